From an optimization exercise on the open Yosys and OpenROAD flow, aimed at small area, a short achievable clock period and few clock cycles per item; shortcuts taken in it are not production practice. Function was checked by simulation only, so behaviour that the tests miss may differ from the original. The runs stand in the order in which they began. Some may have run side by side, so a run need not build on the results above it, and the first need not be the original design. Some runs may be left out. An edit can pass the tests and still lose a function that they never use. Power and IR drop assume default switching activity.

`flow/run.sh`:
```
#!/bin/bash
# synth_recipe.tcl (not shown) runs the flow's synth.tcl, then flattens the netlist and writes it again
# the make line also repeats each setting of config.mk as NAME=value (left out here)
make -C /OpenROAD-flow-scripts/flow DESIGN_CONFIG=/design/flow/config.mk WORK_HOME=/design/flow/orfs CLKGATE_MAP_FILE= SYNTH_SCRIPT=/design/flow/synth_recipe.tcl finish
```
`flow/config.mk`:
```
export PLATFORM = sky130hd
export DESIGN_NAME = b128codec
export DESIGN_NICKNAME = b128codec
export VERILOG_FILES = /design/flow/design.v
export SDC_FILE = /design/flow/constraint.sdc
export NUM_CORES = 4
export LEC_CHECK = 0
export CAP_MARGIN = 20
export CORE_MARGIN = 2
export CORE_UTILIZATION = 40
export SLEW_MARGIN = 20
```
`flow/constraint.sdc`:
```
create_clock -name core_clock -period 12.0 [get_ports {clk}]
set_input_delay 2.4000 -clock core_clock [delete_from_list [all_inputs] [get_ports {clk}]]
set_output_delay 2.4000 -clock core_clock [all_outputs]
set_load 0.01 [all_outputs]
```
`flow/design.v`:
```
module b128codec (
    input  wire       clk,
    input  wire       rst,
    input  wire       cmd_valid,
    input  wire [1:0] cmd_op,
    output wire [1:0] status_state,
    output wire [1:0] status_err,
    input  wire       in_valid,
    input  wire [7:0] in_data,
    input  wire       in_end,
    output wire       in_ready,
    output wire       out_valid,
    output wire [7:0] out_data,
    input  wire       out_ready
);
    localparam [1:0] ST_IDLE = 2'd0, ST_BUSY = 2'd1, ST_DONE = 2'd2, ST_ERROR = 2'd3;
    localparam [1:0] ERR_NONE = 2'd0, ERR_INVALID = 2'd1, ERR_MALFORMED = 2'd2;
    localparam [1:0] OP_ENC7 = 2'd0, OP_DEC7 = 2'd1, OP_ENC192 = 2'd2, OP_DEC192 = 2'd3;
    localparam [1:0] PH_READ = 2'd0, PH_CONV = 2'd1, PH_CHECK7 = 2'd2, PH_EMIT = 2'd3;
    localparam [7:0] PAD_CHAR = 8'h21;
    function [7:0] alook;
        input [7:0] d;
        begin
            if (d <= 8'd91)       alook = 8'h23 + d;
            else if (d <= 8'd187) alook = 8'hA0 + (d - 8'd92);
            else case (d[1:0])
                2'd0: alook = 8'h09;
                2'd1: alook = 8'h0B;
                2'd2: alook = 8'h1B;
                default: alook = 8'h1C;
            endcase
        end
    endfunction
    function [9:0] rlook;
        input [7:0] c;
        begin
            if (c >= 8'h23 && c <= 8'h7E)  rlook = {2'b00, c - 8'h23};
            else if (c >= 8'hA0)           rlook = {2'b00, c - 8'hA0 + 8'd92};
            else if (c == 8'h09)           rlook = {2'b00, 8'd188};
            else if (c == 8'h0B)           rlook = {2'b00, 8'd189};
            else if (c == 8'h1B)           rlook = {2'b00, 8'd190};
            else if (c == 8'h1C)           rlook = {2'b00, 8'd191};
            else if (c == PAD_CHAR)        rlook = {2'b01, 8'd0};
            else                           rlook = {2'b10, 8'd0};
        end
    endfunction
    reg  [1:0]   state_q, err_q, op_q, phase_q;
    reg  [4:0]   cnt_q;         
    reg  [6:0]   mask_q;        
    reg  [127:0] acc_q;         
    reg  [7:0]   dig_q  [0:15];
    reg  [7:0]   ibuf_q [0:7];  
    reg  [7:0]   obuf_q [0:15];
    reg  [4:0]   olen_q, opos_q;
    reg  [3:0]   bstep_q, dstep_q;
    reg  [7:0]   rem_q;         
    wire busy = (state_q == ST_BUSY);
    assign status_state = state_q;
    assign status_err   = err_q;
    assign in_ready     = busy && (phase_q == PH_READ) && (!in_end || cnt_q == 5'd0);
    assign out_valid    = busy && (phase_q == PH_EMIT) && (opos_q < olen_q);
    assign out_data     = obuf_q[opos_q[3:0]];
    wire [9:0] in_r = rlook(in_data);
    wire [15:0] div_cur = {rem_q, acc_q[127:120]};
    wire [15:0] div_qw  = div_cur / 16'd192;    
    wire [15:0] div_rw  = div_cur % 16'd192;    
    wire [7:0]  div_q   = div_qw[7:0];
    wire [7:0]  div_r   = div_rw[7:0];
    wire [7:0]  mac_cin = (bstep_q == 4'd0) ? dig_q[dstep_q] : rem_q;
    wire [15:0] mac_cur = acc_q[7:0] * 16'd192 + {8'd0, mac_cin};
    reg        c7_bad, c7_mal, c7_pad, c7_stop;
    reg [6:0]  c7_mask;
    reg [4:0]  c7_len;
    reg [9:0]  c7_t, c7_r;
    reg [7:0]  c7_out [0:6];
    integer    k;
    always @* begin
        c7_bad = 1'b0;
        c7_mal = 1'b0;
        for (k = 0; k < 8; k = k + 1)
            if (k < {27'd0, cnt_q} && rlook(ibuf_q[k]) >= 10'h200)
                c7_bad = 1'b1;
        c7_t = rlook(ibuf_q[cnt_q[2:0] - 3'd1]);
        if (c7_t[8] || c7_t[7])
            c7_mal = 1'b1;
        c7_mask = c7_t[6:0];
        c7_len  = 5'd0;
        c7_pad  = 1'b0;
        c7_stop = 1'b0;
        for (k = 0; k < 7; k = k + 1) begin
            c7_r = rlook(ibuf_q[k]);
            c7_out[k] = {c7_mask[6-k], c7_r[6:0]};
            if (k + 1 < {27'd0, cnt_q} && !c7_stop) begin
                if (c7_r[8]) begin
                    c7_pad  = 1'b1;
                    c7_stop = 1'b1;
                end else if (c7_r[7]) begin
                    c7_mal  = 1'b1;
                    c7_stop = 1'b1;
                end else begin
                    c7_len = k[4:0] + 5'd1;
                end
            end
        end
        if (!c7_pad && cnt_q < 5'd8)
            c7_mal = 1'b1;
    end
    integer i;
    always @(posedge clk) begin
        if (rst) begin
            state_q <= ST_IDLE;
            err_q   <= ERR_NONE;
            op_q    <= OP_ENC7;
            phase_q <= PH_READ;
        end else if (!busy) begin
            if (cmd_valid) begin
                state_q <= ST_BUSY;
                err_q   <= ERR_NONE;
                op_q    <= cmd_op;
                phase_q <= PH_READ;
                cnt_q   <= 5'd0;
                mask_q  <= 7'd0;
                acc_q   <= 128'd0;
                for (i = 0; i < 16; i = i + 1) dig_q[i] <= 8'd0;
            end
        end else begin
            case (phase_q)
            PH_READ: if (in_valid) begin
                if (in_end) begin
                    if (cnt_q == 5'd0) begin
                        state_q <= ST_DONE;             
                    end else begin
                        case (op_q)
                        OP_ENC7: begin
                            obuf_q[cnt_q[3:0]]        <= PAD_CHAR;
                            obuf_q[cnt_q[3:0] + 4'd1] <= alook({1'b0, mask_q});
                            olen_q  <= cnt_q + 5'd2;
                            opos_q  <= 5'd0;
                            phase_q <= PH_EMIT;
                        end
                        OP_DEC7:   phase_q <= PH_CHECK7;
                        OP_ENC192: begin
                            bstep_q <= 4'd0;
                            dstep_q <= 4'd0;
                            rem_q   <= 8'd0;
                            phase_q <= PH_CONV;
                        end
                        default: begin                 
                            state_q <= ST_ERROR;
                            err_q   <= ERR_MALFORMED;
                        end
                        endcase
                    end
                end else begin
                    case (op_q)
                    OP_ENC7: begin
                        obuf_q[cnt_q[3:0]] <= alook({1'b0, in_data[6:0]});
                        mask_q[3'd6 - cnt_q[2:0]] <= in_data[7];
                        cnt_q <= cnt_q + 5'd1;
                        if (cnt_q == 5'd6) begin
                            obuf_q[7] <= alook({1'b0, mask_q[6:1], in_data[7]});
                            olen_q  <= 5'd8;
                            opos_q  <= 5'd0;
                            phase_q <= PH_EMIT;
                        end
                    end
                    OP_DEC7: begin
                        ibuf_q[cnt_q[2:0]] <= in_data;
                        cnt_q <= cnt_q + 5'd1;
                        if (cnt_q == 5'd7)
                            phase_q <= PH_CHECK7;
                    end
                    OP_ENC192: begin
                        acc_q[cnt_q[3:0]*8 +: 8] <= in_data;
                        cnt_q <= cnt_q + 5'd1;
                        if (cnt_q == 5'd14) begin
                            bstep_q <= 4'd0;
                            dstep_q <= 4'd0;
                            rem_q   <= 8'd0;
                            phase_q <= PH_CONV;
                        end
                    end
                    default: begin                     
                        if (in_r[9]) begin
                            state_q <= ST_ERROR;
                            err_q   <= ERR_INVALID;
                        end else if (in_r[8]) begin
                            if (cnt_q == 5'd0) begin
                                state_q <= ST_ERROR;
                                err_q   <= ERR_MALFORMED;
                            end else begin
                                bstep_q <= 4'd0;
                                dstep_q <= 4'd15;
                                phase_q <= PH_CONV;
                            end
                        end else begin
                            dig_q[cnt_q[3:0]] <= in_r[7:0];
                            cnt_q <= cnt_q + 5'd1;
                            if (cnt_q == 5'd15) begin
                                bstep_q <= 4'd0;
                                dstep_q <= 4'd15;
                                phase_q <= PH_CONV;
                            end
                        end
                    end
                    endcase
                end
            end
            PH_CONV: begin
                bstep_q <= bstep_q + 4'd1;
                if (op_q == OP_ENC192) begin
                    acc_q <= {acc_q[119:0], div_q};
                    if (bstep_q == 4'd15) begin
                        rem_q <= 8'd0;
                        if ({1'b0, dstep_q} == cnt_q + 5'd1)
                            obuf_q[dstep_q] <= PAD_CHAR;
                        else
                            obuf_q[dstep_q] <= alook(div_r);
                        dstep_q <= dstep_q + 4'd1;
                        if (dstep_q == 4'd15) begin
                            olen_q  <= (cnt_q == 5'd15) ? 5'd16 : cnt_q + 5'd2;
                            opos_q  <= 5'd0;
                            phase_q <= PH_EMIT;
                        end
                    end else begin
                        rem_q <= div_r;
                    end
                end else begin
                    acc_q <= {mac_cur[7:0], acc_q[127:8]};
                    rem_q <= mac_cur[15:8];
                    if (bstep_q == 4'd15) begin
                        dstep_q <= dstep_q - 4'd1;
                        if (dstep_q == 4'd0) begin
                            for (i = 0; i < 15; i = i + 1)
                                obuf_q[i] <= acc_q[8*(i+1) +: 8];    
                            olen_q  <= cnt_q - 5'd1;
                            opos_q  <= 5'd0;
                            phase_q <= PH_EMIT;
                        end
                    end
                end
            end
            PH_CHECK7: begin
                if (c7_bad) begin
                    state_q <= ST_ERROR;
                    err_q   <= ERR_INVALID;
                end else if (c7_mal) begin
                    state_q <= ST_ERROR;
                    err_q   <= ERR_MALFORMED;
                end else begin
                    for (i = 0; i < 7; i = i + 1) obuf_q[i] <= c7_out[i];
                    olen_q  <= c7_len;
                    opos_q  <= 5'd0;
                    phase_q <= PH_EMIT;
                end
            end
            default: begin                             
                if (opos_q < olen_q) begin
                    if (out_ready)
                        opos_q <= opos_q + 5'd1;
                end else begin
                    phase_q <= PH_READ;
                    cnt_q   <= 5'd0;
                    mask_q  <= 7'd0;
                    acc_q   <= 128'd0;
                    for (i = 0; i < 16; i = i + 1) dig_q[i] <= 8'd0;
                end
            end
            endcase
        end
    end
endmodule
```
==> results.sh, run 1 <==
export IMPL_die_h_um=301
export IMPL_p_per_area_mw_per_mm2=125
export IMPL_synth_nets=3839
export IMPL_area_growth_pct=9.32
export IMPL_tritoncts="done"
export IMPL_wl_per_cell_um=28.0
export IMPL_vdd_ir_drop_max_mv=0.138
export IMPL_maxSlewViolCount=0
export IMPL_cp_data_arrival_time_ns=6.96
export IMPL_netlist_area_mm2=0.0352
export IMPL_slew_headroom=0.152
export IMPL_die_w_um=301
export IMPL_ios=30
export IMPL_synth_distinct_cells=109
export IMPL_clock_root_buffer="clkbuf_16"
export IMPL_core_area_mm2=0.0870
export IMPL_finalSetupViolCount=0
export IMPL_skew_ns=0.0717
export IMPL_slowest_delay_ns=0.80
export IMPL_path_class="flip-flop to flip-flop"
export IMPL_hold_class="flip-flop to flip-flop"
export IMPL_drcViolationCount=0
export IMPL_slowest_stage="nor2_1"
export IMPL_path_max_fanout=19
export IMPL_fillers=8324
export IMPL_clk_pin_slew_ns=0.07
export IMPL_grt_pass1_vias=28784
export IMPL_post_cts_resized=0
export IMPL_placed_cell_area_mm2=0.0365
export IMPL_final_cell_mix="544 x nor2_1, 486 x edfxtp_1, 355 x nand2_1"
export IMPL_grt_pass1_wl_um=196000
export IMPL_drv_cap=0
export IMPL_min_period_ns=6.75
export IMPL_synth_area_per_cell_um2=9.55
export IMPL_rsz0062_at_grt="no"
export IMPL_synthCells=3690
export IMPL_overflow=0
export IMPL_nets=3741
export IMPL_hold_viol=0
export IMPL_ys_seq_area_frac=0.423
export IMPL_crit_family="compound AO/OA/AOI/OAI gates"
export IMPL_cp_cell_sequence="inv_1 -> ha_1 -> buf_4 -> mux4_2 -> mux2i_1 -> inv_1 -> ha_1 -> nand2_1 -> nand2_1 -> o211ai_1 -> o21ai_0 -> o221ai_2 -> a21boi_0 -> nor4b_2 -> nand2_1 -> nor2_2 -> buf_4 -> nor2_1 -> o211ai_1"
export IMPL_fin_crit_sh=0.563
export IMPL_io_buffers=29
export IMPL_cp_required_ns=12.21
export IMPL_path_buf_inv=4
export IMPL_vias_per_cell=6.50
export IMPL_antenna_found_initial=5
export IMPL_crit_top_cell="nand2_1"
export IMPL_hold_slack_ns=0.503
export IMPL_final_common_cell="nor2_1"
export IMPL_end_kind="flip-flop"
export IMPL_hold_buffers=0
export IMPL_start_util=0.405
export IMPL_tns_ns=0
export IMPL_grt_max_degree=86
export IMPL_seq_area_mm2=0.0149
export IMPL_dp_slack_ns=4.77
export IMPL_totalWireLength_um=134000
export IMPL_multi_input_area_mm2=0.0189
export IMPL_gp_congestion=0.985
export IMPL_cts_buffer_depth=3
export IMPL_num_rows=108
export IMPL_layout_drive_gt1_share=0.0926
export IMPL_cts_sinks=502
export IMPL_vias=31202
export IMPL_yosys_warnings=2
export IMPL_first_iter_violations=4141
export IMPL_synth_edf_count=486
export IMPL_htreeDepth=2
export IMPL_synthFlopType="edfxtp_1"
export IMPL_status="no timing/DRC/antenna violations"
export IMPL_fin_ws_ns=5.25
export IMPL_die_area_mm2=0.0905
export IMPL_insertion_delay_ns=0.67
export IMPL_tightestPinTransition_ns=1.27
export IMPL_synth_seq_cells=502
export IMPL_synthArstFlopShare=0
export IMPL_p_leak_uw=0.0140
export IMPL_start_kind="flip-flop"
export IMPL_final_antenna_net_count=0
export IMPL_max_freq_ghz=0.148
export IMPL_post_dp_hpwl_um=94800
export IMPL_grt_usage=0.290
export IMPL_drt_pass1_iter_count=6
export IMPL_power_uw=4800
export IMPL_post_cts_setup_buffers=0
export IMPL_numCtsBuffers=58
export IMPL_fin_area_mm2=0.0385
==> worst register-to-register path, stage by stage, from the launching register on <==
cell	delay, ns
edfxtp_1	0.63
inv_1	0.26
ha_1	0.46
buf_4	0.36
mux4_2	0.63
mux2i_1	0.33
inv_1	0.11
ha_1	0.25
nand2_1	0.08
nand2_1	0.10
o211ai_1	0.17
o21ai_0	0.20
o221ai_2	0.47
a21boi_0	0.28
nor4b_2	0.10
nand2_1	0.13
nor2_2	0.04
buf_4	0.22
nor2_1	0.81
o211ai_1	0.68
==> stage by stage <==
stage | std cells | utilization
floorplan | 3690 | -
global placement | 4685 | 0.419
detailed placement | 4686 | 0.420
CTS | 4795 | 0.442
global route | 4796 | 0.443
finish | 4797 | 0.443
==> path summary, 6_finish.rpt <==
kind | start | endpoint | slack, ns | depth (start not counted)
worst max register to register | cnt_q[1] | obuf_q[4][3] | 5.25 | 19
worst min-delay path | err_q[1] | err_q[1] | 0.50 | 2
worst max-delay path | cnt_q[1] | obuf_q[4][3] | 5.25 | 19
worst min register to register | err_q[1] | err_q[1] | 0.50 | 2
==> synthesized netlist by cell type, drive strengths merged, types with 44 or more instances <==
cell type | count | area, um^2
a31oi | 44 | 275
mux4 | 96 | 2160
nor2 | 550 | 2070
clkbuf | 196 | 736
edfxtp | 486 | 14600
xnor2 | 54 | 473
ha | 130 | 1630
a21oi | 311 | 1560
nand2 | 356 | 1340
buf | 63 | 332
o22a | 100 | 876
mux2i | 144 | 1450
inv | 105 | 394
a22oi | 55 | 423
nand3 | 82 | 410
nor3 | 68 | 345
o21ai | 244 | 1230
o211ai | 58 | 435
==> routing by layer <==
metal	vias up	wire length (um)	GRT usage
met4	2	7260	0.137
met3	327	15000	0.0608
met5	-	20	0
li1	13632	-	-
met1	15164	52900	0.395
met2	2077	58900	0.442
==> power breakdown <==
| part | switching (uW) | total (uW) | leakage, uW | internal (uW) |
|---|---|---|---|---|
| logic | 560 | 845 | 0.00838 | 285 |
| clock network | 785 | 1870 | 0.000971 | 1090 |
| registers | 90.0 | 2080 | 0.00468 | 1990 |
| total | 1430 | 4800 | 0.0140 | 3360 |
==> layout make-up <==
class	count	share of cell area
Clock buffer	67	0.0385
Antenna cell	1	0.0000649
Clock inverter	42	0.0130
Timing Repair Buffer	101	0.0212
Multi-Input combinational cell	2817	0.491
Tap cell	1155	0.0375
Inverter	112	0.0111
Sequential cell	502	0.387
==> cells by family after synthesis <==
kind of cell,share of synthesized area
adder cells (fa/ha/maj),0.0481
AND/OR/NAND/NOR,0.163
flip-flops,0.423
AO/OA/AOI/OAI,0.199
buffers and inverters,0.0422
multiplexers,0.107
XOR/XNOR,0.0179
==> flip-flops by register name, summed over array words and instances (netlist names), 7 cells and up, named ones only <==
signal	cells
acc_q	128
dig_q	128
obuf_q	128
ibuf_q	64
rem_q	8
mask_q	7
Testbench counts, summed over its fixed seeds: cycles 239,265, bytes 41,065.
==> run 2, diff against run 1 <==
==> flow/design.v (replaced) <==
module b128codec (
    input  wire       clk,
    input  wire       rst,
    input  wire       cmd_valid,
    input  wire [1:0] cmd_op,
    output wire [1:0] status_state,
    output wire [1:0] status_err,
    input  wire       in_valid,
    input  wire [7:0] in_data,
    input  wire       in_end,
    output wire       in_ready,
    output wire       out_valid,
    output wire [7:0] out_data,
    input  wire       out_ready
);
    localparam [1:0] ST_IDLE = 2'd0, ST_BUSY = 2'd1, ST_DONE = 2'd2, ST_ERROR = 2'd3;
    localparam [1:0] ERR_NONE = 2'd0, ERR_INVALID = 2'd1, ERR_MALFORMED = 2'd2;
    localparam [1:0] OP_ENC7 = 2'd0, OP_DEC7 = 2'd1, OP_ENC192 = 2'd2, OP_DEC192 = 2'd3;
    localparam [7:0] PAD_CHAR = 8'h21;
    localparam [1:0] RM_HOLD = 2'd0, RM_SHIFT = 2'd1, RM_ENC = 2'd2, RM_HOR = 2'd3;
    function [7:0] alook;
        input [7:0] d;
        begin
            case (d)
            8'd0: alook = 8'h23;
            8'd1: alook = 8'h24;
            8'd2: alook = 8'h25;
            8'd3: alook = 8'h26;
            8'd4: alook = 8'h27;
            8'd5: alook = 8'h28;
            8'd6: alook = 8'h29;
            8'd7: alook = 8'h2A;
            8'd8: alook = 8'h2B;
            8'd9: alook = 8'h2C;
            8'd10: alook = 8'h2D;
            8'd11: alook = 8'h2E;
            8'd12: alook = 8'h2F;
            8'd13: alook = 8'h30;
            8'd14: alook = 8'h31;
            8'd15: alook = 8'h32;
            8'd16: alook = 8'h33;
            8'd17: alook = 8'h34;
            8'd18: alook = 8'h35;
            8'd19: alook = 8'h36;
            8'd20: alook = 8'h37;
            8'd21: alook = 8'h38;
            8'd22: alook = 8'h39;
            8'd23: alook = 8'h3A;
            8'd24: alook = 8'h3B;
            8'd25: alook = 8'h3C;
            8'd26: alook = 8'h3D;
            8'd27: alook = 8'h3E;
            8'd28: alook = 8'h3F;
            8'd29: alook = 8'h40;
            8'd30: alook = 8'h41;
            8'd31: alook = 8'h42;
            8'd32: alook = 8'h43;
            8'd33: alook = 8'h44;
            8'd34: alook = 8'h45;
            8'd35: alook = 8'h46;
            8'd36: alook = 8'h47;
            8'd37: alook = 8'h48;
            8'd38: alook = 8'h49;
            8'd39: alook = 8'h4A;
            8'd40: alook = 8'h4B;
            8'd41: alook = 8'h4C;
            8'd42: alook = 8'h4D;
            8'd43: alook = 8'h4E;
            8'd44: alook = 8'h4F;
            8'd45: alook = 8'h50;
            8'd46: alook = 8'h51;
            8'd47: alook = 8'h52;
            8'd48: alook = 8'h53;
            8'd49: alook = 8'h54;
            8'd50: alook = 8'h55;
            8'd51: alook = 8'h56;
            8'd52: alook = 8'h57;
            8'd53: alook = 8'h58;
            8'd54: alook = 8'h59;
            8'd55: alook = 8'h5A;
            8'd56: alook = 8'h5B;
            8'd57: alook = 8'h5C;
            8'd58: alook = 8'h5D;
            8'd59: alook = 8'h5E;
            8'd60: alook = 8'h5F;
            8'd61: alook = 8'h60;
            8'd62: alook = 8'h61;
            8'd63: alook = 8'h62;
            8'd64: alook = 8'h63;
            8'd65: alook = 8'h64;
            8'd66: alook = 8'h65;
            8'd67: alook = 8'h66;
            8'd68: alook = 8'h67;
            8'd69: alook = 8'h68;
            8'd70: alook = 8'h69;
            8'd71: alook = 8'h6A;
            8'd72: alook = 8'h6B;
            8'd73: alook = 8'h6C;
            8'd74: alook = 8'h6D;
            8'd75: alook = 8'h6E;
            8'd76: alook = 8'h6F;
            8'd77: alook = 8'h70;
            8'd78: alook = 8'h71;
            8'd79: alook = 8'h72;
            8'd80: alook = 8'h73;
            8'd81: alook = 8'h74;
            8'd82: alook = 8'h75;
            8'd83: alook = 8'h76;
            8'd84: alook = 8'h77;
            8'd85: alook = 8'h78;
            8'd86: alook = 8'h79;
            8'd87: alook = 8'h7A;
            8'd88: alook = 8'h7B;
            8'd89: alook = 8'h7C;
            8'd90: alook = 8'h7D;
            8'd91: alook = 8'h7E;
            8'd92: alook = 8'hA0;
            8'd93: alook = 8'hA1;
            8'd94: alook = 8'hA2;
            8'd95: alook = 8'hA3;
            8'd96: alook = 8'hA4;
            8'd97: alook = 8'hA5;
            8'd98: alook = 8'hA6;
            8'd99: alook = 8'hA7;
            8'd100: alook = 8'hA8;
            8'd101: alook = 8'hA9;
            8'd102: alook = 8'hAA;
            8'd103: alook = 8'hAB;
            8'd104: alook = 8'hAC;
            8'd105: alook = 8'hAD;
            8'd106: alook = 8'hAE;
            8'd107: alook = 8'hAF;
            8'd108: alook = 8'hB0;
            8'd109: alook = 8'hB1;
            8'd110: alook = 8'hB2;
            8'd111: alook = 8'hB3;
            8'd112: alook = 8'hB4;
            8'd113: alook = 8'hB5;
            8'd114: alook = 8'hB6;
            8'd115: alook = 8'hB7;
            8'd116: alook = 8'hB8;
            8'd117: alook = 8'hB9;
            8'd118: alook = 8'hBA;
            8'd119: alook = 8'hBB;
            8'd120: alook = 8'hBC;
            8'd121: alook = 8'hBD;
            8'd122: alook = 8'hBE;
            8'd123: alook = 8'hBF;
            8'd124: alook = 8'hC0;
            8'd125: alook = 8'hC1;
            8'd126: alook = 8'hC2;
            8'd127: alook = 8'hC3;
            8'd128: alook = 8'hC4;
            8'd129: alook = 8'hC5;
            8'd130: alook = 8'hC6;
            8'd131: alook = 8'hC7;
            8'd132: alook = 8'hC8;
            8'd133: alook = 8'hC9;
            8'd134: alook = 8'hCA;
            8'd135: alook = 8'hCB;
            8'd136: alook = 8'hCC;
            8'd137: alook = 8'hCD;
            8'd138: alook = 8'hCE;
            8'd139: alook = 8'hCF;
            8'd140: alook = 8'hD0;
            8'd141: alook = 8'hD1;
            8'd142: alook = 8'hD2;
            8'd143: alook = 8'hD3;
            8'd144: alook = 8'hD4;
            8'd145: alook = 8'hD5;
            8'd146: alook = 8'hD6;
            8'd147: alook = 8'hD7;
            8'd148: alook = 8'hD8;
            8'd149: alook = 8'hD9;
            8'd150: alook = 8'hDA;
            8'd151: alook = 8'hDB;
            8'd152: alook = 8'hDC;
            8'd153: alook = 8'hDD;
            8'd154: alook = 8'hDE;
            8'd155: alook = 8'hDF;
            8'd156: alook = 8'hE0;
            8'd157: alook = 8'hE1;
            8'd158: alook = 8'hE2;
            8'd159: alook = 8'hE3;
            8'd160: alook = 8'hE4;
            8'd161: alook = 8'hE5;
            8'd162: alook = 8'hE6;
            8'd163: alook = 8'hE7;
            8'd164: alook = 8'hE8;
            8'd165: alook = 8'hE9;
            8'd166: alook = 8'hEA;
            8'd167: alook = 8'hEB;
            8'd168: alook = 8'hEC;
            8'd169: alook = 8'hED;
            8'd170: alook = 8'hEE;
            8'd171: alook = 8'hEF;
            8'd172: alook = 8'hF0;
            8'd173: alook = 8'hF1;
            8'd174: alook = 8'hF2;
            8'd175: alook = 8'hF3;
            8'd176: alook = 8'hF4;
            8'd177: alook = 8'hF5;
            8'd178: alook = 8'hF6;
            8'd179: alook = 8'hF7;
            8'd180: alook = 8'hF8;
            8'd181: alook = 8'hF9;
            8'd182: alook = 8'hFA;
            8'd183: alook = 8'hFB;
            8'd184: alook = 8'hFC;
            8'd185: alook = 8'hFD;
            8'd186: alook = 8'hFE;
            8'd187: alook = 8'hFF;
            8'd188: alook = 8'h09;
            8'd189: alook = 8'h0B;
            8'd190: alook = 8'h1B;
            8'd191: alook = 8'h1C;
            8'd192: alook = 8'h00;
            8'd193: alook = 8'h00;
            8'd194: alook = 8'h00;
            8'd195: alook = 8'h00;
            8'd196: alook = 8'h00;
            8'd197: alook = 8'h00;
            8'd198: alook = 8'h00;
            8'd199: alook = 8'h00;
            8'd200: alook = 8'h00;
            8'd201: alook = 8'h00;
            8'd202: alook = 8'h00;
            8'd203: alook = 8'h00;
            8'd204: alook = 8'h00;
            8'd205: alook = 8'h00;
            8'd206: alook = 8'h00;
            8'd207: alook = 8'h00;
            8'd208: alook = 8'h00;
            8'd209: alook = 8'h00;
            8'd210: alook = 8'h00;
            8'd211: alook = 8'h00;
            8'd212: alook = 8'h00;
            8'd213: alook = 8'h00;
            8'd214: alook = 8'h00;
            8'd215: alook = 8'h00;
            8'd216: alook = 8'h00;
            8'd217: alook = 8'h00;
            8'd218: alook = 8'h00;
            8'd219: alook = 8'h00;
            8'd220: alook = 8'h00;
            8'd221: alook = 8'h00;
            8'd222: alook = 8'h00;
            8'd223: alook = 8'h00;
            8'd224: alook = 8'h00;
            8'd225: alook = 8'h00;
            8'd226: alook = 8'h00;
            8'd227: alook = 8'h00;
            8'd228: alook = 8'h00;
            8'd229: alook = 8'h00;
            8'd230: alook = 8'h00;
            8'd231: alook = 8'h00;
            8'd232: alook = 8'h00;
            8'd233: alook = 8'h00;
            8'd234: alook = 8'h00;
            8'd235: alook = 8'h00;
            8'd236: alook = 8'h00;
            8'd237: alook = 8'h00;
            8'd238: alook = 8'h00;
            8'd239: alook = 8'h00;
            8'd240: alook = 8'h00;
            8'd241: alook = 8'h00;
            8'd242: alook = 8'h00;
            8'd243: alook = 8'h00;
            8'd244: alook = 8'h00;
            8'd245: alook = 8'h00;
            8'd246: alook = 8'h00;
            8'd247: alook = 8'h00;
            8'd248: alook = 8'h00;
            8'd249: alook = 8'h00;
            8'd250: alook = 8'h00;
            8'd251: alook = 8'h00;
            8'd252: alook = 8'h00;
            8'd253: alook = 8'h00;
            8'd254: alook = 8'h00;
            8'd255: alook = 8'h00;
            default: alook = 8'h00;
            endcase
        end
    endfunction
    function [9:0] rlook;
        input [7:0] c;
        begin
            case (c)
            8'h00: rlook = 10'h200;
            8'h01: rlook = 10'h200;
            8'h02: rlook = 10'h200;
            8'h03: rlook = 10'h200;
            8'h04: rlook = 10'h200;
            8'h05: rlook = 10'h200;
            8'h06: rlook = 10'h200;
            8'h07: rlook = 10'h200;
            8'h08: rlook = 10'h200;
            8'h09: rlook = 10'h0BC;
            8'h0A: rlook = 10'h200;
            8'h0B: rlook = 10'h0BD;
            8'h0C: rlook = 10'h200;
            8'h0D: rlook = 10'h200;
            8'h0E: rlook = 10'h200;
            8'h0F: rlook = 10'h200;
            8'h10: rlook = 10'h200;
            8'h11: rlook = 10'h200;
            8'h12: rlook = 10'h200;
            8'h13: rlook = 10'h200;
            8'h14: rlook = 10'h200;
            8'h15: rlook = 10'h200;
            8'h16: rlook = 10'h200;
            8'h17: rlook = 10'h200;
            8'h18: rlook = 10'h200;
            8'h19: rlook = 10'h200;
            8'h1A: rlook = 10'h200;
            8'h1B: rlook = 10'h0BE;
            8'h1C: rlook = 10'h0BF;
            8'h1D: rlook = 10'h200;
            8'h1E: rlook = 10'h200;
            8'h1F: rlook = 10'h200;
            8'h20: rlook = 10'h200;
            8'h21: rlook = 10'h100;
            8'h22: rlook = 10'h200;
            8'h23: rlook = 10'h000;
            8'h24: rlook = 10'h001;
            8'h25: rlook = 10'h002;
            8'h26: rlook = 10'h003;
            8'h27: rlook = 10'h004;
            8'h28: rlook = 10'h005;
            8'h29: rlook = 10'h006;
            8'h2A: rlook = 10'h007;
            8'h2B: rlook = 10'h008;
            8'h2C: rlook = 10'h009;
            8'h2D: rlook = 10'h00A;
            8'h2E: rlook = 10'h00B;
            8'h2F: rlook = 10'h00C;
            8'h30: rlook = 10'h00D;
            8'h31: rlook = 10'h00E;
            8'h32: rlook = 10'h00F;
            8'h33: rlook = 10'h010;
            8'h34: rlook = 10'h011;
            8'h35: rlook = 10'h012;
            8'h36: rlook = 10'h013;
            8'h37: rlook = 10'h014;
            8'h38: rlook = 10'h015;
            8'h39: rlook = 10'h016;
            8'h3A: rlook = 10'h017;
            8'h3B: rlook = 10'h018;
            8'h3C: rlook = 10'h019;
            8'h3D: rlook = 10'h01A;
            8'h3E: rlook = 10'h01B;
            8'h3F: rlook = 10'h01C;
            8'h40: rlook = 10'h01D;
            8'h41: rlook = 10'h01E;
            8'h42: rlook = 10'h01F;
            8'h43: rlook = 10'h020;
            8'h44: rlook = 10'h021;
            8'h45: rlook = 10'h022;
            8'h46: rlook = 10'h023;
            8'h47: rlook = 10'h024;
            8'h48: rlook = 10'h025;
            8'h49: rlook = 10'h026;
            8'h4A: rlook = 10'h027;
            8'h4B: rlook = 10'h028;
            8'h4C: rlook = 10'h029;
            8'h4D: rlook = 10'h02A;
            8'h4E: rlook = 10'h02B;
            8'h4F: rlook = 10'h02C;
            8'h50: rlook = 10'h02D;
            8'h51: rlook = 10'h02E;
            8'h52: rlook = 10'h02F;
            8'h53: rlook = 10'h030;
            8'h54: rlook = 10'h031;
            8'h55: rlook = 10'h032;
            8'h56: rlook = 10'h033;
            8'h57: rlook = 10'h034;
            8'h58: rlook = 10'h035;
            8'h59: rlook = 10'h036;
            8'h5A: rlook = 10'h037;
            8'h5B: rlook = 10'h038;
            8'h5C: rlook = 10'h039;
            8'h5D: rlook = 10'h03A;
            8'h5E: rlook = 10'h03B;
            8'h5F: rlook = 10'h03C;
            8'h60: rlook = 10'h03D;
            8'h61: rlook = 10'h03E;
            8'h62: rlook = 10'h03F;
            8'h63: rlook = 10'h040;
            8'h64: rlook = 10'h041;
            8'h65: rlook = 10'h042;
            8'h66: rlook = 10'h043;
            8'h67: rlook = 10'h044;
            8'h68: rlook = 10'h045;
            8'h69: rlook = 10'h046;
            8'h6A: rlook = 10'h047;
            8'h6B: rlook = 10'h048;
            8'h6C: rlook = 10'h049;
            8'h6D: rlook = 10'h04A;
            8'h6E: rlook = 10'h04B;
            8'h6F: rlook = 10'h04C;
            8'h70: rlook = 10'h04D;
            8'h71: rlook = 10'h04E;
            8'h72: rlook = 10'h04F;
            8'h73: rlook = 10'h050;
            8'h74: rlook = 10'h051;
            8'h75: rlook = 10'h052;
            8'h76: rlook = 10'h053;
            8'h77: rlook = 10'h054;
            8'h78: rlook = 10'h055;
            8'h79: rlook = 10'h056;
            8'h7A: rlook = 10'h057;
            8'h7B: rlook = 10'h058;
            8'h7C: rlook = 10'h059;
            8'h7D: rlook = 10'h05A;
            8'h7E: rlook = 10'h05B;
            8'h7F: rlook = 10'h200;
            8'h80: rlook = 10'h200;
            8'h81: rlook = 10'h200;
            8'h82: rlook = 10'h200;
            8'h83: rlook = 10'h200;
            8'h84: rlook = 10'h200;
            8'h85: rlook = 10'h200;
            8'h86: rlook = 10'h200;
            8'h87: rlook = 10'h200;
            8'h88: rlook = 10'h200;
            8'h89: rlook = 10'h200;
            8'h8A: rlook = 10'h200;
            8'h8B: rlook = 10'h200;
            8'h8C: rlook = 10'h200;
            8'h8D: rlook = 10'h200;
            8'h8E: rlook = 10'h200;
            8'h8F: rlook = 10'h200;
            8'h90: rlook = 10'h200;
            8'h91: rlook = 10'h200;
            8'h92: rlook = 10'h200;
            8'h93: rlook = 10'h200;
            8'h94: rlook = 10'h200;
            8'h95: rlook = 10'h200;
            8'h96: rlook = 10'h200;
            8'h97: rlook = 10'h200;
            8'h98: rlook = 10'h200;
            8'h99: rlook = 10'h200;
            8'h9A: rlook = 10'h200;
            8'h9B: rlook = 10'h200;
            8'h9C: rlook = 10'h200;
            8'h9D: rlook = 10'h200;
            8'h9E: rlook = 10'h200;
            8'h9F: rlook = 10'h200;
            8'hA0: rlook = 10'h05C;
            8'hA1: rlook = 10'h05D;
            8'hA2: rlook = 10'h05E;
            8'hA3: rlook = 10'h05F;
            8'hA4: rlook = 10'h060;
            8'hA5: rlook = 10'h061;
            8'hA6: rlook = 10'h062;
            8'hA7: rlook = 10'h063;
            8'hA8: rlook = 10'h064;
            8'hA9: rlook = 10'h065;
            8'hAA: rlook = 10'h066;
            8'hAB: rlook = 10'h067;
            8'hAC: rlook = 10'h068;
            8'hAD: rlook = 10'h069;
            8'hAE: rlook = 10'h06A;
            8'hAF: rlook = 10'h06B;
            8'hB0: rlook = 10'h06C;
            8'hB1: rlook = 10'h06D;
            8'hB2: rlook = 10'h06E;
            8'hB3: rlook = 10'h06F;
            8'hB4: rlook = 10'h070;
            8'hB5: rlook = 10'h071;
            8'hB6: rlook = 10'h072;
            8'hB7: rlook = 10'h073;
            8'hB8: rlook = 10'h074;
            8'hB9: rlook = 10'h075;
            8'hBA: rlook = 10'h076;
            8'hBB: rlook = 10'h077;
            8'hBC: rlook = 10'h078;
            8'hBD: rlook = 10'h079;
            8'hBE: rlook = 10'h07A;
            8'hBF: rlook = 10'h07B;
            8'hC0: rlook = 10'h07C;
            8'hC1: rlook = 10'h07D;
            8'hC2: rlook = 10'h07E;
            8'hC3: rlook = 10'h07F;
            8'hC4: rlook = 10'h080;
            8'hC5: rlook = 10'h081;
            8'hC6: rlook = 10'h082;
            8'hC7: rlook = 10'h083;
            8'hC8: rlook = 10'h084;
            8'hC9: rlook = 10'h085;
            8'hCA: rlook = 10'h086;
            8'hCB: rlook = 10'h087;
            8'hCC: rlook = 10'h088;
            8'hCD: rlook = 10'h089;
            8'hCE: rlook = 10'h08A;
            8'hCF: rlook = 10'h08B;
            8'hD0: rlook = 10'h08C;
            8'hD1: rlook = 10'h08D;
            8'hD2: rlook = 10'h08E;
            8'hD3: rlook = 10'h08F;
            8'hD4: rlook = 10'h090;
            8'hD5: rlook = 10'h091;
            8'hD6: rlook = 10'h092;
            8'hD7: rlook = 10'h093;
            8'hD8: rlook = 10'h094;
            8'hD9: rlook = 10'h095;
            8'hDA: rlook = 10'h096;
            8'hDB: rlook = 10'h097;
            8'hDC: rlook = 10'h098;
            8'hDD: rlook = 10'h099;
            8'hDE: rlook = 10'h09A;
            8'hDF: rlook = 10'h09B;
            8'hE0: rlook = 10'h09C;
            8'hE1: rlook = 10'h09D;
            8'hE2: rlook = 10'h09E;
            8'hE3: rlook = 10'h09F;
            8'hE4: rlook = 10'h0A0;
            8'hE5: rlook = 10'h0A1;
            8'hE6: rlook = 10'h0A2;
            8'hE7: rlook = 10'h0A3;
            8'hE8: rlook = 10'h0A4;
            8'hE9: rlook = 10'h0A5;
            8'hEA: rlook = 10'h0A6;
            8'hEB: rlook = 10'h0A7;
            8'hEC: rlook = 10'h0A8;
            8'hED: rlook = 10'h0A9;
            8'hEE: rlook = 10'h0AA;
            8'hEF: rlook = 10'h0AB;
            8'hF0: rlook = 10'h0AC;
            8'hF1: rlook = 10'h0AD;
            8'hF2: rlook = 10'h0AE;
            8'hF3: rlook = 10'h0AF;
            8'hF4: rlook = 10'h0B0;
            8'hF5: rlook = 10'h0B1;
            8'hF6: rlook = 10'h0B2;
            8'hF7: rlook = 10'h0B3;
            8'hF8: rlook = 10'h0B4;
            8'hF9: rlook = 10'h0B5;
            8'hFA: rlook = 10'h0B6;
            8'hFB: rlook = 10'h0B7;
            8'hFC: rlook = 10'h0B8;
            8'hFD: rlook = 10'h0B9;
            8'hFE: rlook = 10'h0BA;
            8'hFF: rlook = 10'h0BB;
            default: rlook = 10'h200;
            endcase
        end
    endfunction
    function [2:0] ma;                       
        input [2:0] a, b;
        ma = {(a[0] & b[2]) | (a[1] & b[1]) | (a[2] & b[0]),
              (a[0] & b[1]) | (a[1] & b[0]) | (a[2] & b[2]),
              (a[0] & b[0]) | (a[1] & b[2]) | (a[2] & b[1])};
    endfunction
    function [2:0] pm;                       
        input [1:0] b;
        pm = {b[1] & ~b[0], ~b[1] & b[0], ~(b[1] ^ b[0])};
    endfunction
    function [1:0] pq;                       
        input [2:0] r;
        input [1:0] b;
        pq = {r[2] | (r[1] & b[1]),
              (r[0] & b[1] & b[0]) | (r[1] & ~b[1]) | (r[2] & (b[1] | b[0]))};
    endfunction
    reg  [1:0]  state_q, err_q, op_q;
    reg  [7:0]  s_q [0:15];
    reg  [4:0]  wp_q, rc_q, cnt_q;
    reg         ov_q, ir_q, end_q;
    reg  [7:0]  od_q;
    reg  [6:0]  mask_q;
    reg         trl_q;                           
    reg  [2:0]  oi_q;                            
    reg         bad_q, mal_q, pb_q, lpad_q, lhi_q;
    reg  [6:0]  ldig_q;
    reg  [3:0]  nwr_q;
    reg         act_q, padf_q;                   
    reg  [4:0]  rem_q;                           
    reg  [15:0] cm_q;                            
    reg  [15:0] ym_q;                            
    reg  [15:0] sm_q;                            
    reg         up_q;                            
    reg  [4:0]  ul_q;
    reg  [15:0] hm_q;                            
    reg         errp_q;
    reg  [1:0]  errc_q;
    wire busy = (state_q == ST_BUSY);
    assign status_state = state_q;
    assign status_err   = err_q;
    assign in_ready     = ir_q;
    assign out_valid    = ov_q;
    assign out_data     = od_q;
    wire take     = ir_q & in_valid;
    wire take_d   = take & ~in_end;
    wire take_e   = take & in_end;
    wire out_free = ~ov_q | out_ready;
    wire [9:0] rl    = rlook(in_data);
    wire       r_bad = rl[9];
    wire       r_pad = rl[8];
    wire [7:0] r_dig = rl[7:0];
    wire [127:0] X;
    genvar gi;
    generate
        for (gi = 0; gi < 16; gi = gi + 1) begin : g_x
            assign X[8*gi +: 8] = s_q[gi];
        end
    endgenerate
    wire [7:0]   enc_dig;
    wire [113:0] enc_q;
    wire [127:0] hor_x;
    reg  [1:0]  n_state, n_err, n_op;
    reg  [4:0]  n_wp, n_rc, n_cnt;
    reg         n_ov, n_ir, n_end;
    reg  [6:0]  n_mask;
    reg         n_trl;
    reg  [2:0]  n_oi;
    reg         n_bad, n_mal, n_pb, n_lpad, n_lhi;
    reg  [6:0]  n_ldig;
    reg  [3:0]  n_nwr;
    reg         n_act, n_padf;
    reg  [4:0]  n_rem;
    reg  [15:0] n_cm, n_ym, n_sm, sm_e;
    reg         n_up;
    reg  [4:0]  n_ul;
    reg  [15:0] n_hm;
    reg         n_errp;
    reg  [1:0]  n_errc;
    reg  [1:0]  rmode;
    reg         wr, oload, fin, close, trl_wr, start, step;
    reg  [4:0]  ws, wbase;
    reg         wdec;
    reg  [7:0]  wdata, odata;
    reg         e_padf, e_last;
    always @* begin
        n_state = state_q; n_err = err_q; n_op = op_q;
        n_wp = wp_q; n_rc = rc_q; n_cnt = cnt_q;
        n_ov = ov_q & ~out_ready; n_ir = ir_q; n_end = end_q | take_e;
        n_mask = mask_q; n_trl = trl_q; n_oi = oi_q;
        n_bad = bad_q; n_mal = mal_q; n_pb = pb_q; n_lpad = lpad_q; n_lhi = lhi_q;
        n_ldig = ldig_q; n_nwr = nwr_q;
        n_act = act_q; n_padf = padf_q; n_rem = rem_q;
        n_cm = cm_q; n_ym = ym_q; n_sm = sm_q; sm_e = sm_q;
        n_up = up_q; n_ul = ul_q; n_hm = hm_q;
        n_errp = errp_q; n_errc = errc_q;
        rmode = RM_HOLD; wr = 1'b0; ws = 5'd0; wdata = 8'd0;
        oload = 1'b0; odata = 8'd0; fin = 1'b0;
        close = 1'b0; trl_wr = 1'b0; start = 1'b0; step = 1'b0;
        wbase = wp_q; wdec = 1'b0; e_padf = 1'b0; e_last = 1'b0;
        if (!busy) begin
            if (cmd_valid) begin
                n_state = ST_BUSY; n_err = ERR_NONE; n_op = cmd_op;
                n_wp = 5'd0; n_rc = 5'd0; n_cnt = 5'd0; n_end = 1'b0;
                n_ov = 1'b0; n_ir = 1'b1;
                n_mask = 7'd0; n_trl = 1'b0; n_oi = 3'd0;
                n_bad = 1'b0; n_mal = 1'b0; n_pb = 1'b0; n_lpad = 1'b0; n_lhi = 1'b0;
                n_nwr = 4'd0; n_act = 1'b0; n_up = 1'b0; n_errp = 1'b0; n_errc = ERR_NONE;
                n_cm = 16'd0; n_ym = 16'd0;
            end
        end else begin
            case (op_q)
            OP_ENC7: begin
                if (wp_q != 5'd0 && out_free) begin
                    oload = 1'b1; odata = s_q[0]; rmode = RM_SHIFT;
                end
                wdec = oload;
                ws = wp_q - {4'd0, oload};
                if (trl_q) begin
                    if (wp_q != 5'd16 || oload) begin
                        wr = 1'b1; wdata = alook({1'b0, mask_q});
                        n_trl = 1'b0; n_mask = 7'd0; n_cnt = 5'd0;
                    end
                end else if (take_d) begin
                    wr = 1'b1; wdata = alook({1'b0, in_data[6:0]});
                    n_mask[3'd6 - cnt_q[2:0]] = in_data[7];
                    if (cnt_q == 5'd6) n_trl = 1'b1;
                    else n_cnt = cnt_q + 5'd1;
                end else if (take_e && cnt_q != 5'd0) begin
                    wr = 1'b1; wdata = PAD_CHAR; n_trl = 1'b1;
                end
                n_wp = ws + {4'd0, wr};
                fin = n_end & ~n_trl & (n_wp == 5'd0);
                n_ir = ~n_end & ~n_trl & (n_wp <= 5'd15);
            end
            OP_DEC7: begin
                if (rc_q != 5'd0 && out_free) begin
                    oload = 1'b1; rmode = RM_SHIFT;
                    odata = {mask_q[3'd6 - oi_q], s_q[0][6:0]};
                    n_oi = oi_q + 3'd1; n_rc = rc_q - 5'd1;
                end
                wdec = oload;
                ws = wp_q - {4'd0, oload};
                close = (cnt_q == 5'd8 || (end_q && cnt_q != 5'd0)) && rc_q == 5'd0;
                if (close) begin
                    trl_wr = ~pb_q & ~lpad_q;
                    wdec = trl_wr;
                    ws = wp_q - {4'd0, trl_wr};
                    if (bad_q) begin
                        n_errp = 1'b1; n_errc = ERR_INVALID;
                    end else if (lpad_q | lhi_q | mal_q | (~pb_q & cnt_q != 5'd8)) begin
                        n_errp = 1'b1; n_errc = ERR_MALFORMED;
                    end else begin
                        n_rc = {1'b0, nwr_q} - {4'd0, trl_wr};
                        n_mask = ldig_q; n_oi = 3'd0;
                    end
                    n_cnt = 5'd0; n_pb = 1'b0; n_mal = 1'b0; n_bad = 1'b0;
                    n_nwr = 4'd0; n_lpad = 1'b0; n_lhi = 1'b0;
                end
                if (take_d) begin
                    if (n_cnt != 5'd0) begin
                        if (!n_pb && n_lhi) n_mal = 1'b1;
                        n_pb = n_pb | n_lpad;
                    end
                    n_bad = n_bad | r_bad;
                    if (!n_pb && !r_pad) begin
                        wr = 1'b1; wdata = r_dig; n_nwr = n_nwr + 4'd1;
                    end
                    n_lpad = r_pad; n_lhi = r_dig[7]; n_ldig = r_dig[6:0];
                    n_cnt = n_cnt + 5'd1;
                end
                n_wp = ws + {4'd0, wr};
                fin = (n_errp | (n_end & n_cnt == 5'd0)) & (n_rc == 5'd0);
                n_ir = ~n_end & ~n_errp & (n_cnt < 5'd8 || n_rc == 5'd0);
            end
            OP_ENC192: begin
                start = ~act_q & (cnt_q == 5'd15 || (end_q && cnt_q != 5'd0));
                if (start) begin
                    e_padf = (cnt_q != 5'd15);
                    n_act = 1'b1; n_rem = cnt_q + 5'd1;
                    n_padf = (cnt_q != 5'd15); n_cnt = 5'd0;
                    n_cm = 16'd0;
                    wbase = 5'd16; sm_e = 16'hFFFF;
                end else begin
                    e_padf = padf_q; e_last = (rem_q == 5'd1);
                end
                n_sm = sm_e;
                if ((act_q | start) && out_free) begin
                    oload = 1'b1;
                    if (start || rem_q != 5'd0) begin
                        step = 1'b1; rmode = RM_ENC; odata = alook(enc_dig);
                        n_rem = (start ? cnt_q + 5'd1 : rem_q) - 5'd1;
                        n_sm = {1'b0, sm_e[15:1]};
                        if (e_last && !e_padf) n_act = 1'b0;
                    end else begin
                        odata = PAD_CHAR; n_act = 1'b0;
                    end
                end
                wdec = step;
                ws = wbase - {4'd0, step};
                if (take_d) begin
                    wr = 1'b1; wdata = in_data; n_cnt = n_cnt + 5'd1;
                    n_cm = {n_cm[14:0], 1'b1};
                end
                n_wp = ws + {4'd0, wr};
                if (!n_act)    n_ym = n_cm;
                else if (step) n_ym = ym_q & n_sm;
                fin = n_end & ~n_act & (n_cnt == 5'd0);
                n_ir = ~n_end & (n_cnt < 5'd15) & (n_wp <= 5'd15);
            end
            default: begin                         
                if (rc_q != 5'd0 && out_free) begin
                    oload = 1'b1; odata = s_q[0]; rmode = RM_SHIFT;
                    n_rc = rc_q - 5'd1;
                end
                wdec = oload;
                ws = wp_q - {4'd0, oload};
                if (up_q && rc_q == 5'd0) begin
                    if (!hm_q[0]) begin
                        rmode = RM_HOR; n_hm = hm_q | {1'b0, hm_q[15:1]};
                    end
                    if (hm_q[0] | hm_q[1]) begin
                        n_up = 1'b0; n_rc = ul_q - 5'd1; ws = ul_q - 5'd1;
                    end
                end
                if (take_d) begin
                    if (r_bad) begin
                        n_errp = 1'b1; n_errc = ERR_INVALID;
                    end else if (r_pad) begin
                        if (cnt_q == 5'd0) begin
                            n_errp = 1'b1; n_errc = ERR_MALFORMED;
                        end else begin
                            n_up = 1'b1; n_ul = cnt_q; n_cnt = 5'd0;
                            n_hm = 16'd1 << (cnt_q[3:0] - 4'd1);
                        end
                    end else begin
                        wr = 1'b1; wdata = r_dig;
                        if (cnt_q == 5'd15) begin
                            n_up = 1'b1; n_ul = 5'd16; n_cnt = 5'd0; n_hm = 16'h8000;
                        end else begin
                            n_cnt = cnt_q + 5'd1;
                        end
                    end
                end else if (take_e && cnt_q != 5'd0) begin
                    n_errp = 1'b1; n_errc = ERR_MALFORMED;
                end
                n_wp = ws + {4'd0, wr};
                fin = (n_errp | (n_end & n_cnt == 5'd0 & ~n_up)) & (n_rc == 5'd0);
                n_ir = ~n_end & ~n_errp & ~n_up & (n_wp <= 5'd15);
            end
            endcase
            if (oload) n_ov = 1'b1;
            if (fin && !n_ov) begin
                n_state = n_errp ? ST_ERROR : ST_DONE;
                n_err   = n_errp ? n_errc : ERR_NONE;
                n_ir    = 1'b0;
            end
        end
    end
    wire [119:0] Y;
    generate
        for (gi = 0; gi < 15; gi = gi + 1) begin : g_y
            assign Y[8*gi +: 8] = s_q[gi] & {8{ym_q[gi]}};
        end
    endgenerate
    wire [119:0] Z = {6'd0, Y[119:6]};       
    reg  [2:0] pv [0:59];
    reg  [2:0] gsum [0:14];
    reg  [2:0] p32 [0:14], p321 [0:14];
    reg  [2:0] ks [0:4][0:14];
    reg  [2:0] rin;
    reg  [119:0] qz;
    reg  [2:0] zm;
    integer k, l;
    always @* begin
        for (k = 0; k < 60; k = k + 1)
            pv[k] = pm(Z[2*k +: 2]);
        for (k = 0; k < 15; k = k + 1) begin
            p32[k]  = ma(pv[4*k+3], pv[4*k+2]);
            p321[k] = ma(p32[k], pv[4*k+1]);
            gsum[k] = ma(p32[k], ma(pv[4*k+1], pv[4*k]));
        end
        for (k = 0; k < 15; k = k + 1) ks[0][k] = gsum[k];
        for (l = 0; l < 4; l = l + 1)
            for (k = 0; k < 15; k = k + 1)
                if (k + (1 << l) < 15) ks[l+1][k] = ma(ks[l][k], ks[l][k + (1 << l)]);
                else                   ks[l+1][k] = ks[l][k];
        zm = ks[4][0];
        for (k = 0; k < 15; k = k + 1) begin
            rin = (k < 14) ? ks[4][k+1] : 3'b001;
            qz[8*k+6 +: 2] = pq(rin, Z[8*k+6 +: 2]);
            qz[8*k+4 +: 2] = pq(ma(rin, pv[4*k+3]), Z[8*k+4 +: 2]);
            qz[8*k+2 +: 2] = pq(ma(rin, p32[k]), Z[8*k+2 +: 2]);
            qz[8*k   +: 2] = pq(ma(rin, p321[k]), Z[8*k +: 2]);
        end
    end
    assign enc_q   = qz[113:0];
    assign enc_dig = {zm[2], zm[1], Y[5:0]};
    wire [127:0] hmask;
    generate
        for (gi = 0; gi < 16; gi = gi + 1) begin : g_hm
            assign hmask[8*gi +: 8] = {8{hm_q[gi]}};
        end
    endgenerate
    wire [127:0] xw = X & hmask;
    wire [127:0] hb = {2'b00, xw[127:2]};
    reg  [127:0] hg, hp, hpp, hs;
    integer hi, hl;
    always @* begin
        hpp = ~(X ^ hb);
        hg  = X & ~hb;
        hp  = hpp;
        hg[0] = hg[0] | hp[0];               
        for (hl = 0; hl < 7; hl = hl + 1)
            for (hi = (2 << hl) - 1; hi < 128; hi = hi + (2 << hl)) begin
                hg[hi] = hg[hi] | (hp[hi] & hg[hi - (1 << hl)]);
                hp[hi] = hp[hi] & hp[hi - (1 << hl)];
            end
        for (hl = 5; hl >= 0; hl = hl - 1)
            for (hi = 3 * (1 << hl) - 1; hi < 128; hi = hi + (2 << hl)) begin
                hg[hi] = hg[hi] | (hp[hi] & hg[hi - (1 << hl)]);
                hp[hi] = hp[hi] & hp[hi - (1 << hl)];
            end
        hs[0] = ~hpp[0];
        for (hi = 1; hi < 128; hi = hi + 1) hs[hi] = hpp[hi] ^ hg[hi-1];
    end
    assign hor_x = hs;
    wire [127:0] qx = {14'd0, enc_q};
    integer i;
    reg [16:0] bh;
    reg [15:0] we;
    always @* begin
        for (i = 0; i < 17; i = i + 1) bh[i] = (wbase == i[4:0]);
        for (i = 0; i < 16; i = i + 1) we[i] = wr & (wdec ? bh[i+1] : bh[i]);
    end
    always @(posedge clk) begin
        for (i = 0; i < 16; i = i + 1) begin
            if (we[i])
                s_q[i] <= wdata;
            else case (rmode)
                RM_SHIFT: s_q[i] <= (i < 15) ? s_q[(i + 1) % 16] : 8'd0;
                RM_ENC:   s_q[i] <= n_sm[i] ? qx[8*i +: 8]
                                            : ((i < 15) ? s_q[(i + 1) % 16] : 8'd0);
                RM_HOR:   s_q[i] <= hor_x[8*i +: 8];
                default:  ;
            endcase
        end
        if (oload) od_q <= odata;
        wp_q <= n_wp; rc_q <= n_rc; cnt_q <= n_cnt; end_q <= n_end;
        mask_q <= n_mask; trl_q <= n_trl; oi_q <= n_oi;
        bad_q <= n_bad; mal_q <= n_mal; pb_q <= n_pb; lpad_q <= n_lpad; lhi_q <= n_lhi;
        ldig_q <= n_ldig; nwr_q <= n_nwr;
        act_q <= n_act; padf_q <= n_padf; rem_q <= n_rem;
        cm_q <= n_cm; ym_q <= n_ym; sm_q <= n_sm;
        up_q <= n_up; ul_q <= n_ul; hm_q <= n_hm;
        errp_q <= n_errp; errc_q <= n_errc;
        op_q <= n_op;
        if (rst) begin
            state_q <= ST_IDLE;
            err_q   <= ERR_NONE;
            ov_q    <= 1'b0;
            ir_q    <= 1'b0;
        end else begin
            state_q <= n_state;
            err_q   <= n_err;
            ov_q    <= n_ov;
            ir_q    <= n_ir;
        end
    end
endmodule
==> results.sh, run 2 <==
export IMPL_status="no timing/DRC/antenna violations"
export IMPL_vias_per_cell=6.73
export IMPL_p_per_area_mw_per_mm2=139
export IMPL_antenna_found_initial=2
export IMPL_placed_cell_area_mm2=0.0374
export IMPL_grt_pass1_vias=33560
export IMPL_slew_headroom=0.227
export IMPL_grt_pass1_wl_um=203000
export IMPL_top_register="s_q"
export IMPL_post_dp_hpwl_um=101000
export IMPL_wl_per_cell_um=24.3
export IMPL_top_regs="s_q x128, hm_q x16, sm_q x16"
export IMPL_fin_area_mm2=0.0386
export IMPL_path_max_fanout=16
export IMPL_ys_seq_area_frac=0.220
export IMPL_synth_edf_count=243
export IMPL_vdd_ir_drop_max_mv=0.0840
export IMPL_final_antenna_net_count=0
export IMPL_synth_seq_cells=273
export IMPL_synth_common_cells="691 x nand2_1, 368 x ha_1, 335 x nor2_1"
export IMPL_fin_crit_sh=0.648
export IMPL_final_common_cell="nand2_1"
export IMPL_slowest_stage="a2111o_1"
export IMPL_nets=4850
export IMPL_hold_class="flip-flop to flip-flop"
export IMPL_tns_ns=0
export IMPL_numCtsBuffers=36
export IMPL_grt_usage=0.282
export IMPL_grt_max_degree=81
export IMPL_cts_sinks=273
export IMPL_yosysMostFrequentCell="nand2_1"
export IMPL_drt_pass1_iter_count=14
export IMPL_hold_buffers=0
export IMPL_maxSlewViolCount=0
export IMPL_skew_ns=0.0279
export IMPL_dp_slack_ns=3.87
export IMPL_first_iter_violations=6080
export IMPL_min_period_ns=7.77
export IMPL_overflow=0
export IMPL_finalSetupViolCount=0
export IMPL_post_cts_resized=0
export IMPL_synthCells=4509
export IMPL_final_cell_mix="689 x nand2_1, 366 x ha_1, 332 x nor2_1"
export IMPL_slowest_delay_ns=0.77
export IMPL_hold_viol=0
export IMPL_path_buf_inv=5
export IMPL_tightestPinTransition_ns=1.16
export IMPL_cts_buffer_depth=3
export IMPL_synthFlopType="edfxtp_1"
export IMPL_fin_ws_ns=4.23
export IMPL_max_freq_ghz=0.129
export IMPL_die_w_um=303
export IMPL_htreeDepth=2
export IMPL_cp_required_ns=12.22
export IMPL_start_util=0.404
export IMPL_drv_cap=0
export IMPL_layout_drive_gt1_share=0.0465
export IMPL_synthTopCellsByArea="edfxtp_1 20%, ha_1 13%, nand2_1 7.2%"
export IMPL_vias=37643
export IMPL_yosys_warnings=7
export IMPL_netlist_area_mm2=0.0359
export IMPL_crit_family="buffers and inverters"
export IMPL_largest_register_ffs=128
export IMPL_yosysTopAreaCell="edfxtp_1"
export IMPL_cp_data_arrival_time_ns=7.99
export IMPL_ios=30
export IMPL_io_buffers=29
export IMPL_die_h_um=303
export IMPL_start_kind="primary input"
export IMPL_totalWireLength_um=136000
export IMPL_end_kind="flip-flop"
export IMPL_synth_area_per_cell_um2=7.95
export IMPL_num_rows=109
export IMPL_clock_root_buffer="clkbuf_16"
export IMPL_gp_congestion=0.939
export IMPL_core_area_mm2=0.0886
export IMPL_rsz0062_at_grt="no"
export IMPL_clk_pin_slew_ns=0.06
export IMPL_synth_nets=4958
export IMPL_synth_top_cell_area_share=0.204
export IMPL_area_growth_pct=7.75
export IMPL_tritoncts="done"
export IMPL_post_cts_setup_buffers=0
export IMPL_synthArstFlopShare=0
export IMPL_path_class="primary input to flip-flop"
export IMPL_die_area_mm2=0.0920
export IMPL_antenna_cells=0
export IMPL_insertion_delay_ns=0.58
export IMPL_p_leak_uw=0.0151
export IMPL_drcViolationCount=0
export IMPL_cp_cell_sequence="clkdlybuf4s50_1 -> inv_1 -> ha_1 -> nor2_1 -> a2111oi_0 -> buf_4 -> o221a_2 -> nand2b_1 -> a21oi_1 -> buf_4 -> nand2_1 -> a2111o_1 -> nor2_1 -> inv_1 -> nand2_1"
export IMPL_synth_distinct_cells=83
export IMPL_fillers=8998
## run 2: cell count changes after synthesis, sizes merged, moves of 57 or more
cell | previous run | this run
nand2 | 356 | 691
edfxtp | 486 | 243
a222oi | 2 | 243
ha | 130 | 368
nor2 | 550 | 336
inv | 105 | 240
o22ai | 36 | 158
a21o | 17 | 114
mux4 | 96 | 4
o22a | 100 | 31
mux2i | 144 | 78
xor2 | 18 | 83
fa | 3 | 65
a221oi | 3 | 60
## run 2: logic make-up (layout without fill, tap and decap cells)
family / after synthesis / after routing / synth area share
multiplexers: 88 / 88 / 0.0262
flip-flops: 273 / 273 / 0.220
XOR/XNOR: 118 / 118 / 0.0288
AND/OR/NAND/NOR: 1446 / 1446 / 0.178
AO/OA/AOI/OAI: 1639 / 1639 / 0.328
buffers and inverters: 512 / 431 / 0.0539
adder cells (fa/ha/maj): 433 / 433 / 0.165
## run 2: final timing paths
| path | from | end | slack [ns] | cells after the start |
|---|---|---|---|---|
| setup reg to reg | cnt_q[0] | s_q[5][0] | 4.39 | 14 |
| hold / removal | err_q[0] | err_q[0] | 0.47 | 2 |
| setup / recovery | in_data[2] | s_q[5][0] | 4.23 | 15 |
| hold reg to reg | err_q[0] | err_q[0] | 0.47 | 2 |
## run 2: area by class of cell
type	instances	area (um^2)	share of cell area
Timing Repair Buffer	120	961	0.0249
Clock inverter	14	208	0.00538
Sequential cell	273	7900	0.204
Multi-Input combinational cell	3724	26200	0.677
Inverter	246	923	0.0239
Tap cell	1165	1460	0.0377
Clock buffer	51	1020	0.0264
## run 2: through the flow
stage          total power [uW]  std cells  utilization  hold WS, ns
6_report                   5380       5593        0.436        0.472
5_1_grt                    5650       5593        0.436        0.511
4_1_cts                    5280       5588        0.435        0.473
3_5_place_dp               4100       5523        0.421        0.461
3_3_place_gp               4070       5521        0.421        0.457
2_1_floorplan              3230       4509            -        0.482
## run 2: routing by layer
layer,global-route usage,wire length [um]
met5,0,0
met4,0.0929,4690
met3,0.0527,13900
met2,0.435,58800
met1,0.397,58400
## run 2: report_power, final
part	internal (uW)	total, uW	switching (uW)
combinational	995	2880	1890
sequential	1150	1320	171
clock	701	1180	477
total	2850	5380	2530
## run 2: worst register-to-register path, delay by kind of cell (launching register included)
family                   cells  cell delay, ns
AO/OA/AOI/OAI                5            1.86
adder cells (fa/ha/maj)      1            0.59
AND/OR/NAND/NOR              5            2.83
buffers and inverters        3            1.33
flip-flops                   1            0.66
Testbench counts for the RTL of run 2, summed over its fixed seeds: cycles 30,977, bytes 41,065.
==> run 3, diff against run 2 <==
--- a/flow/design.v
+++ b/flow/design.v
@@ -215,68 +215,68 @@
             8'd190: alook = 8'h1B;
             8'd191: alook = 8'h1C;
-            8'd192: alook = 8'h00;
-            8'd193: alook = 8'h00;
-            8'd194: alook = 8'h00;
-            8'd195: alook = 8'h00;
-            8'd196: alook = 8'h00;
-            8'd197: alook = 8'h00;
-            8'd198: alook = 8'h00;
-            8'd199: alook = 8'h00;
-            8'd200: alook = 8'h00;
-            8'd201: alook = 8'h00;
-            8'd202: alook = 8'h00;
-            8'd203: alook = 8'h00;
-            8'd204: alook = 8'h00;
-            8'd205: alook = 8'h00;
-            8'd206: alook = 8'h00;
-            8'd207: alook = 8'h00;
-            8'd208: alook = 8'h00;
-            8'd209: alook = 8'h00;
-            8'd210: alook = 8'h00;
-            8'd211: alook = 8'h00;
-            8'd212: alook = 8'h00;
-            8'd213: alook = 8'h00;
-            8'd214: alook = 8'h00;
-            8'd215: alook = 8'h00;
-            8'd216: alook = 8'h00;
-            8'd217: alook = 8'h00;
-            8'd218: alook = 8'h00;
-            8'd219: alook = 8'h00;
-            8'd220: alook = 8'h00;
-            8'd221: alook = 8'h00;
-            8'd222: alook = 8'h00;
-            8'd223: alook = 8'h00;
-            8'd224: alook = 8'h00;
-            8'd225: alook = 8'h00;
-            8'd226: alook = 8'h00;
-            8'd227: alook = 8'h00;
-            8'd228: alook = 8'h00;
-            8'd229: alook = 8'h00;
-            8'd230: alook = 8'h00;
-            8'd231: alook = 8'h00;
-            8'd232: alook = 8'h00;
-            8'd233: alook = 8'h00;
-            8'd234: alook = 8'h00;
-            8'd235: alook = 8'h00;
-            8'd236: alook = 8'h00;
-            8'd237: alook = 8'h00;
-            8'd238: alook = 8'h00;
-            8'd239: alook = 8'h00;
-            8'd240: alook = 8'h00;
-            8'd241: alook = 8'h00;
-            8'd242: alook = 8'h00;
-            8'd243: alook = 8'h00;
-            8'd244: alook = 8'h00;
-            8'd245: alook = 8'h00;
-            8'd246: alook = 8'h00;
-            8'd247: alook = 8'h00;
-            8'd248: alook = 8'h00;
-            8'd249: alook = 8'h00;
-            8'd250: alook = 8'h00;
-            8'd251: alook = 8'h00;
-            8'd252: alook = 8'h00;
-            8'd253: alook = 8'h00;
-            8'd254: alook = 8'h00;
-            8'd255: alook = 8'h00;
+            8'd192: alook = 8'h21;
+            8'd193: alook = 8'h21;
+            8'd194: alook = 8'h21;
+            8'd195: alook = 8'h21;
+            8'd196: alook = 8'h21;
+            8'd197: alook = 8'h21;
+            8'd198: alook = 8'h21;
+            8'd199: alook = 8'h21;
+            8'd200: alook = 8'h21;
+            8'd201: alook = 8'h21;
+            8'd202: alook = 8'h21;
+            8'd203: alook = 8'h21;
+            8'd204: alook = 8'h21;
+            8'd205: alook = 8'h21;
+            8'd206: alook = 8'h21;
+            8'd207: alook = 8'h21;
+            8'd208: alook = 8'h21;
+            8'd209: alook = 8'h21;
+            8'd210: alook = 8'h21;
+            8'd211: alook = 8'h21;
+            8'd212: alook = 8'h21;
+            8'd213: alook = 8'h21;
+            8'd214: alook = 8'h21;
+            8'd215: alook = 8'h21;
+            8'd216: alook = 8'h21;
+            8'd217: alook = 8'h21;
+            8'd218: alook = 8'h21;
+            8'd219: alook = 8'h21;
+            8'd220: alook = 8'h21;
+            8'd221: alook = 8'h21;
+            8'd222: alook = 8'h21;
+            8'd223: alook = 8'h21;
+            8'd224: alook = 8'h21;
+            8'd225: alook = 8'h21;
+            8'd226: alook = 8'h21;
+            8'd227: alook = 8'h21;
+            8'd228: alook = 8'h21;
+            8'd229: alook = 8'h21;
+            8'd230: alook = 8'h21;
+            8'd231: alook = 8'h21;
+            8'd232: alook = 8'h21;
+            8'd233: alook = 8'h21;
+            8'd234: alook = 8'h21;
+            8'd235: alook = 8'h21;
+            8'd236: alook = 8'h21;
+            8'd237: alook = 8'h21;
+            8'd238: alook = 8'h21;
+            8'd239: alook = 8'h21;
+            8'd240: alook = 8'h21;
+            8'd241: alook = 8'h21;
+            8'd242: alook = 8'h21;
+            8'd243: alook = 8'h21;
+            8'd244: alook = 8'h21;
+            8'd245: alook = 8'h21;
+            8'd246: alook = 8'h21;
+            8'd247: alook = 8'h21;
+            8'd248: alook = 8'h21;
+            8'd249: alook = 8'h21;
+            8'd250: alook = 8'h21;
+            8'd251: alook = 8'h21;
+            8'd252: alook = 8'h21;
+            8'd253: alook = 8'h21;
+            8'd254: alook = 8'h21;
+            8'd255: alook = 8'h21;
             default: alook = 8'h00;
             endcase
@@ -576,10 +576,8 @@
     reg         act_q, padf_q;                   
     reg  [4:0]  rem_q;                           
-    reg  [15:0] cm_q;                            
-    reg  [15:0] ym_q;                            
-    reg  [15:0] sm_q;                            
+    reg  [4:0]  dc_q;                            
+    reg  [15:0] m_q;                             
     reg         up_q;                            
     reg  [4:0]  ul_q;
-    reg  [15:0] hm_q;                            
     reg         errp_q;
     reg  [1:0]  errc_q;
@@ -619,16 +617,18 @@
     reg         n_act, n_padf;
     reg  [4:0]  n_rem;
-    reg  [15:0] n_cm, n_ym, n_sm, sm_e;
+    reg  [4:0]  n_dc, e_dc;
+    reg  [15:0] n_m, sm_n;
+    reg  [7:0]  al_in;
     reg         n_up;
     reg  [4:0]  n_ul;
-    reg  [15:0] n_hm;
     reg         n_errp;
     reg  [1:0]  n_errc;
     reg  [1:0]  rmode;
-    reg         wr, oload, fin, close, trl_wr, start, step;
+    reg         wr, wcnt, oload, fin, close, trl_wr, start, step;
     reg  [4:0]  ws, wbase;
     reg         wdec;
     reg  [7:0]  wdata, odata;
     reg         e_padf, e_last;
+    integer     j;
     always @* begin
         n_state = state_q; n_err = err_q; n_op = op_q;
@@ -639,8 +639,8 @@
         n_ldig = ldig_q; n_nwr = nwr_q;
         n_act = act_q; n_padf = padf_q; n_rem = rem_q;
-        n_cm = cm_q; n_ym = ym_q; n_sm = sm_q; sm_e = sm_q;
-        n_up = up_q; n_ul = ul_q; n_hm = hm_q;
+        n_dc = dc_q; e_dc = dc_q; n_m = m_q; sm_n = 16'd0; al_in = s_q[0];
+        n_up = up_q; n_ul = ul_q;
         n_errp = errp_q; n_errc = errc_q;
-        rmode = RM_HOLD; wr = 1'b0; ws = 5'd0; wdata = 8'd0;
+        rmode = RM_HOLD; wr = 1'b0; wcnt = 1'b0; ws = 5'd0; wdata = 8'd0;
         oload = 1'b0; odata = 8'd0; fin = 1'b0;
         close = 1'b0; trl_wr = 1'b0; start = 1'b0; step = 1'b0;
@@ -654,5 +654,5 @@
                 n_bad = 1'b0; n_mal = 1'b0; n_pb = 1'b0; n_lpad = 1'b0; n_lhi = 1'b0;
                 n_nwr = 4'd0; n_act = 1'b0; n_up = 1'b0; n_errp = 1'b0; n_errc = ERR_NONE;
-                n_cm = 16'd0; n_ym = 16'd0;
+                n_m = 16'd0;
             end
         end else begin
@@ -660,5 +660,5 @@
             OP_ENC7: begin
                 if (wp_q != 5'd0 && out_free) begin
-                    oload = 1'b1; odata = s_q[0]; rmode = RM_SHIFT;
+                    oload = 1'b1; odata = alook(al_in); rmode = RM_SHIFT;
                 end
                 wdec = oload;
@@ -666,14 +666,14 @@
                 if (trl_q) begin
                     if (wp_q != 5'd16 || oload) begin
-                        wr = 1'b1; wdata = alook({1'b0, mask_q});
+                        wr = 1'b1; wdata = {1'b0, mask_q};
                         n_trl = 1'b0; n_mask = 7'd0; n_cnt = 5'd0;
                     end
                 end else if (take_d) begin
-                    wr = 1'b1; wdata = alook({1'b0, in_data[6:0]});
+                    wr = 1'b1; wdata = {1'b0, in_data[6:0]};
                     n_mask[3'd6 - cnt_q[2:0]] = in_data[7];
                     if (cnt_q == 5'd6) n_trl = 1'b1;
                     else n_cnt = cnt_q + 5'd1;
                 end else if (take_e && cnt_q != 5'd0) begin
-                    wr = 1'b1; wdata = PAD_CHAR; n_trl = 1'b1;
+                    wr = 1'b1; wdata = 8'hFF; n_trl = 1'b1;     
                 end
                 n_wp = ws + {4'd0, wr};
@@ -711,11 +711,12 @@
                     end
                     n_bad = n_bad | r_bad;
+                    wr = 1'b1; wdata = r_dig;            
                     if (!n_pb && !r_pad) begin
-                        wr = 1'b1; wdata = r_dig; n_nwr = n_nwr + 4'd1;
+                        wcnt = 1'b1; n_nwr = n_nwr + 4'd1;
                     end
                     n_lpad = r_pad; n_lhi = r_dig[7]; n_ldig = r_dig[6:0];
                     n_cnt = n_cnt + 5'd1;
                 end
-                n_wp = ws + {4'd0, wr};
+                n_wp = ws + {4'd0, wcnt};
                 fin = (n_errp | (n_end & n_cnt == 5'd0)) & (n_rc == 5'd0);
                 n_ir = ~n_end & ~n_errp & (n_cnt < 5'd8 || n_rc == 5'd0);
@@ -727,19 +728,17 @@
                     n_act = 1'b1; n_rem = cnt_q + 5'd1;
                     n_padf = (cnt_q != 5'd15); n_cnt = 5'd0;
-                    n_cm = 16'd0;
-                    wbase = 5'd16; sm_e = 16'hFFFF;
+                    wbase = 5'd16; e_dc = 5'd0; n_dc = 5'd0;
                 end else begin
                     e_padf = padf_q; e_last = (rem_q == 5'd1);
                 end
-                n_sm = sm_e;
                 if ((act_q | start) && out_free) begin
                     oload = 1'b1;
                     if (start || rem_q != 5'd0) begin
-                        step = 1'b1; rmode = RM_ENC; odata = alook(enc_dig);
+                        step = 1'b1; rmode = RM_ENC; al_in = enc_dig; odata = alook(al_in);
                         n_rem = (start ? cnt_q + 5'd1 : rem_q) - 5'd1;
-                        n_sm = {1'b0, sm_e[15:1]};
+                        n_dc = e_dc + 5'd1;
                         if (e_last && !e_padf) n_act = 1'b0;
                     end else begin
-                        odata = PAD_CHAR; n_act = 1'b0;
+                        al_in = 8'hFF; odata = alook(al_in); n_act = 1'b0;
                     end
                 end
@@ -748,9 +747,12 @@
                 if (take_d) begin
                     wr = 1'b1; wdata = in_data; n_cnt = n_cnt + 5'd1;
-                    n_cm = {n_cm[14:0], 1'b1};
                 end
                 n_wp = ws + {4'd0, wr};
-                if (!n_act)    n_ym = n_cm;
-                else if (step) n_ym = ym_q & n_sm;
+                for (j = 0; j < 16; j = j + 1) sm_n[j] = (j[4:0] < 5'd15 - e_dc);
+                if (!n_act) begin
+                    for (j = 0; j < 16; j = j + 1) n_m[j] = (j[4:0] < n_cnt);
+                end else if (step) begin
+                    n_m = m_q & sm_n;
+                end
                 fin = n_end & ~n_act & (n_cnt == 5'd0);
                 n_ir = ~n_end & (n_cnt < 5'd15) & (n_wp <= 5'd15);
@@ -764,12 +766,13 @@
                 ws = wp_q - {4'd0, oload};
                 if (up_q && rc_q == 5'd0) begin
-                    if (!hm_q[0]) begin
-                        rmode = RM_HOR; n_hm = hm_q | {1'b0, hm_q[15:1]};
+                    if (!m_q[0]) begin
+                        rmode = RM_HOR; n_m = m_q | {1'b0, m_q[15:1]};
                     end
-                    if (hm_q[0] | hm_q[1]) begin
+                    if (m_q[0] | m_q[1]) begin
                         n_up = 1'b0; n_rc = ul_q - 5'd1; ws = ul_q - 5'd1;
                     end
                 end
                 if (take_d) begin
+                    wr = 1'b1; wdata = r_dig;            
                     if (r_bad) begin
                         n_errp = 1'b1; n_errc = ERR_INVALID;
@@ -779,10 +782,10 @@
                         end else begin
                             n_up = 1'b1; n_ul = cnt_q; n_cnt = 5'd0;
-                            n_hm = 16'd1 << (cnt_q[3:0] - 4'd1);
+                            n_m = 16'd1 << (cnt_q[3:0] - 4'd1);
                         end
                     end else begin
-                        wr = 1'b1; wdata = r_dig;
+                        wcnt = 1'b1;
                         if (cnt_q == 5'd15) begin
-                            n_up = 1'b1; n_ul = 5'd16; n_cnt = 5'd0; n_hm = 16'h8000;
+                            n_up = 1'b1; n_ul = 5'd16; n_cnt = 5'd0; n_m = 16'h8000;
                         end else begin
                             n_cnt = cnt_q + 5'd1;
@@ -792,5 +795,5 @@
                     n_errp = 1'b1; n_errc = ERR_MALFORMED;
                 end
-                n_wp = ws + {4'd0, wr};
+                n_wp = ws + {4'd0, wcnt};
                 fin = (n_errp | (n_end & n_cnt == 5'd0 & ~n_up)) & (n_rc == 5'd0);
                 n_ir = ~n_end & ~n_errp & ~n_up & (n_wp <= 5'd15);
@@ -808,5 +811,5 @@
     generate
         for (gi = 0; gi < 15; gi = gi + 1) begin : g_y
-            assign Y[8*gi +: 8] = s_q[gi] & {8{ym_q[gi]}};
+            assign Y[8*gi +: 8] = s_q[gi] & {8{m_q[gi]}};
         end
     endgenerate
@@ -847,5 +850,5 @@
     generate
         for (gi = 0; gi < 16; gi = gi + 1) begin : g_hm
-            assign hmask[8*gi +: 8] = {8{hm_q[gi]}};
+            assign hmask[8*gi +: 8] = {8{m_q[gi]}};
         end
     endgenerate
@@ -887,5 +890,5 @@
             else case (rmode)
                 RM_SHIFT: s_q[i] <= (i < 15) ? s_q[(i + 1) % 16] : 8'd0;
-                RM_ENC:   s_q[i] <= n_sm[i] ? qx[8*i +: 8]
+                RM_ENC:   s_q[i] <= sm_n[i] ? qx[8*i +: 8]
                                             : ((i < 15) ? s_q[(i + 1) % 16] : 8'd0);
                 RM_HOR:   s_q[i] <= hor_x[8*i +: 8];
@@ -899,6 +902,6 @@
         ldig_q <= n_ldig; nwr_q <= n_nwr;
         act_q <= n_act; padf_q <= n_padf; rem_q <= n_rem;
-        cm_q <= n_cm; ym_q <= n_ym; sm_q <= n_sm;
-        up_q <= n_up; ul_q <= n_ul; hm_q <= n_hm;
+        dc_q <= n_dc; m_q <= n_m;
+        up_q <= n_up; ul_q <= n_ul;
         errp_q <= n_errp; errc_q <= n_errc;
         op_q <= n_op;
--- a/flow/config.mk
+++ b/flow/config.mk
@@ -6,6 +6,8 @@
 export NUM_CORES = 4
 export LEC_CHECK = 0
+export ABC_CLOCK_PERIOD_IN_PS = 4000
 export CAP_MARGIN = 20
 export CORE_MARGIN = 2
-export CORE_UTILIZATION = 40
+export CORE_UTILIZATION = 50
+export SETUP_SLACK_MARGIN = 5
 export SLEW_MARGIN = 20
==> results.sh, run 3 <==
export IMPL_status="no timing/DRC/antenna violations"
export IMPL_path_max_fanout=25
export IMPL_rsz0062_at_grt="no"
export IMPL_numCtsBuffers=34
export IMPL_area_growth_pct=10.3
export IMPL_fin_crit_sh=0.563
export IMPL_antenna_found_initial=2
export IMPL_synth_distinct_cells=92
export IMPL_cp_required_ns=12.50
export IMPL_globalRouteMet3Util=0.0556
export IMPL_final_antenna_net_count=0
export IMPL_htreeDepth=2
export IMPL_grt_usage=0.362
export IMPL_clk_pin_slew_ns=0.05
export IMPL_maxSlewViolCount=0
export IMPL_overflow=0
export IMPL_ios=30
export IMPL_hold_viol=0
export IMPL_yosys_warnings=7
export IMPL_skew_ns=0.0337
export IMPL_vias_per_cell=6.99
export IMPL_largest_register_ffs=128
export IMPL_grt_max_degree=68
export IMPL_met2_usage=0.565
export IMPL_post_dp_hpwl_um=96300
export IMPL_synthFlopType="edfxtp_1"
export IMPL_cts_sinks=232
export IMPL_cp_cell_sequence="clkdlybuf4s50_1 -> nor2b_4 -> nor3_2 -> nand2_1 -> a21oi_1 -> ha_4 -> nor2_4 -> a221oi_1 -> nand2_1 -> a221o_1 -> a211o_1 -> a31oi_4 -> inv_1 -> ha_1 -> ha_1 -> a21oi_1 -> o21ai_0 -> o211ai_1"
export IMPL_netlist_area_mm2=0.0339
export IMPL_synth_nets=4665
export IMPL_top_regs="s_q x128, m_q x16, od_q x8"
export IMPL_insertion_delay_ns=0.58
export IMPL_cts_buffer_depth=3
export IMPL_utilization=0.557
export IMPL_wl_per_cell_um=25.5
export IMPL_gp_congestion=0.976
export IMPL_die_h_um=264
export IMPL_ys_seq_area_frac=0.201
export IMPL_grt_util_met1=0.494
export IMPL_start_kind="primary input"
export IMPL_top_usage_layer="met2"
export IMPL_synthTopCellsByArea="edfxtp_1 19%, ha_1 12%, nand2_1 5.7%"
export IMPL_drv_cap=0
export IMPL_min_period_ns=6.76
export IMPL_hold_buffers=0
export IMPL_grt_pass1_vias=33071
export IMPL_max_freq_ghz=0.148
export IMPL_p_per_area_mw_per_mm2=127
export IMPL_final_common_cell="nand2_1"
export IMPL_clock_root_buffer="clkbuf_16"
export IMPL_finalSetupViolCount=0
export IMPL_drcViolationCount=0
export IMPL_die_area_mm2=0.0699
export IMPL_cp_data_arrival_time_ns=7.26
export IMPL_fin_area_mm2=0.0374
export IMPL_io_buffers=29
export IMPL_placed_cell_area_mm2=0.0352
export IMPL_totalWireLength_um=132000
export IMPL_nets=4702
export IMPL_layout_drive_gt1_share=0.0888
export IMPL_die_w_um=264
export IMPL_final_cell_mix="509 x nand2_1, 337 x nor2_1, 319 x ha_1"
export IMPL_tritoncts="done"
export IMPL_synth_area_per_cell_um2=7.96
export IMPL_p_leak_uw=0.0146
export IMPL_vias=36346
export IMPL_dp_slack_ns=3.82
export IMPL_synth_common_cells="514 x nand2_1, 341 x nor2_1, 322 x ha_1"
export IMPL_synth_edf_count=217
export IMPL_num_rows=95
export IMPL_crit_family="compound AO/OA/AOI/OAI gates"
export IMPL_fin_ws_ns=5.24
export IMPL_core_area_mm2=0.0672
export IMPL_slowest_delay_ns=0.51
export IMPL_path_buf_inv=2
export IMPL_drt_pass1_iter_count=12
export IMPL_hold_class="flip-flop to flip-flop"
export IMPL_path_class="primary input to flip-flop"
export IMPL_tightestPinTransition_ns=1.12
export IMPL_tns_ns=0
export IMPL_power_uw=4770
export IMPL_slowest_stage="clkdlybuf4s50_1"
export IMPL_first_iter_violations=5218
export IMPL_yosysMostFrequentCell="nand2_1"
export IMPL_grt_pass1_wl_um=199000
export IMPL_synth_seq_cells=232
export IMPL_vdd_ir_drop_max_mv=0.0994
export IMPL_yosysTopAreaCell="edfxtp_1"
export IMPL_antenna_cells=0
export IMPL_synthArstFlopShare=0
export IMPL_start_util=0.505
export IMPL_slew_headroom=0.248
export IMPL_synthCells=4262
export IMPL_top_register="s_q"
export IMPL_end_kind="flip-flop"
export IMPL_synth_top_cell_area_share=0.192
run 3: area by class of cell:
type                            count  area, um^2
Timing Repair Buffer              222        1850
Clock inverter                     17         233
Fill cell                        6367       29700
Inverter                          246         927
Clock buffer                       43         946
Multi-Input combinational cell   3563       25600
Tap cell                          873        1090
Sequential cell                   232        6820
run 3: kinds of logic after synthesis:
logic type	after synthesis	synth area share
DFF	232	0.201
AOI/OAI and AO/OA	1575	0.335
buffers and inverters	468	0.0522
adders and majority gates	387	0.157
xor gates and xnor gates	117	0.0302
muxes	95	0.0303
and+or+nand+nor	1388	0.194
run 3: where the power goes:
group	leakage, uW	switching (uW)	internal [uW]
clock network	0.000571	422	666
registers	0.00220	159	1000
logic	0.0118	1590	935
total	0.0146	2170	2600
run 3: metal layers:
layer	routed length [um]	share of wire	up-vias
met5	0	0	-
met1	54600	0.41	17355
met2	57700	0.44	1945
li1	-	-	16711
met3	13200	0.10	335
met4	6840	0.052	0
run 3: final timing paths:
path,from,end,slack [ns],depth (start not counted)
worst max-delay path,out_ready,flip-flop,5.24,18
worst max register to register,m_q[7],flip-flop,5.29,24
worst min-delay path,err_q[0],err_q[0],0.52,2
worst min register to register,err_q[0],err_q[0],0.52,2
run 3: per-stage QoR:
stage,hold WS [ns],std cells
floorplan,0.522,4262
global placement,0.516,5023
detailed placement,0.520,5028
CTS,0.535,5138
global route,0.559,5196
finish,0.525,5196
run 3: repair_timing:
| item | CTS | global route |
|---|---|---|
| endpoints found under the hold margin | 0 | 0 |
| resized for setup | 8 | 23 |
| setup buffers | 49 | 58 |
| endpoints found under the setup margin | 23 | 23 |
| pin swaps | 28 | 10 |
| gates cloned | 1 | 0 |
run 3: tightest hold or removal path: stages (launching register included):
cell	delay [ns]
dfxtp_1	0.35
mux2i_1	0.07
nor2_1	0.07
Testbench counts for the RTL of run 3, summed over its fixed seeds: cycles 30,977, bytes 41,065.
==> run 4, diff against run 3 <==
--- a/flow/design.v
+++ b/flow/design.v
@@ -580,5 +580,5 @@
     reg         up_q;                            
     reg  [4:0]  ul_q;
-    reg         errp_q;
+    reg         errp_q, fin_q;
     reg  [1:0]  errc_q;
     wire busy = (state_q == ST_BUSY);
@@ -619,5 +619,4 @@
     reg  [4:0]  n_dc, e_dc;
     reg  [15:0] n_m, sm_n;
-    reg  [7:0]  al_in;
     reg         n_up;
     reg  [4:0]  n_ul;
@@ -639,5 +638,5 @@
         n_ldig = ldig_q; n_nwr = nwr_q;
         n_act = act_q; n_padf = padf_q; n_rem = rem_q;
-        n_dc = dc_q; e_dc = dc_q; n_m = m_q; sm_n = 16'd0; al_in = s_q[0];
+        n_dc = dc_q; e_dc = dc_q; n_m = m_q; sm_n = 16'd0;
         n_up = up_q; n_ul = ul_q;
         n_errp = errp_q; n_errc = errc_q;
@@ -654,4 +653,5 @@
                 n_bad = 1'b0; n_mal = 1'b0; n_pb = 1'b0; n_lpad = 1'b0; n_lhi = 1'b0;
                 n_nwr = 4'd0; n_act = 1'b0; n_up = 1'b0; n_errp = 1'b0; n_errc = ERR_NONE;
+                fin = 1'b0;
                 n_m = 16'd0;
             end
@@ -660,5 +660,5 @@
             OP_ENC7: begin
                 if (wp_q != 5'd0 && out_free) begin
-                    oload = 1'b1; odata = alook(al_in); rmode = RM_SHIFT;
+                    oload = 1'b1; odata = al_out; rmode = RM_SHIFT;
                 end
                 wdec = oload;
@@ -735,10 +735,10 @@
                     oload = 1'b1;
                     if (start || rem_q != 5'd0) begin
-                        step = 1'b1; rmode = RM_ENC; al_in = enc_dig; odata = alook(al_in);
+                        step = 1'b1; rmode = RM_ENC; odata = al_out;
                         n_rem = (start ? cnt_q + 5'd1 : rem_q) - 5'd1;
                         n_dc = e_dc + 5'd1;
                         if (e_last && !e_padf) n_act = 1'b0;
                     end else begin
-                        al_in = 8'hFF; odata = alook(al_in); n_act = 1'b0;
+                        odata = al_out; n_act = 1'b0;
                     end
                 end
@@ -801,8 +801,9 @@
             endcase
             if (oload) n_ov = 1'b1;
-            if (fin && !n_ov) begin
-                n_state = n_errp ? ST_ERROR : ST_DONE;
-                n_err   = n_errp ? n_errc : ERR_NONE;
+            if (fin_q && !(ov_q && !out_ready)) begin
+                n_state = errp_q ? ST_ERROR : ST_DONE;
+                n_err   = errp_q ? errc_q : ERR_NONE;
                 n_ir    = 1'b0;
+                fin     = 1'b0;
             end
         end
@@ -847,4 +848,13 @@
     assign enc_q   = qz[113:0];
     assign enc_dig = {zm[2], zm[1], Y[5:0]};
+    wire       enc192 = (op_q == OP_ENC192);
+    wire [5:0] al_lo  = enc192 ? Y[5:0] : s_q[0][5:0];
+    wire [7:0] al_c0  = alook({2'b00, al_lo});
+    wire [7:0] al_c1  = alook({2'b01, al_lo});
+    wire [7:0] al_c2  = alook({2'b10, al_lo});
+    wire [2:0] al_sel = enc192 ? (zm & {3{~(act_q & rem_q == 5'd0)}})
+                               : {s_q[0][7:6] == 2'b10, s_q[0][7:6] == 2'b01, s_q[0][7:6] == 2'b00};
+    wire [7:0] al_out = ({8{al_sel[0]}} & al_c0) | ({8{al_sel[1]}} & al_c1) |
+                        ({8{al_sel[2]}} & al_c2) | ((al_sel == 3'd0) ? PAD_CHAR : 8'd0);
     wire [127:0] hmask;
     generate
@@ -904,5 +914,5 @@
         dc_q <= n_dc; m_q <= n_m;
         up_q <= n_up; ul_q <= n_ul;
-        errp_q <= n_errp; errc_q <= n_errc;
+        errp_q <= n_errp; errc_q <= n_errc; fin_q <= fin;
         op_q <= n_op;
         if (rst) begin
--- a/flow/config.mk
+++ b/flow/config.mk
@@ -6,8 +6,8 @@
 export NUM_CORES = 4
 export LEC_CHECK = 0
-export ABC_CLOCK_PERIOD_IN_PS = 4000
 export CAP_MARGIN = 20
 export CORE_MARGIN = 2
-export CORE_UTILIZATION = 50
+export CORE_UTILIZATION = 60
+export PLACE_DENSITY = 0.7
 export SETUP_SLACK_MARGIN = 5
 export SLEW_MARGIN = 20
==> results.sh, run 4 <==
export IMPL_status="no timing/DRC/antenna violations"
export IMPL_post_dp_hpwl_um=93800
export IMPL_netlist_area_mm2=0.0348
export IMPL_utilization=0.645
export IMPL_vias_per_cell=7.29
export IMPL_cts_buffer_depth=3
export IMPL_yosysMostFrequentCell="nand2_1"
export IMPL_synthFlopType="edfxtp_1"
export IMPL_first_iter_violations=5581
export IMPL_p_per_area_mw_per_mm2=122
export IMPL_clk_pin_slew_ns=0.06
export IMPL_path_max_fanout=28
export IMPL_drcViolationCount=0
export IMPL_synthCells=4460
export IMPL_synth_compound_area_share=0.364
export IMPL_finalSetupViolCount=0
export IMPL_max_freq_ghz=0.147
export IMPL_cp_data_arrival_time_ns=7.13
export IMPL_placed_cell_area_mm2=0.0356
export IMPL_power_uw=4520
export IMPL_grt_usage=0.405
export IMPL_die_w_um=245
export IMPL_start_util=0.605
export IMPL_grt_pass1_vias=33130
export IMPL_final_common_cell="nand2_1"
export IMPL_synthArstFlopShare=0
export IMPL_insertion_delay_ns=0.64
export IMPL_overflow=0
export IMPL_die_area_mm2=0.0600
export IMPL_ys_seq_area_frac=0.192
export IMPL_dp_slack_ns=4.83
export IMPL_largest_register_ffs=128
export IMPL_yosysTopAreaCell="edfxtp_1"
export IMPL_top_regs="s_q x128, m_q x16, od_q x8"
export IMPL_area_growth_pct=6.60
export IMPL_top_register="s_q"
export IMPL_fin_crit_sh=0.565
export IMPL_synth_distinct_cells=104
export IMPL_slew_headroom=0.253
export IMPL_synth_top_cell_area_share=0.187
export IMPL_drv_cap=0
export IMPL_synthTopCellsByArea="edfxtp_1 19%, ha_1 11%, nand2_1 5.3%"
export IMPL_final_antenna_net_count=0
export IMPL_vdd_ir_drop_max_mv=0.114
export IMPL_drt_pass1_iter_count=14
export IMPL_end_kind="flip-flop"
export IMPL_synth_mux_area_frac=0.0205
export IMPL_totalWireLength_um=127000
export IMPL_vias=37509
export IMPL_core_area_mm2=0.0576
export IMPL_grt_max_degree=82
export IMPL_path_class="flip-flop to flip-flop"
export IMPL_grt_pass1_wl_um=193000
export IMPL_synth_common_cells="494 x nand2_1, 351 x nor2_1, 340 x a21oi_1"
export IMPL_numCtsBuffers=30
export IMPL_final_cell_mix="494 x nand2_1, 344 x nor2_1, 339 x a21oi_1"
export IMPL_synth_seq_cells=225
export IMPL_num_rows=88
export IMPL_tns_ns=0
export IMPL_synth_nets=4841
export IMPL_yosys_warnings=7
export IMPL_io_buffers=29
export IMPL_synth_simple_area_share=0.194
export IMPL_maxSlewViolCount=0
export IMPL_die_h_um=245
export IMPL_tightestPinTransition_ns=1.12
export IMPL_tritoncts="done"
export IMPL_ios=30
export IMPL_start_kind="flip-flop"
export IMPL_nets=4735
export IMPL_synth_area_per_cell_um2=7.81
export IMPL_clock_root_buffer="clkbuf_16"
export IMPL_wl_per_cell_um=24.7
export IMPL_synth_comb_area_leader="compound AO/OA/AOI/OAI gates"
export IMPL_fin_area_mm2=0.0371
export IMPL_antenna_found_initial=2
export IMPL_htreeDepth=1
export IMPL_cp_required_ns=12.34
export IMPL_synth_fa_ha_area_frac=0.145
export IMPL_skew_ns=0.0280
export IMPL_hold_viol=0
export IMPL_rsz0062_at_grt="yes"
export IMPL_min_period_ns=6.79
export IMPL_synth_edf_count=217
export IMPL_gp_congestion=1.00
export IMPL_cts_sinks=225
export IMPL_layout_drive_gt1_share=0.0649
export IMPL_p_leak_uw=0.0143
export IMPL_hold_class="flip-flop to flip-flop"
export IMPL_synth_xor_area_share=0.0309
export IMPL_fin_ws_ns=5.21
run 4: cell count changes in the layout (fill, tap and decap cells not counted), sizes merged, moves of 23 or more:
cell,before,now
a21oi,276,342
a221o,38,61
a222oi,170,124
a22oi,75,114
buf,190,106
inv,242,211
mux2i,80,53
nand2b,67,115
nand4b,34,8
o211ai,44,83
o21ai,278,321
o221ai,138,92
run 4: worst paths after layout:
check | from | endpoint | slack (ns) | cells past startpoint
worst max register to register | s_q[0][2] | s_q[12][7] | 5.21 | 25
worst min register to register | err_q[1] | err_q[1] | 0.51 | 2
worst max-delay path | s_q[0][2] | s_q[12][7] | 5.21 | 25
worst min-delay path | err_q[1] | err_q[1] | 0.51 | 2
run 4: what timing repair did:
action,in CTS,in global routing
gates resized for setup,0,4
setup buffers,0,32
hold endpoints to repair,0,0
hold buffers,0,0
setup endpoints to repair,0,32
run 4: area by class of cell:
| type | instances | area [um^2] |
|---|---|---|
| timing repair buffer | 139 | 1130 |
| tap | 765 | 957 |
| multi-input combinational | 3745 | 26400 |
| fill | 5166 | 20500 |
| clock buffer | 31 | 754 |
| inverter | 213 | 800 |
| antenna | 1 | 2.50 |
| clock inverter | 25 | 400 |
| sequential | 225 | 6680 |
run 4: layer usage:
layer / track usage / wire (um)
met1: 0.558 / 50700
met2: 0.600 / 53600
met3: 0.0829 / 15600
met4: 0.207 / 7310
met5: 0 / 9
run 4: cell families after synthesis:
family / after synthesis
AOI/OAI and AO/OA: 1782
and+or+nand+nor: 1410
buffers and inverters: 490
adders and majority gates: 365
DFF: 225
xor gates and xnor gates: 123
muxes: 65
run 4: worst max-delay path, stage by stage, from the launching register on:
cell and delay (ns):
edfxtp_1 0.32, buf_4 0.30, and2_1 0.18, ha_1 0.16, inv_1 0.06, fa_1 0.43, a21o_1 0.17, a21o_1 0.20
a21o_1 0.18, a21o_1 0.24, a31oi_1 0.41, a211oi_1 0.24, and3_1 0.31, o31ai_1 0.20, buf_4 0.22, o21bai_1 0.25
a21o_1 0.31, a21bo_2 0.26, a21boi_0 0.46, o21ai_0 0.25, a21o_1 0.22, a21o_1 0.18, fa_1 0.40, xor2_1 0.19
a221oi_1 0.24, mux2i_1 0.11
run 4: where the power goes:
group | total, uW | internal [uW] | switching [uW]
sequential | 1110 | 957 | 152
clock | 1080 | 655 | 424
combinational | 2330 | 851 | 1480
run 4: metrics by stage:
step	hold slack, ns	cells
2_1_floorplan	0.462	4460
3_3_place_gp	0.489	5047
3_5_place_dp	0.495	5050
4_1_cts	0.510	5106
5_1_grt	0.541	5143
6_report	0.508	5144
Testbench counts for the RTL of run 4, summed over its fixed seeds: cycles 30,977, bytes 41,065.
==> run 5, diff against run 4 <==
==> flow/design.v: back to that of run 3 <==
--- a/flow/config.mk
+++ b/flow/config.mk
@@ -6,8 +6,8 @@
 export NUM_CORES = 4
 export LEC_CHECK = 0
-export CAP_MARGIN = 20
+export CAP_MARGIN = 10
 export CORE_MARGIN = 2
-export CORE_UTILIZATION = 60
-export PLACE_DENSITY = 0.7
+export CORE_UTILIZATION = 50
+export CTS_BUF_LIST = sky130_fd_sc_hd__clkbuf_4 sky130_fd_sc_hd__clkbuf_8
 export SETUP_SLACK_MARGIN = 5
-export SLEW_MARGIN = 20
+export SLEW_MARGIN = 10
==> results.sh, run 5 <==
export IMPL_synth_compound_area_share=0.335
export IMPL_vias_per_cell=6.99
export IMPL_num_rows=95
export IMPL_drv_cap=0
export IMPL_core_area_mm2=0.0672
export IMPL_fin_cells=5211
export IMPL_drcViolationCount=0
export IMPL_synthFlopType="edfxtp_1"
export IMPL_synth_fa_ha_area_frac=0.157
export IMPL_slowest_delay_ns=0.52
export IMPL_cp_cell_sequence="clkdlybuf4s50_1 -> nand2b_1 -> nand2_2 -> a311o_1 -> inv_1 -> ha_4 -> inv_1 -> buf_4 -> nand2_1 -> nand2_1 -> a221o_1 -> a211o_1 -> a31oi_4 -> inv_1 -> ha_1 -> ha_1 -> a21oi_1 -> o21ai_0 -> o211ai_1"
export IMPL_crit_top_cell="inv_1"
export IMPL_slowest_stage="clkdlybuf4s50_1"
export IMPL_path_class="primary input to flip-flop"
export IMPL_switching_share=0.470
export IMPL_htreeDepth=2
export IMPL_power_switching_uw=2160
export IMPL_overflow=0
export IMPL_rsz0062_at_grt="yes"
export IMPL_power_frac_comb=0.549
export IMPL_die_h_um=264
export IMPL_p_int_uw=2440
export IMPL_post_dp_hpwl_um=96100
export IMPL_synth_simple_area_share=0.194
export IMPL_crit_start="out_ready"
export IMPL_regToRegStartpoint="m_q[8]"
export IMPL_tightestPinTransition_ns=1.20
export IMPL_synth_seq_cells=232
export IMPL_yosysTopAreaCell="edfxtp_1"
export IMPL_power_uw=4600
export IMPL_synth_comb_area_leader="compound AO/OA/AOI/OAI gates"
export IMPL_min_period_ns=6.85
export IMPL_io_buffers=29
export IMPL_top_register="s_q"
export IMPL_clk_pin_slew_ns=0.06
export IMPL_final_common_cell="nand2_1"
export IMPL_synth_area_per_cell_um2=7.96
export IMPL_ios=30
export IMPL_cts_sinks=232
export IMPL_clock_root_buffer="clkbuf_8"
export IMPL_yosysMostFrequentCell="nand2_1"
export IMPL_synth_edf_count=217
export IMPL_wl_per_cell_um=25.4
export IMPL_synth_mux_area_frac=0.0303
export IMPL_synthArstFlopShare=0
export IMPL_maxSlewViolCount=0
export IMPL_max_freq_ghz=0.146
export IMPL_final_antenna_net_count=0
export IMPL_hold_viol=0
export IMPL_die_w_um=264
export IMPL_end_kind="flip-flop"
export IMPL_area_growth_pct=9.53
export IMPL_yosys_warnings=7
export IMPL_p_per_area_mw_per_mm2=124
export IMPL_ys_seq_area_frac=0.201
export IMPL_synthCells=4262
export IMPL_clockPowerShare=0.199
export IMPL_synthTopCellsByArea="edfxtp_1 19%, ha_1 12%, nand2_1 5.7%"
export IMPL_antenna_found_initial=2
export IMPL_hold_class="flip-flop to flip-flop"
export IMPL_synth_common_cells="514 x nand2_1, 341 x nor2_1, 322 x ha_1"
export IMPL_path_max_fanout=22
export IMPL_nets=4705
export IMPL_cp_data_arrival_time_ns=7.45
export IMPL_synth_top_cell_area_share=0.192
export IMPL_dpl_cell_count=5025
export IMPL_final_cell_mix="512 x nand2_1, 336 x nor2_1, 320 x ha_1"
export IMPL_largest_register_ffs=128
export IMPL_gp_congestion=0.976
export IMPL_finalSetupViolCount=0
export IMPL_grt_max_degree=68
export IMPL_start_kind="primary input"
export IMPL_insertion_delay_ns=0.68
export IMPL_fillers=6375
export IMPL_tns_ns=0
export IMPL_cp_required_ns=12.60
export IMPL_synth_distinct_cells=92
export IMPL_p_leak_uw=0.0145
export IMPL_die_area_mm2=0.0699
export IMPL_drt_pass1_iter_count=14
export IMPL_p_seq_frac=0.252
export IMPL_synth_nets=4665
export IMPL_worstHoldStart="err_q[0]"
export IMPL_vdd_ir_drop_max_mv=0.130
export IMPL_top_regs="s_q x128, m_q x16, od_q x8"
export IMPL_slew_headroom=0.198
export IMPL_synth_xor_area_share=0.0302
export IMPL_fin_crit_sh=0.571
export IMPL_vias=36447
export IMPL_status="no timing/DRC/antenna violations"
export IMPL_first_iter_violations=4909
export IMPL_numCtsBuffers=46
export IMPL_start_util=0.505
export IMPL_tritoncts="done"
export IMPL_netlist_area_mm2=0.0339
export IMPL_cts_buffer_depth=3
export IMPL_hold_slack_ns=0.518
export IMPL_grt_pass1_vias=33235
export IMPL_layout_drive_gt1_share=0.0904
export IMPL_grt_pass1_wl_um=200000
export IMPL_totalWireLength_um=132000
export IMPL_grt_usage=0.362
export IMPL_skew_ns=0.0453
run 5: changes by cell type after synthesis, moves of 23 or more:
cell / previous run / this run
a21oi_1: 340 / 276
clkbuf_1: 235 / 187
nand2b_1: 115 / 67
a222oi_1: 124 / 170
o211ai_1: 83 / 44
a22oi_1: 113 / 75
o221ai_1: 80 / 118
inv_1: 208 / 241
mux2i_1: 53 / 80
nand4b_1: 8 / 34
o21ai_0: 290 / 266
a221o_1: 61 / 38
run 5: final cells by class:
type / instances / area [um^2] / area share
Multi-Input combinational cell: 3563 / 25500 / 0.687
Sequential cell: 232 / 6820 / 0.183
Timing Repair Buffer: 213 / 1800 / 0.0485
Tap cell: 873 / 1090 / 0.0294
Inverter: 246 / 927 / 0.0250
Clock buffer: 61 / 752 / 0.0202
Clock inverter: 22 / 230 / 0.00620
Antenna cell: 1 / 2.50 / 0.0000674
run 5: layer usage:
metal | up-vias | part of all wire | global-route usage
met5 | - | 0 | 0
met4 | 0 | 0.049 | 0.160
met3 | 344 | 0.094 | 0.0639
met2 | 1945 | 0.44 | 0.562
met1 | 17473 | 0.42 | 0.492
li1 | 16685 | - | -
run 5: cell families after synthesis:
logic type,count (synthesis)
mux,95
xor+xnor,117
fa+ha+maj,387
simple gates,1388
buf+inv,468
compound gates,1575
flops,232
run 5: metrics by stage:
stage / worst slack (ns) / area [um^2] / utilization
final: 5.15 / 37100 / 0.553
after global routing: 4.94 / 37100 / 0.553
after CTS: 5.01 / 36600 / 0.545
after detailed placement: 3.83 / 35200 / 0.524
after global placement: 3.93 / 35100 / 0.523
after floorplan: 5.78 / 33900 / -
run 5: path summary, 6_finish.rpt:
path | endpoint | slack (ns) | cells after the start
min | err_q[0] | 0.52 | 2
max reg2reg | flip-flop | 5.32 | 25
max | flip-flop | 5.15 | 19
min reg2reg | err_q[0] | 0.52 | 2
run 5: power groups by stage:
stage,registers [uW],clock network (uW),logic [uW]
after floorplan,1090,0,1690
final,1160,915,2520
after global routing,1170,952,2730
after detailed placement,1190,0,2290
after global placement,1190,0,2290
after CTS,1170,923,2380
run 5: worst max-delay path, delay by kind of cell:
family	cells	cell delay [ns]
AOI/OAI and AO/OA	7	1.69
buffers and inverters	5	1.33
adders and majority gates	3	0.94
and+or+nand+nor	4	1.06
run 5: timing repair:
action                     4_1_cts  5_1_grt
hold buffers                     0        0
cloned                           1        0
hold endpoints to repair         0        0
setup buffers                   55       46
setup endpoints to repair       23       24
gates resized for setup          6       18
pin swaps                       30        7
Testbench counts for the RTL of run 5, summed over its fixed seeds: cycles 30,977, bytes 41,065.
==> run 6, diff against run 5 <==
--- a/flow/design.v
+++ b/flow/design.v
@@ -580,5 +580,5 @@
     reg         up_q;                            
     reg  [4:0]  ul_q;
-    reg         errp_q;
+    reg         errp_q, fin_q;
     reg  [1:0]  errc_q;
     wire busy = (state_q == ST_BUSY);
@@ -654,4 +654,5 @@
                 n_bad = 1'b0; n_mal = 1'b0; n_pb = 1'b0; n_lpad = 1'b0; n_lhi = 1'b0;
                 n_nwr = 4'd0; n_act = 1'b0; n_up = 1'b0; n_errp = 1'b0; n_errc = ERR_NONE;
+                fin = 1'b0;
                 n_m = 16'd0;
             end
@@ -801,8 +802,9 @@
             endcase
             if (oload) n_ov = 1'b1;
-            if (fin && !n_ov) begin
-                n_state = n_errp ? ST_ERROR : ST_DONE;
-                n_err   = n_errp ? n_errc : ERR_NONE;
+            if (fin_q && !(ov_q && !out_ready)) begin
+                n_state = errp_q ? ST_ERROR : ST_DONE;
+                n_err   = errp_q ? errc_q : ERR_NONE;
                 n_ir    = 1'b0;
+                fin     = 1'b0;
             end
         end
@@ -904,5 +906,5 @@
         dc_q <= n_dc; m_q <= n_m;
         up_q <= n_up; ul_q <= n_ul;
-        errp_q <= n_errp; errc_q <= n_errc;
+        errp_q <= n_errp; errc_q <= n_errc; fin_q <= fin;
         op_q <= n_op;
         if (rst) begin
--- a/flow/config.mk
+++ b/flow/config.mk
@@ -8,5 +8,5 @@
 export CAP_MARGIN = 10
 export CORE_MARGIN = 2
-export CORE_UTILIZATION = 50
+export CORE_UTILIZATION = 55
 export CTS_BUF_LIST = sky130_fd_sc_hd__clkbuf_4 sky130_fd_sc_hd__clkbuf_8
 export SETUP_SLACK_MARGIN = 5
==> results.sh, run 6 <==
export IMPL_final_cell_mix="513 x nand2_1, 392 x nor2_1, 317 x ha_1"
export IMPL_grt_usage=0.378
export IMPL_insertion_delay_ns=0.72
export IMPL_grt_max_degree=76
export IMPL_cp_depth=27
export IMPL_p_per_area_mw_per_mm2=118
export IMPL_io_buffers=29
export IMPL_synthTopCellsByArea="edfxtp_1 19%, ha_1 12%, nand2_1 5.7%"
export IMPL_rsz0062_at_grt="yes"
export IMPL_fin_crit_sh=0.574
export IMPL_crit_family="compound AO/OA/AOI/OAI gates"
export IMPL_ys_seq_area_frac=0.202
export IMPL_seq_area_mm2=0.00684
export IMPL_synth_edf_count=217
export IMPL_clock_root_buffer="clkbuf_8"
export IMPL_ios=30
export IMPL_utilization=0.611
export IMPL_min_period_ns=6.88
export IMPL_crit_start="m_q[6]"
export IMPL_dpl_cell_count=4960
export IMPL_die_h_um=252
export IMPL_yosys_warnings=7
export IMPL_htreeDepth=2
export IMPL_clk_pin_slew_ns=0.06
export IMPL_synthCells=4326
export IMPL_start_kind="flip-flop"
export IMPL_hold_slack_ns=0.486
export IMPL_fillers=5667
export IMPL_tns_ns=0
export IMPL_post_dp_hpwl_um=91300
export IMPL_core_area_mm2=0.0614
export IMPL_synth_top_cell_area_share=0.192
export IMPL_vias_per_cell=7.01
export IMPL_path_buf_inv=7
export IMPL_synth_seq_cells=233
export IMPL_die_w_um=252
export IMPL_final_common_cell="nand2_1"
export IMPL_netlist_area_mm2=0.0339
export IMPL_num_rows=91
export IMPL_yosysMostFrequentCell="nand2_1"
export IMPL_synthArstFlopShare=0
export IMPL_multi_input_area_mm2=0.0255
export IMPL_totalWireLength_um=127000
export IMPL_synthFlopType="edfxtp_1"
export IMPL_slew_headroom=0.181
export IMPL_largest_register_ffs=128
export IMPL_p_leak_uw=0.0147
export IMPL_wl_per_cell_um=24.3
export IMPL_synth_common_cells="516 x nand2_1, 401 x nor2_1, 321 x ha_1"
export IMPL_vias=36569
export IMPL_max_freq_ghz=0.145
export IMPL_maxSlewViolCount=0
export IMPL_hold_viol=0
export IMPL_drv_cap=0
export IMPL_tritoncts="done"
export IMPL_top_register="s_q"
export IMPL_rrSetupSlack_ns=5.12
export IMPL_gp_congestion=0.976
export IMPL_yosysTopAreaCell="edfxtp_1"
export IMPL_layout_drive_gt1_share=0.104
export IMPL_grt_pass1_wl_um=191000
export IMPL_fin_cells=5215
export IMPL_skew_ns=0.0827
export IMPL_power_uw=4430
export IMPL_synth_nets=4728
export IMPL_drt_pass1_iter_count=14
export IMPL_numCtsBuffers=49
export IMPL_antenna_found_initial=2
export IMPL_regToRegStartpoint="m_q[6]"
export IMPL_status="no timing/DRC/antenna violations"
export IMPL_finalSetupViolCount=0
export IMPL_hold_class="flip-flop to flip-flop"
export IMPL_synth_area_per_cell_um2=7.84
export IMPL_synth_distinct_cells=88
export IMPL_grt_pass1_vias=32792
export IMPL_start_util=0.553
export IMPL_final_antenna_net_count=0
export IMPL_top_regs="s_q x128, m_q x16, od_q x8"
export IMPL_crit_top_cell="buf_4"
export IMPL_area_growth_pct=10.6
export IMPL_hold_buffers=0
export IMPL_slowest_delay_ns=0.51
export IMPL_rr_worst_depth=27
export IMPL_cp_data_arrival_time_ns=7.41
export IMPL_first_iter_violations=4880
export IMPL_nets=4788
export IMPL_cts_sinks=233
export IMPL_end_kind="flip-flop"
export IMPL_overflow=0
export IMPL_die_area_mm2=0.0637
export IMPL_drcViolationCount=0
export IMPL_slowest_stage="a222oi_1"
export IMPL_path_class="flip-flop to flip-flop"
export IMPL_cp_required_ns=12.53
export IMPL_tightestPinTransition_ns=1.22
export IMPL_path_max_fanout=18
export IMPL_cts_buffer_depth=3
export IMPL_vdd_ir_drop_max_mv=0.103
==> run 6: how the worst min path moves through the flow <==
stage | start | to | slack (ns) | depth (start not counted)
after floorplan | err_q[0] | err_q[0] | 0.49 | 2
after global placement | err_q[1] | err_q[1] | 0.48 | 2
after detailed placement | err_q[0] | err_q[0] | 0.47 | 2
after CTS | err_q[0] | err_q[0] | 0.49 | 2
after global routing | err_q[0] | err_q[0] | 0.52 | 2
final | err_q[1] | err_q[1] | 0.49 | 2
==> run 6: per-stage QoR <==
stage               cell area [um^2]  worst slack [ns]
floorplan                      33900              5.27
global placement               34900              3.65
detailed placement             34900              3.59
CTS                            36700              4.90
global route                   37500              4.87
finish                         37500              5.12
==> run 6: cell families (layout without fill, tap and decap cells) <==
kind of cell,count (synthesis),count (layout),share of synthesized area
compound gates,1618,1618,0.342
xor+xnor,117,117,0.0302
fa+ha+maj,386,386,0.157
buf+inv,509,606,0.0568
flops,233,233,0.202
mux,37,37,0.0131
other cells,0,2,0
simple gates,1426,1426,0.200
==> run 6: worst min-delay path, delay by kind of cell (launching register included) <==
family,cells,cell delay (ns)
flip-flops,1,0.31
AO/OA/AOI/OAI,2,0.13
==> run 6: power by group <==
| group | switching (uW) | total (uW) | internal (uW) |
|---|---|---|---|
| clock network | 440 | 985 | 545 |
| logic | 1440 | 2310 | 877 |
| registers | 138 | 1130 | 994 |
| total | 2010 | 4430 | 2420 |
==> run 6: layout make-up <==
class	instances	share of cell area
clock inverters	21	0.00617
inverters	255	0.0256
repair buffers	263	0.0570
flip-flops and latches	233	0.182
multi-input cells	3584	0.680
diodes	2	0.000133
well taps	790	0.0263
clock buffers	67	0.0224
==> run 6: timing repair <==
action,in CTS,in global routing
setup buffers,99,65
setup endpoints to repair,37,18
gates resized for setup,18,45
pin swaps,41,13
gates cloned,0,1
==> run 6: metal layers <==
metal | GRT usage | routed length (um) | vias to the layer above
li1 | - | - | 16944
met1 | 0.510 | 52200 | 17366
met2 | 0.589 | 55300 | 1927
met3 | 0.0559 | 11700 | 332
met4 | 0.195 | 7590 | 0
met5 | 0 | 0 | -
Testbench counts for the RTL of run 6, summed over its fixed seeds: cycles 30,977, bytes 41,065.
==> run 7, diff against run 6 <==
--- a/flow/design.v
+++ b/flow/design.v
@@ -580,5 +580,5 @@
     reg         up_q;                            
     reg  [4:0]  ul_q;
-    reg         errp_q, fin_q;
+    reg         errp_q;
     reg  [1:0]  errc_q;
     wire busy = (state_q == ST_BUSY);
@@ -654,5 +654,4 @@
                 n_bad = 1'b0; n_mal = 1'b0; n_pb = 1'b0; n_lpad = 1'b0; n_lhi = 1'b0;
                 n_nwr = 4'd0; n_act = 1'b0; n_up = 1'b0; n_errp = 1'b0; n_errc = ERR_NONE;
-                fin = 1'b0;
                 n_m = 16'd0;
             end
@@ -802,9 +801,8 @@
             endcase
             if (oload) n_ov = 1'b1;
-            if (fin_q && !(ov_q && !out_ready)) begin
-                n_state = errp_q ? ST_ERROR : ST_DONE;
-                n_err   = errp_q ? errc_q : ERR_NONE;
+            if (fin && !n_ov) begin
+                n_state = n_errp ? ST_ERROR : ST_DONE;
+                n_err   = n_errp ? n_errc : ERR_NONE;
                 n_ir    = 1'b0;
-                fin     = 1'b0;
             end
         end
@@ -836,6 +834,8 @@
         for (l = 0; l < 4; l = l + 1)
             for (k = 0; k < 15; k = k + 1)
-                if (k + (1 << l) < 15) ks[l+1][k] = ma(ks[l][k], ks[l][k + (1 << l)]);
-                else                   ks[l+1][k] = ks[l][k];
+                if (((14 - k) >> l) & 1)
+                    ks[l+1][k] = ma(ks[l][k], ks[l][14 - ((((14 - k) >> l) << l) - 1)]);
+                else
+                    ks[l+1][k] = ks[l][k];
         zm = ks[4][0];
         for (k = 0; k < 15; k = k + 1) begin
@@ -906,5 +906,5 @@
         dc_q <= n_dc; m_q <= n_m;
         up_q <= n_up; ul_q <= n_ul;
-        errp_q <= n_errp; errc_q <= n_errc; fin_q <= fin;
+        errp_q <= n_errp; errc_q <= n_errc;
         op_q <= n_op;
         if (rst) begin
==> flow/config.mk (replaced) <==
export PLATFORM = sky130hd
export DESIGN_NAME = b128codec
export DESIGN_NICKNAME = b128codec
export VERILOG_FILES = /design/flow/design.v
export SDC_FILE = /design/flow/constraint.sdc
export NUM_CORES = 4
export LEC_CHECK = 0
export ABC_CLOCK_PERIOD_IN_PS = 4000
export CAP_MARGIN = 20
export CORE_MARGIN = 2
export CORE_UTILIZATION = 50
export SETUP_SLACK_MARGIN = 5
export SLEW_MARGIN = 20
==> results.sh, run 7 <==
export IMPL_status="no timing/DRC/antenna violations"
export IMPL_synth_simple_area_share=0.197
export IMPL_ios=30
export IMPL_totalWireLength_um=120000
export IMPL_synth_compound_area_share=0.330
export IMPL_tns_ns=0
export IMPL_num_rows=94
export IMPL_largest_register_ffs=128
export IMPL_core_area_mm2=0.0659
export IMPL_top_usage_layer="met2"
export IMPL_cp_data_arrival_time_ns=7.24
export IMPL_ys_seq_area_frac=0.204
export IMPL_die_h_um=262
export IMPL_synthCells=4205
export IMPL_post_dp_hpwl_um=86100
export IMPL_synthArstFlopShare=0
export IMPL_synthFlopType="edfxtp_1"
export IMPL_vdd_ir_drop_max_mv=0.112
export IMPL_cp_cell_sequence="nand2_1 -> ha_1 -> o221ai_1 -> a222oi_1 -> buf_4 -> buf_4 -> nor2_1 -> nor2_1 -> o221ai_2 -> a222oi_1 -> buf_6 -> o22ai_1 -> or2_1 -> a222oi_1 -> o22ai_1 -> nor3_1 -> o31ai_1 -> o31ai_2 -> buf_4 -> ha_1 -> inv_1 -> or4_1 -> o211ai_1 -> a22o_1"
export IMPL_drt_pass1_iter_count=10
export IMPL_start_kind="flip-flop"
export IMPL_tightestPinTransition_ns=1.14
export IMPL_hold_viol=0
export IMPL_synth_edf_count=217
export IMPL_htreeDepth=1
export IMPL_crit_family="compound AO/OA/AOI/OAI gates"
export IMPL_path_class="flip-flop to flip-flop"
export IMPL_overflow=0
export IMPL_top_regs="s_q x128, m_q x16, od_q x8"
export IMPL_gp_congestion=0.971
export IMPL_synth_distinct_cells=94
export IMPL_rr_worst_depth=24
export IMPL_die_area_mm2=0.0688
export IMPL_grt_util_met1=0.475
export IMPL_yosysTopAreaCell="edfxtp_1"
export IMPL_grt_max_degree=79
export IMPL_antenna_found_initial=0
export IMPL_yosysMostFrequentCell="nand2_1"
export IMPL_synth_top_cell_area_share=0.195
export IMPL_die_w_um=262
export IMPL_slowest_stage="edfxtp_1"
export IMPL_path_buf_inv=5
export IMPL_whs_path_depth=2
export IMPL_clock_root_buffer="clkbuf_16"
export IMPL_slowest_delay_ns=0.61
export IMPL_rrSetupSlack_ns=5.29
export IMPL_synth_nets=4612
export IMPL_io_buffers=29
export IMPL_antenna_cells=0
export IMPL_nets=4579
export IMPL_skew_ns=0.0164
export IMPL_p_per_area_mw_per_mm2=123
export IMPL_slew_headroom=0.238
export IMPL_fin_crit_sh=0.559
export IMPL_drcViolationCount=0
export IMPL_p_leak_uw=0.0142
export IMPL_area_growth_pct=8.67
export IMPL_start_util=0.506
export IMPL_finalSetupViolCount=0
export IMPL_max_freq_ghz=0.149
export IMPL_grt_pass1_vias=31307
export IMPL_vias_per_cell=6.89
export IMPL_met2_usage=0.511
export IMPL_yosys_warnings=7
export IMPL_first_iter_violations=4660
export IMPL_path_max_fanout=20
export IMPL_clk_pin_slew_ns=0.07
export IMPL_rsz0062_at_grt="yes"
export IMPL_synth_seq_cells=232
export IMPL_end_kind="flip-flop"
export IMPL_synth_fa_ha_area_frac=0.161
export IMPL_min_to="err_q[0]"
export IMPL_final_cell_mix="494 x nand2_1, 369 x nor2_1, 324 x ha_1"
export IMPL_drv_cap=0
export IMPL_netlist_area_mm2=0.0333
export IMPL_synth_area_per_cell_um2=7.93
export IMPL_final_antenna_net_count=0
export IMPL_min_period_ns=6.71
export IMPL_fin_area_mm2=0.0362
export IMPL_globalRouteMet3Util=0.0401
export IMPL_insertion_delay_ns=0.59
export IMPL_cts_buffer_depth=3
export IMPL_cp_required_ns=12.53
export IMPL_synth_mux_area_frac=0.0206
export IMPL_regToRegStartpoint="m_q[9]"
export IMPL_cts_sinks=232
export IMPL_synth_common_cells="495 x nand2_1, 372 x nor2_1, 326 x ha_1"
export IMPL_layout_drive_gt1_share=0.0768
export IMPL_synth_comb_area_leader="compound AO/OA/AOI/OAI gates"
export IMPL_worstHoldStart="err_q[0]"
export IMPL_numCtsBuffers=29
export IMPL_grt_usage=0.329
export IMPL_final_common_cell="nand2_1"
export IMPL_top_register="s_q"
export IMPL_tritoncts="done"
export IMPL_synth_xor_area_share=0.0305
export IMPL_placed_cell_area_mm2=0.0343
export IMPL_synthTopCellsByArea="edfxtp_1 20%, ha_1 12%, nand2_1 5.6%"
export IMPL_hold_class="flip-flop to flip-flop"
export IMPL_vias=34870
export IMPL_maxSlewViolCount=0
export IMPL_wl_per_cell_um=23.8
export IMPL_grt_pass1_wl_um=184000
## run 7: cell types whose count changed in the layout (fill, tap and decap cells not counted), sizes merged, moves of 19 or more
cell,delta
o21ai,+40
a22oi,-56
nor2,-33
a21oi,+30
a222oi,+39
nand3b,-19
o221ai,-28
nand2,-21
a31oi,-40
o22ai,-34
o211ai,-68
a21o,+22
clkbuf,-33
buf,-89
## run 7: layer usage
metal	vias up	wire [um]
met5	-	0
met3	222	10900
met4	0	4330
met2	1743	52900
li1	16166	-
met1	16739	52300
## run 7: logic make-up (layout without fill, tap and decap cells)
family                     Yosys count  after routing
and+or+nand+nor                   1371           1371
adders and majority gates          391            391
AOI/OAI and AO/OA                 1544           1544
xor gates and xnor gates           116            116
buffers and inverters              490            480
muxes                               61             61
DFF                                232            232
## run 7: worst max-delay path by stage
| stage | startpoint | endpoint | depth (start not counted) |
|---|---|---|---|
| final | m_q[9] | flip-flop | 24 |
| after global routing | s_q[12][4] | flip-flop | 25 |
| after floorplan | out_ready | flip-flop | 20 |
| after detailed placement | out_ready | flip-flop | 19 |
| after CTS | m_q[13] | flip-flop | 23 |
| after global placement | out_ready | flip-flop | 19 |
## run 7: what timing repair did
item,in CTS,in global routing
pin swaps,11,23
endpoints found under the setup margin,21,38
resized for setup,9,31
setup buffers,31,56
hold buffers,0,0
## run 7: layout make-up
cell class | instances | area, um^2
Fill cell | 6336 | 29600
Multi-Input combinational cell | 3483 | 24900
Sequential cell | 232 | 6820
Timing Repair Buffer | 172 | 1400
Tap cell | 864 | 1080
Inverter | 254 | 960
Clock buffer | 36 | 792
Clock inverter | 18 | 256
## run 7: metrics by stage
| step | power, uW | hold WS [ns] | instances | setup slack, ns | util |
|---|---|---|---|---|---|
| CTS | 4340 | 0.505 | 5002 | 4.87 | 0.541 |
| finish | 4460 | 0.501 | 5059 | 5.29 | 0.550 |
| global placement | 3300 | 0.481 | 4917 | 3.94 | 0.521 |
| global route | 4730 | 0.557 | 5059 | 4.94 | 0.550 |
| floorplan | 2710 | 0.507 | 4205 | 5.49 | - |
| detailed placement | 3300 | 0.486 | 4917 | 3.78 | 0.521 |
## run 7: power breakdown
part | internal, uW | total (uW) | switching [uW]
clock network | 598 | 995 | 397
logic | 875 | 2300 | 1430
registers | 1000 | 1160 | 159
## run 7: worst reg2reg max path, cell delays in order, from the launching register on
cell	delay (ns)
edfxtp_1	0.61
nand2_1	0.24
ha_1	0.47
o221ai_1	0.40
a222oi_1	0.48
buf_4	0.19
buf_4	0.12
nor2_1	0.05
nor2_1	0.24
o221ai_2	0.27
a222oi_1	0.44
buf_6	0.31
o22ai_1	0.25
or2_1	0.29
a222oi_1	0.40
o22ai_1	0.15
nor3_1	0.25
o31ai_1	0.14
o31ai_2	0.23
buf_4	0.17
ha_1	0.18
inv_1	0.04
or4_1	0.51
o211ai_1	0.10
a22o_1	0.14
Testbench counts for the RTL of run 7, summed over its fixed seeds: cycles 30,977, bytes 41,065.
==> run 8, diff against run 7 <==
--- a/flow/design.v
+++ b/flow/design.v
@@ -834,5 +834,5 @@
         for (l = 0; l < 4; l = l + 1)
             for (k = 0; k < 15; k = k + 1)
-                if (((14 - k) >> l) & 1)
+                if ((((14 - k) >> l) & 1) != 0)
                     ks[l+1][k] = ma(ks[l][k], ks[l][14 - ((((14 - k) >> l) << l) - 1)]);
                 else
@@ -865,13 +865,9 @@
         hg[0] = hg[0] | hp[0];               
         for (hl = 0; hl < 7; hl = hl + 1)
-            for (hi = (2 << hl) - 1; hi < 128; hi = hi + (2 << hl)) begin
-                hg[hi] = hg[hi] | (hp[hi] & hg[hi - (1 << hl)]);
-                hp[hi] = hp[hi] & hp[hi - (1 << hl)];
-            end
-        for (hl = 5; hl >= 0; hl = hl - 1)
-            for (hi = 3 * (1 << hl) - 1; hi < 128; hi = hi + (2 << hl)) begin
-                hg[hi] = hg[hi] | (hp[hi] & hg[hi - (1 << hl)]);
-                hp[hi] = hp[hi] & hp[hi - (1 << hl)];
-            end
+            for (hi = 0; hi < 128; hi = hi + 1)
+                if (((hi >> hl) & 1) != 0) begin
+                    hg[hi] = hg[hi] | (hp[hi] & hg[((hi >> hl) << hl) - 1]);
+                    hp[hi] = hp[hi] & hp[((hi >> hl) << hl) - 1];
+                end
         hs[0] = ~hpp[0];
         for (hi = 1; hi < 128; hi = hi + 1) hs[hi] = hpp[hi] ^ hg[hi-1];
==> results.sh, run 8 <==
export IMPL_status="no timing/DRC/antenna violations"
export IMPL_synth_seq_cells=232
export IMPL_min_period_ns=6.70
export IMPL_tightestPinTransition_ns=1.02
export IMPL_fillers=6356
export IMPL_synth_xor_area_share=0.0402
export IMPL_final_antenna_net_count=0
export IMPL_vias=35404
export IMPL_cts_buffer_depth=3
export IMPL_htreeDepth=1
export IMPL_seq_area_mm2=0.00682
export IMPL_path_class="flip-flop to flip-flop"
export IMPL_top_regs="s_q x128, m_q x16, od_q x8"
export IMPL_multi_input_area_mm2=0.0246
export IMPL_synth_compound_area_share=0.324
export IMPL_drt_pass1_iter_count=11
export IMPL_fin_crit_sh=0.559
export IMPL_clock_root_buffer="clkbuf_16"
export IMPL_nets=4711
export IMPL_slowest_stage="or4b_2"
export IMPL_slowest_delay_ns=0.63
export IMPL_synth_distinct_cells=87
export IMPL_synthArstFlopShare=0
export IMPL_ios=30
export IMPL_hold_viol=0
export IMPL_synth_area_per_cell_um2=7.52
export IMPL_final_cell_mix="601 x nand2_1, 414 x nor2_1, 324 x a21oi_1"
export IMPL_vias_per_cell=6.74
export IMPL_synth_fa_ha_area_frac=0.129
export IMPL_clk_pin_slew_ns=0.06
export IMPL_synthCells=4373
export IMPL_drcViolationCount=0
export IMPL_finalSetupViolCount=0
export IMPL_synth_common_cells="602 x nand2_1, 419 x nor2_1, 326 x a21oi_1"
export IMPL_cp_required_ns=12.48
export IMPL_final_common_cell="nand2_1"
export IMPL_io_buffers=29
export IMPL_post_dp_hpwl_um=87700
export IMPL_vdd_ir_drop_max_mv=0.114
export IMPL_antenna_found_initial=0
export IMPL_overflow=0
export IMPL_totalWireLength_um=120000
export IMPL_p_per_area_mw_per_mm2=121
export IMPL_yosysTopAreaCell="edfxtp_1"
export IMPL_crit_family="compound AO/OA/AOI/OAI gates"
export IMPL_yosys_warnings=7
export IMPL_power_uw=4320
export IMPL_path_max_fanout=10
export IMPL_netlist_area_mm2=0.0329
export IMPL_gp_congestion=0.964
export IMPL_synth_simple_area_share=0.231
export IMPL_die_area_mm2=0.0678
export IMPL_synth_mux_area_frac=0.0179
export IMPL_crit_top_cell="a21o_1"
export IMPL_path_buf_inv=3
export IMPL_yosysMostFrequentCell="nand2_1"
export IMPL_largest_register_ffs=128
export IMPL_start_util=0.503
export IMPL_rrSetupSlack_ns=5.30
export IMPL_area_growth_pct=8.98
export IMPL_die_h_um=260
export IMPL_start_kind="flip-flop"
export IMPL_core_area_mm2=0.0654
export IMPL_tns_ns=0
export IMPL_synthTopCellsByArea="edfxtp_1 20%, ha_1 12%, nand2_1 6.9%"
export IMPL_wl_per_cell_um=22.8
export IMPL_synthFlopType="edfxtp_1"
export IMPL_grt_pass1_wl_um=183000
export IMPL_tritoncts="done"
export IMPL_maxSlewViolCount=0
export IMPL_skew_ns=0.0253
export IMPL_grt_pass1_vias=31606
export IMPL_synth_top_cell_area_share=0.198
export IMPL_max_freq_ghz=0.149
export IMPL_insertion_delay_ns=0.62
export IMPL_top_register="s_q"
export IMPL_ys_seq_area_frac=0.207
export IMPL_worstHoldStart="err_q[1]"
export IMPL_grt_usage=0.338
export IMPL_num_rows=94
export IMPL_synth_nets=4723
export IMPL_cp_cell_sequence="nand2_1 -> inv_1 -> ha_1 -> inv_1 -> fa_1 -> a21o_1 -> a21o_1 -> a21o_1 -> a21oi_1 -> o21bai_1 -> a21o_1 -> a21oi_1 -> buf_4 -> o32a_1 -> a21oi_1 -> o211ai_1 -> a311oi_2 -> o21ai_1 -> o21ai_1 -> a21boi_0 -> or4b_2 -> nand3_1"
export IMPL_end_kind="flip-flop"
export IMPL_grt_max_degree=69
export IMPL_drv_cap=0
export IMPL_die_w_um=260
export IMPL_slew_headroom=0.319
export IMPL_numCtsBuffers=31
export IMPL_regToRegStartpoint="s_q[0][2]"
export IMPL_cts_sinks=232
export IMPL_synth_edf_count=217
export IMPL_hold_class="flip-flop to flip-flop"
export IMPL_layout_drive_gt1_share=0.0705
export IMPL_crit_start="s_q[0][2]"
export IMPL_synth_comb_area_leader="compound AO/OA/AOI/OAI gates"
export IMPL_first_iter_violations=4503
export IMPL_cp_data_arrival_time_ns=7.18
export IMPL_rsz0062_at_grt="yes"
export IMPL_p_leak_uw=0.0142
[run 8: final timing paths]
| kind | to | cells past startpoint |
|---|---|---|
| min | err_q[1] | 2 |
| max reg2reg | s_q[13][5] | 22 |
| min reg2reg | err_q[1] | 2 |
| max | s_q[13][5] | 22 |
[run 8: layout make-up]
| cell class | count | share of cell area |
|---|---|---|
| diodes | 3 | 0.000210 |
| inverters | 245 | 0.0257 |
| flip-flops and latches | 232 | 0.190 |
| well taps | 864 | 0.0302 |
| multi-input cells | 3694 | 0.686 |
| clock inverters | 20 | 0.00890 |
| clock buffers | 37 | 0.0228 |
| repair buffers | 157 | 0.0358 |
[run 8: worst register-to-register path, delay by kind of cell, from the launching register on]
| family | cells | cell delay, ns |
|---|---|---|
| adders and majority gates | 2 | 0.44 |
| AOI/OAI and AO/OA | 14 | 4.21 |
| buffers and inverters | 3 | 0.41 |
| and+or+nand+nor | 3 | 0.98 |
| DFF | 1 | 0.55 |
[run 8: kinds of logic after synthesis]
kind of cell	after synthesis
AOI/OAI and AO/OA	1514
xor gates and xnor gates	151
adders and majority gates	334
buffers and inverters	448
DFF	232
muxes	53
and+or+nand+nor	1641
[run 8: layer usage]
layer | vias up | track usage | wire (um) | share of wire
met4 | 0 | 0.112 | 3870 | 0.032
li1 | 16644 | - | - | -
met1 | 16835 | 0.488 | 53400 | 0.45
met2 | 1697 | 0.521 | 52000 | 0.43
met5 | - | 0 | 0 | 0
met3 | 228 | 0.0428 | 10600 | 0.089
[run 8: report_power, final]
| part | switching [uW] | leakage [uW] | internal (uW) |
|---|---|---|---|
| sequential | 125 | 0.00220 | 991 |
| clock | 407 | 0.000560 | 657 |
| combinational | 1340 | 0.0114 | 801 |
[run 8: stage by stage]
| stage | util | cell area [um^2] | hold slack, ns | setup WS (ns) | cells |
|---|---|---|---|---|---|
| after detailed placement | 0.521 | 34000 | 0.447 | 3.45 | 5125 |
| after global routing | 0.548 | 35800 | 0.496 | 4.85 | 5249 |
| after floorplan | - | 32900 | 0.470 | 5.34 | 4373 |
| final | 0.548 | 35800 | 0.458 | 5.30 | 5252 |
| after global placement | 0.521 | 34000 | 0.447 | 3.61 | 5124 |
| after CTS | 0.542 | 35400 | 0.458 | 4.88 | 5210 |
[run 8: what timing repair did]
| action | 4_1_cts | 5_1_grt |
|---|---|---|
| setup buffers | 27 | 39 |
| endpoints found under the setup margin | 80 | 29 |
| cloned | 1 | 0 |
| pin swaps | 8 | 19 |
| gates resized for setup | 7 | 19 |
| hold buffers | 0 | 0 |
Testbench counts for the RTL of run 8, summed over its fixed seeds: cycles 30,977, bytes 41,065.
==> run 9, diff against run 8 <==
--- a/flow/design.v
+++ b/flow/design.v
@@ -580,5 +580,5 @@
     reg         up_q;                            
     reg  [4:0]  ul_q;
-    reg         errp_q;
+    reg         errp_q, fin_q;
     reg  [1:0]  errc_q;
     wire busy = (state_q == ST_BUSY);
@@ -654,4 +654,5 @@
                 n_bad = 1'b0; n_mal = 1'b0; n_pb = 1'b0; n_lpad = 1'b0; n_lhi = 1'b0;
                 n_nwr = 4'd0; n_act = 1'b0; n_up = 1'b0; n_errp = 1'b0; n_errc = ERR_NONE;
+                fin = 1'b0;
                 n_m = 16'd0;
             end
@@ -801,8 +802,9 @@
             endcase
             if (oload) n_ov = 1'b1;
-            if (fin && !n_ov) begin
-                n_state = n_errp ? ST_ERROR : ST_DONE;
-                n_err   = n_errp ? n_errc : ERR_NONE;
+            if (fin_q && !(ov_q && !out_ready)) begin
+                n_state = errp_q ? ST_ERROR : ST_DONE;
+                n_err   = errp_q ? errc_q : ERR_NONE;
                 n_ir    = 1'b0;
+                fin     = 1'b0;
             end
         end
@@ -902,5 +904,5 @@
         dc_q <= n_dc; m_q <= n_m;
         up_q <= n_up; ul_q <= n_ul;
-        errp_q <= n_errp; errc_q <= n_errc;
+        errp_q <= n_errp; errc_q <= n_errc; fin_q <= fin;
         op_q <= n_op;
         if (rst) begin
==> results.sh, run 9 <==
export IMPL_cts_buffer_depth=3
export IMPL_p_per_area_mw_per_mm2=118
export IMPL_power_frac_comb=0.495
export IMPL_switching_share=0.444
export IMPL_max_freq_ghz=0.148
export IMPL_skew_ns=0.0238
export IMPL_rrSetupSlack_ns=5.23
export IMPL_vdd_ir_drop_max_mv=0.122
export IMPL_vias=36065
export IMPL_crit_start="m_q[9]"
export IMPL_synthTopCellsByArea="edfxtp_1 19%, ha_1 12%, nand2_1 5.9%"
export IMPL_crit_top_cell="o22ai_1"
export IMPL_fin_crit_sh=0.564
export IMPL_die_h_um=263
export IMPL_final_antenna_net_count=0
export IMPL_slowest_delay_ns=0.80
export IMPL_synth_xor_area_share=0.0422
export IMPL_die_w_um=263
export IMPL_drv_cap=0
export IMPL_grt_pass1_vias=32438
export IMPL_largest_register_ffs=128
export IMPL_path_buf_inv=5
export IMPL_start_kind="flip-flop"
export IMPL_synth_area_per_cell_um2=7.72
export IMPL_vias_per_cell=6.91
export IMPL_drt_pass1_iter_count=15
export IMPL_cp_required_ns=12.43
export IMPL_layout_drive_gt1_share=0.0769
export IMPL_cp_data_arrival_time_ns=7.20
export IMPL_ys_seq_area_frac=0.203
export IMPL_grt_pass1_wl_um=194000
export IMPL_cts_sinks=233
export IMPL_finalSetupViolCount=0
export IMPL_path_class="flip-flop to flip-flop"
export IMPL_post_dp_hpwl_um=92800
export IMPL_drcViolationCount=0
export IMPL_synth_mux_area_frac=0.0183
export IMPL_power_switching_uw=1920
export IMPL_nets=4668
export IMPL_grt_max_degree=73
export IMPL_core_area_mm2=0.0669
export IMPL_synthFlopType="edfxtp_1"
export IMPL_regToRegStartpoint="m_q[9]"
export IMPL_hold_class="flip-flop to flip-flop"
export IMPL_synth_seq_cells=233
export IMPL_num_rows=95
export IMPL_start_util=0.502
export IMPL_synth_fa_ha_area_frac=0.126
export IMPL_dp_slack_ns=3.71
export IMPL_synth_common_cells="531 x nand2_1, 351 x nor2_1, 330 x a21oi_1"
export IMPL_p_leak_uw=0.0142
export IMPL_tightestPinTransition_ns=1.13
export IMPL_slowest_stage="a222oi_1"
export IMPL_hold_viol=0
export IMPL_synth_edf_count=217
export IMPL_synthCells=4355
export IMPL_cp_depth=24
export IMPL_yosysMostFrequentCell="nand2_1"
export IMPL_antenna_found_initial=0
export IMPL_insertion_delay_ns=0.57
export IMPL_tritoncts="done"
export IMPL_htreeDepth=2
export IMPL_path_max_fanout=13
export IMPL_overflow=0
export IMPL_end_kind="flip-flop"
export IMPL_yosys_warnings=7
export IMPL_numCtsBuffers=34
export IMPL_min_period_ns=6.77
export IMPL_top_register="s_q"
export IMPL_grt_usage=0.352
export IMPL_rr_worst_depth=24
export IMPL_tns_ns=0
export IMPL_synth_top_cell_area_share=0.194
export IMPL_clk_pin_slew_ns=0.06
export IMPL_cp_cell_sequence="nand2_1 -> inv_1 -> ha_1 -> nand4b_1 -> o221ai_1 -> a222oi_1 -> o22ai_1 -> o22ai_1 -> o221ai_1 -> buf_4 -> a222oi_1 -> buf_4 -> o22ai_1 -> nor2_1 -> o22ai_1 -> a2111oi_0 -> o21ai_0 -> o21a_1 -> inv_1 -> ha_1 -> inv_1 -> or3_1 -> mux2i_1 -> o41ai_2"
export IMPL_p_seq_frac=0.263
export IMPL_wl_per_cell_um=24.6
export IMPL_gp_congestion=0.985
export IMPL_whs_path_depth=2
export IMPL_fillers=6485
export IMPL_worstHoldStart="err_q[1]"
export IMPL_maxSlewViolCount=0
export IMPL_synth_distinct_cells=106
export IMPL_final_common_cell="nand2_1"
export IMPL_io_buffers=29
export IMPL_status="no timing/DRC/antenna violations"
export IMPL_utilization=0.547
export IMPL_top_regs="s_q x128, m_q x16, od_q x8"
export IMPL_synthArstFlopShare=0
export IMPL_p_int_uw=2400
export IMPL_synth_compound_area_share=0.347
export IMPL_netlist_area_mm2=0.0336
export IMPL_synth_comb_area_leader="compound AO/OA/AOI/OAI gates"
export IMPL_fin_ws_ns=5.23
export IMPL_yosysTopAreaCell="edfxtp_1"
export IMPL_crit_family="compound AO/OA/AOI/OAI gates"
export IMPL_area_growth_pct=8.80
export IMPL_first_iter_violations=4890
export IMPL_final_cell_mix="528 x nand2_1, 344 x nor2_1, 329 x a21oi_1"
export IMPL_die_area_mm2=0.0693
export IMPL_clock_root_buffer="clkbuf_16"
export IMPL_rsz0062_at_grt="yes"
export IMPL_ios=30
export IMPL_synth_nets=4704
export IMPL_slew_headroom=0.241
export IMPL_totalWireLength_um=128000
export IMPL_clockPowerShare=0.241
export IMPL_synth_simple_area_share=0.202
-- run 9: cell count changes after synthesis, moves of 22 or more --
cell      before  now
o22ai_1       53   77
nand4b_1       1   53
nand2b_1     139   65
nand2_1      602  531
inv_1        237  289
nor3_1        96   56
o211ai_1      25   70
a31oi_1       80  104
nand3b_1       7   32
and3_1        42   20
o21ai_0      256  231
nor2_1       419  351
clkbuf_1     177  202
-- run 9: final timing paths --
path | end
setup / recovery | flip-flop
hold reg to reg | err_q[1]
hold / removal | err_q[1]
setup reg to reg | flip-flop
-- run 9: metrics by stage --
step | instance area [um^2] | cells | power [uW] | hold slack (ns)
after floorplan | 33600 | 4355 | 2600 | 0.486
after global placement | 34700 | 5087 | 3150 | 0.468
after detailed placement | 34700 | 5087 | 3150 | 0.463
after CTS | 36000 | 5167 | 4220 | 0.477
after global routing | 36600 | 5217 | 4560 | 0.517
final | 36600 | 5219 | 4320 | 0.474
-- run 9: cell type report --
class                   instances  area (um^2)  share of cell area
clock inverters                16          175             0.00479
inverters                     293         1100              0.0302
repair buffers                173         1480              0.0405
multi-input cells            3584        24900               0.682
flip-flops and latches        233         6840               0.187
well taps                     873         1090              0.0299
diodes                          2         5.00            0.000137
clock buffers                  45          933              0.0255
-- run 9: repair_timing --
item | CTS | global route
gates cloned | 1 | 0
setup endpoints to repair | 34 | 21
hold buffers | 0 | 0
setup buffers | 18 | 49
pin swaps | 8 | 28
resized for setup | 10 | 21
-- run 9: power groups by stage --
stage | Combinational, uW | Sequential (uW) | Clock [uW]
floorplan | 1540 | 1060 | 0
global placement | 1990 | 1160 | 0
detailed placement | 2000 | 1160 | 0
CTS | 2030 | 1140 | 1050
global route | 2330 | 1150 | 1080
finish | 2140 | 1140 | 1040
-- run 9: kinds of logic after synthesis --
| kind of cell | count (synthesis) |
|---|---|
| mux | 52 |
| xor+xnor | 162 |
| buf+inv | 539 |
| fa+ha+maj | 333 |
| flops | 233 |
| simple gates | 1413 |
| compound gates | 1623 |
-- run 9: worst reg2reg max path, stage by stage (launching register included) --
cell and delay, ns:
edfxtp_1 0.59, nand2_1 0.32, inv_1 0.11, ha_1 0.28, nand4b_1 0.12, o221ai_1 0.17, a222oi_1 0.80, o22ai_1 0.35
o22ai_1 0.36, o221ai_1 0.21, buf_4 0.24, a222oi_1 0.32, buf_4 0.20, o22ai_1 0.12, nor2_1 0.36, o22ai_1 0.18
a2111oi_0 0.39, o21ai_0 0.19, o21a_1 0.31, inv_1 0.14, ha_1 0.18, inv_1 0.07, or3_1 0.36, mux2i_1 0.17
o41ai_2 0.10
-- run 9: metal layers --
| metal | track usage | part of all wire | vias to the layer above |
|---|---|---|---|
| met5 | 0 | 0 | - |
| met4 | 0.134 | 0.039 | 0 |
| met3 | 0.0493 | 0.089 | 223 |
| met2 | 0.547 | 0.43 | 1745 |
| met1 | 0.494 | 0.44 | 17339 |
| li1 | - | - | 16758 |
Testbench counts for the RTL of run 9, summed over its fixed seeds: cycles 30,977, bytes 41,065.
==> run 10, diff against run 9 <==
--- a/flow/design.v
+++ b/flow/design.v
@@ -580,5 +580,5 @@
     reg         up_q;                            
     reg  [4:0]  ul_q;
-    reg         errp_q, fin_q;
+    reg         errp_q;
     reg  [1:0]  errc_q;
     wire busy = (state_q == ST_BUSY);
@@ -654,5 +654,4 @@
                 n_bad = 1'b0; n_mal = 1'b0; n_pb = 1'b0; n_lpad = 1'b0; n_lhi = 1'b0;
                 n_nwr = 4'd0; n_act = 1'b0; n_up = 1'b0; n_errp = 1'b0; n_errc = ERR_NONE;
-                fin = 1'b0;
                 n_m = 16'd0;
             end
@@ -802,9 +801,8 @@
             endcase
             if (oload) n_ov = 1'b1;
-            if (fin_q && !(ov_q && !out_ready)) begin
-                n_state = errp_q ? ST_ERROR : ST_DONE;
-                n_err   = errp_q ? errc_q : ERR_NONE;
+            if (fin && !n_ov) begin
+                n_state = n_errp ? ST_ERROR : ST_DONE;
+                n_err   = n_errp ? n_errc : ERR_NONE;
                 n_ir    = 1'b0;
-                fin     = 1'b0;
             end
         end
@@ -878,4 +876,19 @@
     wire [127:0] qx = {14'd0, enc_q};
     integer i;
+    reg [15:0] s_en;
+    reg [7:0]  s_d [0:15];
+    reg        sel_w, sel_s, sel_q, sel_h;
+    always @* begin
+        for (i = 0; i < 16; i = i + 1) begin
+            sel_w = we[i];
+            sel_h = ~we[i] & (rmode == RM_HOR);
+            sel_q = ~we[i] & (rmode == RM_ENC) & sm_n[i];
+            sel_s = ~we[i] & ((rmode == RM_SHIFT) | ((rmode == RM_ENC) & ~sm_n[i]));
+            s_en[i] = we[i] | (rmode != RM_HOLD);
+            s_d[i] = ({8{sel_w}} & wdata) | ({8{sel_h}} & hor_x[8*i +: 8]) |
+                     ({8{sel_q}} & qx[8*i +: 8]) |
+                     ({8{sel_s}} & ((i < 15) ? s_q[(i + 1) % 16] : 8'd0));
+        end
+    end
     reg [16:0] bh;
     reg [15:0] we;
@@ -885,15 +898,6 @@
     end
     always @(posedge clk) begin
-        for (i = 0; i < 16; i = i + 1) begin
-            if (we[i])
-                s_q[i] <= wdata;
-            else case (rmode)
-                RM_SHIFT: s_q[i] <= (i < 15) ? s_q[(i + 1) % 16] : 8'd0;
-                RM_ENC:   s_q[i] <= sm_n[i] ? qx[8*i +: 8]
-                                            : ((i < 15) ? s_q[(i + 1) % 16] : 8'd0);
-                RM_HOR:   s_q[i] <= hor_x[8*i +: 8];
-                default:  ;
-            endcase
-        end
+        for (i = 0; i < 16; i = i + 1)
+            if (s_en[i]) s_q[i] <= s_d[i];
         if (oload) od_q <= odata;
         wp_q <= n_wp; rc_q <= n_rc; cnt_q <= n_cnt; end_q <= n_end;
@@ -904,5 +908,5 @@
         dc_q <= n_dc; m_q <= n_m;
         up_q <= n_up; ul_q <= n_ul;
-        errp_q <= n_errp; errc_q <= n_errc; fin_q <= fin;
+        errp_q <= n_errp; errc_q <= n_errc;
         op_q <= n_op;
         if (rst) begin
==> results.sh, run 10 <==
export IMPL_status="no timing/DRC/antenna violations"
export IMPL_min_to="err_q[0]"
export IMPL_top_regs="s_q x128, m_q x16, od_q x8"
export IMPL_antenna_found_initial=0
export IMPL_overflow=0
export IMPL_first_iter_violations=4419
export IMPL_path_max_fanout=24
export IMPL_htreeDepth=1
export IMPL_grt_usage=0.333
export IMPL_numCtsBuffers=31
export IMPL_p_seq_frac=0.261
export IMPL_num_rows=93
export IMPL_synth_top_cell_area_share=0.202
export IMPL_grt_max_degree=61
export IMPL_vdd_ir_drop_max_mv=0.123
export IMPL_seq_area_mm2=0.00682
export IMPL_synthCells=4160
export IMPL_rsz0062_at_grt="yes"
export IMPL_ys_seq_area_frac=0.212
export IMPL_grt_pass1_wl_um=179000
export IMPL_final_common_cell="nand2_1"
export IMPL_netlist_area_mm2=0.0322
export IMPL_fillers=6246
export IMPL_core_area_mm2=0.0641
export IMPL_post_dp_hpwl_um=83300
export IMPL_clock_root_buffer="clkbuf_16"
export IMPL_clockPowerShare=0.219
export IMPL_start_kind="flip-flop"
export IMPL_utilization=0.549
export IMPL_synth_common_cells="451 x nand2_1, 410 x nor2_1, 325 x ha_1"
export IMPL_tightestPinTransition_ns=1.00
export IMPL_yosys_warnings=8
export IMPL_power_switching_uw=1930
export IMPL_insertion_delay_ns=0.62
export IMPL_clk_pin_slew_ns=0.06
export IMPL_rrSetupSlack_ns=5.13
export IMPL_die_h_um=258
export IMPL_antenna_cells=0
export IMPL_vias=34055
export IMPL_drt_pass1_iter_count=10
export IMPL_hold_slack_ns=0.508
export IMPL_finalSetupViolCount=0
export IMPL_crit_top_cell="nor2_1"
export IMPL_max_freq_ghz=0.146
export IMPL_wl_per_cell_um=22.9
export IMPL_area_growth_pct=9.27
export IMPL_slowest_stage="or4b_2"
export IMPL_p_leak_uw=0.0135
export IMPL_path_class="flip-flop to flip-flop"
export IMPL_grt_pass1_vias=31113
export IMPL_final_cell_mix="450 x nand2_1, 403 x nor2_1, 325 x ha_1"
export IMPL_synth_edf_count=217
export IMPL_die_area_mm2=0.0664
export IMPL_hold_class="flip-flop to flip-flop"
export IMPL_yosysTopAreaCell="edfxtp_1"
export IMPL_layout_drive_gt1_share=0.0784
export IMPL_cp_required_ns=12.52
export IMPL_vias_per_cell=6.74
export IMPL_yosysMostFrequentCell="nand2_1"
export IMPL_top_register="s_q"
export IMPL_cp_data_arrival_time_ns=7.38
export IMPL_p_per_area_mw_per_mm2=122
export IMPL_power_frac_comb=0.521
export IMPL_drcViolationCount=0
export IMPL_largest_register_ffs=128
export IMPL_switching_share=0.450
export IMPL_start_util=0.502
export IMPL_gp_congestion=0.930
export IMPL_final_antenna_net_count=0
export IMPL_tns_ns=0
export IMPL_hold_viol=0
export IMPL_drv_cap=0
export IMPL_worstHoldStart="err_q[0]"
export IMPL_ios=30
export IMPL_synth_distinct_cells=99
export IMPL_cts_buffer_depth=3
export IMPL_synthArstFlopShare=0
export IMPL_totalWireLength_um=116000
export IMPL_end_kind="flip-flop"
export IMPL_nets=4518
export IMPL_slowest_delay_ns=0.74
export IMPL_multi_input_area_mm2=0.0239
export IMPL_min_period_ns=6.87
export IMPL_synth_seq_cells=232
export IMPL_synth_area_per_cell_um2=7.74
export IMPL_whs_path_depth=2
export IMPL_p_int_uw=2360
export IMPL_fin_crit_sh=0.572
export IMPL_slew_headroom=0.330
export IMPL_synthTopCellsByArea="edfxtp_1 20%, ha_1 13%, nand2_1 5.3%"
export IMPL_tritoncts="done"
export IMPL_maxSlewViolCount=0
export IMPL_rr_worst_depth=22
export IMPL_synth_nets=4509
export IMPL_synthFlopType="edfxtp_1"
export IMPL_skew_ns=0.0165
export IMPL_cts_sinks=232
export IMPL_regToRegStartpoint="cnt_q[1]"
export IMPL_io_buffers=29
export IMPL_cp_cell_sequence="inv_1 -> ha_1 -> or4b_2 -> a21oi_1 -> or2_2 -> nor2_1 -> nor2_1 -> nand2_1 -> nor4b_4 -> nor2_1 -> a221o_1 -> a21oi_1 -> o211ai_1 -> o21ai_1 -> inv_2 -> ha_1 -> ha_1 -> nor2_1 -> o21ai_0 -> o221ai_1 -> o211ai_1 -> o311ai_1"
export IMPL_die_w_um=258
## run 10: changes by cell type after synthesis, sizes merged, moves of 36 or more
cell,delta
a31oi,-48
o211ai,-43
nand2,-81
o21ai,+60
a21oi,-36
a22oi,-48
nand2b,+64
nor2,+55
clkbuf,-46
## run 10: kinds of logic after synthesis
group | Yosys count | share of synthesized area
compound gates | 1512 | 0.333
xor+xnor | 165 | 0.0449
fa+ha+maj | 334 | 0.132
buf+inv | 457 | 0.0542
flops | 232 | 0.212
mux | 40 | 0.0143
simple gates | 1420 | 0.211
## run 10: area by class of cell
class | instances | area share
inverters | 261 | 0.0281
multi-input cells | 3472 | 0.680
well taps | 855 | 0.0304
repair inverters | 1 | 0.000142
clock buffers | 36 | 0.0226
repair buffers | 170 | 0.0403
flip-flops and latches | 232 | 0.194
clock inverters | 22 | 0.00516
## run 10: power by group through the flow
stage | Sequential, uW | Combinational (uW) | Clock (uW)
after floorplan | 1050 | 1600 | 0
after global placement | 1150 | 2050 | 0
after detailed placement | 1150 | 2060 | 0
after CTS | 1120 | 2130 | 943
after global routing | 1130 | 2450 | 970
final | 1120 | 2230 | 939
## run 10: metal layers
layer,up-vias,GRT usage,share of wire
li1,16041,-,-
met1,16289,0.467,0.44
met2,1537,0.540,0.45
met3,188,0.0453,0.087
met4,0,0.0806,0.025
met5,-,0,0
## run 10: worst max-delay path by stage
stage	to	slack, ns	cells past startpoint	from
after global placement	flip-flop	3.55	21	out_ready
after floorplan	flip-flop	5.52	24	out_ready
after global routing	flip-flop	4.81	27	m_q[6]
after detailed placement	flip-flop	3.45	21	out_ready
final	flip-flop	5.13	22	cnt_q[1]
after CTS	flip-flop	4.98	26	m_q[3]
## run 10: metrics by stage
| stage | setup WS, ns | instance area (um^2) | total power [uW] | cells |
|---|---|---|---|---|
| floorplan | 5.52 | 32200 | 2650 | 4160 |
| global placement | 3.55 | 33300 | 3200 | 4907 |
| detailed placement | 3.45 | 33400 | 3200 | 4910 |
| CTS | 4.98 | 34700 | 4190 | 5010 |
| global route | 4.81 | 35200 | 4550 | 5049 |
| finish | 5.13 | 35200 | 4290 | 5049 |
## run 10: timing repair
item	in CTS	in global routing
hold endpoints to repair	0	0
endpoints found under the setup margin	26	23
gates resized for setup	7	38
hold buffers	0	0
setup buffers	41	36
gates cloned	1	1
pin swaps	13	18
## run 10: worst max-delay path: cells and delay by family, from the launching register on
kind | cells | cell delay (ns)
compound gates | 9 | 1.69
fa+ha+maj | 3 | 1.08
flops | 1 | 0.57
buf+inv | 2 | 0.32
simple gates | 8 | 3.07
Testbench counts for the RTL of run 10, summed over its fixed seeds: cycles 30,977, bytes 41,065.

==> re-timing with driven ports <==
The results above use ideal ports. As a check the final layouts listed here were re-extracted and re-timed, cells and wires unchanged. Step 1 assumes that a clkbuf_16 drives the clock port and a buf_2 every other input. Step 2 adds t to the input delays and takes it off the output delays; t is the mean of the earliest and latest rising clock arrival at the registers after step 1. Input paths then give back, and output paths get back, about the clock's delay inside the block. a / b / c = ideal ports / drivers / drivers and shift; a / b = the first two.
| run | shift t [ns] | setup WS [ns] | worst hold slack (ns) | pins driven straight from the clock port |
|---|---|---|---|---|
| run 1 | 0.703 | 5.249 / 5.249 / 4.678 | 0.503 / 0.503 / 0.503 | 1 |
| run 2 | 0.628 | 4.227 / 4.267 / 3.639 | 0.472 / 0.472 / 0.472 | 1 |
| run 3 | 0.629 | 5.239 / 5.282 / 4.653 | 0.525 / 0.525 / 0.525 | 1 |
| run 4 | 0.686 | 5.214 / 5.214 / 4.666 | 0.508 / 0.508 / 0.508 | 1 |
| run 5 | 0.708 | 5.149 / 5.182 / 4.474 | 0.518 / 0.518 / 0.518 | 1 |
| run 6 | 0.736 | 5.117 / 5.117 / 4.480 | 0.486 / 0.486 / 0.486 | 1 |
| run 7 | 0.645 | 5.287 / 5.287 / 4.750 | 0.501 / 0.501 / 0.501 | 1 |
| run 8 | 0.665 | 5.297 / 5.297 / 4.694 | 0.458 / 0.458 / 0.458 | 1 |
| run 9 | 0.619 | 5.233 / 5.233 / 4.732 | 0.474 / 0.474 / 0.474 | 1 |
| run 10 | 0.680 | 5.134 / 5.134 / 4.555 | 0.508 / 0.508 / 0.508 | 1 |
After both steps every run listed still meets setup and hold. The setup slack of run 5, which loses most, moves by +0.033 ns with the drivers and by -0.675 ns with both steps.
